What follows belongs to an exercise in optimizing a design on an open flow for small area; a production flow would make more cautious choices. Where RTL was checked, it was by simulation tests only, not by an equivalence proof against the original. The runs stand in the order in which they began. Some may have run side by side, so a run need not build on the results above it, and the first need not be the original design. The series may have gaps, and a smaller design here may also do less where the tests do not look. Only the layout flow was run in runs 5, 6 and 9 to 11; the RTL was not checked for function there.

==> design.v <==
module trfu (
    input  wire        clk,
    input  wire        rst,        
    input  wire        line_in,    
    output reg         line_out,   
    output reg         line_oe,    
    input  wire [15:0] addr,
    input  wire [7:0]  wdata,
    input  wire        we,
    input  wire        re,
    output reg  [7:0]  rdata,
    output wire        exit_app
);
    localparam [7:0]  START_MARKER   = 8'h1B;
    localparam [7:0]  TOKEN          = 8'h0E;
    localparam [15:0] TR_WAIT_BOUND  = 16'd3000;
    localparam [15:0] TR_PULSE_MIN   = 16'd8;
    localparam [15:0] TR_PULSE_MAX   = 16'd1000;
    localparam [7:0]  RETRY_MAX      = 8'd3;
    localparam [15:0] RXBUF_SIZE     = 16'd32;
    localparam [15:0] TXBUF_SIZE     = 16'd32;
    localparam [15:0] ZERO_FINAL_SHORTEN = 16'd5;
    localparam [2:0] PH_IDLE = 3'd0, PH_RECOVER = 3'd1, PH_RECEIVE = 3'd2,
                     PH_HELD = 3'd3, PH_TRANSMIT = 3'd4, PH_EXITED = 3'd5;
    localparam [1:0] TR_W_LOW = 2'd0, TR_W_RISE = 2'd1, TR_M_HIGH = 2'd2, TR_M_LOW = 2'd3;
    localparam [1:0] RX_WAIT_FALL1 = 2'd0, RX_WINDOW = 2'd1, RX_ZERO_TAIL = 2'd2, RX_WAIT_RISE = 2'd3;
    localparam [2:0] FS_START = 3'd0, FS_SEQ = 3'd1, FS_LENH = 3'd2, FS_LENL = 3'd3,
                     FS_TOKEN = 3'd4, FS_BODY = 3'd5, FS_CKSUM = 3'd6;
    localparam [7:0] EV_NONE = 8'd0, EV_TR_NO_LOW = 8'd1, EV_TR_NO_HIGH = 8'd2,
                     EV_TR_HIGH_LONG = 8'd3, EV_TR_LOW_LONG = 8'd4, EV_TR_SHORT = 8'd5,
                     EV_EOT_NO_FALL = 8'd6, EV_EOT_ZERO_TAIL = 8'd7, EV_EOT_NO_RISE = 8'd8,
                     EV_EXIT_LOW = 8'd9, EV_EXIT_RETRY = 8'd10, EV_CMD_ILLEGAL = 8'd11,
                     EV_CMD_PHASE = 8'd12, EV_CMD_TXLEN = 8'd13, EV_TX_DONE = 8'd14,
                     EV_TIMING_OK = 8'd15;
    localparam [8:0] SYM_DATA0 = 9'd25;
    reg [2:0]  phase;
    reg [15:0] t_h, t_l, t_p, t_q, t_w;
    reg        tvalid;
    reg [1:0]  trs;
    reg [15:0] c_cnt;
    reg [15:0] hm;
    reg        prev;
    reg [1:0]  rxs;
    reg [15:0] sc;
    reg [15:0] lowrun;
    reg [7:0]  sr;
    reg [1:0]  discard;
    reg [2:0]  fs;
    reg [7:0]  ck;
    reg [7:0]  seqw;
    reg [15:0] lenw;
    reg [15:0] bidx;
    reg [7:0]  rxseq;
    reg [15:0] rxlen;
    reg [7:0]  rxck;
    reg [7:0]  txseq;
    reg [15:0] txlen;
    reg [7:0]  txck;
    reg [7:0]  retry;
    reg [7:0]  event_r;
    reg [8:0]  tx_sym;      
    reg [1:0]  tx_seg;      
    reg        tx_one;      
    reg [15:0] txrem;       
    reg [7:0]  tx_ck;       
    reg [7:0] rxbuf [0:31];
    reg [7:0] txbuf [0:31];
    function [15:0] sat16_inc(input [15:0] v);
        sat16_inc = (v == 16'hFFFF) ? v : v + 16'd1;
    endfunction
    wire rx   = line_in;
    wire fall = prev & ~rx;
    wire rise = ~prev & rx;
    assign exit_app = (phase == PH_EXITED);
    wire [7:0] status = {1'b0, tvalid, phase == PH_EXITED, phase == PH_TRANSMIT,
                         phase == PH_HELD, phase};
    always @* begin
        rdata = 8'h00;
        if (addr[15:12] == 4'h0) begin
            case (addr[11:0])
                12'h001: rdata = status;
                12'h002: rdata = event_r;
                12'h003: rdata = retry;
                12'h004: rdata = t_h[7:0];
                12'h005: rdata = t_h[15:8];
                12'h006: rdata = t_l[7:0];
                12'h007: rdata = t_l[15:8];
                12'h008: rdata = t_q[7:0];
                12'h009: rdata = t_q[15:8];
                12'h00A: rdata = t_w[7:0];
                12'h00B: rdata = t_w[15:8];
                12'h00C: rdata = t_p[7:0];
                12'h00D: rdata = t_p[15:8];
                12'h00E: rdata = rxseq;
                12'h00F: rdata = rxck;
                12'h010: rdata = rxlen[7:0];
                12'h011: rdata = rxlen[15:8];
                12'h012: rdata = txseq;
                12'h013: rdata = txck;
                12'h014: rdata = txlen[7:0];
                12'h015: rdata = txlen[15:8];
                12'h016: rdata = RXBUF_SIZE[7:0];
                12'h017: rdata = RXBUF_SIZE[15:8];
                12'h018: rdata = TXBUF_SIZE[7:0];
                12'h019: rdata = TXBUF_SIZE[15:8];
                12'h01A: rdata = START_MARKER;
                12'h01B: rdata = TOKEN;
                default: rdata = 8'h00;
            endcase
        end else if (addr[15:12] == 4'h1) begin
            if (addr[11:0] < RXBUF_SIZE[11:0]) rdata = rxbuf[addr[4:0]];
        end else if (addr[15:12] == 4'h2) begin
            if (addr[11:0] < TXBUF_SIZE[11:0]) rdata = txbuf[addr[4:0]];
        end
    end
    wire [15:0] n_frame = txlen + 16'd6;                  
    wire [15:0] trailer_sym = 16'd25 + {n_frame[12:0], 3'b000};
    wire [8:0]  sym_next = tx_sym + 9'd1;
    wire [8:0]  data_k   = sym_next - SYM_DATA0;          
    wire [5:0]  byte_j   = data_k[8:3];                   
    wire [2:0]  bit_i    = data_k[2:0];
    wire [5:0] txb_off = byte_j - 6'd5;
    wire [4:0] txb_idx = txb_off[4:0];
    reg [7:0] frame_byte;
    always @* begin
        if (byte_j == 6'd0)                  frame_byte = START_MARKER;
        else if (byte_j == 6'd1)             frame_byte = txseq;
        else if (byte_j == 6'd2)             frame_byte = txlen[15:8];
        else if (byte_j == 6'd3)             frame_byte = txlen[7:0];
        else if (byte_j == 6'd4)             frame_byte = TOKEN;
        else if ({10'd0, byte_j} < n_frame - 16'd1) frame_byte = txbuf[txb_idx];
        else                                 frame_byte = tx_ck;
    end
    wire next_is_trailer = ({7'd0, sym_next} == trailer_sym);
    wire next_is_data    = (sym_next >= SYM_DATA0) && !next_is_trailer;
    wire next_one        = (sym_next < 9'd23) ? 1'b1 :
                           (sym_next < SYM_DATA0) ? 1'b0 : frame_byte[bit_i];
    wire cur_is_trailer  = ({7'd0, tx_sym} == trailer_sym);
    wire cur_is_final    = ({7'd0, tx_sym} == trailer_sym - 16'd1);
    wire [15:0] zero_tail = t_p - 16'd3 * t_q;            
    wire [15:0] shorten   = (ZERO_FINAL_SHORTEN < zero_tail - 16'd1) ?
                            ZERO_FINAL_SHORTEN : zero_tail - 16'd1;
    reg [2:0]  phase_n;
    reg [15:0] t_h_n, t_l_n, t_p_n, t_q_n, t_w_n;
    reg        tvalid_n;
    reg [1:0]  trs_n;
    reg [15:0] c_n, hm_n;
    reg [1:0]  rxs_n;
    reg [15:0] sc_n, lowrun_n;
    reg [7:0]  sr_n;
    reg [1:0]  discard_n;
    reg [2:0]  fs_n;
    reg [7:0]  ck_n, seqw_n;
    reg [15:0] lenw_n, bidx_n;
    reg [7:0]  rxseq_n, rxck_n, txseq_n, txck_n;
    reg [15:0] rxlen_n, txlen_n;
    reg [7:0]  retry_n, event_n;
    reg        line_oe_n, line_out_n;
    reg [8:0]  tx_sym_n;
    reg [1:0]  tx_seg_n;
    reg        tx_one_n;
    reg [15:0] txrem_n;
    reg [7:0]  tx_ck_n;
    reg        rxbuf_we;
    reg [4:0]  rxbuf_wa;
    reg [7:0]  rxbuf_wd;
    reg        txbuf_we;
    reg [15:0] c1, sc1, lowrun1, lm, pv;
    reg [7:0]  rtry;
    reg        carry;
    reg [7:0]  srs;
    task enter_recover;
        begin
            phase_n = PH_RECOVER;
            trs_n   = TR_W_LOW;
            c_n     = 16'd0;
            fs_n    = FS_START;
            ck_n    = 8'h00;
            sr_n    = 8'h80;
        end
    endtask
    task do_exit(input [7:0] code);
        begin
            event_n    = code;
            phase_n    = PH_EXITED;
            line_oe_n  = 1'b0;
            line_out_n = 1'b1;
            fs_n       = FS_START;
            ck_n       = 8'h00;
            sr_n       = 8'h80;
            discard_n  = 2'd0;
        end
    endtask
    task spend_retry(input [7:0] code, input is_eot);
        begin
            event_n = code;
            rtry    = (retry == 8'hFF) ? retry : retry + 8'd1;
            retry_n = rtry;
            if (rtry > RETRY_MAX) begin
                do_exit(EV_EXIT_RETRY);
            end else begin
                trs_n = TR_W_LOW;
                c_n   = 16'd0;
                if (is_eot) enter_recover;
            end
        end
    endtask
    task deliver(input [7:0] b);
        begin
            case (fs)
                FS_START: begin
                    if (b == START_MARKER) begin
                        ck_n = b;
                        fs_n = FS_SEQ;
                    end
                end
                FS_SEQ: begin
                    seqw_n = b;
                    ck_n   = ck ^ b;
                    fs_n   = FS_LENH;
                end
                FS_LENH: begin
                    lenw_n[15:8] = b;
                    ck_n   = ck ^ b;
                    fs_n   = FS_LENL;
                end
                FS_LENL: begin
                    lenw_n[7:0] = b;
                    ck_n   = ck ^ b;
                    fs_n   = FS_TOKEN;
                end
                FS_TOKEN: begin
                    if (b == TOKEN) begin
                        ck_n   = ck ^ b;
                        bidx_n = 16'd0;
                        fs_n   = (lenw == 16'd0) ? FS_CKSUM : FS_BODY;
                    end else begin
                        fs_n = FS_START;
                        ck_n = 8'h00;
                    end
                end
                FS_BODY: begin
                    if (bidx >= RXBUF_SIZE) begin
                        fs_n = FS_START;
                        ck_n = 8'h00;
                    end else begin
                        rxbuf_we = 1'b1;
                        rxbuf_wa = bidx[4:0];
                        rxbuf_wd = b;
                        ck_n     = ck ^ b;
                        bidx_n   = bidx + 16'd1;
                        if (bidx + 16'd1 == lenw) fs_n = FS_CKSUM;
                    end
                end
                FS_CKSUM: begin
                    if (b == ck) begin
                        rxseq_n = seqw;
                        rxlen_n = lenw;
                        rxck_n  = b;
                        phase_n = PH_HELD;
                    end
                    fs_n = FS_START;
                    ck_n = 8'h00;
                end
                default: begin
                    fs_n = FS_START;
                    ck_n = 8'h00;
                end
            endcase
        end
    endtask
    task shift_bit(input b);
        begin
            carry = sr[0];
            srs   = {b, sr[7:1]};
            if (carry) begin
                sr_n    = 8'h80;
                retry_n = 8'h00;
                if (discard != 2'd0) discard_n = discard - 2'd1;
                else                 deliver(srs);
            end else begin
                sr_n = srs;
            end
        end
    endtask
    always @* begin
        phase_n   = phase;
        t_h_n = t_h; t_l_n = t_l; t_p_n = t_p; t_q_n = t_q; t_w_n = t_w;
        tvalid_n  = tvalid;
        trs_n     = trs;
        c_n       = c_cnt;
        hm_n      = hm;
        rxs_n     = rxs;
        sc_n      = sc;
        lowrun_n  = lowrun;
        sr_n      = sr;
        discard_n = discard;
        fs_n      = fs;
        ck_n      = ck;
        seqw_n    = seqw;
        lenw_n    = lenw;
        bidx_n    = bidx;
        rxseq_n   = rxseq;
        rxlen_n   = rxlen;
        rxck_n    = rxck;
        txseq_n   = txseq;
        txlen_n   = txlen;
        txck_n    = txck;
        retry_n   = retry;
        event_n   = event_r;
        line_oe_n = line_oe;
        line_out_n = line_out;
        tx_sym_n  = tx_sym;
        tx_seg_n  = tx_seg;
        tx_one_n  = tx_one;
        txrem_n   = txrem;
        tx_ck_n   = tx_ck;
        rxbuf_we  = 1'b0;
        rxbuf_wa  = 5'd0;
        rxbuf_wd  = 8'h00;
        txbuf_we  = 1'b0;
        c1 = 16'd0; sc1 = 16'd0; lowrun1 = 16'd0; lm = 16'd0; pv = 16'd0;
        rtry = 8'h00; carry = 1'b0; srs = 8'h00;
        case (phase)
            PH_RECOVER: begin
                c1  = sat16_inc(c_cnt);
                c_n = c1;
                case (trs)
                    TR_W_LOW: begin
                        if (!rx) begin
                            trs_n = TR_W_RISE;
                            c_n   = 16'd0;
                        end else if (c1 >= TR_WAIT_BOUND) begin
                            spend_retry(EV_TR_NO_LOW, 1'b0);
                        end
                    end
                    TR_W_RISE: begin
                        if (rx) begin
                            trs_n = TR_M_HIGH;
                            c_n   = 16'd0;
                        end else if (c1 >= TR_WAIT_BOUND) begin
                            spend_retry(EV_TR_NO_HIGH, 1'b0);
                        end
                    end
                    TR_M_HIGH: begin
                        if (!rx) begin
                            hm_n  = c1;
                            trs_n = TR_M_LOW;
                            c_n   = 16'd0;
                        end else if (c1 >= TR_PULSE_MAX) begin
                            spend_retry(EV_TR_HIGH_LONG, 1'b0);
                        end
                    end
                    default: begin  
                        if (rx) begin
                            lm = c1;
                            if (hm < TR_PULSE_MIN || lm < TR_PULSE_MIN) begin
                                spend_retry(EV_TR_SHORT, 1'b0);
                            end else begin
                                pv        = hm + lm;
                                t_h_n     = hm;
                                t_l_n     = lm;
                                t_p_n     = pv;
                                t_q_n     = pv >> 2;
                                t_w_n     = pv - (pv >> 3);
                                tvalid_n  = 1'b1;
                                event_n   = EV_TIMING_OK;
                                sr_n      = 8'hC0;
                                discard_n = 2'd3;
                                fs_n      = FS_START;
                                ck_n      = 8'h00;
                                phase_n   = PH_RECEIVE;
                                rxs_n     = RX_WAIT_FALL1;
                                sc_n      = 16'd0;
                                lowrun_n  = 16'd0;
                            end
                        end else if (c1 >= TR_PULSE_MAX) begin
                            spend_retry(EV_TR_LOW_LONG, 1'b0);
                        end
                    end
                endcase
            end
            PH_RECEIVE: begin
                sc1 = sat16_inc(sc);
                if (fall)     lowrun1 = 16'd0;
                else if (!rx) lowrun1 = sat16_inc(lowrun);
                else          lowrun1 = lowrun;
                sc_n     = sc1;
                lowrun_n = lowrun1;
                case (rxs)
                    RX_WAIT_FALL1: begin
                        if (fall)              rxs_n = RX_WINDOW;
                        else if (sc1 >= t_w)   spend_retry(EV_EOT_NO_FALL, 1'b1);
                    end
                    RX_WINDOW: begin
                        if (fall) begin
                            rxs_n = RX_ZERO_TAIL;
                            shift_bit(1'b0);
                        end else if (sc1 >= t_w) begin
                            rxs_n = RX_WAIT_RISE;
                            shift_bit(1'b1);
                        end
                    end
                    RX_ZERO_TAIL: begin
                        if (rise) begin
                            rxs_n = RX_WAIT_FALL1;
                            sc_n  = 16'd0;
                        end else if (lowrun1 >= t_p) begin
                            spend_retry(EV_EOT_ZERO_TAIL, 1'b1);
                        end
                    end
                    default: begin  
                        if (rise) begin
                            rxs_n = RX_WAIT_FALL1;
                            sc_n  = 16'd0;
                        end else if (!rx && lowrun1 >= t_p) begin
                            do_exit(EV_EXIT_LOW);
                        end else if ({1'b0, sc1} >= {t_p, 1'b0}) begin
                            spend_retry(EV_EOT_NO_RISE, 1'b1);
                        end
                    end
                endcase
            end
            PH_TRANSMIT: begin
                if (txrem > 16'd1) begin
                    txrem_n = txrem - 16'd1;
                end else if (cur_is_trailer) begin
                    line_oe_n  = 1'b0;
                    line_out_n = 1'b1;
                    txck_n     = tx_ck;
                    txlen_n    = 16'd0;
                    rxlen_n    = 16'd0;
                    event_n    = EV_TX_DONE;
                    enter_recover;
                    tx_sym_n   = 9'd0;
                    tx_seg_n   = 2'd0;
                    tx_one_n   = 1'b1;
                    txrem_n    = 16'd0;
                end else if (tx_one ? (tx_seg == 2'd0) : (tx_seg != 2'd3)) begin
                    tx_seg_n = tx_seg + 2'd1;
                    if (tx_one) begin
                        txrem_n    = t_l;
                        line_out_n = 1'b0;
                    end else begin
                        line_out_n = tx_seg[0];     
                        if (tx_seg == 2'd2)
                            txrem_n = cur_is_final ? zero_tail - shorten : zero_tail;
                        else
                            txrem_n = t_q;
                    end
                end else begin
                    tx_sym_n   = sym_next;
                    tx_seg_n   = 2'd0;
                    tx_one_n   = next_one;
                    line_out_n = 1'b1;
                    txrem_n    = (next_is_trailer || !next_one) ? t_q : t_h;
                    if (next_is_data && bit_i == 3'd0 &&
                        ({10'd0, byte_j} < n_frame - 16'd1))
                        tx_ck_n = tx_ck ^ frame_byte;
                end
            end
            default: ;  
        endcase
        if (we) begin
            if (addr == 16'h0000) begin
                case (wdata)
                    8'h00: ;  
                    8'h01: begin  
                        if (phase_n == PH_IDLE || phase_n == PH_EXITED) begin
                            retry_n    = 8'h00;
                            tvalid_n   = 1'b0;
                            event_n    = EV_NONE;
                            rxlen_n    = 16'd0;
                            line_oe_n  = 1'b0;
                            line_out_n = 1'b1;
                            enter_recover;
                            discard_n  = 2'd0;
                        end else begin
                            event_n = EV_CMD_PHASE;
                        end
                    end
                    8'h02: begin  
                        if (phase_n != PH_HELD) begin
                            event_n = EV_CMD_PHASE;
                        end else if (txlen > TXBUF_SIZE) begin
                            event_n = EV_CMD_TXLEN;
                        end else begin
                            phase_n    = PH_TRANSMIT;
                            tx_sym_n   = 9'd0;
                            tx_seg_n   = 2'd0;
                            tx_one_n   = 1'b1;
                            txrem_n    = t_h;
                            tx_ck_n    = 8'h00;
                            line_oe_n  = 1'b1;
                            line_out_n = 1'b1;
                        end
                    end
                    8'h03: begin  
                        if (phase_n == PH_HELD) begin
                            rxlen_n = 16'd0;
                            enter_recover;
                        end else begin
                            event_n = EV_CMD_PHASE;
                        end
                    end
                    8'h04: begin  
                        phase_n    = PH_IDLE;
                        line_oe_n  = 1'b0;
                        line_out_n = 1'b1;
                        tx_sym_n   = 9'd0;
                        tx_seg_n   = 2'd0;
                        tx_one_n   = 1'b1;
                        txrem_n    = 16'd0;
                        fs_n       = FS_START;
                        ck_n       = 8'h00;
                        sr_n       = 8'h80;
                        discard_n  = 2'd0;
                        rxlen_n    = 16'd0;
                    end
                    default: event_n = EV_CMD_ILLEGAL;
                endcase
            end else if (phase_n != PH_TRANSMIT) begin
                if (addr == 16'h0012) txseq_n = wdata;
                if (addr == 16'h0014) txlen_n[7:0] = wdata;
                if (addr == 16'h0015) txlen_n[15:8] = wdata;
                if (addr[15:12] == 4'h2 && addr[11:0] < TXBUF_SIZE[11:0]) txbuf_we = 1'b1;
            end
        end
    end
    always @(posedge clk) begin
        if (rst) begin
            phase    <= PH_IDLE;
            t_h <= 16'd0; t_l <= 16'd0; t_p <= 16'd0; t_q <= 16'd0; t_w <= 16'd0;
            tvalid   <= 1'b0;
            trs      <= TR_W_LOW;
            c_cnt    <= 16'd0;
            hm       <= 16'd0;
            prev     <= 1'b1;
            rxs      <= RX_WAIT_FALL1;
            sc       <= 16'd0;
            lowrun   <= 16'd0;
            sr       <= 8'h80;
            discard  <= 2'd0;
            fs       <= FS_START;
            ck       <= 8'h00;
            seqw     <= 8'h00;
            lenw     <= 16'd0;
            bidx     <= 16'd0;
            rxseq    <= 8'h00;
            rxlen    <= 16'd0;
            rxck     <= 8'h00;
            txseq    <= 8'h00;
            txlen    <= 16'd0;
            txck     <= 8'h00;
            retry    <= 8'h00;
            event_r  <= 8'h00;
            line_oe  <= 1'b0;
            line_out <= 1'b1;
            tx_sym   <= 9'd0;
            tx_seg   <= 2'd0;
            tx_one   <= 1'b1;
            txrem    <= 16'd0;
            tx_ck    <= 8'h00;
        end else begin
            phase    <= phase_n;
            t_h <= t_h_n; t_l <= t_l_n; t_p <= t_p_n; t_q <= t_q_n; t_w <= t_w_n;
            tvalid   <= tvalid_n;
            trs      <= trs_n;
            c_cnt    <= c_n;
            hm       <= hm_n;
            prev     <= rx;
            rxs      <= rxs_n;
            sc       <= sc_n;
            lowrun   <= lowrun_n;
            sr       <= sr_n;
            discard  <= discard_n;
            fs       <= fs_n;
            ck       <= ck_n;
            seqw     <= seqw_n;
            lenw     <= lenw_n;
            bidx     <= bidx_n;
            rxseq    <= rxseq_n;
            rxlen    <= rxlen_n;
            rxck     <= rxck_n;
            txseq    <= txseq_n;
            txlen    <= txlen_n;
            txck     <= txck_n;
            retry    <= retry_n;
            event_r  <= event_n;
            line_oe  <= line_oe_n;
            line_out <= line_out_n;
            tx_sym   <= tx_sym_n;
            tx_seg   <= tx_seg_n;
            tx_one   <= tx_one_n;
            txrem    <= txrem_n;
            tx_ck    <= tx_ck_n;
        end
    end
    always @(posedge clk) begin
        if (!rst && rxbuf_we) rxbuf[rxbuf_wa] <= rxbuf_wd;
        if (!rst && txbuf_we) txbuf[addr[4:0]] <= wdata;
    end
endmodule
==> run.sh <==
#!/bin/bash
# synth_recipe.tcl (not shown) runs the flow's synth.tcl, then flattens the netlist and writes it again
# the make line also repeats each setting of config.mk as NAME=value (left out here)
make -C /OpenROAD-flow-scripts/flow DESIGN_CONFIG=/design/flow/config.mk WORK_HOME=/design/flow/orfs CLKGATE_MAP_FILE= SYNTH_SCRIPT=/design/flow/synth_recipe.tcl finish
==> config.mk <==
export PLATFORM = sky130hd
export DESIGN_NAME = trfu
export DESIGN_NICKNAME = trfu
export VERILOG_FILES = /design/flow/design.v
export SDC_FILE = /design/flow/constraint.sdc
export NUM_CORES = 4
export LEC_CHECK = 0
export CAP_MARGIN = 20
export CORE_MARGIN = 2
export CORE_UTILIZATION = 40
export SLEW_MARGIN = 20
==> constraint.sdc <==
create_clock -name core_clock -period 10.0 [get_ports {clk}]
set_input_delay 2.0000 -clock core_clock [delete_from_list [all_inputs] [get_ports {clk}]]
set_output_delay 2.0000 -clock core_clock [all_outputs]
set_load 0.01 [all_outputs]
==> report_table.html, run 1 <==
<table>
<tr><th>Metric</th><th>Value</th></tr>
<tr><th colspan="2">CTS</th></tr>
<tr><td>CTS resizes</td><td>0</td></tr>
<tr><td>CTS H-Tree Depth</td><td>3</td></tr>
<tr><td>Clock tree from TritonCTS</td><td>done</td></tr>
<tr><td>Worst-skew pair later-pin latency</td><td>0.72 ns</td></tr>
<tr><td>Buffer count from post-CTS setup fixing</td><td>0</td></tr>
<tr><td>Clock slew at the register clock pins of the worst setup and hold paths</td><td>0.06 ns</td></tr>
<tr><td>Cell chosen for the clock root</td><td>clkbuf_16</td></tr>
<tr><td>Post-CTS Hold Buffers</td><td>0</td></tr>
<tr><td>Maximum number of buffers from clock root to sink</td><td>3</td></tr>
<tr><td>Number of buffers created by CTS</td><td>90</td></tr>
<tr><td>Clk sink count</td><td>828</td></tr>
<tr><th colspan="2">Worst setup path</th></tr>
<tr><td>Worst setup path category</td><td>input pin to primary output</td></tr>
<tr><td>Number of buffer and inverter instances along the worst setup path</td><td>3</td></tr>
<tr><td>Launching element type of the critical path</td><td>input pin</td></tr>
<tr><td>Top cell family by delay on the critical path</td><td>simple AND/OR/NAND/NOR gates</td></tr>
<tr><td>Endpoint of the worst-slack reg-to-reg timing path</td><td>txrem[15]</td></tr>
<tr><td>CP Data Arrival Time</td><td>6.06 ns</td></tr>
<tr><td>Type of destination of the critical path</td><td>primary output</td></tr>
<tr><td>Worst stage delay on the critical path</td><td>0.73 ns</td></tr>
<tr><td>Data required time at the worst endpoint</td><td>8.00 ns</td></tr>
<tr><td>Critical path peak fanout</td><td>7</td></tr>
<tr><td>R2R Path Start</td><td>tx_sym[0]</td></tr>
<tr><td>Cells along the critical path</td><td>clkdlybuf4s50_1 &gt; nor4_1 &gt; buf_4 &gt; nand2_1 &gt; nor2_1 &gt; nand2_1 &gt; nor2_1 &gt; a221oi_1 &gt; nand4_1 &gt; nor2_1 &gt; nand2_1 &gt; nand2_1 &gt; o221ai_1 &gt; clkdlybuf4s50_1</td></tr>
<tr><td>Critical Path Most Common Cell</td><td>nand2_1</td></tr>
<tr><td>Flop-to-flop setup slack</td><td>2.33 ns</td></tr>
<tr><td>Slowest stage cell, crit path</td><td>clkdlybuf4s50_1</td></tr>
<tr><td>Path depth of the worst reg2reg path</td><td>21</td></tr>
<tr><th colspan="2">Routing</th></tr>
<tr><td>Initial detailed-routing violation count</td><td>5025</td></tr>
<tr><td>Via count of the routed design</td><td>39600</td></tr>
<tr><td>Average wire length per cell after detail routing</td><td>24.9 µm</td></tr>
<tr><td>DRC violations left</td><td>0</td></tr>
<tr><td>Drt via density</td><td>6.18</td></tr>
<tr><td>Number of optimization iterations in the first detailed-route pass</td><td>6</td></tr>
<tr><td>Wire length reported by the detailed router</td><td>160000 µm</td></tr>
<tr><td>ANT nets after route</td><td>0</td></tr>
<tr><th colspan="2">Layout</th></tr>
<tr><td>Commonest cells after routing, fill and taps aside</td><td>nand2_1 (512), edfxtp_1 (512), nor2_1 (497), a21oi_1 (365), dfxtp_1 (316)</td></tr>
<tr><td>Synthesis-to-finish area growth</td><td>10.2%</td></tr>
<tr><td>Post-layout nets</td><td>4900</td></tr>
<tr><td>Share of post-route cells with drive strength above 1</td><td>0.104</td></tr>
<tr><th colspan="2">STA</th></tr>
<tr><td>Worst setup skew after layout</td><td>0.0611 ns</td></tr>
<tr><td>Maximum clock frequency</td><td>124 MHz</td></tr>
<tr><td>Final hold slack</td><td>0.466 ns</td></tr>
<tr><td>Share of the cycle needed by the critical path after routing</td><td>0.806</td></tr>
<tr><td>Headroom to the max-slew limit</td><td>0.212</td></tr>
<tr><td>Post-Route Setup TNS</td><td>0 ns</td></tr>
<tr><td>Unrepaired setup endpoints after global routing</td><td>false</td></tr>
<tr><td>Tmin final</td><td>8.06 ns</td></tr>
<tr><td>Final max-slew violation count</td><td>0</td></tr>
<tr><td>Endpoints failing hold</td><td>0</td></tr>
<tr><td>Slew at the pin closest to its max-slew limit</td><td>1.17 ns</td></tr>
<tr><td>Final number of setup-violating endpoints</td><td>0</td></tr>
<tr><th colspan="2">Floorplan</th></tr>
<tr><td>Top Ports</td><td>40</td></tr>
<tr><td>Die ar.</td><td>124000 µm²</td></tr>
<tr><td>Die Wd</td><td>352 µm</td></tr>
<tr><td>Initial cell density of the core</td><td>0.403</td></tr>
<tr><td>Floorplan row count</td><td>127</td></tr>
<tr><td>Die Height</td><td>352 µm</td></tr>
<tr><td>Core Area</td><td>120000 µm²</td></tr>
<tr><th colspan="2">Synthesis</th></tr>
<tr><td>Yosys cell types</td><td>103</td></tr>
<tr><td>Most used flip-flop cell after synthesis</td><td>edfxtp_1</td></tr>
<tr><td>Number of flops mapped to enable cells by yosys</td><td>512</td></tr>
<tr><td>Number of cells produced by synthesis</td><td>4800</td></tr>
<tr><td>Post-Syn Area</td><td>48400 µm²</td></tr>
<tr><td>Total of warnings raised by yosys</td><td>1</td></tr>
<tr><td>Proportion of synthesized chip area in sequential cells</td><td>0.449</td></tr>
<tr><td>Number of flip-flops and latches in the synthesized netlist</td><td>828</td></tr>
<tr><td>Post-synth ARST share</td><td>0</td></tr>
<tr><td>Post-Syn Area per Cell</td><td>10.1 µm²</td></tr>
<tr><th colspan="2">Global route</th></tr>
<tr><td>Total GRT Usage</td><td>0.254</td></tr>
<tr><td>Largest net degree at the start of global routing</td><td>76</td></tr>
<tr><td>Initial antenna violation count</td><td>8</td></tr>
<tr><td>First-pass GRT wire length</td><td>238000 µm</td></tr>
<tr><td>Via count of the first global-routing pass</td><td>36700</td></tr>
<tr><td>Total gr overflow</td><td>0</td></tr>
<tr><th colspan="2">Min path</th></tr>
<tr><td>Endpoint, Worst Hold</td><td>event_r[7]</td></tr>
<tr><td>Min-Delay Path Depth</td><td>1</td></tr>
<tr><td>Startpoint of the lowest-slack hold path</td><td>event_r[7]</td></tr>
<tr><td>Tightest Hold Check Type</td><td>flip-flop to flip-flop</td></tr>
<tr><th colspan="2">Run</th></tr>
<tr><td>Max-cap violation count</td><td>0</td></tr>
<tr><th colspan="2">Run status</th></tr>
<tr><td>Status</td><td>finished clean</td></tr>
<tr><th colspan="2">Placement</th></tr>
<tr><td>Placed wire-length estimate</td><td>112000 µm</td></tr>
<tr><td>Routability cong.</td><td>0.941</td></tr>
<tr><td>Number of buffers added on ports</td><td>38</td></tr>
</table>
layout make-up:
| type | instances | area (µm²) |
|---|---|---|
| Fill cell | 11300 | 66700 |
| Inverter | 146 | 548 |
| Tap cell | 1612 | 2020 |
| Sequential cell | 828 | 21700 |
| Clock inverter | 55 | 632 |
| Multi-Input combinational cell | 3534 | 25000 |
| Antenna cell | 3 | 7.51 |
| Clock buffer | 113 | 2410 |
| Timing Repair Buffer | 118 | 952 |
worst register-to-register path: cells and delay by family (launching register included):
family	cells	cell delay [ns]
flops	1	0.31
fa+ha+maj	2	1.25
buf+inv	6	1.96
mux	5	1.48
simple gates	1	0.48
compound gates	7	2.07
metal layers:
metal  up-vias  track usage  wire, µm
li1      17900            -         -
met1     19600        0.361     69100
met2      1758        0.391     71600
met3       288       0.0448     14200
met4        10       0.0840      5020
met5         -            0        64
logic make-up after synthesis:
logic type      after synthesis  synth area share
compound gates             1184             0.160
xor+xnor                    155            0.0287
fa+ha+maj                   153            0.0421
flops                       828             0.449
buf+inv                     445            0.0361
other cells                   1         0.0000775
simple gates               1698             0.166
mux                         336             0.119
cells in the mapped netlist, types with 20 or more instances:
cell type | count | area [µm²]
nand4_1 | 59 | 369
nand3b_1 | 20 | 150
nor3_1 | 93 | 465
nand2b_1 | 50 | 313
nor2_1 | 498 | 1870
o31ai_1 | 25 | 188
o211ai_1 | 35 | 263
a211oi_1 | 58 | 435
buf_2 | 31 | 155
nand2_1 | 512 | 1920
dfxtp_1 | 316 | 6330
a21oi_1 | 366 | 1830
a22oi_1 | 100 | 751
o21a_1 | 20 | 150
nand3_1 | 153 | 766
o22ai_1 | 27 | 169
nor2b_1 | 24 | 150
a221oi_1 | 27 | 236
inv_1 | 141 | 529
a21o_1 | 39 | 293
o21ai_0 | 216 | 1080
xnor2_1 | 90 | 788
edfxtp_1 | 512 | 15400
a31oi_1 | 37 | 231
nor4_1 | 34 | 213
mux4_2 | 189 | 4260
and2_1 | 48 | 300
nor3b_1 | 20 | 150
xor2_1 | 63 | 552
clkbuf_1 | 232 | 871
or3_1 | 34 | 213
ha_1 | 137 | 1710
buf_1 | 27 | 101
mux2i_1 | 131 | 1310
and3_1 | 69 | 432
stage by stage:
stage	util	setup WS [ns]	std cells	area [µm²]
after floorplan	-	3.02	4807	48400
after global placement	0.419	1.65	6238	50200
after detailed placement	0.419	1.60	6238	50200
after CTS	0.444	2.01	6406	53300
after global routing	0.444	1.73	6407	53300
final	0.444	1.94	6409	53300
how the worst max path moves through the flow:
stage,cells after the start,end,slack (ns),startpoint
after floorplan,22,txbuf[31][0],3.02,line_in
after global placement,20,txbuf[24][1],1.65,line_in
after detailed placement,20,txbuf[24][1],1.60,line_in
after CTS,13,rdata[4],2.01,addr[9]
after global routing,24,txrem[14],1.73,line_in
final,14,rdata[5],1.94,addr[9]
Power of run 1 is not shown: the default activity estimate is doubtful for this run.
==> inputs of run 2 (changes only) <==
==> design.v (replaced) <==
module trfu (
    input  wire        clk,
    input  wire        rst,        
    input  wire        line_in,    
    output wire        line_out,   
    output wire        line_oe,    
    input  wire [15:0] addr,
    input  wire [7:0]  wdata,
    input  wire        we,
    input  wire        re,
    output reg  [7:0]  rdata,
    output wire        exit_app
);
    localparam [7:0] START_MARKER = 8'h1B;
    localparam [7:0] TOKEN        = 8'h0E;
    localparam [2:0] PH_IDLE = 3'd0, PH_RECOVER = 3'd1, PH_RECEIVE = 3'd2,
                     PH_HELD = 3'd3, PH_TRANSMIT = 3'd4, PH_EXITED = 3'd5;
    localparam [1:0] TR_W_LOW = 2'd0, TR_W_RISE = 2'd1, TR_M_HIGH = 2'd2, TR_M_LOW = 2'd3;
    localparam [1:0] RX_WAIT_FALL1 = 2'd0, RX_WINDOW = 2'd1, RX_ZERO_TAIL = 2'd2, RX_WAIT_RISE = 2'd3;
    localparam [2:0] FS_START = 3'd0, FS_SEQ = 3'd1, FS_LENH = 3'd2, FS_LENL = 3'd3,
                     FS_TOKEN = 3'd4, FS_BODY = 3'd5, FS_CKSUM = 3'd6;
    reg [2:0]  phase;
    reg [9:0]  t_h, t_l;        
    reg        tvalid;
    reg [1:0]  st;              
    reg [11:0] cnt;             
    reg [10:0] aux;             
    reg        prev;
    reg [7:0]  sr;
    reg [1:0]  discard;
    reg [2:0]  fs;
    reg [7:0]  ck;              
    reg [7:0]  seqw;
    reg [5:0]  lenw;            
    reg [5:0]  bidx;            
    reg [7:0]  rxseq, rxck, txseq, txck;
    reg [15:0] txlen;
    reg [2:0]  retry;           
    reg [3:0]  event_r;
    reg [7:0] rxbuf [0:31];     
    reg [7:0] txbuf [0:31];
    wire [10:0] t_p = {1'b0, t_h} + {1'b0, t_l};
    wire [8:0]  t_q = t_p[10:2];
    wire [10:0] t_w = t_p - {3'b000, t_p[10:3]};
    wire rx   = line_in;
    wire fall = prev & ~rx;
    wire rise = ~prev & rx;
    wire held = (phase == PH_HELD);
    wire txing = (phase == PH_TRANSMIT);
    assign line_oe  = txing;
    assign line_out = ~(txing & st[0]);
    assign exit_app = (phase == PH_EXITED);
    wire [5:0] rxlen = (held | txing) ? bidx : 6'd0;
    wire [7:0] status = {1'b0, tvalid, exit_app, txing, held, phase};
    wire [4:0] rx_ridx = bidx[4:0] + ~addr[4:0];       
    wire [7:0] rx_rd = rxbuf[rx_ridx];
    wire [7:0] tx_rd = txbuf[addr[4:0]];
    wire       low12 = (addr[11:5] == 7'd0);
    always @* begin
        rdata = 8'h00;
        if (addr[15:12] == 4'h0 && low12) begin
            case (addr[4:0])
                5'h01: rdata = status;
                5'h02: rdata = {4'd0, event_r};
                5'h03: rdata = {5'd0, retry};
                5'h04: rdata = t_h[7:0];
                5'h05: rdata = {6'd0, t_h[9:8]};
                5'h06: rdata = t_l[7:0];
                5'h07: rdata = {6'd0, t_l[9:8]};
                5'h08: rdata = t_q[7:0];
                5'h09: rdata = {7'd0, t_q[8]};
                5'h0A: rdata = t_w[7:0];
                5'h0B: rdata = {5'd0, t_w[10:8]};
                5'h0C: rdata = t_p[7:0];
                5'h0D: rdata = {5'd0, t_p[10:8]};
                5'h0E: rdata = rxseq;
                5'h0F: rdata = rxck;
                5'h10: rdata = {2'd0, rxlen};
                5'h12: rdata = txseq;
                5'h13: rdata = txck;
                5'h14: rdata = txlen[7:0];
                5'h15: rdata = txlen[15:8];
                5'h16: rdata = 8'd32;
                5'h18: rdata = 8'd32;
                5'h1A: rdata = START_MARKER;
                5'h1B: rdata = TOKEN;
                default: rdata = 8'h00;
            endcase
        end else if (addr[15:12] == 4'h1 && low12) begin
            rdata = rx_rd;
        end else if (addr[15:12] == 4'h2 && low12) begin
            rdata = tx_rd;
        end
    end
    wire [9:0] pos    = aux[9:0];
    wire       pre    = pos[9];
    wire       pre_z  = (pos[9:1] == 9'h1FF);
    wire [5:0] byte_j = pos[8:3];
    wire [2:0] bit_i  = pos[2:0];
    wire [5:0] jm5    = byte_j - 6'd5;
    wire [5:0] nlast  = txlen[5:0] + 6'd5;               
    wire       is_last_byte = (byte_j == nlast);
    wire       is_trailer   = !pre && (byte_j == nlast + 6'd1);
    reg [7:0] frame_byte;
    always @* begin
        case (byte_j)
            6'd0: frame_byte = START_MARKER;
            6'd1: frame_byte = txseq;
            6'd2: frame_byte = 8'h00;
            6'd3: frame_byte = txlen[7:0];
            6'd4: frame_byte = TOKEN;
            default: frame_byte = is_last_byte ? ck : txbuf[jm5[4:0]];
        endcase
    end
    wire cur_one  = pre ? !pre_z : (!is_trailer && frame_byte[bit_i]);
    wire is_final = is_last_byte && (bit_i == 3'd7);
    wire [9:0] ztail  = {1'b0, t_q} + {8'd0, t_p[1:0]};    
    wire [9:0] ftail  = (ztail > 10'd6) ? ztail - 10'd5 : 10'd1;
    reg  [9:0] dur;
    always @* begin
        if (is_trailer)          dur = {1'b0, t_q};
        else if (cur_one)        dur = st[0] ? t_l : t_h;
        else if (st == 2'd3)     dur = is_final ? ftail : ztail;
        else                     dur = {1'b0, t_q};
    end
    wire last_seg = cur_one ? st[0] : (st == 2'd3);
    wire [11:0] c1 = cnt + 12'd1;
    wire [10:0] a1 = aux + 11'd1;
    wire [10:0] lowrun1 = fall ? 11'd0 : (!rx ? a1 : aux);
    reg [2:0]  phase_n;
    reg [9:0]  t_h_n, t_l_n;
    reg        tvalid_n;
    reg [1:0]  st_n;
    reg [11:0] cnt_n;
    reg [10:0] aux_n;
    reg [7:0]  sr_n;
    reg [1:0]  discard_n;
    reg [2:0]  fs_n;
    reg [7:0]  ck_n, seqw_n;
    reg [5:0]  lenw_n, bidx_n;
    reg [7:0]  rxseq_n, rxck_n, txseq_n, txck_n;
    reg [15:0] txlen_n;
    reg [2:0]  retry_n;
    reg [3:0]  event_n;
    reg        rx_shift;
    reg        txbuf_we;
    reg [7:0]  srs;
    task spend_retry(input [3:0] code, input is_eot);
        begin
            event_n = code;
            retry_n = retry + 3'd1;
            if (retry == 3'd3) begin
                event_n = 4'd10;
                phase_n = PH_EXITED;
            end else begin
                st_n  = 2'd0;
                cnt_n = 12'd0;
                if (is_eot) phase_n = PH_RECOVER;
            end
        end
    endtask
    task deliver(input [7:0] b);
        begin
            case (fs)
                FS_START: begin
                    ck_n = b;
                    if (b == START_MARKER) fs_n = FS_SEQ;
                end
                FS_SEQ: begin
                    seqw_n = b;
                    ck_n   = ck ^ b;
                    fs_n   = FS_LENH;
                end
                FS_LENH: begin
                    lenw_n = (b != 8'd0) ? 6'h3F : 6'h00;
                    ck_n   = ck ^ b;
                    fs_n   = FS_LENL;
                end
                FS_LENL: begin
                    lenw_n = (lenw[5] || b > 8'd32) ? 6'h3F : b[5:0];
                    ck_n   = ck ^ b;
                    fs_n   = FS_TOKEN;
                end
                FS_TOKEN: begin
                    ck_n   = ck ^ b;
                    bidx_n = 6'd0;
                    if (b == TOKEN) fs_n = (lenw == 6'd0) ? FS_CKSUM : FS_BODY;
                    else            fs_n = FS_START;
                end
                FS_BODY: begin
                    ck_n = ck ^ b;
                    if (bidx[5]) begin
                        fs_n = FS_START;
                    end else begin
                        rx_shift = 1'b1;
                        bidx_n   = bidx + 6'd1;
                        if (bidx + 6'd1 == lenw) fs_n = FS_CKSUM;
                    end
                end
                default: begin  
                    if (b == ck) begin
                        rxseq_n = seqw;
                        rxck_n  = b;
                        phase_n = PH_HELD;
                    end
                    fs_n = FS_START;
                end
            endcase
        end
    endtask
    task shift_bit(input b);
        begin
            srs = {b, sr[7:1]};
            if (sr[0]) begin
                sr_n    = 8'h80;
                retry_n = 3'd0;
                if (discard != 2'd0) discard_n = discard - 2'd1;
                else                 deliver(srs);
            end else begin
                sr_n = srs;
            end
        end
    endtask
    always @* begin
        phase_n   = phase;
        t_h_n     = t_h;
        t_l_n     = t_l;
        tvalid_n  = tvalid;
        st_n      = st;
        cnt_n     = cnt;
        aux_n     = aux;
        sr_n      = sr;
        discard_n = discard;
        fs_n      = fs;
        ck_n      = ck;
        seqw_n    = seqw;
        lenw_n    = lenw;
        bidx_n    = bidx;
        rxseq_n   = rxseq;
        rxck_n    = rxck;
        txseq_n   = txseq;
        txlen_n   = txlen;
        txck_n    = txck;
        retry_n   = retry;
        event_n   = event_r;
        rx_shift  = 1'b0;
        txbuf_we  = 1'b0;
        srs       = 8'h00;
        case (phase)
            PH_RECOVER: begin
                cnt_n = c1;
                case (st)
                    TR_W_LOW: begin
                        if (!rx) begin
                            st_n  = TR_W_RISE;
                            cnt_n = 12'd0;
                        end else if (c1 == 12'd3000) begin
                            spend_retry(4'd1, 1'b0);
                        end
                    end
                    TR_W_RISE: begin
                        if (rx) begin
                            st_n  = TR_M_HIGH;
                            cnt_n = 12'd0;
                        end else if (c1 == 12'd3000) begin
                            spend_retry(4'd2, 1'b0);
                        end
                    end
                    TR_M_HIGH: begin
                        if (!rx) begin
                            aux_n = c1[10:0];
                            st_n  = TR_M_LOW;
                            cnt_n = 12'd0;
                        end else if (c1 == 12'd1000) begin
                            spend_retry(4'd3, 1'b0);
                        end
                    end
                    default: begin  
                        if (rx) begin
                            if (aux[9:3] == 7'd0 || c1[9:3] == 7'd0) begin
                                spend_retry(4'd5, 1'b0);
                            end else begin
                                t_h_n     = aux[9:0];
                                t_l_n     = c1[9:0];
                                tvalid_n  = 1'b1;
                                event_n   = 4'd15;
                                sr_n      = 8'hC0;
                                discard_n = 2'd3;
                                fs_n      = FS_START;
                                phase_n   = PH_RECEIVE;
                                st_n      = RX_WAIT_FALL1;
                                cnt_n     = 12'd0;
                                aux_n     = 11'd0;
                            end
                        end else if (c1 == 12'd1000) begin
                            spend_retry(4'd4, 1'b0);
                        end
                    end
                endcase
            end
            PH_RECEIVE: begin
                cnt_n = c1;
                aux_n = lowrun1;
                case (st)
                    RX_WAIT_FALL1: begin
                        if (fall)                        st_n = RX_WINDOW;
                        else if (c1 >= {1'b0, t_w})      spend_retry(4'd6, 1'b1);
                    end
                    RX_WINDOW: begin
                        if (fall) begin
                            st_n = RX_ZERO_TAIL;
                            shift_bit(1'b0);
                        end else if (c1 >= {1'b0, t_w}) begin
                            st_n = RX_WAIT_RISE;
                            shift_bit(1'b1);
                        end
                    end
                    RX_ZERO_TAIL: begin
                        if (rise) begin
                            st_n  = RX_WAIT_FALL1;
                            cnt_n = 12'd0;
                        end else if (lowrun1 >= t_p) begin
                            spend_retry(4'd7, 1'b1);
                        end
                    end
                    default: begin  
                        if (rise) begin
                            st_n  = RX_WAIT_FALL1;
                            cnt_n = 12'd0;
                        end else if (!rx && lowrun1 >= t_p) begin
                            event_n = 4'd9;
                            phase_n = PH_EXITED;
                        end else if (c1 >= {t_p, 1'b0}) begin
                            spend_retry(4'd8, 1'b1);
                        end
                    end
                endcase
            end
            PH_TRANSMIT: begin
                cnt_n = c1;
                if (c1[9:0] == dur) begin
                    cnt_n = 12'd0;
                    if (is_trailer) begin
                        txck_n  = ck;
                        txlen_n = 16'd0;
                        event_n = 4'd14;
                        phase_n = PH_RECOVER;
                        st_n    = 2'd0;
                    end else if (last_seg) begin
                        st_n  = 2'd0;
                        aux_n = a1;
                        if (!pre && bit_i == 3'd7 && !is_last_byte)
                            ck_n = ck ^ frame_byte;
                    end else begin
                        st_n = st + 2'd1;
                    end
                end
            end
            default: ;
        endcase
        if (we) begin
            if (addr == 16'h0000) begin
                case (wdata)
                    8'h00: ;
                    8'h01: begin  
                        if (phase_n == PH_IDLE || phase_n == PH_EXITED) begin
                            retry_n  = 3'd0;
                            tvalid_n = 1'b0;
                            event_n  = 4'd0;
                            phase_n  = PH_RECOVER;
                            st_n     = 2'd0;
                            cnt_n    = 12'd0;
                        end else begin
                            event_n = 4'd12;
                        end
                    end
                    8'h02: begin  
                        if (phase_n != PH_HELD) begin
                            event_n = 4'd12;
                        end else if (txlen > 16'd32) begin
                            event_n = 4'd13;
                        end else begin
                            phase_n = PH_TRANSMIT;
                            st_n    = 2'd0;
                            cnt_n   = 12'd0;
                            aux_n   = 11'd999;
                            ck_n    = 8'h00;
                        end
                    end
                    8'h03: begin  
                        if (phase_n == PH_HELD) begin
                            phase_n = PH_RECOVER;
                            st_n    = 2'd0;
                            cnt_n   = 12'd0;
                        end else begin
                            event_n = 4'd12;
                        end
                    end
                    8'h04: phase_n = PH_IDLE;  
                    default: event_n = 4'd11;
                endcase
            end else if (phase_n != PH_TRANSMIT) begin
                if (addr == 16'h0012) txseq_n = wdata;
                if (addr == 16'h0014) txlen_n[7:0] = wdata;
                if (addr == 16'h0015) txlen_n[15:8] = wdata;
                if (addr[15:5] == 11'h100) txbuf_we = 1'b1;
            end
        end
    end
    always @(posedge clk) begin
        if (rst) begin
            phase   <= PH_IDLE;
            t_h     <= 10'd0;
            t_l     <= 10'd0;
            tvalid  <= 1'b0;
            rxseq   <= 8'h00;
            rxck    <= 8'h00;
            txseq   <= 8'h00;
            txlen   <= 16'd0;
            txck    <= 8'h00;
            retry   <= 3'd0;
            event_r <= 4'd0;
        end else begin
            phase   <= phase_n;
            t_h     <= t_h_n;
            t_l     <= t_l_n;
            tvalid  <= tvalid_n;
            rxseq   <= rxseq_n;
            rxck    <= rxck_n;
            txseq   <= txseq_n;
            txlen   <= txlen_n;
            txck    <= txck_n;
            retry   <= retry_n;
            event_r <= event_n;
        end
    end
    always @(posedge clk) begin
        prev    <= rx;
        st      <= st_n;
        cnt     <= cnt_n;
        aux     <= aux_n;
        sr      <= sr_n;
        discard <= discard_n;
        fs      <= fs_n;
        ck      <= ck_n;
        seqw    <= seqw_n;
        lenw    <= lenw_n;
        bidx    <= bidx_n;
    end
    integer k;
    always @(posedge clk) begin
        if (!rst && rx_shift) begin
            for (k = 31; k > 0; k = k - 1) rxbuf[k] <= rxbuf[k-1];
            rxbuf[0] <= srs;
        end
        if (!rst && txbuf_we) txbuf[addr[4:0]] <= wdata;
    end
endmodule
==> report_table.html, run 2 <==
<table>
<tr><th>Metric</th><th>Value</th></tr>
<tr><th colspan="2">Run status</th></tr>
<tr><td>Status</td><td>finished clean</td></tr>
<tr><th colspan="2">Floorplan</th></tr>
<tr><td>Die Wd</td><td>304 µm (-14%)</td></tr>
<tr><td>Floorplan row count</td><td>109 (-14%)</td></tr>
<tr><td>Die Height</td><td>304 µm (-14%)</td></tr>
<tr><td>Top Ports</td><td>40 (unchanged)</td></tr>
<tr><td>Initial cell density of the core</td><td>0.405 (+0.00188)</td></tr>
<tr><td>Die ar.</td><td>92300 µm² (-25%)</td></tr>
<tr><td>Core Area</td><td>88800 µm² (-26%)</td></tr>
<tr><th colspan="2">Placement</th></tr>
<tr><td>Placed wire-length estimate</td><td>90500 µm (-19%)</td></tr>
<tr><td>Placed Instance Area</td><td>38000 µm² (-24%)</td></tr>
<tr><td>Routability cong.</td><td>0.972 (+3.3%)</td></tr>
<tr><td>Number of buffers added on ports</td><td>38 (unchanged)</td></tr>
<tr><th colspan="2">STA</th></tr>
<tr><td>Share of the cycle needed by the critical path after routing</td><td>0.919 (+0.113)</td></tr>
<tr><td>Post-Route Setup TNS</td><td>0 ns (unchanged)</td></tr>
<tr><td>Maximum clock frequency</td><td>109 MHz (-12%)</td></tr>
<tr><td>Headroom to the max-slew limit</td><td>0.181 (-0.0313)</td></tr>
<tr><td>Final number of setup-violating endpoints</td><td>0 (unchanged)</td></tr>
<tr><td>Final hold slack</td><td>0.443 ns (-0.0231 ns)</td></tr>
<tr><td>Unrepaired setup endpoints after global routing</td><td>false</td></tr>
<tr><td>Endpoints failing hold</td><td>0 (unchanged)</td></tr>
<tr><td>Worst setup skew after layout</td><td>0.0321 ns (-0.0290 ns)</td></tr>
<tr><td>Final max-slew violation count</td><td>0 (unchanged)</td></tr>
<tr><td>Tmin final</td><td>9.19 ns (+1.13 ns)</td></tr>
<tr><td>Slew at the pin closest to its max-slew limit</td><td>1.22 ns (+0.0548 ns)</td></tr>
<tr><th colspan="2">Synthesis</th></tr>
<tr><td>Post-Syn Area per Cell</td><td>11.7 µm² (+17%)</td></tr>
<tr><td>Post-synth ARST share</td><td>0 (unchanged)</td></tr>
<tr><td>Total of warnings raised by yosys</td><td>2 (+1)</td></tr>
<tr><td>Top-area cell type share of the netlist area</td><td>0.455 (+0.137)</td></tr>
<tr><td>Yosys cell types</td><td>106 (+2.9%)</td></tr>
<tr><td>Most numerous cell types in the synthesized netlist</td><td>edfxtp_1 (545), nor2_1 (290), nand2_1 (208)</td></tr>
<tr><td>Proportion of synthesized chip area in sequential cells</td><td>0.518 (+0.0694)</td></tr>
<tr><td>Most instantiated library cell after synthesis</td><td>edfxtp_1</td></tr>
<tr><td>Number of flops mapped to enable cells by yosys</td><td>545 (+6.4%)</td></tr>
<tr><td>Number of cells produced by synthesis</td><td>3060 (-36%)</td></tr>
<tr><td>Most used flip-flop cell after synthesis</td><td>edfxtp_1</td></tr>
<tr><td>Post-synthesis cell type with the largest combined area</td><td>edfxtp_1</td></tr>
<tr><td>Number of flip-flops and latches in the synthesized netlist</td><td>658 (-21%)</td></tr>
<tr><td>Post-Syn Area</td><td>36000 µm² (-26%)</td></tr>
<tr><td>Top cells by area, synth</td><td>edfxtp_1 (46%), mux4_2 (8.7%), dfxtp_1 (6.3%), nor2_1 (3.0%), ha_1 (2.6%)</td></tr>
<tr><th colspan="2">Worst setup path</th></tr>
<tr><td>Type of destination of the critical path</td><td>primary output</td></tr>
<tr><td>Critical path peak fanout</td><td>8 (+1)</td></tr>
<tr><td>Data required time at the worst endpoint</td><td>8.00 ns (about the same)</td></tr>
<tr><td>CP Data Arrival Time</td><td>7.19 ns (+1.13 ns)</td></tr>
<tr><td>Number of buffer and inverter instances along the worst setup path</td><td>3 (unchanged)</td></tr>
<tr><td>Slowest stage cell, crit path</td><td>nor2_1</td></tr>
<tr><td>Top cell family by delay on the critical path</td><td>buffers and inverters</td></tr>
<tr><td>Worst stage delay on the critical path</td><td>0.94 ns (+0.21 ns)</td></tr>
<tr><td>Worst setup path category</td><td>input pin to primary output</td></tr>
<tr><td>Cells along the critical path</td><td>clkdlybuf4s50_1 &gt; clkinv_1 &gt; ha_1 &gt; a21o_1 &gt; a21oi_1 &gt; xnor2_1 &gt; nand3b_1 &gt; nor2_1 &gt; a22o_1 &gt; a221oi_1 &gt; nand4_1 &gt; o221ai_1 &gt; o221ai_1 &gt; clkdlybuf4s50_1</td></tr>
<tr><td>Launching element type of the critical path</td><td>input pin</td></tr>
<tr><th colspan="2">Routing</th></tr>
<tr><td>Average wire length per cell after detail routing</td><td>30.0 µm (+20%)</td></tr>
<tr><td>DRC violations left</td><td>0 (unchanged)</td></tr>
<tr><td>Number of optimization iterations in the first detailed-route pass</td><td>7 (+1)</td></tr>
<tr><td>Via count of the routed design</td><td>29100 (-27%)</td></tr>
<tr><td>ANT nets after route</td><td>0 (unchanged)</td></tr>
<tr><td>Drt via density</td><td>6.71 (+8.5%)</td></tr>
<tr><td>Initial detailed-routing violation count</td><td>4582 (-8.8%)</td></tr>
<tr><td>Wire length reported by the detailed router</td><td>130000 µm (-19%)</td></tr>
<tr><th colspan="2">Global route</th></tr>
<tr><td>Total gr overflow</td><td>0 (unchanged)</td></tr>
<tr><td>First-pass GRT wire length</td><td>189000 µm (-21%)</td></tr>
<tr><td>Via count of the first global-routing pass</td><td>27300 (-26%)</td></tr>
<tr><td>Largest net degree at the start of global routing</td><td>138 (+82%)</td></tr>
<tr><td>Initial antenna violation count</td><td>3 (-5)</td></tr>
<tr><td>Total GRT Usage</td><td>0.274 (+0.0201)</td></tr>
<tr><th colspan="2">CTS</th></tr>
<tr><td>CTS resizes</td><td>0 (unchanged)</td></tr>
<tr><td>Maximum number of buffers from clock root to sink</td><td>3 (unchanged)</td></tr>
<tr><td>Clock tree from TritonCTS</td><td>done</td></tr>
<tr><td>Worst-skew pair later-pin latency</td><td>0.67 ns (-0.05 ns)</td></tr>
<tr><td>Clock slew at the register clock pins of the worst setup and hold paths</td><td>0.06 ns (about the same)</td></tr>
<tr><td>Cell chosen for the clock root</td><td>clkbuf_16</td></tr>
<tr><td>Post-CTS Hold Buffers</td><td>0 (unchanged)</td></tr>
<tr><td>Clk sink count</td><td>658 (-21%)</td></tr>
<tr><td>CTS H-Tree Depth</td><td>3 (unchanged)</td></tr>
<tr><td>Number of buffers created by CTS</td><td>74 (-18%)</td></tr>
<tr><td>Buffer count from post-CTS setup fixing</td><td>0 (unchanged)</td></tr>
<tr><th colspan="2">Layout</th></tr>
<tr><td>Share of post-route cells with drive strength above 1</td><td>0.148 (+0.0441)</td></tr>
<tr><td>Synthesis-to-finish area growth</td><td>12.8%</td></tr>
<tr><td>Fill cell instance count of the final layout</td><td>7877 (-30%)</td></tr>
<tr><td>Commonest cells after routing, fill and taps aside</td><td>edfxtp_1 (545), nor2_1 (281), nand2_1 (207), a21oi_1 (149), mux4_2 (139)</td></tr>
<tr><td>Area used by multi-input combinational logic</td><td>16400 µm² (-35%)</td></tr>
<tr><td>Flip-flop and latch area</td><td>18600 µm² (-14%)</td></tr>
<tr><td>Most common library cell in the layout ignoring fill and taps</td><td>edfxtp_1</td></tr>
<tr><td>Post-layout nets</td><td>3216 (-34%)</td></tr>
<tr><td>Non-Filler Cell Area, Final</td><td>40600 µm² (-24%)</td></tr>
<tr><th colspan="2">Min path</th></tr>
<tr><td>Tightest Hold Check Type</td><td>flip-flop to flip-flop</td></tr>
<tr><th colspan="2">Run</th></tr>
<tr><td>Max-cap violation count</td><td>0 (unchanged)</td></tr>
</table>
-- run 2: layer usage --
metal / wire [µm] / GRT usage / up-vias
li1: - / - / 12300
met1: 53100 / 0.389 / 14500
met2: 58700 / 0.427 / 1948
met3: 13100 / 0.0431 / 307
met4: 5050 / 0.0967 / 0
met5: 0 / 0 / -
-- run 2: cells by family (layout without fill, tap and decap cells) --
group | Yosys count | after routing | synth area share
simple gates | 935 | 935 | 0.129
flops | 658 | 658 | 0.518
xor+xnor | 95 | 95 | 0.0258
mux | 208 | 208 | 0.107
buf+inv | 266 | 374 | 0.0306
other cells | 0 | 1 | 0
compound gates | 817 | 817 | 0.161
fa+ha+maj | 81 | 81 | 0.0290
-- run 2: stage by stage --
step / cells / utilization / setup WS, ns
6_report: 4334 / 0.457 / 0.812
3_5_place_dp: 4193 / 0.428 / 1.12
4_1_cts: 4330 / 0.456 / 1.08
5_1_grt: 4333 / 0.457 / 0.701
3_3_place_gp: 4193 / 0.428 / 1.16
2_1_floorplan: 3060 / - / -0.636
-- run 2: final timing paths --
check	cells past startpoint	endpoint	slack (ns)	start
setup / recovery	14	rdata[2]	0.81	addr[2]
hold reg to reg	0	rxbuf[23][0]	0.44	rxbuf[22][0]
setup reg to reg	18	txbuf[19][2]	1.83	aux[3]
hold / removal	0	rxbuf[23][0]	0.44	rxbuf[22][0]
-- run 2: cell type report --
cell class / count / area share
Timing Repair Buffer: 156 / 0.0315
Tap cell: 1165 / 0.0359
Inverter: 81 / 0.00762
Clock inverter: 51 / 0.0144
Clock buffer: 86 / 0.0468
Sequential cell: 658 / 0.460
Antenna cell: 1 / 0.0000617
Multi-Input combinational cell: 2136 / 0.404
-- run 2: worst reg2reg max path, delay by kind of cell (launching register included) --
family,cells,cell delay [ns]
simple gates,4,1.83
buf+inv,4,1.80
fa+ha+maj,1,0.62
xor+xnor,2,0.66
flops,1,0.71
compound gates,7,2.26
Power of run 2 is not shown: the default activity estimate is doubtful for this run.
==> inputs of run 3 (changes only) <==
--- a/design.v
+++ b/design.v
@@ -39,3 +39,6 @@
     reg [3:0]  event_r;
-    reg [7:0] rxbuf [0:31];     
+    reg [7:0] rxring [0:31];
+    reg [4:0] rot;
+    reg [7:0] rxpend;
+    reg       rxpflag;
     reg [7:0] txbuf [0:31];
@@ -54,6 +57,16 @@
     wire [7:0] status = {1'b0, tvalid, exit_app, txing, held, phase};
-    wire [4:0] rx_ridx = bidx[4:0] + ~addr[4:0];       
-    wire [7:0] rx_rd = rxbuf[rx_ridx];
-    wire [7:0] tx_rd = txbuf[addr[4:0]];
     wire       low12 = (addr[11:5] == 7'd0);
+    wire [4:0] rx_ridx = addr[4:0] + rot;
+    wire       rd_rx = (addr[15:12] == 4'h1) && low12;
+    wire       rd_tx = (addr[15:12] == 4'h2) && low12;
+    wire [31:0] sel_rx = {31'd0, rd_rx} << rx_ridx;
+    wire [31:0] sel_tx = {31'd0, rd_tx} << addr[4:0];
+    wire [255:0] rx_flat, tx_flat;
+    genvar gi;
+    generate for (gi = 0; gi < 32; gi = gi + 1) begin : FLAT
+        assign rx_flat[8*gi+7:8*gi] = rxring[gi];
+        assign tx_flat[8*gi+7:8*gi] = txbuf[gi];
+    end endgenerate
+    wire [7:0] buf_rd;
+    trfu_aomux #(.N(64)) u_rdmux (.d({tx_flat, rx_flat}), .sel({sel_tx, sel_rx}), .y(buf_rd));
     always @* begin
@@ -88,6 +101,4 @@
             endcase
-        end else if (addr[15:12] == 4'h1 && low12) begin
-            rdata = rx_rd;
-        end else if (addr[15:12] == 4'h2 && low12) begin
-            rdata = tx_rd;
+        end else begin
+            rdata = buf_rd;
         end
@@ -103,2 +114,5 @@
     wire       is_trailer   = !pre && (byte_j == nlast + 6'd1);
+    wire [31:0] sel_txp = 32'd1 << jm5[4:0];
+    wire [7:0]  txp_rd;
+    trfu_aomux #(.N(32)) u_txmux (.d(tx_flat), .sel(sel_txp), .y(txp_rd));
     reg [7:0] frame_byte;
@@ -111,3 +125,3 @@
             6'd4: frame_byte = TOKEN;
-            default: frame_byte = is_last_byte ? ck : txbuf[jm5[4:0]];
+            default: frame_byte = is_last_byte ? ck : txp_rd;
         endcase
@@ -449,10 +463,48 @@
     end
+    wire rx_ins = rxpflag && (rot + bidx[4:0] == 5'd0);
     integer k;
     always @(posedge clk) begin
-        if (!rst && rx_shift) begin
-            for (k = 31; k > 0; k = k - 1) rxbuf[k] <= rxbuf[k-1];
-            rxbuf[0] <= srs;
-        end
-        if (!rst && txbuf_we) txbuf[addr[4:0]] <= wdata;
+        rot <= rot + 5'd1;
+        for (k = 31; k > 0; k = k - 1) rxring[k] <= rxring[k-1];
+        rxring[0] <= rx_ins ? rxpend : rxring[31];
+        if (rx_shift) rxpend <= srs;
+        rxpflag <= rx_shift | (rxpflag & !rx_ins);
+        if (txbuf_we) txbuf[addr[4:0]] <= wdata;
     end
 endmodule
+module trfu_aomux #(parameter N = 32) (
+    input  wire [8*N-1:0] d,
+    input  wire [N-1:0]   sel,
+    output wire [7:0]     y
+);
+    localparam K = (N + 2) / 3;
+    wire [3*K-1:0] s = {{(3*K-N){1'b0}}, sel};
+    genvar b, g;
+    generate for (b = 0; b < 8; b = b + 1) begin : BIT
+        wire [3*K-1:0] v;
+        for (g = 0; g < N; g = g + 1) begin : V
+            assign v[g] = d[8*g+b];
+        end
+        for (g = N; g < 3*K; g = g + 1) begin : Z
+            assign v[g] = 1'b0;
+        end
+        wire [K-1:0] n;
+        for (g = 0; g < K; g = g + 1) begin : G
+            trfu_aoi222 u (.a1(v[3*g]), .a2(s[3*g]), .b1(v[3*g+1]), .b2(s[3*g+1]),
+                           .c1(v[3*g+2]), .c2(s[3*g+2]), .y(n[g]));
+        end
+        trfu_nandn #(.K(K)) u_or (.a(n), .y(y[b]));
+    end endgenerate
+endmodule
+module trfu_aoi222 (
+    input  wire a1, a2, b1, b2, c1, c2,
+    output wire y
+);
+    assign y = ~((a1 & a2) | (b1 & b2) | (c1 & c2));
+endmodule
+module trfu_nandn #(parameter K = 4) (
+    input  wire [K-1:0] a,
+    output wire         y
+);
+    assign y = ~&a;
+endmodule
--- a/config.mk
+++ b/config.mk
@@ -11 +11,2 @@
 export SLEW_MARGIN = 20
+export SYNTH_HIERARCHICAL = 1
==> report_table.html, run 3 <==
<table>
<tr><th>Metric</th><th>Value</th></tr>
<tr><th colspan="2">Run</th></tr>
<tr><td>Max-cap violation count</td><td>0 (unchanged)</td></tr>
<tr><th colspan="2">Floorplan</th></tr>
<tr><td>Floorplan row count</td><td>103 (-5.5%)</td></tr>
<tr><td>Die Height</td><td>286 µm (-5.9%)</td></tr>
<tr><td>Core Area</td><td>78900 µm² (-11%)</td></tr>
<tr><td>Top Ports</td><td>40 (unchanged)</td></tr>
<tr><td>Die Wd</td><td>286 µm (-5.9%)</td></tr>
<tr><td>Initial cell density of the core</td><td>0.403 (-0.00155)</td></tr>
<tr><td>Die ar.</td><td>81800 µm² (-11%)</td></tr>
<tr><th colspan="2">STA</th></tr>
<tr><td>Share of the cycle needed by the critical path after routing</td><td>0.898 (-0.0208)</td></tr>
<tr><td>Slew at the pin closest to its max-slew limit</td><td>1.15 ns (-0.0770 ns)</td></tr>
<tr><td>Post-Route Setup TNS</td><td>0 ns (unchanged)</td></tr>
<tr><td>Headroom to the max-slew limit</td><td>0.235 (+0.0543)</td></tr>
<tr><td>Maximum clock frequency</td><td>111 MHz (+2.3%)</td></tr>
<tr><td>Final number of setup-violating endpoints</td><td>0 (unchanged)</td></tr>
<tr><td>Unrepaired setup endpoints after global routing</td><td>false</td></tr>
<tr><td>Worst setup skew after layout</td><td>0.0370 ns (+0.00491 ns)</td></tr>
<tr><td>Endpoints failing hold</td><td>0 (unchanged)</td></tr>
<tr><td>Final max-slew violation count</td><td>0 (unchanged)</td></tr>
<tr><td>Tmin final</td><td>8.98 ns (-0.208 ns)</td></tr>
<tr><th colspan="2">Synthesis</th></tr>
<tr><td>Number of cells produced by synthesis</td><td>3025 (-1.1%)</td></tr>
<tr><td>Most instantiated library cell after synthesis</td><td>dfxtp_1</td></tr>
<tr><td>Number of flops mapped to enable cells by yosys</td><td>297 (-46%)</td></tr>
<tr><td>Yosys cell types</td><td>101 (-4.7%)</td></tr>
<tr><td>Top-area cell type share of the netlist area</td><td>0.280 (-0.175)</td></tr>
<tr><td>Most numerous cell types in the synthesized netlist</td><td>dfxtp_1 (375), nor2_1 (351), edfxtp_1 (297)</td></tr>
<tr><td>Most used flip-flop cell after synthesis</td><td>dfxtp_1</td></tr>
<tr><td>Top cells by area, synth</td><td>edfxtp_1 (28%), dfxtp_1 (24%), a222oi_1 (8.5%), nor2_1 (4.1%), ha_1 (3.0%)</td></tr>
<tr><td>Total of warnings raised by yosys</td><td>8 (+6)</td></tr>
<tr><td>Proportion of synthesized chip area in sequential cells</td><td>0.516 (-0.00186)</td></tr>
<tr><td>Number of flip-flops and latches in the synthesized netlist</td><td>672 (+2.1%)</td></tr>
<tr><td>Post-Syn Area per Cell</td><td>10.5 µm² (-10%)</td></tr>
<tr><td>Post-Syn Area</td><td>31800 µm² (-12%)</td></tr>
<tr><td>Post-synthesis cell type with the largest combined area</td><td>edfxtp_1</td></tr>
<tr><td>Post-synth ARST share</td><td>0 (unchanged)</td></tr>
<tr><th colspan="2">Worst setup path</th></tr>
<tr><td>R2R Path Start</td><td>t_h[0]</td></tr>
<tr><td>Launching element type of the critical path</td><td>flip-flop</td></tr>
<tr><td>Path depth of the worst reg2reg path</td><td>28 (+10)</td></tr>
<tr><td>Critical path peak fanout</td><td>9 (+1)</td></tr>
<tr><td>Endpoint of the worst-slack reg-to-reg timing path</td><td>cnt[3]</td></tr>
<tr><td>CP Data Arrival Time</td><td>6.98 ns (-0.21 ns)</td></tr>
<tr><td>Data required time at the worst endpoint</td><td>8.00 ns (about the same)</td></tr>
<tr><td>Type of destination of the critical path</td><td>primary output</td></tr>
<tr><td>Worst setup path category</td><td>flip-flop to primary output</td></tr>
<tr><td>Flop-to-flop setup slack</td><td>1.53 ns (-0.30 ns)</td></tr>
<tr><th colspan="2">CTS</th></tr>
<tr><td>Clock slew at the register clock pins of the worst setup and hold paths</td><td>0.06 ns (about the same)</td></tr>
<tr><td>Worst-skew pair later-pin latency</td><td>0.66 ns (about the same)</td></tr>
<tr><td>Clock tree from TritonCTS</td><td>done</td></tr>
<tr><td>Number of buffers created by CTS</td><td>72 (-2.7%)</td></tr>
<tr><td>Maximum number of buffers from clock root to sink</td><td>3 (unchanged)</td></tr>
<tr><td>CTS resizes</td><td>0 (unchanged)</td></tr>
<tr><td>Buffer count from post-CTS setup fixing</td><td>0 (unchanged)</td></tr>
<tr><td>Clk sink count</td><td>672 (+2.1%)</td></tr>
<tr><td>Cell chosen for the clock root</td><td>clkbuf_16</td></tr>
<tr><td>Post-CTS Hold Buffers</td><td>0 (unchanged)</td></tr>
<tr><td>CTS H-Tree Depth</td><td>3 (unchanged)</td></tr>
<tr><th colspan="2">Run status</th></tr>
<tr><td>Status</td><td>finished clean</td></tr>
<tr><th colspan="2">Routing</th></tr>
<tr><td>Drt via density</td><td>6.71 (about the same)</td></tr>
<tr><td>ANT nets after route</td><td>0 (unchanged)</td></tr>
<tr><td>Wire length reported by the detailed router</td><td>127000 µm (-2.5%)</td></tr>
<tr><td>Number of optimization iterations in the first detailed-route pass</td><td>14 (+7)</td></tr>
<tr><td>Initial detailed-routing violation count</td><td>4897 (+6.9%)</td></tr>
<tr><td>Average wire length per cell after detail routing</td><td>29.9 µm (-0.11%)</td></tr>
<tr><td>DRC violations left</td><td>0 (unchanged)</td></tr>
<tr><td>Via count of the routed design</td><td>28400 (-2.4%)</td></tr>
<tr><th colspan="2">Global route</th></tr>
<tr><td>Initial antenna violation count</td><td>5 (+2)</td></tr>
<tr><td>Largest net degree at the start of global routing</td><td>77 (-44%)</td></tr>
<tr><td>Total gr overflow</td><td>0 (unchanged)</td></tr>
<tr><td>First-pass GRT wire length</td><td>182000 µm (-3.7%)</td></tr>
<tr><td>Via count of the first global-routing pass</td><td>26500 (-3.0%)</td></tr>
<tr><td>Total GRT Usage</td><td>0.299 (+0.0253)</td></tr>
<tr><th colspan="2">Placement</th></tr>
<tr><td>Number of buffers added on ports</td><td>38 (unchanged)</td></tr>
<tr><td>Placed Instance Area</td><td>33700 µm² (-11%)</td></tr>
<tr><td>Placed wire-length estimate</td><td>94200 µm (+4.1%)</td></tr>
<tr><td>Routability cong.</td><td>1.04 (+7.1%)</td></tr>
<tr><th colspan="2">Layout</th></tr>
<tr><td>Post-layout nets</td><td>3232 (+0.50%)</td></tr>
<tr><td>Synthesis-to-finish area growth</td><td>14.2%</td></tr>
<tr><td>Share of post-route cells with drive strength above 1</td><td>0.0846 (-0.0632)</td></tr>
<tr><td>Most common library cell in the layout ignoring fill and taps</td><td>dfxtp_1</td></tr>
<tr><td>Commonest cells after routing, fill and taps aside</td><td>dfxtp_1 (375), nor2_1 (349), edfxtp_1 (297), a222oi_1 (270), nand2_1 (209)</td></tr>
<tr><td>Non-Filler Cell Area, Final</td><td>36300 µm² (-10%)</td></tr>
<tr><th colspan="2">Min path</th></tr>
<tr><td>Min-Delay Path Depth</td><td>0 (unchanged)</td></tr>
<tr><td>Startpoint of the lowest-slack hold path</td><td>rxring[1][4]</td></tr>
<tr><td>Endpoint, Worst Hold</td><td>rxring[2][4]</td></tr>
<tr><td>Tightest Hold Check Type</td><td>flip-flop to flip-flop</td></tr>
</table>
run 3: cell types whose count changed in the layout (fill, tap and decap cells not counted), sizes merged, moves of 21 or more:
cell    change
a222oi    +261
nor3       -47
nor2       +61
mux4      -139
conb       +48
a22o       -52
dfxtp     +262
buf        -40
edfxtp    -248
nand4      +38
a31oi      -21
a221oi     -53
run 3: final cells by class:
cell class / instances / area (µm²)
Sequential cell: 672 / 16400
Clock buffer: 100 / 2110
Multi-Input combinational cell: 2195 / 14800
Inverter: 64 / 240
Timing Repair Buffer: 116 / 948
Tap cell: 1050 / 1310
Fill cell: 7362 / 42500
Clock inverter: 34 / 494
Antenna cell: 1 / 2.50
run 3: logic make-up (layout without fill, tap and decap cells):
family,count (synthesis),count (layout),share of synthesized area
DFF,672,672,0.516
and+or+nand+nor,967,967,0.146
adders and majority gates,82,82,0.0334
other,2,49,0.000236
buffers and inverters,204,314,0.0250
AOI/OAI and AO/OA,902,902,0.220
muxes,86,86,0.0277
xor gates and xnor gates,110,110,0.0320
run 3: per-layer routing:
layer	track usage	vias up	wire, µm
met1	0.384	14000	48500
met4	0.154	6	7830
met3	0.0527	365	12500
met5	0	-	41
li1	-	12200	-
met2	0.484	1853	57800
run 3: worst max-delay path by stage:
stage | startpoint | end | slack [ns] | cells after the start
floorplan | line_in | cnt[5] | 3.50 | 23
global placement | addr[2] | rdata[3] | 1.15 | 14
detailed placement | addr[2] | rdata[3] | 1.15 | 14
CTS | addr[2] | rdata[3] | 1.13 | 14
global route | t_h[0] | rdata[7] | 0.59 | 22
finish | t_h[0] | rdata[7] | 1.02 | 22
run 3: metrics by stage:
step | hold slack [ns] | utilization | cells | worst slack, ns
floorplan | 0.330 | - | 3071 | 3.50
global placement | 0.334 | 0.427 | 4096 | 1.15
detailed placement | 0.336 | 0.427 | 4096 | 1.15
CTS | 0.320 | 0.460 | 4230 | 1.13
global route | 0.330 | 0.461 | 4231 | 0.590
finish | 0.328 | 0.461 | 4232 | 1.02
run 3: critical path: stages, from the launching register on:
cell and delay, ns:
dfxtp_1 0.41, ha_1 0.29, fa_1 0.43, a211oi_2 0.59
o21ai_0 0.27, nor2b_1 0.19, buf_4 0.18, inv_1 0.25
ha_1 0.29, nor2b_1 0.12, o21ai_0 0.15, nand2b_1 0.11
a21o_1 0.19, a21o_1 0.20, a21oi_1 0.26, a21oi_1 0.07
a21oi_1 0.16, xor2_1 0.35, nor2_1 0.07, a2111oi_1 0.80
buf_4 0.23, o21ai_0 0.18, clkdlybuf4s50_1 0.55
run 3: modules after synthesis, one instance, submodules excluded, excerpt:
module	area, µm²	cells inside	times used
trfu	28600	2671	1
trfu_aoi222	10.0	1	264
Power of run 3 is not shown: the default activity estimate is doubtful for this run.
==> inputs of run 4 (changes only) <==
--- a/design.v
+++ b/design.v
@@ -17,4 +17,4 @@
                      PH_HELD = 3'd3, PH_TRANSMIT = 3'd4, PH_EXITED = 3'd5;
-    localparam [1:0] TR_W_LOW = 2'd0, TR_W_RISE = 2'd1, TR_M_HIGH = 2'd2, TR_M_LOW = 2'd3;
-    localparam [1:0] RX_WAIT_FALL1 = 2'd0, RX_WINDOW = 2'd1, RX_ZERO_TAIL = 2'd2, RX_WAIT_RISE = 2'd3;
+    localparam [1:0] RX_WAIT_FALL1 = 2'd0, RX_ZERO_TAIL = 2'd1, RX_WAIT_RISE = 2'd2,
+                     RX_WINDOW = 2'd3;
     localparam [2:0] FS_START = 3'd0, FS_SEQ = 3'd1, FS_LENH = 3'd2, FS_LENL = 3'd3,
@@ -24,3 +24,3 @@
     reg        tvalid;
-    reg [1:0]  st;              
+    reg [1:0]  st;
     reg [11:0] cnt;             
@@ -28,3 +28,3 @@
     reg        prev;
-    reg [7:0]  sr;
+    reg [7:0]  sr;              
     reg [1:0]  discard;
@@ -39,7 +39,7 @@
     reg [3:0]  event_r;
-    reg [7:0] rxring [0:31];
     reg [4:0] rot;
-    reg [7:0] rxpend;
-    reg       rxpflag;
-    reg [7:0] txbuf [0:31];
+    reg [7:0] rxring [0:31];
+    reg [7:0] txring [0:31];
+    reg [7:0] pend;
+    reg       pflag;
     wire [10:0] t_p = {1'b0, t_h} + {1'b0, t_l};
@@ -50,3 +50,5 @@
     wire rise = ~prev & rx;
-    wire held = (phase == PH_HELD);
+    wire recov = (phase == PH_RECOVER);
+    wire recv  = (phase == PH_RECEIVE);
+    wire held  = (phase == PH_HELD);
     wire txing = (phase == PH_TRANSMIT);
@@ -58,7 +60,7 @@
     wire       low12 = (addr[11:5] == 7'd0);
-    wire [4:0] rx_ridx = addr[4:0] + rot;
+    wire       page0 = (addr[15:12] == 4'h0) && low12;
     wire       rd_rx = (addr[15:12] == 4'h1) && low12;
     wire       rd_tx = (addr[15:12] == 4'h2) && low12;
-    wire [31:0] sel_rx = {31'd0, rd_rx} << rx_ridx;
-    wire [31:0] sel_tx = {31'd0, rd_tx} << addr[4:0];
+    wire [4:0] slot  = addr[4:0] + rot;
+    wire [31:0] dec  = 32'd1 << slot;
     wire [255:0] rx_flat, tx_flat;
@@ -67,39 +69,31 @@
         assign rx_flat[8*gi+7:8*gi] = rxring[gi];
-        assign tx_flat[8*gi+7:8*gi] = txbuf[gi];
+        assign tx_flat[8*gi+7:8*gi] = txring[gi];
     end endgenerate
-    wire [7:0] buf_rd;
-    trfu_aomux #(.N(64)) u_rdmux (.d({tx_flat, rx_flat}), .sel({sel_tx, sel_rx}), .y(buf_rd));
+    wire [7:0] rx_rd, tx_raw;
+    trfu_aomux #(.N(32)) u_rxmux (.d(rx_flat), .sel(dec), .y(rx_rd));
+    trfu_aomux #(.N(32)) u_txmux (.d(tx_flat), .sel(dec), .y(tx_raw));
+    wire [7:0] tx_rd = tx_raw ^ {8{slot[0]}};
+    wire [31:0] rsel = 32'd1 << addr[4:0];
+    wire [7:0] reg_rd;
+    trfu_aoterms #(.T(21)) u_reg0 (.a({rsel[26], txlen[8], txlen[0], txck[0], txseq[0], rxlen[0], rxck[0], rxseq[0], t_p[8], t_p[0], t_w[8], t_w[0], t_q[8], t_q[0], t_l[8], t_l[0], t_h[8], t_h[0], retry[0], event_r[0], phase[0]}),
+        .s({rsel[26], rsel[21], rsel[20], rsel[19], rsel[18], rsel[16], rsel[15], rsel[14], rsel[13], rsel[12], rsel[11], rsel[10], rsel[9], rsel[8], rsel[7], rsel[6], rsel[5], rsel[4], rsel[3], rsel[2], rsel[1]}), .y(reg_rd[0]));
+    trfu_aoterms #(.T(21)) u_reg1 (.a({rsel[27], rsel[26], txlen[9], txlen[1], txck[1], txseq[1], rxlen[1], rxck[1], rxseq[1], t_p[9], t_p[1], t_w[9], t_w[1], t_q[1], t_l[9], t_l[1], t_h[9], t_h[1], retry[1], event_r[1], phase[1]}),
+        .s({rsel[27], rsel[26], rsel[21], rsel[20], rsel[19], rsel[18], rsel[16], rsel[15], rsel[14], rsel[13], rsel[12], rsel[11], rsel[10], rsel[8], rsel[7], rsel[6], rsel[5], rsel[4], rsel[3], rsel[2], rsel[1]}), .y(reg_rd[1]));
+    trfu_aoterms #(.T(18)) u_reg2 (.a({rsel[27], txlen[10], txlen[2], txck[2], txseq[2], rxlen[2], rxck[2], rxseq[2], t_p[10], t_p[2], t_w[10], t_w[2], t_q[2], t_l[2], t_h[2], retry[2], event_r[2], phase[2]}),
+        .s({rsel[27], rsel[21], rsel[20], rsel[19], rsel[18], rsel[16], rsel[15], rsel[14], rsel[13], rsel[12], rsel[11], rsel[10], rsel[8], rsel[6], rsel[4], rsel[3], rsel[2], rsel[1]}), .y(reg_rd[2]));
+    trfu_aoterms #(.T(16)) u_reg3 (.a({rsel[27], rsel[26], txlen[11], txlen[3], txck[3], txseq[3], rxlen[3], rxck[3], rxseq[3], t_p[3], t_w[3], t_q[3], t_l[3], t_h[3], event_r[3], held}),
+        .s({rsel[27], rsel[26], rsel[21], rsel[20], rsel[19], rsel[18], rsel[16], rsel[15], rsel[14], rsel[12], rsel[10], rsel[8], rsel[6], rsel[4], rsel[2], rsel[1]}), .y(reg_rd[3]));
+    trfu_aoterms #(.T(14)) u_reg4 (.a({rsel[26], txlen[12], txlen[4], txck[4], txseq[4], rxlen[4], rxck[4], rxseq[4], t_p[4], t_w[4], t_q[4], t_l[4], t_h[4], txing}),
+        .s({rsel[26], rsel[21], rsel[20], rsel[19], rsel[18], rsel[16], rsel[15], rsel[14], rsel[12], rsel[10], rsel[8], rsel[6], rsel[4], rsel[1]}), .y(reg_rd[4]));
+    trfu_aoterms #(.T(15)) u_reg5 (.a({rsel[24], rsel[22], txlen[13], txlen[5], txck[5], txseq[5], rxlen[5], rxck[5], rxseq[5], t_p[5], t_w[5], t_q[5], t_l[5], t_h[5], exit_app}),
+        .s({rsel[24], rsel[22], rsel[21], rsel[20], rsel[19], rsel[18], rsel[16], rsel[15], rsel[14], rsel[12], rsel[10], rsel[8], rsel[6], rsel[4], rsel[1]}), .y(reg_rd[5]));
+    trfu_aoterms #(.T(12)) u_reg6 (.a({txlen[14], txlen[6], txck[6], txseq[6], rxck[6], rxseq[6], t_p[6], t_w[6], t_q[6], t_l[6], t_h[6], tvalid}),
+        .s({rsel[21], rsel[20], rsel[19], rsel[18], rsel[15], rsel[14], rsel[12], rsel[10], rsel[8], rsel[6], rsel[4], rsel[1]}), .y(reg_rd[6]));
+    trfu_aoterms #(.T(11)) u_reg7 (.a({txlen[15], txlen[7], txck[7], txseq[7], rxck[7], rxseq[7], t_p[7], t_w[7], t_q[7], t_l[7], t_h[7]}),
+        .s({rsel[21], rsel[20], rsel[19], rsel[18], rsel[15], rsel[14], rsel[12], rsel[10], rsel[8], rsel[6], rsel[4]}), .y(reg_rd[7]));
     always @* begin
-        rdata = 8'h00;
-        if (addr[15:12] == 4'h0 && low12) begin
-            case (addr[4:0])
-                5'h01: rdata = status;
-                5'h02: rdata = {4'd0, event_r};
-                5'h03: rdata = {5'd0, retry};
-                5'h04: rdata = t_h[7:0];
-                5'h05: rdata = {6'd0, t_h[9:8]};
-                5'h06: rdata = t_l[7:0];
-                5'h07: rdata = {6'd0, t_l[9:8]};
-                5'h08: rdata = t_q[7:0];
-                5'h09: rdata = {7'd0, t_q[8]};
-                5'h0A: rdata = t_w[7:0];
-                5'h0B: rdata = {5'd0, t_w[10:8]};
-                5'h0C: rdata = t_p[7:0];
-                5'h0D: rdata = {5'd0, t_p[10:8]};
-                5'h0E: rdata = rxseq;
-                5'h0F: rdata = rxck;
-                5'h10: rdata = {2'd0, rxlen};
-                5'h12: rdata = txseq;
-                5'h13: rdata = txck;
-                5'h14: rdata = txlen[7:0];
-                5'h15: rdata = txlen[15:8];
-                5'h16: rdata = 8'd32;
-                5'h18: rdata = 8'd32;
-                5'h1A: rdata = START_MARKER;
-                5'h1B: rdata = TOKEN;
-                default: rdata = 8'h00;
-            endcase
-        end else begin
-            rdata = buf_rd;
-        end
+        if (page0)      rdata = reg_rd;
+        else if (rd_rx) rdata = rx_rd;
+        else if (rd_tx) rdata = tx_rd;
+        else            rdata = 8'h00;
     end
@@ -109,23 +103,20 @@
     wire [5:0] byte_j = pos[8:3];
-    wire [2:0] bit_i  = pos[2:0];
-    wire [5:0] jm5    = byte_j - 6'd5;
     wire [5:0] nlast  = txlen[5:0] + 6'd5;               
-    wire       is_last_byte = (byte_j == nlast);
-    wire       is_trailer   = !pre && (byte_j == nlast + 6'd1);
-    wire [31:0] sel_txp = 32'd1 << jm5[4:0];
-    wire [7:0]  txp_rd;
-    trfu_aomux #(.N(32)) u_txmux (.d(tx_flat), .sel(sel_txp), .y(txp_rd));
-    reg [7:0] frame_byte;
+    wire       is_trailer = !pre && (byte_j == nlast + 6'd1);
+    wire       is_final   = !pre && (byte_j == nlast) && (pos[2:0] == 3'd7);
+    wire       cur_one    = pre ? !pre_z : sr[0];
+    wire [10:0] a1     = aux + 11'd1;
+    wire [5:0]  byte_n = a1[8:3];
+    wire        load_n = !a1[9] && (a1[2:0] == 3'd0) && (byte_n != nlast + 6'd1);
+    reg [7:0] fbyte;
     always @* begin
-        case (byte_j)
-            6'd0: frame_byte = START_MARKER;
-            6'd1: frame_byte = txseq;
-            6'd2: frame_byte = 8'h00;
-            6'd3: frame_byte = txlen[7:0];
-            6'd4: frame_byte = TOKEN;
-            default: frame_byte = is_last_byte ? ck : txp_rd;
+        case (byte_n)
+            6'd0: fbyte = START_MARKER;
+            6'd1: fbyte = txseq;
+            6'd2: fbyte = 8'h00;
+            6'd3: fbyte = txlen[7:0];
+            6'd4: fbyte = TOKEN;
+            default: fbyte = (byte_n == nlast) ? ck : pend;
         endcase
     end
-    wire cur_one  = pre ? !pre_z : (!is_trailer && frame_byte[bit_i]);
-    wire is_final = is_last_byte && (bit_i == 3'd7);
     wire [9:0] ztail  = {1'b0, t_q} + {8'd0, t_p[1:0]};    
@@ -141,4 +132,7 @@
     wire [11:0] c1 = cnt + 12'd1;
-    wire [10:0] a1 = aux + 11'd1;
     wire [10:0] lowrun1 = fall ? 11'd0 : (!rx ? a1 : aux);
+    wire c_3000 = c1[11] & c1[9] & c1[8] & c1[7] & c1[5] & c1[4] & c1[3];
+    wire c_1000 = c1[9] & c1[8] & c1[7] & c1[6] & c1[5] & c1[3];
+    wire w_hit  = (c1 >= {1'b0, t_w});
+    wire lr_hit = (lowrun1 >= t_p);
     reg [2:0]  phase_n;
@@ -158,6 +152,6 @@
     reg [3:0]  event_n;
-    reg        rx_shift;
-    reg        txbuf_we;
+    reg        rx_put;
+    reg        tx_we;
     reg [7:0]  srs;
-    task spend_retry(input [3:0] code, input is_eot);
+    task spend_retry(input [3:0] code);
         begin
@@ -169,5 +163,5 @@
             end else begin
-                st_n  = 2'd0;
-                cnt_n = 12'd0;
-                if (is_eot) phase_n = PH_RECOVER;
+                phase_n = PH_RECOVER;
+                st_n    = 2'd0;
+                cnt_n   = 12'd0;
             end
@@ -177,5 +171,5 @@
         begin
+            ck_n = ((fs == FS_START) ? 8'h00 : ck) ^ b;
             case (fs)
                 FS_START: begin
-                    ck_n = b;
                     if (b == START_MARKER) fs_n = FS_SEQ;
@@ -184,3 +178,2 @@
                     seqw_n = b;
-                    ck_n   = ck ^ b;
                     fs_n   = FS_LENH;
@@ -189,3 +182,2 @@
                     lenw_n = (b != 8'd0) ? 6'h3F : 6'h00;
-                    ck_n   = ck ^ b;
                     fs_n   = FS_LENL;
@@ -194,3 +186,2 @@
                     lenw_n = (lenw[5] || b > 8'd32) ? 6'h3F : b[5:0];
-                    ck_n   = ck ^ b;
                     fs_n   = FS_TOKEN;
@@ -198,3 +189,2 @@
                 FS_TOKEN: begin
-                    ck_n   = ck ^ b;
                     bidx_n = 6'd0;
@@ -204,3 +194,2 @@
                 FS_BODY: begin
-                    ck_n = ck ^ b;
                     if (bidx[5]) begin
@@ -208,4 +197,4 @@
                     end else begin
-                        rx_shift = 1'b1;
-                        bidx_n   = bidx + 6'd1;
+                        rx_put = 1'b1;
+                        bidx_n = bidx + 6'd1;
                         if (bidx + 6'd1 == lenw) fs_n = FS_CKSUM;
@@ -259,4 +248,4 @@
         event_n   = event_r;
-        rx_shift  = 1'b0;
-        txbuf_we  = 1'b0;
+        rx_put    = 1'b0;
+        tx_we     = 1'b0;
         srs       = 8'h00;
@@ -265,50 +254,25 @@
                 cnt_n = c1;
-                case (st)
-                    TR_W_LOW: begin
-                        if (!rx) begin
-                            st_n  = TR_W_RISE;
-                            cnt_n = 12'd0;
-                        end else if (c1 == 12'd3000) begin
-                            spend_retry(4'd1, 1'b0);
-                        end
-                    end
-                    TR_W_RISE: begin
-                        if (rx) begin
-                            st_n  = TR_M_HIGH;
-                            cnt_n = 12'd0;
-                        end else if (c1 == 12'd3000) begin
-                            spend_retry(4'd2, 1'b0);
-                        end
-                    end
-                    TR_M_HIGH: begin
-                        if (!rx) begin
-                            aux_n = c1[10:0];
-                            st_n  = TR_M_LOW;
-                            cnt_n = 12'd0;
-                        end else if (c1 == 12'd1000) begin
-                            spend_retry(4'd3, 1'b0);
-                        end
-                    end
-                    default: begin  
-                        if (rx) begin
-                            if (aux[9:3] == 7'd0 || c1[9:3] == 7'd0) begin
-                                spend_retry(4'd5, 1'b0);
-                            end else begin
-                                t_h_n     = aux[9:0];
-                                t_l_n     = c1[9:0];
-                                tvalid_n  = 1'b1;
-                                event_n   = 4'd15;
-                                sr_n      = 8'hC0;
-                                discard_n = 2'd3;
-                                fs_n      = FS_START;
-                                phase_n   = PH_RECEIVE;
-                                st_n      = RX_WAIT_FALL1;
-                                cnt_n     = 12'd0;
-                                aux_n     = 11'd0;
-                            end
-                        end else if (c1 == 12'd1000) begin
-                            spend_retry(4'd4, 1'b0);
+                if (rx == st[0]) begin            
+                    st_n  = st + 2'd1;
+                    cnt_n = 12'd0;
+                    if (st == 2'd2) aux_n = c1[10:0];
+                    if (st == 2'd3) begin
+                        if (aux[9:3] == 7'd0 || c1[9:3] == 7'd0) begin
+                            spend_retry(4'd5);
+                        end else begin
+                            t_h_n     = aux[9:0];
+                            t_l_n     = c1[9:0];
+                            tvalid_n  = 1'b1;
+                            event_n   = 4'd15;
+                            sr_n      = 8'hC0;
+                            discard_n = 2'd3;
+                            fs_n      = FS_START;
+                            phase_n   = PH_RECEIVE;
+                            st_n      = RX_WAIT_FALL1;
+                            aux_n     = 11'd0;
                         end
                     end
-                endcase
+                end else if (st[1] ? c_1000 : c_3000) begin
+                    spend_retry({2'b00, st} + 4'd1);
+                end
             end
@@ -319,4 +283,4 @@
                     RX_WAIT_FALL1: begin
-                        if (fall)                        st_n = RX_WINDOW;
-                        else if (c1 >= {1'b0, t_w})      spend_retry(4'd6, 1'b1);
+                        if (fall)       st_n = RX_WINDOW;
+                        else if (w_hit) spend_retry(4'd6);
                     end
@@ -326,3 +290,3 @@
                             shift_bit(1'b0);
-                        end else if (c1 >= {1'b0, t_w}) begin
+                        end else if (w_hit) begin
                             st_n = RX_WAIT_RISE;
@@ -331,10 +295,2 @@
                     end
-                    RX_ZERO_TAIL: begin
-                        if (rise) begin
-                            st_n  = RX_WAIT_FALL1;
-                            cnt_n = 12'd0;
-                        end else if (lowrun1 >= t_p) begin
-                            spend_retry(4'd7, 1'b1);
-                        end
-                    end
                     default: begin  
@@ -343,7 +299,11 @@
                             cnt_n = 12'd0;
-                        end else if (!rx && lowrun1 >= t_p) begin
-                            event_n = 4'd9;
-                            phase_n = PH_EXITED;
-                        end else if (c1 >= {t_p, 1'b0}) begin
-                            spend_retry(4'd8, 1'b1);
+                        end else if (!rx && lr_hit) begin
+                            if (st[0]) begin
+                                spend_retry(4'd7);
+                            end else begin
+                                event_n = 4'd9;
+                                phase_n = PH_EXITED;
+                            end
+                        end else if (!st[0] && c1 >= {t_p, 1'b0}) begin
+                            spend_retry(4'd8);
                         end
@@ -357,3 +317,3 @@
                     if (is_trailer) begin
-                        txck_n  = ck;
+                        txck_n  = sr;
                         txlen_n = 16'd0;
@@ -365,4 +325,8 @@
                         aux_n = a1;
-                        if (!pre && bit_i == 3'd7 && !is_last_byte)
-                            ck_n = ck ^ frame_byte;
+                        if (load_n) begin
+                            sr_n = fbyte;
+                            ck_n = ck ^ fbyte;
+                        end else begin
+                            sr_n = {sr[0], sr[7:1]};
+                        end
                     end else begin
@@ -419,3 +383,3 @@
                 if (addr == 16'h0015) txlen_n[15:8] = wdata;
-                if (addr[15:5] == 11'h100) txbuf_we = 1'b1;
+                if (rd_tx) tx_we = 1'b1;
             end
@@ -463,3 +427,11 @@
     end
-    wire rx_ins = rxpflag && (rot + bidx[4:0] == 5'd0);
+    wire rx_ins = pflag && (rot + bidx[4:0] == 5'd0);
+    wire tx_take = txing && (rot + byte_j[4:0] == 5'd0);    
+    wire [31:0] tx_hit = {dec[30:0], dec[31]} & {32{tx_we}};
+    wire [7:0] wd_n = ~wdata;
+    wire [255:0] tx_next;
+    generate for (gi = 0; gi < 32; gi = gi + 1) begin : TXR
+        trfu_mx2i u_m [7:0] (.a0(txring[(gi + 31) % 32]), .a1((gi % 2) ? wdata : wd_n),
+                             .s(tx_hit[gi]), .y(tx_next[8*gi+7:8*gi]));
+    end endgenerate
     integer k;
@@ -467,7 +439,8 @@
         rot <= rot + 5'd1;
+        for (k = 0; k < 32; k = k + 1) txring[k] <= tx_next[8*k +: 8];
         for (k = 31; k > 0; k = k - 1) rxring[k] <= rxring[k-1];
-        rxring[0] <= rx_ins ? rxpend : rxring[31];
-        if (rx_shift) rxpend <= srs;
-        rxpflag <= rx_shift | (rxpflag & !rx_ins);
-        if (txbuf_we) txbuf[addr[4:0]] <= wdata;
+        rxring[0] <= rx_ins ? pend : rxring[31];
+        if (rx_put)       pend <= srs;
+        else if (tx_take) pend <= txring[28];
+        pflag <= rx_put | (pflag & !rx_ins);
     end
@@ -498,2 +471,24 @@
 endmodule
+module trfu_aoterms #(parameter T = 3) (
+    input  wire [T-1:0] a,
+    input  wire [T-1:0] s,
+    output wire         y
+);
+    localparam K = (T + 2) / 3;
+    wire [3*K-1:0] va = {{(3*K-T){1'b0}}, a};
+    wire [3*K-1:0] vs = {{(3*K-T){1'b0}}, s};
+    wire [K-1:0] n;
+    genvar g;
+    generate for (g = 0; g < K; g = g + 1) begin : G
+        trfu_aoi222 u (.a1(va[3*g]), .a2(vs[3*g]), .b1(va[3*g+1]), .b2(vs[3*g+1]),
+                       .c1(va[3*g+2]), .c2(vs[3*g+2]), .y(n[g]));
+    end endgenerate
+    trfu_nandn #(.K(K)) u_or (.a(n), .y(y));
+endmodule
+module trfu_mx2i (
+    input  wire a0, a1, s,
+    output wire y
+);
+    assign y = ~(s ? a1 : a0);
+endmodule
 module trfu_aoi222 (
==> report_table.html, run 4 <==
<table>
<tr><th>Metric</th><th>Value</th></tr>
<tr><th colspan="2">Run status</th></tr>
<tr><td>Status</td><td>finished clean</td></tr>
<tr><th colspan="2">Floorplan</th></tr>
<tr><td>Die Height</td><td>278 µm (-2.9%)</td></tr>
<tr><td>Core Area</td><td>74300 µm² (-5.8%)</td></tr>
<tr><td>Die Wd</td><td>278 µm (-2.9%)</td></tr>
<tr><td>Top Ports</td><td>40 (unchanged)</td></tr>
<tr><td>Initial cell density of the core</td><td>0.404 (about the same)</td></tr>
<tr><td>Die ar.</td><td>77200 µm² (-5.6%)</td></tr>
<tr><td>Floorplan row count</td><td>100 (-2.9%)</td></tr>
<tr><th colspan="2">Worst setup path</th></tr>
<tr><td>Critical path peak fanout</td><td>16 (+7)</td></tr>
<tr><td>Worst setup path category</td><td>input pin to primary output</td></tr>
<tr><td>CP Data Arrival Time</td><td>7.40 ns (+0.42 ns)</td></tr>
<tr><td>Launching element type of the critical path</td><td>input pin</td></tr>
<tr><td>Number of buffer and inverter instances along the worst setup path</td><td>3 (-1)</td></tr>
<tr><td>Flop-to-flop setup slack</td><td>1.78 ns (+0.25 ns)</td></tr>
<tr><td>Cells along the critical path</td><td>clkdlybuf4s50_1 &gt; ha_1 &gt; fa_1 &gt; a21o_1 &gt; a21oi_1 &gt; xor2_1 &gt; buf_4 &gt; nor2_1 &gt; nand3_1 &gt; nor2_2 &gt; a222oi_1 &gt; nand4_1 &gt; or3_1 &gt; xnor2_1 &gt; o22a_1 &gt; nor2_1 &gt; clkdlybuf4s50_1</td></tr>
<tr><td>Data required time at the worst endpoint</td><td>8.00 ns (about the same)</td></tr>
<tr><td>Slowest stage cell, crit path</td><td>nor2_2</td></tr>
<tr><td>Worst stage delay on the critical path</td><td>0.94 ns (+0.14 ns)</td></tr>
<tr><td>Top cell family by delay on the critical path</td><td>simple AND/OR/NAND/NOR gates</td></tr>
<tr><td>Path depth of the worst reg2reg path</td><td>30 (+7.1%)</td></tr>
<tr><td>R2R Path Start</td><td>t_h[0]</td></tr>
<tr><td>Type of destination of the critical path</td><td>primary output</td></tr>
<tr><td>Endpoint of the worst-slack reg-to-reg timing path</td><td>ck[0]</td></tr>
<tr><th colspan="2">Synthesis</th></tr>
<tr><td>Post-Syn Area</td><td>30000 µm² (-5.7%)</td></tr>
<tr><td>Post-synth ARST share</td><td>0 (unchanged)</td></tr>
<tr><td>Total of warnings raised by yosys</td><td>9 (+1)</td></tr>
<tr><td>Top cells by area, synth</td><td>dfxtp_1 (42%), mux2i_1 (9.9%), a222oi_1 (7.4%), edfxtp_1 (4.1%), nor2_1 (3.4%)</td></tr>
<tr><td>Number of flip-flops and latches in the synthesized netlist</td><td>672 (unchanged)</td></tr>
<tr><td>Top-area cell type share of the netlist area</td><td>0.421 (+0.141)</td></tr>
<tr><td>Number of flops mapped to enable cells by yosys</td><td>41 (-86%)</td></tr>
<tr><td>Post-synthesis cell type with the largest combined area</td><td>dfxtp_1</td></tr>
<tr><td>Most instantiated library cell after synthesis</td><td>dfxtp_1</td></tr>
<tr><td>Most used flip-flop cell after synthesis</td><td>dfxtp_1</td></tr>
<tr><td>Proportion of synthesized chip area in sequential cells</td><td>0.462 (-0.0541)</td></tr>
<tr><td>Most numerous cell types in the synthesized netlist</td><td>dfxtp_1 (631), mux2i_1 (296), nor2_1 (271)</td></tr>
<tr><td>Post-Syn Area per Cell</td><td>9.92 µm² (-5.7%)</td></tr>
<tr><td>Yosys cell types</td><td>96 (-5.0%)</td></tr>
<tr><td>Number of cells produced by synthesis</td><td>3023 (-0.066%)</td></tr>
<tr><th colspan="2">Routing</th></tr>
<tr><td>Via count of the routed design</td><td>26700 (-5.8%)</td></tr>
<tr><td>DRC violations left</td><td>0 (unchanged)</td></tr>
<tr><td>Number of optimization iterations in the first detailed-route pass</td><td>7 (-7)</td></tr>
<tr><td>ANT nets after route</td><td>0 (unchanged)</td></tr>
<tr><td>Average wire length per cell after detail routing</td><td>27.0 µm (-9.7%)</td></tr>
<tr><td>Drt via density</td><td>6.43 (-4.1%)</td></tr>
<tr><td>Wire length reported by the detailed router</td><td>112000 µm (-11%)</td></tr>
<tr><td>Initial detailed-routing violation count</td><td>4076 (-17%)</td></tr>
<tr><th colspan="2">STA</th></tr>
<tr><td>Worst setup skew after layout</td><td>0.0426 ns (+0.00564 ns)</td></tr>
<tr><td>Final number of setup-violating endpoints</td><td>0 (unchanged)</td></tr>
<tr><td>Final max-slew violation count</td><td>0 (unchanged)</td></tr>
<tr><td>Headroom to the max-slew limit</td><td>0.125 (-0.110)</td></tr>
<tr><td>Share of the cycle needed by the critical path after routing</td><td>0.940 (+0.0421)</td></tr>
<tr><td>Slew at the pin closest to its max-slew limit</td><td>1.31 ns (+0.164 ns)</td></tr>
<tr><td>Maximum clock frequency</td><td>106 MHz (-4.5%)</td></tr>
<tr><td>Tmin final</td><td>9.40 ns (+0.421 ns)</td></tr>
<tr><td>Endpoints failing hold</td><td>0 (unchanged)</td></tr>
<tr><td>Unrepaired setup endpoints after global routing</td><td>false</td></tr>
<tr><td>Post-Route Setup TNS</td><td>0 ns (unchanged)</td></tr>
<tr><th colspan="2">Run</th></tr>
<tr><td>Max-cap violation count</td><td>0 (unchanged)</td></tr>
<tr><th colspan="2">CTS</th></tr>
<tr><td>Post-CTS Hold Buffers</td><td>0 (unchanged)</td></tr>
<tr><td>Cell chosen for the clock root</td><td>clkbuf_16</td></tr>
<tr><td>Maximum number of buffers from clock root to sink</td><td>3 (unchanged)</td></tr>
<tr><td>Clk sink count</td><td>672 (unchanged)</td></tr>
<tr><td>Number of buffers created by CTS</td><td>73 (+1.4%)</td></tr>
<tr><td>Clock tree from TritonCTS</td><td>done</td></tr>
<tr><td>Clock slew at the register clock pins of the worst setup and hold paths</td><td>0.06 ns (about the same)</td></tr>
<tr><td>Worst-skew pair later-pin latency</td><td>0.65 ns (about the same)</td></tr>
<tr><td>Buffer count from post-CTS setup fixing</td><td>0 (unchanged)</td></tr>
<tr><td>CTS H-Tree Depth</td><td>3 (unchanged)</td></tr>
<tr><td>CTS resizes</td><td>0 (unchanged)</td></tr>
<tr><th colspan="2">Global route</th></tr>
<tr><td>Initial antenna violation count</td><td>5 (unchanged)</td></tr>
<tr><td>Via count of the first global-routing pass</td><td>25800 (-2.8%)</td></tr>
<tr><td>Largest net degree at the start of global routing</td><td>78 (+1.3%)</td></tr>
<tr><td>Total GRT Usage</td><td>0.282 (-0.0173)</td></tr>
<tr><td>Total gr overflow</td><td>0 (unchanged)</td></tr>
<tr><td>First-pass GRT wire length</td><td>165000 µm (-9.2%)</td></tr>
<tr><th colspan="2">Placement</th></tr>
<tr><td>Placed wire-length estimate</td><td>77800 µm (-17%)</td></tr>
<tr><td>Routability cong.</td><td>0.966 (-7.2%)</td></tr>
<tr><td>Number of buffers added on ports</td><td>38 (unchanged)</td></tr>
<tr><th colspan="2">Layout</th></tr>
<tr><td>Antenna Diode Count</td><td>0 (-1)</td></tr>
<tr><td>Most common library cell in the layout ignoring fill and taps</td><td>dfxtp_1</td></tr>
<tr><td>Fill cell instance count of the final layout</td><td>6947 (-5.6%)</td></tr>
<tr><td>Synthesis-to-finish area growth</td><td>15.6%</td></tr>
<tr><td>Commonest cells after routing, fill and taps aside</td><td>dfxtp_1 (631), mux2i_1 (296), nor2_1 (245), a222oi_1 (223), nand2_1 (219)</td></tr>
<tr><td>Share of post-route cells with drive strength above 1</td><td>0.0930 (+0.00848)</td></tr>
<tr><td>Post-layout nets</td><td>3250 (+0.56%)</td></tr>
<tr><th colspan="2">Min path</th></tr>
<tr><td>Tightest Hold Check Type</td><td>flip-flop to flip-flop</td></tr>
<tr><td>Startpoint of the lowest-slack hold path</td><td>rxring[25][5]</td></tr>
<tr><td>Min-Delay Path Depth</td><td>0 (unchanged)</td></tr>
<tr><td>Endpoint, Worst Hold</td><td>rxring[26][5]</td></tr>
</table>
## run 4: area by class of cell
class	instances	area [µm²]	area share
well taps	969	1210	0.0350
flip-flops and latches	672	13900	0.400
clock inverters	34	601	0.0173
repair buffers	122	1010	0.0290
multi-input cells	2179	15600	0.450
clock buffers	99	2090	0.0602
inverters	86	323	0.00931
## run 4: cell families (layout without fill, tap and decap cells)
| kind of cell | count (synthesis) | in the layout | synth area share |
|---|---|---|---|
| buffers and inverters | 207 | 341 | 0.0267 |
| multiplexers | 320 | 320 | 0.108 |
| other | 5 | 40 | 0.000626 |
| flip-flops | 672 | 672 | 0.462 |
| adder cells (fa/ha/maj) | 87 | 87 | 0.0378 |
| XOR/XNOR | 114 | 114 | 0.0347 |
| AND/OR/NAND/NOR | 867 | 867 | 0.140 |
| AO/OA/AOI/OAI | 751 | 751 | 0.190 |
## run 4: Yosys stat by module, one instance, submodules excluded, excerpt
module,cells inside,flops+latches,times used
trfu_aoi222,1,0,220
trfu_mx2i,1,0,256
trfu,2464,672,1
## run 4: routing by layer
| layer | track usage | part of all wire |
|---|---|---|
| met1 | 0.368 | 0.41 |
| met4 | 0.129 | 0.049 |
| met3 | 0.0558 | 0.096 |
| met5 | 0 | 0.00035 |
| met2 | 0.449 | 0.45 |
## run 4: per-stage QoR
| step | setup WS [ns] | instance area, µm² | hold slack [ns] | std cells | utilization |
|---|---|---|---|---|---|
| after floorplan | 2.72 | 30100 | 0.330 | 3058 | - |
| after global placement | 0.847 | 32000 | 0.334 | 4028 | 0.430 |
| after detailed placement | 0.768 | 32000 | 0.336 | 4028 | 0.431 |
| after CTS | 0.741 | 34700 | 0.335 | 4161 | 0.467 |
| after global routing | 0.460 | 34700 | 0.347 | 4161 | 0.467 |
| final | 0.599 | 34700 | 0.333 | 4161 | 0.467 |
## run 4: worst register-to-register path, delay by kind of cell, from the launching register on
family                     cells  cell delay [ns]
AOI/OAI and AO/OA             13             3.07
buffers and inverters          3             0.57
DFF                            1             0.42
and+or+nand+nor                9             2.48
xor gates and xnor gates       1             0.29
adders and majority gates      4             1.25
## run 4: worst max path at each step
stage               slack [ns]  depth (start not counted)       end    start
finish                    0.60                         17  rdata[0]  addr[0]
global route              0.46                         17  rdata[0]  addr[0]
CTS                       0.74                         17  rdata[0]  addr[0]
detailed placement        0.77                         17  rdata[0]  addr[0]
global placement          0.85                         17  rdata[0]  addr[0]
floorplan                 2.72                         14  rdata[3]  addr[0]
Power of run 4 is not shown: the default activity estimate is doubtful for this run.
==> inputs of run 5 (changes only) <==
--- a/design.v
+++ b/design.v
@@ -44,5 +44,50 @@
     reg       pflag;
-    wire [10:0] t_p = {1'b0, t_h} + {1'b0, t_l};
-    wire [8:0]  t_q = t_p[10:2];
-    wire [10:0] t_w = t_p - {3'b000, t_p[10:3]};
+    wire recov = ~phase[2] & ~phase[1] & phase[0];
+    wire recv  = phase[1] & ~phase[0];
+    wire held  = phase[1] & phase[0];
+    wire txing = phase[2] & ~phase[0];
+    assign exit_app = phase[2] & phase[0];
+    assign line_oe  = txing;
+    assign line_out = ~(txing & st[0]);
+    wire [10:0] t_p;
+    wire [10:0] pc;
+    assign pc[0] = 1'b0;
+    genvar gi;
+    generate for (gi = 0; gi < 10; gi = gi + 1) begin : PADD
+        assign t_p[gi]  = t_h[gi] ^ t_l[gi] ^ pc[gi];
+        assign pc[gi+1] = (t_h[gi] & t_l[gi]) | (pc[gi] & (t_h[gi] ^ t_l[gi]));
+    end endgenerate
+    assign t_p[10] = pc[10];
+    wire [8:0] t_q = t_p[10:2];
+    wire [10:0] t_w;
+    wire [11:0] wc;
+    wire [10:0] p8n = ~{3'b000, t_p[10:3]};
+    assign wc[0] = 1'b1;
+    wire [10:0] wn_lo;           
+    generate for (gi = 0; gi < 11; gi = gi + 1) begin : WSUB
+        assign t_w[gi]  = t_p[gi] ^ p8n[gi] ^ wc[gi];
+        assign wn_lo[gi] = ~(t_p[gi] ^ p8n[gi] ^ wc[gi]);
+        assign wc[gi+1] = (t_p[gi] & p8n[gi]) | (wc[gi] & (t_p[gi] ^ p8n[gi]));
+    end endgenerate
+    wire [11:0] c1;
+    wire [12:0] cc;
+    assign cc[0] = 1'b1;
+    generate for (gi = 0; gi < 12; gi = gi + 1) begin : CINC
+        assign c1[gi]   = cnt[gi] ^ cc[gi];
+        assign cc[gi+1] = cnt[gi] & cc[gi];
+    end endgenerate
+    wire [10:0] a1;
+    wire [11:0] ac;
+    assign ac[0] = 1'b1;
+    generate for (gi = 0; gi < 11; gi = gi + 1) begin : AINC
+        assign a1[gi]   = aux[gi] ^ ac[gi];
+        assign ac[gi+1] = aux[gi] & ac[gi];
+    end endgenerate
+    wire [12:0] gw;
+    wire [11:0] wn = {1'b1, wn_lo};
+    assign gw[0] = 1'b1;
+    generate for (gi = 0; gi < 12; gi = gi + 1) begin : WCMP
+        trfu_maj u_maj (.a(c1[gi]), .b(wn[gi]), .c(gw[gi]), .y(gw[gi+1]));
+    end endgenerate
+    wire w_hit = gw[12];
     wire rx   = line_in;
@@ -50,11 +95,8 @@
     wire rise = ~prev & rx;
-    wire recov = (phase == PH_RECOVER);
-    wire recv  = (phase == PH_RECEIVE);
-    wire held  = (phase == PH_HELD);
-    wire txing = (phase == PH_TRANSMIT);
-    assign line_oe  = txing;
-    assign line_out = ~(txing & st[0]);
-    assign exit_app = (phase == PH_EXITED);
+    wire [10:0] lowrun1 = prev ? 11'd0 : a1;
+    wire lr_hit = (lowrun1 == t_p);
+    wire p2_hit = (c1 == {t_p, 1'b0});
+    wire c_3000 = c1[11] & c1[9] & c1[8] & c1[7] & c1[5] & c1[4] & c1[3];
+    wire c_1000 = c1[9] & c1[8] & c1[7] & c1[6] & c1[5] & c1[3];
     wire [5:0] rxlen = (held | txing) ? bidx : 6'd0;
-    wire [7:0] status = {1'b0, tvalid, exit_app, txing, held, phase};
     wire       low12 = (addr[11:5] == 7'd0);
@@ -63,6 +105,11 @@
     wire       rd_tx = (addr[15:12] == 4'h2) && low12;
-    wire [4:0] slot  = addr[4:0] + rot;
+    wire [4:0] slot;
+    wire [5:0] sc5;
+    assign sc5[0] = 1'b0;
+    generate for (gi = 0; gi < 5; gi = gi + 1) begin : SLOT
+        assign slot[gi]  = addr[gi] ^ rot[gi] ^ sc5[gi];
+        assign sc5[gi+1] = (addr[gi] & rot[gi]) | (sc5[gi] & (addr[gi] ^ rot[gi]));
+    end endgenerate
     wire [31:0] dec  = 32'd1 << slot;
     wire [255:0] rx_flat, tx_flat;
-    genvar gi;
     generate for (gi = 0; gi < 32; gi = gi + 1) begin : FLAT
@@ -99,40 +146,39 @@
     end
-    wire [9:0] pos    = aux[9:0];
-    wire       pre    = pos[9];
-    wire       pre_z  = (pos[9:1] == 9'h1FF);
-    wire [5:0] byte_j = pos[8:3];
-    wire [5:0] nlast  = txlen[5:0] + 6'd5;               
-    wire       is_trailer = !pre && (byte_j == nlast + 6'd1);
-    wire       is_final   = !pre && (byte_j == nlast) && (pos[2:0] == 3'd7);
-    wire       cur_one    = pre ? !pre_z : sr[0];
-    wire [10:0] a1     = aux + 11'd1;
-    wire [5:0]  byte_n = a1[8:3];
-    wire        load_n = !a1[9] && (a1[2:0] == 3'd0) && (byte_n != nlast + 6'd1);
+    wire [9:0] pos   = aux[9:0];
+    wire [5:0] field = pos[8:3];
+    wire       pre   = pos[9] & (field < 6'd59);
+    wire       pre_z = (pos[9:1] == 9'd491);
+    wire [5:0] d;
+    wire [6:0] dc;
+    wire [5:0] tln = ~txlen[5:0];
+    assign dc[0] = 1'b1;
+    generate for (gi = 0; gi < 6; gi = gi + 1) begin : DSUB
+        assign d[gi]    = field[gi] ^ tln[gi] ^ dc[gi];
+        assign dc[gi+1] = (field[gi] & tln[gi]) | (dc[gi] & (field[gi] ^ tln[gi]));
+    end endgenerate
+    wire d_ck      = (d == 6'd63);
+    wire d_last    = (d == 6'd0);
+    wire is_trailer = (d == 6'd1);
+    wire is_final   = d_last & (pos[2:0] == 3'd7);
+    wire cur_one    = pre ? !pre_z : sr[0];
+    wire byte_end      = (pos[2:0] == 3'd7);      
     reg [7:0] fbyte;
     always @* begin
-        case (byte_n)
-            6'd0: fbyte = START_MARKER;
-            6'd1: fbyte = txseq;
-            6'd2: fbyte = 8'h00;
-            6'd3: fbyte = txlen[7:0];
-            6'd4: fbyte = TOKEN;
-            default: fbyte = (byte_n == nlast) ? ck : pend;
+        case (field)
+            6'd58: fbyte = START_MARKER;
+            6'd59: fbyte = txseq;
+            6'd60: fbyte = 8'h00;
+            6'd61: fbyte = txlen[7:0];
+            6'd62: fbyte = TOKEN;
+            default: fbyte = d_ck ? ck : pend;
         endcase
     end
-    wire [9:0] ztail  = {1'b0, t_q} + {8'd0, t_p[1:0]};    
-    wire [9:0] ftail  = (ztail > 10'd6) ? ztail - 10'd5 : 10'd1;
-    reg  [9:0] dur;
-    always @* begin
-        if (is_trailer)          dur = {1'b0, t_q};
-        else if (cur_one)        dur = st[0] ? t_l : t_h;
-        else if (st == 2'd3)     dur = is_final ? ftail : ztail;
-        else                     dur = {1'b0, t_q};
-    end
-    wire last_seg = cur_one ? st[0] : (st == 2'd3);
-    wire [11:0] c1 = cnt + 12'd1;
-    wire [10:0] lowrun1 = fall ? 11'd0 : (!rx ? a1 : aux);
-    wire c_3000 = c1[11] & c1[9] & c1[8] & c1[7] & c1[5] & c1[4] & c1[3];
-    wire c_1000 = c1[9] & c1[8] & c1[7] & c1[6] & c1[5] & c1[3];
-    wire w_hit  = (c1 >= {1'b0, t_w});
-    wire lr_hit = (lowrun1 >= t_p);
+    wire [9:0] dur = (cur_one & !is_trailer) ? (st[0] ? t_l : t_h) : {1'b0, t_q};
+    wire last_seg  = cur_one ? st[0] : (st == 2'd3);
+    wire [1:0] r  = t_p[1:0];
+    wire [3:0] qr = {1'b0, t_q[2:0]} + {2'b00, r};
+    wire big      = (t_q[8:3] != 6'd0) || (qr > 4'd6);
+    wire [2:0] lo3 = !is_final ? (3'd0 - {1'b0, r}) :
+                     big       ? (3'd5 - {1'b0, r}) : (t_q[2:0] - 3'd1);
+    wire [9:0] init3 = {{7{!is_final && (r != 2'd0)}}, lo3};
     reg [2:0]  phase_n;
@@ -146,3 +192,3 @@
     reg [2:0]  fs_n;
-    reg [7:0]  ck_n, seqw_n;
+    reg [7:0]  seqw_n;
     reg [5:0]  lenw_n, bidx_n;
@@ -154,3 +200,8 @@
     reg        tx_we;
+    reg        ck_en;           
     reg [7:0]  srs;
+    wire       ck_clr = txing ? (field == 6'd58) : (fs == FS_START);
+    wire [7:0] srs_w = {~fall, sr[7:1]};
+    wire [7:0] ck_op = txing ? fbyte : srs_w;
+    wire [7:0] ck_x   = (ck_clr ? 8'h00 : ck) ^ ck_op;
     task spend_retry(input [3:0] code);
@@ -159,3 +210,3 @@
             retry_n = retry + 3'd1;
-            if (retry == 3'd3) begin
+            if (retry[1] & retry[0]) begin
                 event_n = 4'd10;
@@ -171,3 +222,3 @@
         begin
-            ck_n = ((fs == FS_START) ? 8'h00 : ck) ^ b;
+            ck_en = 1'b1;
             case (fs)
@@ -185,3 +236,3 @@
                 FS_LENL: begin
-                    lenw_n = (lenw[5] || b > 8'd32) ? 6'h3F : b[5:0];
+                    lenw_n = (lenw[5] || b[7:6] != 2'd0 || (b[5] && b[4:0] != 5'd0)) ? 6'h3F : b[5:0];
                     fs_n   = FS_TOKEN;
@@ -232,3 +283,3 @@
         st_n      = st;
-        cnt_n     = cnt;
+        cnt_n     = c1;              
         aux_n     = aux;
@@ -237,3 +288,2 @@
         fs_n      = fs;
-        ck_n      = ck;
         seqw_n    = seqw;
@@ -250,90 +300,85 @@
         tx_we     = 1'b0;
-        srs       = 8'h00;
-        case (phase)
-            PH_RECOVER: begin
-                cnt_n = c1;
-                if (rx == st[0]) begin            
-                    st_n  = st + 2'd1;
-                    cnt_n = 12'd0;
-                    if (st == 2'd2) aux_n = c1[10:0];
-                    if (st == 2'd3) begin
-                        if (aux[9:3] == 7'd0 || c1[9:3] == 7'd0) begin
-                            spend_retry(4'd5);
-                        end else begin
-                            t_h_n     = aux[9:0];
-                            t_l_n     = c1[9:0];
-                            tvalid_n  = 1'b1;
-                            event_n   = 4'd15;
-                            sr_n      = 8'hC0;
-                            discard_n = 2'd3;
-                            fs_n      = FS_START;
-                            phase_n   = PH_RECEIVE;
-                            st_n      = RX_WAIT_FALL1;
-                            aux_n     = 11'd0;
-                        end
+        ck_en     = 1'b0;
+        srs       = {1'b0, sr[7:1]};
+        if (recov) begin
+            if (rx == st[0]) begin            
+                st_n  = st + 2'd1;
+                cnt_n = 12'd0;
+                if (st == 2'd2) aux_n = c1[10:0];
+                if (st == 2'd3) begin
+                    if (aux[9:3] == 7'd0 || c1[9:3] == 7'd0) begin
+                        spend_retry(4'd5);
+                    end else begin
+                        t_h_n     = aux[9:0];
+                        t_l_n     = c1[9:0];
+                        tvalid_n  = 1'b1;
+                        event_n   = 4'd15;
+                        sr_n      = 8'hC0;
+                        discard_n = 2'd3;
+                        fs_n      = FS_START;
+                        phase_n   = PH_RECEIVE;
+                        st_n      = RX_WAIT_FALL1;
                     end
-                end else if (st[1] ? c_1000 : c_3000) begin
-                    spend_retry({2'b00, st} + 4'd1);
                 end
+            end else if (st[1] ? c_1000 : c_3000) begin
+                spend_retry({2'b00, st} + 4'd1);
             end
-            PH_RECEIVE: begin
-                cnt_n = c1;
-                aux_n = lowrun1;
-                case (st)
-                    RX_WAIT_FALL1: begin
-                        if (fall)       st_n = RX_WINDOW;
-                        else if (w_hit) spend_retry(4'd6);
-                    end
-                    RX_WINDOW: begin
-                        if (fall) begin
-                            st_n = RX_ZERO_TAIL;
-                            shift_bit(1'b0);
-                        end else if (w_hit) begin
-                            st_n = RX_WAIT_RISE;
-                            shift_bit(1'b1);
-                        end
-                    end
-                    default: begin  
-                        if (rise) begin
-                            st_n  = RX_WAIT_FALL1;
-                            cnt_n = 12'd0;
-                        end else if (!rx && lr_hit) begin
-                            if (st[0]) begin
-                                spend_retry(4'd7);
-                            end else begin
-                                event_n = 4'd9;
-                                phase_n = PH_EXITED;
-                            end
-                        end else if (!st[0] && c1 >= {t_p, 1'b0}) begin
-                            spend_retry(4'd8);
-                        end
+        end
+        if (recv) begin
+            aux_n = lowrun1;
+            case (st)
+                RX_WAIT_FALL1: begin
+                    if (fall)       st_n = RX_WINDOW;
+                    else if (w_hit) spend_retry(4'd6);
+                end
+                RX_WINDOW: begin
+                    if (fall) begin
+                        st_n = RX_ZERO_TAIL;
+                        shift_bit(1'b0);
+                    end else if (w_hit) begin
+                        st_n = RX_WAIT_RISE;
+                        shift_bit(1'b1);
                     end
-                endcase
-            end
-            PH_TRANSMIT: begin
-                cnt_n = c1;
-                if (c1[9:0] == dur) begin
-                    cnt_n = 12'd0;
-                    if (is_trailer) begin
-                        txck_n  = sr;
-                        txlen_n = 16'd0;
-                        event_n = 4'd14;
-                        phase_n = PH_RECOVER;
-                        st_n    = 2'd0;
-                    end else if (last_seg) begin
-                        st_n  = 2'd0;
-                        aux_n = a1;
-                        if (load_n) begin
-                            sr_n = fbyte;
-                            ck_n = ck ^ fbyte;
+                end
+                default: begin  
+                    if (rise) begin
+                        st_n  = RX_WAIT_FALL1;
+                        cnt_n = 12'd0;
+                    end else if (!rx && lr_hit) begin
+                        if (st[0]) begin
+                            spend_retry(4'd7);
                         end else begin
-                            sr_n = {sr[0], sr[7:1]};
+                            event_n = 4'd9;
+                            phase_n = PH_EXITED;
                         end
+                    end else if (!st[0] && p2_hit) begin
+                        spend_retry(4'd8);
+                    end
+                end
+            endcase
+        end
+        if (txing) begin
+            if (c1[9:0] == dur) begin
+                cnt_n = 12'd0;
+                if (is_trailer) begin
+                    txck_n  = sr;
+                    txlen_n = 16'd0;
+                    event_n = 4'd14;
+                    phase_n = PH_RECOVER;
+                    st_n    = 2'd0;
+                end else if (last_seg) begin
+                    st_n  = 2'd0;
+                    aux_n = a1;
+                    if (byte_end && !d_last) begin
+                        sr_n  = fbyte;
+                        ck_en = 1'b1;
                     end else begin
-                        st_n = st + 2'd1;
+                        sr_n = {sr[0], sr[7:1]};
                     end
+                end else begin
+                    st_n = st + 2'd1;
+                    if (st == 2'd2) cnt_n = {2'b00, init3};
                 end
             end
-            default: ;
-        endcase
+        end
         if (we) begin
@@ -357,3 +402,3 @@
                             event_n = 4'd12;
-                        end else if (txlen > 16'd32) begin
+                        end else if (txlen[15:6] != 10'd0 || (txlen[5] && txlen[4:0] != 5'd0)) begin
                             event_n = 4'd13;
@@ -363,4 +408,3 @@
                             cnt_n   = 12'd0;
-                            aux_n   = 11'd999;
-                            ck_n    = 8'h00;
+                            aux_n   = 11'd959;
                         end
@@ -422,3 +466,3 @@
         fs      <= fs_n;
-        ck      <= ck_n;
+        if (ck_en) ck <= ck_x;
         seqw    <= seqw_n;
@@ -427,4 +471,6 @@
     end
-    wire rx_ins = pflag && (rot + bidx[4:0] == 5'd0);
-    wire tx_take = txing && (rot + byte_j[4:0] == 5'd0);    
+    wire [4:0] rb = rot + bidx[4:0];
+    wire [4:0] rf = rot + field[4:0];
+    wire rx_ins  = pflag && (rb == 5'd0);
+    wire tx_take = txing && (rf == 5'd0);      
     wire [31:0] tx_hit = {dec[30:0], dec[31]} & {32{tx_we}};
@@ -443,3 +489,3 @@
         if (rx_put)       pend <= srs;
-        else if (tx_take) pend <= txring[28];
+        else if (tx_take) pend <= ~txring[1];
         pflag <= rx_put | (pflag & !rx_ins);
@@ -487,2 +533,8 @@
 endmodule
+module trfu_maj (
+    input  wire a, b, c,
+    output wire y
+);
+    assign y = (a & b) | (a & c) | (b & c);
+endmodule
 module trfu_mx2i (
--- a/config.mk
+++ b/config.mk
@@ -7,6 +7,8 @@
 export LEC_CHECK = 0
-export CAP_MARGIN = 20
+export CAP_MARGIN = 0
 export CORE_MARGIN = 2
 export CORE_UTILIZATION = 40
-export SLEW_MARGIN = 20
+export CTS_BUF_LIST = sky130_fd_sc_hd__clkbuf_8
+export CTS_CLUSTER_SIZE = 20
+export SLEW_MARGIN = 0
 export SYNTH_HIERARCHICAL = 1
==> report_table.html, run 5 <==
<table>
<tr><th>Metric</th><th>Value</th></tr>
<tr><th colspan="2">Floorplan</th></tr>
<tr><td>Die Wd</td><td>265 µm (-4.6%)</td></tr>
<tr><td>Top Ports</td><td>40 (unchanged)</td></tr>
<tr><td>Core Area</td><td>67300 µm² (-9.5%)</td></tr>
<tr><td>Die ar.</td><td>70200 µm² (-9.0%)</td></tr>
<tr><td>Initial cell density of the core</td><td>0.405 (+0.00148)</td></tr>
<tr><td>Die Height</td><td>265 µm (-4.6%)</td></tr>
<tr><td>Floorplan row count</td><td>95 (-5.0%)</td></tr>
<tr><th colspan="2">Synthesis</th></tr>
<tr><td>Post-synth ARST share</td><td>0 (unchanged)</td></tr>
<tr><td>Most instantiated library cell after synthesis</td><td>dfxtp_1</td></tr>
<tr><td>Number of cells produced by synthesis</td><td>2529 (-16%)</td></tr>
<tr><td>Yosys cell types</td><td>81 (-16%)</td></tr>
<tr><td>Post-Syn Area</td><td>27300 µm² (-9.1%)</td></tr>
<tr><td>Post-synthesis cell type with the largest combined area</td><td>dfxtp_1</td></tr>
<tr><td>Number of flops mapped to enable cells by yosys</td><td>36 (-12%)</td></tr>
<tr><td>Number of flip-flops and latches in the synthesized netlist</td><td>672 (unchanged)</td></tr>
<tr><td>Proportion of synthesized chip area in sequential cells</td><td>0.507 (+0.0447)</td></tr>
<tr><td>Post-Syn Area per Cell</td><td>10.8 µm² (+8.6%)</td></tr>
<tr><td>Total of warnings raised by yosys</td><td>9 (unchanged)</td></tr>
<tr><td>Most numerous cell types in the synthesized netlist</td><td>dfxtp_1 (636), mux2i_1 (329), nor2_1 (249)</td></tr>
<tr><td>Top-area cell type share of the netlist area</td><td>0.467 (+0.0461)</td></tr>
<tr><td>Top cells by area, synth</td><td>dfxtp_1 (47%), mux2i_1 (12%), a222oi_1 (8.1%), edfxtp_1 (4.0%), nor2_1 (3.4%)</td></tr>
<tr><td>Most used flip-flop cell after synthesis</td><td>dfxtp_1</td></tr>
<tr><th colspan="2">STA</th></tr>
<tr><td>Worst setup skew after layout</td><td>0.0596 ns (+0.0170 ns)</td></tr>
<tr><td>Final max-slew violation count</td><td>0 (unchanged)</td></tr>
<tr><td>Unrepaired setup endpoints after global routing</td><td>false</td></tr>
<tr><td>Maximum clock frequency</td><td>101 MHz (-4.7%)</td></tr>
<tr><td>Final number of setup-violating endpoints</td><td>0 (unchanged)</td></tr>
<tr><td>Endpoints failing hold</td><td>0 (unchanged)</td></tr>
<tr><td>Slew at the pin closest to its max-slew limit</td><td>1.34 ns (+0.0300 ns)</td></tr>
<tr><td>Share of the cycle needed by the critical path after routing</td><td>0.986 (+0.0459)</td></tr>
<tr><td>Headroom to the max-slew limit</td><td>0.0981 (-0.0267)</td></tr>
<tr><td>Tmin final</td><td>9.86 ns (+0.459 ns)</td></tr>
<tr><td>Post-Route Setup TNS</td><td>0 ns (unchanged)</td></tr>
<tr><th colspan="2">Layout</th></tr>
<tr><td>Share of post-route cells with drive strength above 1</td><td>0.124 (+0.0313)</td></tr>
<tr><td>Commonest cells after routing, fill and taps aside</td><td>dfxtp_1 (636), mux2i_1 (329), nor2_1 (249), a222oi_1 (220), clkbuf_8 (137)</td></tr>
<tr><td>Most common library cell in the layout ignoring fill and taps</td><td>dfxtp_1</td></tr>
<tr><td>Area used by multi-input combinational logic</td><td>13000 µm² (-17%)</td></tr>
<tr><td>Flip-flop and latch area</td><td>13800 µm² (-0.36%)</td></tr>
<tr><td>Synthesis-to-finish area growth</td><td>17.1%</td></tr>
<tr><td>Post-layout nets</td><td>2849 (-12%)</td></tr>
<tr><td>Fill cell instance count of the final layout</td><td>6218 (-10%)</td></tr>
<tr><th colspan="2">Global route</th></tr>
<tr><td>Initial antenna violation count</td><td>1 (-4)</td></tr>
<tr><td>Largest net degree at the start of global routing</td><td>77 (-1.3%)</td></tr>
<tr><td>Total GRT Usage</td><td>0.264 (-0.0184)</td></tr>
<tr><td>Via count of the first global-routing pass</td><td>22100 (-14%)</td></tr>
<tr><td>First-pass GRT wire length</td><td>140000 µm (-15%)</td></tr>
<tr><td>Total gr overflow</td><td>0 (unchanged)</td></tr>
<tr><th colspan="2">Worst setup path</th></tr>
<tr><td>Type of destination of the critical path</td><td>primary output</td></tr>
<tr><td>Launching element type of the critical path</td><td>input pin</td></tr>
<tr><td>CP Data Arrival Time</td><td>7.86 ns (+0.46 ns)</td></tr>
<tr><td>Worst setup path category</td><td>input pin to primary output</td></tr>
<tr><td>Data required time at the worst endpoint</td><td>8.00 ns (about the same)</td></tr>
<tr><td>Critical path peak fanout</td><td>17 (+1)</td></tr>
<tr><th colspan="2">Placement</th></tr>
<tr><td>Number of buffers added on ports</td><td>38 (unchanged)</td></tr>
<tr><td>Placed wire-length estimate</td><td>68000 µm (-13%)</td></tr>
<tr><td>Routability cong.</td><td>0.973 (+0.67%)</td></tr>
<tr><th colspan="2">CTS</th></tr>
<tr><td>Maximum number of buffers from clock root to sink</td><td>3 (unchanged)</td></tr>
<tr><td>Cell chosen for the clock root</td><td>clkbuf_8</td></tr>
<tr><td>CTS H-Tree Depth</td><td>3 (unchanged)</td></tr>
<tr><td>Number of buffers created by CTS</td><td>107 (+47%)</td></tr>
<tr><td>Clock tree from TritonCTS</td><td>done</td></tr>
<tr><td>Clock slew at the register clock pins of the worst setup and hold paths</td><td>0.06 ns (about the same)</td></tr>
<tr><td>Worst-skew pair later-pin latency</td><td>0.76 ns (+0.11 ns)</td></tr>
<tr><td>Clk sink count</td><td>672 (unchanged)</td></tr>
<tr><td>Buffer count from post-CTS setup fixing</td><td>0 (unchanged)</td></tr>
<tr><th colspan="2">Routing</th></tr>
<tr><td>Drt via density</td><td>6.11 (-4.9%)</td></tr>
<tr><td>Via count of the routed design</td><td>22700 (-15%)</td></tr>
<tr><td>Number of optimization iterations in the first detailed-route pass</td><td>9 (+2)</td></tr>
<tr><td>Average wire length per cell after detail routing</td><td>25.5 µm (-5.7%)</td></tr>
<tr><td>Initial detailed-routing violation count</td><td>3296 (-19%)</td></tr>
<tr><td>Wire length reported by the detailed router</td><td>94700 µm (-16%)</td></tr>
<tr><td>DRC violations left</td><td>0 (unchanged)</td></tr>
<tr><td>ANT nets after route</td><td>0 (unchanged)</td></tr>
<tr><th colspan="2">Min path</th></tr>
<tr><td>Tightest Hold Check Type</td><td>flip-flop to flip-flop</td></tr>
<tr><th colspan="2">Run status</th></tr>
<tr><td>Status</td><td>finished clean</td></tr>
<tr><th colspan="2">Run</th></tr>
<tr><td>Max-cap violation count</td><td>0 (unchanged)</td></tr>
</table>
[run 5: changes by cell type after synthesis, moves of 33 or more]
cell | previous run | this run
a21oi_1 | 144 | 80
clkbuf_1 | 105 | 65
ha_1 | 81 | 44
mux2i_1 | 296 | 329
nand2_1 | 219 | 120
o21ai_0 | 110 | 50
[run 5: layout make-up]
cell class                 instances  area share
sequential                       672       0.433
tap                              873      0.0342
clock buffer                     137      0.0591
inverter                          84     0.00988
antenna                            1   0.0000784
multi-input combinational       1728       0.407
clock inverter                    61      0.0169
timing repair buffer             157      0.0401
[run 5: timing repair]
action                                  4_1_cts  5_1_grt
pin swaps                                     3        3
resized for setup                             5        7
endpoints found under the setup margin        3       16
hold buffers                                  0        0
[run 5: per-module statistics from Yosys, one instance, submodules excluded, a selection]
module       times used  area, µm²  flops+latches  cells
trfu_mx2i           256       10.0              0      1
trfu                  1      21900            672   1958
trfu_maj             12       11.3              0      1
trfu_aoi222         220       10.0              0      1
[run 5: kinds of logic (layout without fill, tap and decap cells)]
group / Yosys count / count (layout) / synth area share
AOI/OAI and AO/OA: 494 / 494 / 0.147
xor gates and xnor gates: 74 / 74 / 0.0248
buffers and inverters: 165 / 439 / 0.0237
adders and majority gates: 82 / 82 / 0.0443
and+or+nand+nor: 688 / 688 / 0.123
muxes: 348 / 348 / 0.129
other: 6 / 43 / 0.000826
DFF: 672 / 672 / 0.507
[run 5: final timing paths]
kind / startpoint / end / slack (ns) / cells past startpoint
min reg2reg: rxring[30][6] / rxring[31][6] / 0.32 / 0
max: addr[0] / rdata[6] / 0.14 / 17
max reg2reg: t_l[0] / txring[24][0] / 0.49 / 32
min: rxring[30][6] / rxring[31][6] / 0.32 / 0
[run 5: worst max-delay path: stages]
cell	delay [ns]
clkdlybuf4s50_1	0.75
ha_1	0.25
fa_1	0.16
inv_1	0.05
fa_1	0.37
fa_1	0.38
xnor2_1	0.44
xnor2_1	0.20
buf_4	0.29
nor2_1	0.31
a222oi_1	0.63
nand4_1	0.31
or3_1	0.50
xnor2_1	0.19
o22a_1	0.29
nor2_1	0.15
clkdlybuf4s50_1	0.56
[run 5: through the flow]
| step | instances | hold WS [ns] | instance area [µm²] | util | setup WS (ns) |
|---|---|---|---|---|---|
| floorplan | 2565 | 0.330 | 27400 | - | 0.654 |
| global placement | 3514 | 0.333 | 29500 | 0.438 | 0.243 |
| detailed placement | 3514 | 0.337 | 29500 | 0.438 | 0.223 |
| CTS | 3712 | 0.306 | 31900 | 0.474 | 0.0302 |
| global route | 3713 | 0.311 | 31900 | 0.474 | 0.0140 |
| finish | 3713 | 0.319 | 31900 | 0.474 | 0.140 |
[run 5: metal layers]
layer,GRT usage,part of all wire,routed length [µm]
met1,0.347,0.42,39400
met2,0.419,0.45,42500
met3,0.0507,0.086,8150
met4,0.122,0.049,4680
met5,0,0,0
Power of run 5 is not shown: the default activity estimate is doubtful for this run.
==> inputs of run 6 (changes only) <==
--- a/config.mk
+++ b/config.mk
@@ -7,8 +7,8 @@
 export LEC_CHECK = 0
-export CAP_MARGIN = 0
+export CAP_MARGIN = 20
 export CORE_MARGIN = 2
 export CORE_UTILIZATION = 40
-export CTS_BUF_LIST = sky130_fd_sc_hd__clkbuf_8
-export CTS_CLUSTER_SIZE = 20
-export SLEW_MARGIN = 0
+export CTS_CLUSTER_DIAMETER = 100
+export CTS_CLUSTER_SIZE = 30
+export SLEW_MARGIN = 20
 export SYNTH_HIERARCHICAL = 1
==> report_table.html, run 6 <==
<table>
<tr><th>Metric</th><th>Value</th></tr>
<tr><th colspan="2">CTS</th></tr>
<tr><td>Buffer count from post-CTS setup fixing</td><td>0 (unchanged)</td></tr>
<tr><td>Clock slew at the register clock pins of the worst setup and hold paths</td><td>0.12 ns (+0.06 ns)</td></tr>
<tr><td>Maximum number of buffers from clock root to sink</td><td>3 (unchanged)</td></tr>
<tr><td>Cell chosen for the clock root</td><td>clkbuf_16</td></tr>
<tr><td>Worst-skew pair later-pin latency</td><td>0.68 ns (-0.08 ns)</td></tr>
<tr><td>Number of buffers created by CTS</td><td>30 (-72%)</td></tr>
<tr><td>Clk sink count</td><td>672 (unchanged)</td></tr>
<tr><td>Clock tree from TritonCTS</td><td>done</td></tr>
<tr><td>Post-CTS Hold Buffers</td><td>0 (unchanged)</td></tr>
<tr><td>CTS H-Tree Depth</td><td>1 (-2)</td></tr>
<tr><th colspan="2">STA</th></tr>
<tr><td>Final number of setup-violating endpoints</td><td>0 (unchanged)</td></tr>
<tr><td>Slew at the pin closest to its max-slew limit</td><td>1.17 ns (-0.170 ns)</td></tr>
<tr><td>Least setup slack across all paths after layout</td><td>0.216 ns (+0.0760 ns)</td></tr>
<tr><td>Tmin final</td><td>9.78 ns (-0.0760 ns)</td></tr>
<tr><td>Endpoints failing hold</td><td>0 (unchanged)</td></tr>
<tr><td>Final max-slew violation count</td><td>0 (unchanged)</td></tr>
<tr><td>Share of the cycle needed by the critical path after routing</td><td>0.978 (-0.00760)</td></tr>
<tr><td>Worst setup skew after layout</td><td>0.0782 ns (+0.0186 ns)</td></tr>
<tr><td>Headroom to the max-slew limit</td><td>0.218 (+0.120)</td></tr>
<tr><td>Maximum clock frequency</td><td>102 MHz (+0.78%)</td></tr>
<tr><td>Post-Route Setup TNS</td><td>0 ns (unchanged)</td></tr>
<tr><td>Unrepaired setup endpoints after global routing</td><td>false</td></tr>
<tr><th colspan="2">Routing</th></tr>
<tr><td>Wire length reported by the detailed router</td><td>93200 µm (-1.6%)</td></tr>
<tr><td>Number of optimization iterations in the first detailed-route pass</td><td>10 (+1)</td></tr>
<tr><td>Drt via density</td><td>6.21 (+1.6%)</td></tr>
<tr><td>Via count of the routed design</td><td>22100 (-2.6%)</td></tr>
<tr><td>DRC violations left</td><td>0 (unchanged)</td></tr>
<tr><td>ANT nets after route</td><td>0 (unchanged)</td></tr>
<tr><td>Initial detailed-routing violation count</td><td>3349 (+1.6%)</td></tr>
<tr><td>Average wire length per cell after detail routing</td><td>26.2 µm (+2.7%)</td></tr>
<tr><th colspan="2">Worst setup path</th></tr>
<tr><td>Worst stage delay on the critical path</td><td>0.47 ns (-0.28 ns)</td></tr>
<tr><td>Slowest stage cell, crit path</td><td>fa_2</td></tr>
<tr><td>Critical path peak fanout</td><td>2 (-15)</td></tr>
<tr><td>Flop-to-flop setup slack</td><td>0.44 ns (-0.05 ns)</td></tr>
<tr><td>Cells along the critical path</td><td>ha_1 &gt; fa_1 &gt; inv_1 &gt; fa_1 &gt; fa_2 &gt; fa_2 &gt; fa_1 &gt; fa_2 &gt; fa_2 &gt; fa_1 &gt; fa_2 &gt; fa_1 &gt; fa_1 &gt; inv_1 &gt; ha_1 &gt; ha_1 &gt; xnor2_1 &gt; a222oi_1 &gt; and4_1 &gt; nand3_1 &gt; mux2i_1 &gt; o22a_1 &gt; nor2_1 &gt; dlygate4sd2_1</td></tr>
<tr><td>Launching element type of the critical path</td><td>flip-flop</td></tr>
<tr><td>Number of buffer and inverter instances along the worst setup path</td><td>3 (-1)</td></tr>
<tr><td>Critical Path Most Common Cell</td><td>fa_1</td></tr>
<tr><td>R2R Path Start</td><td>t_l[0]</td></tr>
<tr><td>Top cell family by delay on the critical path</td><td>adder cells</td></tr>
<tr><td>Path depth of the worst reg2reg path</td><td>32 (unchanged)</td></tr>
<tr><td>Data required time at the worst endpoint</td><td>8.00 ns (about the same)</td></tr>
<tr><td>Type of destination of the critical path</td><td>primary output</td></tr>
<tr><td>Worst setup path category</td><td>flip-flop to primary output</td></tr>
<tr><td>Endpoint of the worst-slack reg-to-reg timing path</td><td>txring[24][0]</td></tr>
<tr><td>CP Data Arrival Time</td><td>7.78 ns (-0.08 ns)</td></tr>
<tr><th colspan="2">Global route</th></tr>
<tr><td>Routing usage on met1</td><td>0.347 (about the same)</td></tr>
<tr><td>Met2 layer usage reported by global route</td><td>0.419 (+0.000709)</td></tr>
<tr><td>Global routing met3 resource utilization</td><td>0.0351 (-0.0156)</td></tr>
<tr><td>Total GRT Usage</td><td>0.257 (-0.00618)</td></tr>
<tr><td>Via count of the first global-routing pass</td><td>21300 (-3.5%)</td></tr>
<tr><td>First-pass GRT wire length</td><td>138000 µm (-2.0%)</td></tr>
<tr><td>Initial antenna violation count</td><td>3 (+2)</td></tr>
<tr><td>Most Used Layer, Global Route</td><td>met2</td></tr>
<tr><td>Largest net degree at the start of global routing</td><td>77 (unchanged)</td></tr>
<tr><td>Total gr overflow</td><td>0 (unchanged)</td></tr>
<tr><th colspan="2">Min path</th></tr>
<tr><td>Endpoint, Worst Hold</td><td>rxring[31][4]</td></tr>
<tr><td>Startpoint of the lowest-slack hold path</td><td>rxring[30][4]</td></tr>
<tr><td>Tightest Hold Check Type</td><td>flip-flop to flip-flop</td></tr>
<tr><td>Min-Delay Path Depth</td><td>0 (unchanged)</td></tr>
<tr><th colspan="2">Run</th></tr>
<tr><td>Max-cap violation count</td><td>0 (unchanged)</td></tr>
<tr><th colspan="2">Layout</th></tr>
<tr><td>Non-Filler Cell Area, Final</td><td>30500 µm² (-4.5%)</td></tr>
<tr><td>Commonest cells after routing, fill and taps aside</td><td>dfxtp_1 (636), mux2i_1 (329), nor2_1 (242), a222oi_1 (220), nand2_1 (120)</td></tr>
<tr><td>Most common library cell in the layout ignoring fill and taps</td><td>dfxtp_1</td></tr>
<tr><td>Antenna Diode Count</td><td>0 (-1)</td></tr>
<tr><td>Synthesis-to-finish area growth</td><td>11.8%</td></tr>
<tr><td>Fill cell instance count of the final layout</td><td>6271 (+0.85%)</td></tr>
<tr><td>Post-layout nets</td><td>2773 (-2.7%)</td></tr>
<tr><td>Layout Utilization</td><td>0.453 (-0.0212)</td></tr>
<tr><td>Share of post-route cells with drive strength above 1</td><td>0.0890 (-0.0353)</td></tr>
<tr><th colspan="2">Synthesis</th></tr>
<tr><td>Post-Syn Area per Cell</td><td>10.8 µm² (unchanged)</td></tr>
<tr><td>Fraction of the mapped netlist area in simple logic gates</td><td>0.123 (unchanged)</td></tr>
<tr><td>Top cells by area, synth</td><td>dfxtp_1 (47%), mux2i_1 (12%), a222oi_1 (8.1%), edfxtp_1 (4.0%), nor2_1 (3.4%)</td></tr>
<tr><td>Combinational family with the most area after synthesis</td><td>compound AO/OA/AOI/OAI gates</td></tr>
<tr><td>Proportion of synthesized chip area in sequential cells</td><td>0.507 (unchanged)</td></tr>
<tr><td>Number of cells produced by synthesis</td><td>2529 (unchanged)</td></tr>
<tr><td>Compound-cell area share of the yosys netlist</td><td>0.147 (unchanged)</td></tr>
<tr><td>Post-synthesis cell type with the largest combined area</td><td>dfxtp_1</td></tr>
<tr><td>Most used flip-flop cell after synthesis</td><td>dfxtp_1</td></tr>
<tr><td>Most numerous cell types in the synthesized netlist</td><td>dfxtp_1 (636), mux2i_1 (329), nor2_1 (249)</td></tr>
<tr><td>Most instantiated library cell after synthesis</td><td>dfxtp_1</td></tr>
<tr><td>Fraction of synthesized area in multiplexers</td><td>0.129 (unchanged)</td></tr>
<tr><td>Number of flops mapped to enable cells by yosys</td><td>36 (unchanged)</td></tr>
<tr><td>Number of flip-flops and latches in the synthesized netlist</td><td>672 (unchanged)</td></tr>
<tr><td>Post-Syn Area</td><td>27300 µm² (unchanged)</td></tr>
<tr><td>Post-synth ARST share</td><td>0 (unchanged)</td></tr>
<tr><td>Area share of xor/xnor cells in the synthesized design</td><td>0.0248 (unchanged)</td></tr>
<tr><td>Top-area cell type share of the netlist area</td><td>0.467 (unchanged)</td></tr>
<tr><td>Yosys cell types</td><td>81 (unchanged)</td></tr>
<tr><td>Synthesized-area fraction occupied by adder cells</td><td>0.0443 (unchanged)</td></tr>
<tr><td>Total of warnings raised by yosys</td><td>9 (unchanged)</td></tr>
<tr><th colspan="2">Placement</th></tr>
<tr><td>Placed wire-length estimate</td><td>68100 µm (+0.16%)</td></tr>
<tr><td>Worst slack after detailed placement</td><td>0.214 ns (-0.00848 ns)</td></tr>
<tr><td>Number of buffers added on ports</td><td>38 (unchanged)</td></tr>
<tr><td>Routability cong.</td><td>0.973 (unchanged)</td></tr>
<tr><td>Placed Instance Area</td><td>29500 µm² (about the same)</td></tr>
<tr><th colspan="2">Floorplan</th></tr>
<tr><td>Initial cell density of the core</td><td>0.405 (unchanged)</td></tr>
<tr><td>Top Ports</td><td>40 (unchanged)</td></tr>
<tr><td>Floorplan row count</td><td>95 (unchanged)</td></tr>
<tr><td>Core Area</td><td>67300 µm² (unchanged)</td></tr>
<tr><td>Die Height</td><td>265 µm (unchanged)</td></tr>
<tr><td>Die ar.</td><td>70200 µm² (unchanged)</td></tr>
<tr><td>Die Wd</td><td>265 µm (unchanged)</td></tr>
<tr><th colspan="2">Run status</th></tr>
<tr><td>Status</td><td>finished clean</td></tr>
</table>
==> run 6: cell counts after synthesis <==
No cell type changed its count.
==> run 6: per-layer routing <==
layer / vias up / wire, µm
met5: - / 32
met2: 1089 / 42400
met3: 211 / 7390
met1: 10900 / 39100
met4: 6 / 4240
li1: 9917 / -
==> run 6: worst max path at each step <==
stage                start  slack, ns  depth (start not counted)            end
finish              t_l[0]       0.22                         24       rdata[2]
detailed placement  t_h[0]       0.21                         32  txring[24][0]
global route        t_h[0]       0.01                         30         aux[6]
global placement    t_h[0]       0.24                         32  txring[24][0]
CTS                 t_l[0]      0.009                         24       rdata[1]
floorplan           t_h[0]       0.65                         34  txring[22][1]
==> run 6: kinds of logic after synthesis <==
logic type | after synthesis
AO/OA/AOI/OAI | 494
XOR/XNOR | 74
adder cells (fa/ha/maj) | 82
buffers and inverters | 165
flip-flops | 672
multiplexers | 348
other | 6
AND/OR/NAND/NOR | 688
==> run 6: layout make-up <==
cell class,count,area [µm²],share of cell area
inverter,84,315,0.0103
clock inverter,13,226,0.00743
clock buffer,30,751,0.0246
sequential,672,13800,0.453
tap,873,1090,0.0358
timing repair buffer,158,1290,0.0424
multi-input combinational,1728,13000,0.426
==> run 6: Yosys stat by module (local to each module, per instance), a selection <==
module	times used	flops+latches	cell area, µm²	cells inside
trfu	1	672	21900	1958
trfu_mx2i	256	0	10.0	1
trfu_aoi222	220	0	10.0	1
trfu_maj	12	0	11.3	1
==> run 6: repair_timing <==
action                                  4_1_cts  5_1_grt
pin swaps                                     2        1
gates resized for setup                       4        5
endpoints found under the setup margin        2       11
==> run 6: stage by stage <==
stage / instances / hold slack [ns]
floorplan: 2565 / 0.330
global placement: 3514 / 0.333
detailed placement: 3515 / 0.337
CTS: 3558 / 0.349
global route: 3558 / 0.352
finish: 3558 / 0.340
Power of run 6 is not shown: the default activity estimate is doubtful for this run.
==> inputs of run 7 (changes only) <==
--- a/design.v
+++ b/design.v
@@ -44,2 +44,3 @@
     reg       pflag;
+    wire idle  = ~phase[2] & ~phase[1] & ~phase[0];
     wire recov = ~phase[2] & ~phase[1] & phase[0];
@@ -96,4 +97,4 @@
     wire [10:0] lowrun1 = prev ? 11'd0 : a1;
-    wire lr_hit = (lowrun1 == t_p);
-    wire p2_hit = (c1 == {t_p, 1'b0});
+    wire lr_hit = ~prev & (a1 == t_p);
+    wire p2_hit = ~c1[0] & (c1[11:1] == t_p);
     wire c_3000 = c1[11] & c1[9] & c1[8] & c1[7] & c1[5] & c1[4] & c1[3];
@@ -200,3 +201,4 @@
     reg        tx_we;
-    reg        ck_en;           
+    reg        ck_en;
+    reg        go_exit, go_held, tx_done;    
     reg [7:0]  srs;
@@ -212,3 +214,3 @@
                 event_n = 4'd10;
-                phase_n = PH_EXITED;
+                phase_n = PH_EXITED; go_exit = 1'b1;
             end else begin
@@ -257,3 +259,3 @@
                         rxck_n  = b;
-                        phase_n = PH_HELD;
+                        phase_n = PH_HELD; go_held = 1'b1;
                     end
@@ -301,2 +303,5 @@
         ck_en     = 1'b0;
+        go_exit   = 1'b0;
+        go_held   = 1'b0;
+        tx_done   = 1'b0;
         srs       = {1'b0, sr[7:1]};
@@ -351,3 +356,3 @@
                             event_n = 4'd9;
-                            phase_n = PH_EXITED;
+                            phase_n = PH_EXITED; go_exit = 1'b1;
                         end
@@ -366,3 +371,3 @@
                     event_n = 4'd14;
-                    phase_n = PH_RECOVER;
+                    phase_n = PH_RECOVER; tx_done = 1'b1;
                     st_n    = 2'd0;
@@ -388,3 +393,3 @@
                     8'h01: begin  
-                        if (phase_n == PH_IDLE || phase_n == PH_EXITED) begin
+                        if (idle | exit_app | go_exit) begin
                             retry_n  = 3'd0;
@@ -400,3 +405,3 @@
                     8'h02: begin  
-                        if (phase_n != PH_HELD) begin
+                        if (!(held | go_held)) begin
                             event_n = 4'd12;
@@ -412,3 +417,3 @@
                     8'h03: begin  
-                        if (phase_n == PH_HELD) begin
+                        if (held | go_held) begin
                             phase_n = PH_RECOVER;
@@ -423,3 +428,3 @@
                 endcase
-            end else if (phase_n != PH_TRANSMIT) begin
+            end else if (!txing | tx_done) begin
                 if (addr == 16'h0012) txseq_n = wdata;
--- a/config.mk
+++ b/config.mk
@@ -11,3 +11,3 @@
 export CTS_CLUSTER_DIAMETER = 100
-export CTS_CLUSTER_SIZE = 30
+export CTS_CLUSTER_SIZE = 25
 export SLEW_MARGIN = 20
==> report_table.html, run 7 <==
<table>
<tr><th>Metric</th><th>Value</th></tr>
<tr><th colspan="2">Synthesis</th></tr>
<tr><td>Post-synthesis cell type with the largest combined area</td><td>dfxtp_1</td></tr>
<tr><td>Yosys cell types</td><td>83 (+2.5%)</td></tr>
<tr><td>Most numerous cell types in the synthesized netlist</td><td>dfxtp_1 (636), mux2i_1 (330), a222oi_1 (221)</td></tr>
<tr><td>Number of flops mapped to enable cells by yosys</td><td>36 (unchanged)</td></tr>
<tr><td>Top cells by area, synth</td><td>dfxtp_1 (47%), mux2i_1 (12%), a222oi_1 (8.1%), edfxtp_1 (3.9%), ha_1 (2.0%)</td></tr>
<tr><td>Post-Syn Area per Cell</td><td>11.0 µm² (+2.2%)</td></tr>
<tr><td>Number of cells produced by synthesis</td><td>2484 (-1.8%)</td></tr>
<tr><td>Proportion of synthesized chip area in sequential cells</td><td>0.505 (-0.00211)</td></tr>
<tr><td>Total of warnings raised by yosys</td><td>9 (unchanged)</td></tr>
<tr><td>Post-Syn Area</td><td>27400 µm² (+0.42%)</td></tr>
<tr><td>Top-area cell type share of the netlist area</td><td>0.465 (-0.00194)</td></tr>
<tr><td>Post-synth ARST share</td><td>0 (unchanged)</td></tr>
<tr><td>Number of flip-flops and latches in the synthesized netlist</td><td>672 (unchanged)</td></tr>
<tr><td>Most instantiated library cell after synthesis</td><td>dfxtp_1</td></tr>
<tr><td>Most used flip-flop cell after synthesis</td><td>dfxtp_1</td></tr>
<tr><th colspan="2">STA</th></tr>
<tr><td>Headroom to the max-slew limit</td><td>0.205 (-0.0132)</td></tr>
<tr><td>Unrepaired setup endpoints after global routing</td><td>false</td></tr>
<tr><td>Final max-slew violation count</td><td>0 (unchanged)</td></tr>
<tr><td>Maximum clock frequency</td><td>103 MHz (+0.59%)</td></tr>
<tr><td>Worst setup skew after layout</td><td>0.0199 ns (-0.0583 ns)</td></tr>
<tr><td>Final number of setup-violating endpoints</td><td>0 (unchanged)</td></tr>
<tr><td>Slew at the pin closest to its max-slew limit</td><td>1.19 ns (+0.0155 ns)</td></tr>
<tr><td>Endpoints failing hold</td><td>0 (unchanged)</td></tr>
<tr><td>Tmin final</td><td>9.73 ns (-0.0572 ns)</td></tr>
<tr><td>Post-Route Setup TNS</td><td>0 ns (unchanged)</td></tr>
<tr><td>Share of the cycle needed by the critical path after routing</td><td>0.973 (-0.00572)</td></tr>
<tr><th colspan="2">Global route</th></tr>
<tr><td>Total GRT Usage</td><td>0.261 (+0.00339)</td></tr>
<tr><td>Largest net degree at the start of global routing</td><td>86 (+12%)</td></tr>
<tr><td>Via count of the first global-routing pass</td><td>21500 (+1.3%)</td></tr>
<tr><td>Initial antenna violation count</td><td>0 (-3)</td></tr>
<tr><td>First-pass GRT wire length</td><td>140000 µm (+1.5%)</td></tr>
<tr><td>Total gr overflow</td><td>0 (unchanged)</td></tr>
<tr><th colspan="2">Routing</th></tr>
<tr><td>Via count of the routed design</td><td>22000 (-0.25%)</td></tr>
<tr><td>Sum of met3 wire segment lengths after detailed routing</td><td>7940 µm (+7.4%)</td></tr>
<tr><td>Number of optimization iterations in the first detailed-route pass</td><td>10 (unchanged)</td></tr>
<tr><td>Drt via density</td><td>6.34 (+2.1%)</td></tr>
<tr><td>Total routed wire length on the met1 layer</td><td>40500 µm (+3.6%)</td></tr>
<tr><td>Total met2 wirelength after detailed routing</td><td>42300 µm (-0.31%)</td></tr>
<tr><td>DRC violations left</td><td>0 (unchanged)</td></tr>
<tr><td>Wire length reported by the detailed router</td><td>94100 µm (+0.99%)</td></tr>
<tr><td>Top routing layer used</td><td>met4</td></tr>
<tr><td>Average wire length per cell after detail routing</td><td>27.1 µm (+3.3%)</td></tr>
<tr><td>Initial detailed-routing violation count</td><td>3236 (-3.4%)</td></tr>
<tr><td>ANT nets after route</td><td>0 (unchanged)</td></tr>
<tr><th colspan="2">CTS</th></tr>
<tr><td>CTS H-Tree Depth</td><td>2 (+1)</td></tr>
<tr><td>Worst-skew pair later-pin latency</td><td>0.59 ns (-0.09 ns)</td></tr>
<tr><td>Maximum number of buffers from clock root to sink</td><td>3 (unchanged)</td></tr>
<tr><td>Clk sink count</td><td>672 (unchanged)</td></tr>
<tr><td>Clock slew at the register clock pins of the worst setup and hold paths</td><td>0.09 ns (-0.03 ns)</td></tr>
<tr><td>Clock tree from TritonCTS</td><td>done</td></tr>
<tr><td>Cell chosen for the clock root</td><td>clkbuf_16</td></tr>
<tr><td>Number of buffers created by CTS</td><td>34 (+13%)</td></tr>
<tr><th colspan="2">Layout</th></tr>
<tr><td>Non-Filler Instances</td><td>3477 (-2.3%)</td></tr>
<tr><td>Synthesis-to-finish area growth</td><td>12.9%</td></tr>
<tr><td>Commonest cells after routing, fill and taps aside</td><td>dfxtp_1 (634), mux2i_1 (330), a222oi_1 (221), nor2_1 (130), nand2_1 (115)</td></tr>
<tr><td>Most common library cell in the layout ignoring fill and taps</td><td>dfxtp_1</td></tr>
<tr><td>Fill cell instance count of the final layout</td><td>6102 (-2.7%)</td></tr>
<tr><td>Layout Utilization</td><td>0.459 (+0.00561)</td></tr>
<tr><td>Post-layout nets</td><td>2691 (-3.0%)</td></tr>
<tr><td>Share of post-route cells with drive strength above 1</td><td>0.0980 (+0.00895)</td></tr>
<tr><th colspan="2">Floorplan</th></tr>
<tr><td>Die Wd</td><td>266 µm (+0.21%)</td></tr>
<tr><td>Core Area</td><td>67400 µm² (+0.18%)</td></tr>
<tr><td>Floorplan row count</td><td>95 (unchanged)</td></tr>
<tr><td>Top Ports</td><td>40 (unchanged)</td></tr>
<tr><td>Initial cell density of the core</td><td>0.406 (+0.000975)</td></tr>
<tr><td>Die ar.</td><td>70500 µm² (+0.41%)</td></tr>
<tr><td>Die Height</td><td>266 µm (+0.21%)</td></tr>
<tr><th colspan="2">Worst setup path</th></tr>
<tr><td>Type of destination of the critical path</td><td>primary output</td></tr>
<tr><td>Data required time at the worst endpoint</td><td>8.00 ns (about the same)</td></tr>
<tr><td>Critical path peak fanout</td><td>12 (+10)</td></tr>
<tr><td>Worst setup path category</td><td>input pin to primary output</td></tr>
<tr><td>CP Data Arrival Time</td><td>7.73 ns (-0.05 ns)</td></tr>
<tr><td>Launching element type of the critical path</td><td>input pin</td></tr>
<tr><th colspan="2">Placement</th></tr>
<tr><td>Number of buffers added on ports</td><td>38 (unchanged)</td></tr>
<tr><td>Placed Instances</td><td>3426 (-2.5%)</td></tr>
<tr><td>Placed wire-length estimate</td><td>67600 µm (-0.70%)</td></tr>
<tr><td>Routability cong.</td><td>0.949 (-2.5%)</td></tr>
<tr><th colspan="2">Run</th></tr>
<tr><td>Max-cap violation count</td><td>0 (unchanged)</td></tr>
<tr><th colspan="2">Min path</th></tr>
<tr><td>Tightest Hold Check Type</td><td>flip-flop to flip-flop</td></tr>
<tr><th colspan="2">Run status</th></tr>
<tr><td>Status</td><td>finished clean</td></tr>
</table>
==> run 7: worst paths after layout <==
path | depth (start not counted) | from | endpoint | slack, ns
min reg2reg | 0 | rxring[7][1] | rxring[8][1] | 0.35
min | 0 | rxring[7][1] | rxring[8][1] | 0.35
max | 16 | addr[0] | rdata[6] | 0.27
max reg2reg | 29 | t_h[0] | cnt[2] | 0.96
==> run 7: layout make-up <==
cell class / count / area (µm²) / area share
Antenna cell: 1 / 2.50 / 0.0000810
Clock buffer: 40 / 915 / 0.0296
Clock inverter: 7 / 77.6 / 0.00251
Inverter: 86 / 323 / 0.0104
Multi-Input combinational cell: 1670 / 13600 / 0.440
Sequential cell: 672 / 13800 / 0.447
Tap cell: 873 / 1090 / 0.0353
Timing Repair Buffer: 128 / 1090 / 0.0351
==> run 7: worst max-delay path, stage by stage <==
cell,delay (ns)
clkdlybuf4s50_1,0.65
ha_1,0.22
fa_1,0.16
inv_1,0.06
fa_1,0.39
fa_1,0.39
xnor2_1,0.23
xnor2_2,0.60
nor3_2,0.30
a222oi_1,0.72
nand4_1,0.24
or3_1,0.49
xnor2_1,0.17
o22ai_1,0.35
and2_1,0.18
clkdlybuf4s50_1,0.54
==> run 7: cells by family (layout without fill, tap and decap cells) <==
| logic type | after synthesis | count (layout) | share of synthesized area |
|---|---|---|---|
| other cells | 6 | 43 | 0.000823 |
| mux | 351 | 351 | 0.129 |
| simple gates | 624 | 624 | 0.122 |
| buf+inv | 178 | 261 | 0.0253 |
| xor+xnor | 85 | 85 | 0.0283 |
| flops | 672 | 672 | 0.505 |
| fa+ha+maj | 82 | 82 | 0.0441 |
| compound gates | 486 | 486 | 0.145 |
==> run 7: repair_timing <==
| action | CTS | global route |
|---|---|---|
| hold buffers | 0 | 0 |
| setup buffers | 0 | 0 |
| setup endpoints to repair | 3 | 4 |
| pin swaps | 3 | 1 |
| resized for setup | 10 | 6 |
==> run 7: through the flow <==
stage	area, µm²	setup slack [ns]	hold WS, ns
after global routing	30900	0.0347	0.351
after CTS	30700	0.0272	0.346
after floorplan	27500	1.32	0.330
final	30900	0.273	0.353
after global placement	29600	0.414	0.336
after detailed placement	29700	0.367	0.335
==> run 7: Yosys stat by module, one instance, submodules excluded, excerpt <==
module / times used / cells inside / flip-flops and latches
trfu_aoi222: 220 / 1 / 0
trfu_maj: 12 / 1 / 0
trfu_mx2i: 256 / 1 / 0
trfu: 1 / 1913 / 672
==> run 7: per-layer routing <==
| layer | GRT usage | up-vias |
|---|---|---|
| li1 | - | 9746 |
| met1 | 0.364 | 11000 |
| met2 | 0.408 | 1073 |
| met3 | 0.0416 | 183 |
| met4 | 0.0938 | 0 |
| met5 | 0 | - |
Power of run 7 is not shown: the default activity estimate is doubtful for this run.
==> inputs of run 8 (changes only) <==
==> flow/run.sh (new file) <==
#!/bin/bash
# Layout: the standard flow (standard.sh, all ORFS steps, standard
# synthesis) with two settings passed through ORFS's own variables:
#  - the port buffers that global placement adds are buf_1 cells;
#  - clock tree synthesis clusters up to 25 sinks within 100 um per leaf
#    buffer and inserts no dummy loads.
# The whole make output goes to standard.log in this folder; ORFS keeps
# each step's own log under orfs/logs/.
set -euo pipefail
export BUFFER_PORTS_ARGS="-buffer_cell sky130_fd_sc_hd__buf_1"
export CTS_ARGS="-sink_clustering_enable -repair_clock_nets -dont_use_dummy_load -sink_clustering_size 25 -sink_clustering_max_diameter 100"
bash standard.sh > standard.log 2>&1
==> standard.sh (new file) <==
#!/bin/bash
# synth_recipe.tcl (not shown) runs the flow's synth.tcl, then flattens the netlist and writes it again
# the make line also repeats each setting of config.mk as NAME=value (left out here)
make -C /OpenROAD-flow-scripts/flow DESIGN_CONFIG=/design/flow/config.mk WORK_HOME=/design/flow/orfs CLKGATE_MAP_FILE= SYNTH_SCRIPT=/design/flow/synth_recipe.tcl "${@:-finish}"
--- a/config.mk
+++ b/config.mk
@@ -10,4 +10,2 @@
 export CORE_UTILIZATION = 40
-export CTS_CLUSTER_DIAMETER = 100
-export CTS_CLUSTER_SIZE = 25
 export SLEW_MARGIN = 20
removed: run.sh
==> report_table.html, run 8 <==
<table>
<tr><th>Metric</th><th>Value</th></tr>
<tr><th colspan="2">Run status</th></tr>
<tr><td>Status</td><td>finished clean</td></tr>
<tr><th colspan="2">Placement</th></tr>
<tr><td>Routability cong.</td><td>0.967 (+2.0%)</td></tr>
<tr><td>Number of buffers added on ports</td><td>38 (unchanged)</td></tr>
<tr><td>Placed wire-length estimate</td><td>67800 µm (+0.28%)</td></tr>
<tr><td>Worst slack after detailed placement</td><td>0.727 ns (+0.359 ns)</td></tr>
<tr><th colspan="2">Worst setup path</th></tr>
<tr><td>R2R Path Start</td><td>t_h[0]</td></tr>
<tr><td>Top cell family by delay on the critical path</td><td>adder cells</td></tr>
<tr><td>CP Data Arrival Time</td><td>7.72 ns (about the same)</td></tr>
<tr><td>Data required time at the worst endpoint</td><td>8.00 ns (about the same)</td></tr>
<tr><td>Critical Path Most Common Cell</td><td>fa_1</td></tr>
<tr><td>Slowest stage cell, crit path</td><td>fa_2</td></tr>
<tr><td>Critical path peak fanout</td><td>5 (-7)</td></tr>
<tr><td>Worst setup path start</td><td>t_h[0]</td></tr>
<tr><td>Worst stage delay on the critical path</td><td>0.50 ns (-0.22 ns)</td></tr>
<tr><td>Number of buffer and inverter instances along the worst setup path</td><td>8 (+5)</td></tr>
<tr><td>Type of destination of the critical path</td><td>primary output</td></tr>
<tr><td>Worst setup path category</td><td>flip-flop to primary output</td></tr>
<tr><td>Launching element type of the critical path</td><td>flip-flop</td></tr>
<tr><th colspan="2">Synthesis</th></tr>
<tr><td>Number of flops mapped to enable cells by yosys</td><td>36 (unchanged)</td></tr>
<tr><td>Proportion of synthesized chip area in sequential cells</td><td>0.505 (unchanged)</td></tr>
<tr><td>Total of warnings raised by yosys</td><td>9 (unchanged)</td></tr>
<tr><td>Post-synthesis cell type with the largest combined area</td><td>dfxtp_1</td></tr>
<tr><td>Post-Syn Area</td><td>27400 µm² (unchanged)</td></tr>
<tr><td>Number of flip-flops and latches in the synthesized netlist</td><td>672 (unchanged)</td></tr>
<tr><td>Top cells by area, synth</td><td>dfxtp_1 (47%), mux2i_1 (12%), a222oi_1 (8.1%), edfxtp_1 (3.9%), ha_1 (2.0%)</td></tr>
<tr><td>Post-synth ARST share</td><td>0 (unchanged)</td></tr>
<tr><td>Most used flip-flop cell after synthesis</td><td>dfxtp_1</td></tr>
<tr><td>Number of cells produced by synthesis</td><td>2484 (unchanged)</td></tr>
<tr><td>Most numerous cell types in the synthesized netlist</td><td>dfxtp_1 (636), mux2i_1 (330), a222oi_1 (221)</td></tr>
<tr><td>Yosys cell types</td><td>83 (unchanged)</td></tr>
<tr><td>Post-Syn Area per Cell</td><td>11.0 µm² (unchanged)</td></tr>
<tr><td>Top-area cell type share of the netlist area</td><td>0.465 (unchanged)</td></tr>
<tr><td>Most instantiated library cell after synthesis</td><td>dfxtp_1</td></tr>
<tr><th colspan="2">Layout</th></tr>
<tr><td>Commonest cells after routing, fill and taps aside</td><td>dfxtp_1 (634), mux2i_1 (330), a222oi_1 (221), nor2_1 (129), nand2_1 (115)</td></tr>
<tr><td>Synthesis-to-finish area growth</td><td>11.0%</td></tr>
<tr><td>Share of post-route cells with drive strength above 1</td><td>0.0878 (-0.0101)</td></tr>
<tr><td>Post-layout nets</td><td>2674 (-0.63%)</td></tr>
<tr><td>Most common library cell in the layout ignoring fill and taps</td><td>dfxtp_1</td></tr>
<tr><td>Antenna Diode Count</td><td>0 (-1)</td></tr>
<tr><td>Layout Utilization</td><td>0.451 (-0.00772)</td></tr>
<tr><th colspan="2">CTS</th></tr>
<tr><td>Cell chosen for the clock root</td><td>clkbuf_16</td></tr>
<tr><td>Clock slew at the register clock pins of the worst setup and hold paths</td><td>0.10 ns (about the same)</td></tr>
<tr><td>CTS H-Tree Depth</td><td>2 (unchanged)</td></tr>
<tr><td>Clock tree from TritonCTS</td><td>done</td></tr>
<tr><td>Clk sink count</td><td>672 (unchanged)</td></tr>
<tr><td>Worst-skew pair later-pin latency</td><td>0.59 ns (about the same)</td></tr>
<tr><td>Number of buffers created by CTS</td><td>34 (unchanged)</td></tr>
<tr><td>Post-CTS Hold Buffers</td><td>0 (unchanged)</td></tr>
<tr><td>Maximum number of buffers from clock root to sink</td><td>3 (unchanged)</td></tr>
<tr><th colspan="2">Global route</th></tr>
<tr><td>Total GRT Usage</td><td>0.263 (+0.00245)</td></tr>
<tr><td>Via count of the first global-routing pass</td><td>21000 (-2.5%)</td></tr>
<tr><td>Total gr overflow</td><td>0 (unchanged)</td></tr>
<tr><td>Largest net degree at the start of global routing</td><td>86 (unchanged)</td></tr>
<tr><td>First-pass GRT wire length</td><td>140000 µm (+0.32%)</td></tr>
<tr><td>Initial antenna violation count</td><td>6 (+6)</td></tr>
<tr><th colspan="2">Min path</th></tr>
<tr><td>Startpoint of the lowest-slack hold path</td><td>rxring[7][6]</td></tr>
<tr><td>Tightest Hold Check Type</td><td>flip-flop to flip-flop</td></tr>
<tr><th colspan="2">Floorplan</th></tr>
<tr><td>Die Wd</td><td>266 µm (unchanged)</td></tr>
<tr><td>Core Area</td><td>67400 µm² (unchanged)</td></tr>
<tr><td>Top Ports</td><td>40 (unchanged)</td></tr>
<tr><td>Die ar.</td><td>70500 µm² (unchanged)</td></tr>
<tr><td>Die Height</td><td>266 µm (unchanged)</td></tr>
<tr><td>Floorplan row count</td><td>95 (unchanged)</td></tr>
<tr><td>Initial cell density of the core</td><td>0.406 (unchanged)</td></tr>
<tr><th colspan="2">STA</th></tr>
<tr><td>Final hold slack</td><td>0.334 ns (-0.0188 ns)</td></tr>
<tr><td>Share of the cycle needed by the critical path after routing</td><td>0.972 (about the same)</td></tr>
<tr><td>Worst setup skew after layout</td><td>0.0689 ns (+0.0490 ns)</td></tr>
<tr><td>Post-Route Setup TNS</td><td>0 ns (unchanged)</td></tr>
<tr><td>Tmin final</td><td>9.72 ns (-0.00606 ns)</td></tr>
<tr><td>Headroom to the max-slew limit</td><td>0.184 (-0.0212)</td></tr>
<tr><td>Slew at the pin closest to its max-slew limit</td><td>1.22 ns (+0.0373 ns)</td></tr>
<tr><td>Least setup slack across all paths after layout</td><td>0.279 ns (+0.00606 ns)</td></tr>
<tr><td>Final max-slew violation count</td><td>0 (unchanged)</td></tr>
<tr><td>Maximum clock frequency</td><td>103 MHz (about the same)</td></tr>
<tr><td>Final number of setup-violating endpoints</td><td>0 (unchanged)</td></tr>
<tr><td>Endpoints failing hold</td><td>0 (unchanged)</td></tr>
<tr><td>Unrepaired setup endpoints after global routing</td><td>false</td></tr>
<tr><th colspan="2">Routing</th></tr>
<tr><td>Average wire length per cell after detail routing</td><td>27.8 µm (+2.7%)</td></tr>
<tr><td>DRC violations left</td><td>0 (unchanged)</td></tr>
<tr><td>Initial detailed-routing violation count</td><td>3482 (+7.6%)</td></tr>
<tr><td>Sum of met3 wire segment lengths after detailed routing</td><td>8650 µm (+9.0%)</td></tr>
<tr><td>Total met2 wirelength after detailed routing</td><td>42300 µm (about the same)</td></tr>
<tr><td>Drt via density</td><td>6.39 (+0.87%)</td></tr>
<tr><td>Number of optimization iterations in the first detailed-route pass</td><td>14 (+4)</td></tr>
<tr><td>Top routing layer used</td><td>met5</td></tr>
<tr><td>Wire length reported by the detailed router</td><td>95800 µm (+1.8%)</td></tr>
<tr><td>ANT nets after route</td><td>0 (unchanged)</td></tr>
<tr><td>Via count of the routed design</td><td>22000 (-0.032%)</td></tr>
<tr><td>Total routed wire length on the met1 layer</td><td>41900 µm (+3.5%)</td></tr>
<tr><th colspan="2">Run</th></tr>
<tr><td>Max-cap violation count</td><td>0 (unchanged)</td></tr>
</table>
[run 8: per-module statistics from Yosys (local to each module, per instance), excerpt]
| module | flip-flops and latches | cells inside | cell area (µm²) | times used |
|---|---|---|---|---|
| trfu_mx2i | 0 | 1 | 10.0 | 256 |
| trfu_maj | 0 | 1 | 11.3 | 12 |
| trfu_aoi222 | 0 | 1 | 10.0 | 220 |
| trfu | 672 | 1913 | 22000 | 1 |
[run 8: final cells by class]
type	instances	area [µm²]
well taps	873	1090
repair buffers	111	692
clock buffers	34	851
flip-flops and latches	672	13800
inverters	86	323
multi-input cells	1670	13600
fillers	6235	37000
[run 8: metrics by stage]
step | instances | instance area, µm²
detailed placement | 3412 | 29400
global route | 3446 | 30400
global placement | 3411 | 29300
floorplan | 2520 | 27500
CTS | 3446 | 30300
finish | 3446 | 30400
[run 8: path summary, 6_finish.rpt]
path / endpoint / slack, ns / cells past startpoint
setup / recovery: rdata[1] / 0.28 / 28
hold / removal: rxring[8][6] / 0.33 / 0
setup reg to reg: cnt[5] / 0.86 / 31
hold reg to reg: rxring[8][6] / 0.33 / 0
[run 8: cell families after synthesis]
kind of cell | Yosys count | share of synthesized area
flops | 672 | 0.505
xor+xnor | 85 | 0.0283
simple gates | 624 | 0.122
other cells | 6 | 0.000823
fa+ha+maj | 82 | 0.0441
buf+inv | 178 | 0.0253
mux | 351 | 0.129
compound gates | 486 | 0.145
[run 8: timing repair]
action	in CTS	in global routing
setup buffers	0	0
endpoints found under the setup margin	0	3
gates resized for setup	0	6
[run 8: per-layer routing]
metal / GRT usage / up-vias
met5: 0 / -
met4: 0.0829 / 6
met3: 0.0436 / 171
met2: 0.406 / 1132
met1: 0.376 / 11000
li1: - / 9703
Power of run 8 is not shown: the default activity estimate is doubtful for this run.
==> inputs of run 9 (changes only) <==
--- a/design.v
+++ b/design.v
@@ -72,2 +72,9 @@
     end endgenerate
+    wire [5:0] b1;
+    wire [6:0] bc;
+    assign bc[0] = 1'b1;
+    generate for (gi = 0; gi < 6; gi = gi + 1) begin : BINC
+        assign b1[gi]   = bidx[gi] ^ bc[gi];
+        assign bc[gi+1] = bidx[gi] & bc[gi];
+    end endgenerate
     wire [11:0] c1;
@@ -251,4 +258,4 @@
                         rx_put = 1'b1;
-                        bidx_n = bidx + 6'd1;
-                        if (bidx + 6'd1 == lenw) fs_n = FS_CKSUM;
+                        bidx_n = b1;
+                        if (b1 == lenw) fs_n = FS_CKSUM;
                     end
@@ -476,4 +483,19 @@
     end
-    wire [4:0] rb = rot + bidx[4:0];
-    wire [4:0] rf = rot + field[4:0];
+    wire [4:0] rb, rf;
+    wire [5:0] rbc, rfc;
+    assign rbc[0] = 1'b0;
+    assign rfc[0] = 1'b0;
+    generate for (gi = 0; gi < 5; gi = gi + 1) begin : RADD
+        assign rb[gi]    = rot[gi] ^ bidx[gi] ^ rbc[gi];
+        assign rbc[gi+1] = (rot[gi] & bidx[gi]) | (rbc[gi] & (rot[gi] ^ bidx[gi]));
+        assign rf[gi]    = rot[gi] ^ field[gi] ^ rfc[gi];
+        assign rfc[gi+1] = (rot[gi] & field[gi]) | (rfc[gi] & (rot[gi] ^ field[gi]));
+    end endgenerate
+    wire [4:0] rot1;
+    wire [5:0] r1c;
+    assign r1c[0] = 1'b1;
+    generate for (gi = 0; gi < 5; gi = gi + 1) begin : RINC
+        assign rot1[gi]  = rot[gi] ^ r1c[gi];
+        assign r1c[gi+1] = rot[gi] & r1c[gi];
+    end endgenerate
     wire rx_ins  = pflag && (rb == 5'd0);
@@ -489,3 +511,3 @@
     always @(posedge clk) begin
-        rot <= rot + 5'd1;
+        rot <= rot1;
         for (k = 0; k < 32; k = k + 1) txring[k] <= tx_next[8*k +: 8];
--- a/config.mk
+++ b/config.mk
@@ -10,2 +10,3 @@
 export CORE_UTILIZATION = 40
+export GPL_TIMING_DRIVEN = 0
 export SLEW_MARGIN = 20
==> report_table.html, run 9 <==
<table>
<tr><th>Metric</th><th>Value</th></tr>
<tr><th colspan="2">Placement</th></tr>
<tr><td>Routability cong.</td><td>1.01 (+4.2%)</td></tr>
<tr><td>Placed wire-length estimate</td><td>69900 µm (+3.1%)</td></tr>
<tr><td>Number of buffers added on ports</td><td>35 (-7.9%)</td></tr>
<tr><th colspan="2">Routing</th></tr>
<tr><td>Wire length reported by the detailed router</td><td>96400 µm (+0.58%)</td></tr>
<tr><td>Drt via density</td><td>6.25 (-2.3%)</td></tr>
<tr><td>ANT nets after route</td><td>0 (unchanged)</td></tr>
<tr><td>Average wire length per cell after detail routing</td><td>27.6 µm (-0.78%)</td></tr>
<tr><td>DRC violations left</td><td>0 (unchanged)</td></tr>
<tr><td>Number of optimization iterations in the first detailed-route pass</td><td>10 (-4)</td></tr>
<tr><td>Initial detailed-routing violation count</td><td>3043 (-13%)</td></tr>
<tr><td>Via count of the routed design</td><td>21800 (-0.99%)</td></tr>
<tr><th colspan="2">Worst setup path</th></tr>
<tr><td>Worst setup path start</td><td>t_h[0]</td></tr>
<tr><td>Flop-to-flop setup slack</td><td>0.42 ns (-0.44 ns)</td></tr>
<tr><td>Worst setup path category</td><td>flip-flop to primary output</td></tr>
<tr><td>CP Data Arrival Time</td><td>7.75 ns (+0.03 ns)</td></tr>
<tr><td>Top cell family by delay on the critical path</td><td>adder cells</td></tr>
<tr><td>Slowest stage cell, crit path</td><td>a222oi_1</td></tr>
<tr><td>Critical path peak fanout</td><td>4 (-1)</td></tr>
<tr><td>Path depth of the worst reg2reg path</td><td>32 (+3.2%)</td></tr>
<tr><td>Endpoint of the worst-slack reg-to-reg timing path</td><td>cnt[8]</td></tr>
<tr><td>Number of buffer and inverter instances along the worst setup path</td><td>5 (-3)</td></tr>
<tr><td>Type of destination of the critical path</td><td>primary output</td></tr>
<tr><td>Critical Path Most Common Cell</td><td>fa_2</td></tr>
<tr><td>Data required time at the worst endpoint</td><td>8.00 ns (about the same)</td></tr>
<tr><td>R2R Path Start</td><td>t_h[0]</td></tr>
<tr><td>Launching element type of the critical path</td><td>flip-flop</td></tr>
<tr><td>Worst stage delay on the critical path</td><td>0.61 ns (+0.11 ns)</td></tr>
<tr><th colspan="2">STA</th></tr>
<tr><td>Tmin final</td><td>9.75 ns (+0.0322 ns)</td></tr>
<tr><td>Headroom to the max-slew limit</td><td>0.223 (+0.0389)</td></tr>
<tr><td>Share of the cycle needed by the critical path after routing</td><td>0.975 (+0.00322)</td></tr>
<tr><td>Post-Route Setup TNS</td><td>0 ns (unchanged)</td></tr>
<tr><td>Final max-slew violation count</td><td>0 (unchanged)</td></tr>
<tr><td>Final number of setup-violating endpoints</td><td>0 (unchanged)</td></tr>
<tr><td>Final hold slack</td><td>0.333 ns (-0.00140 ns)</td></tr>
<tr><td>Endpoints failing hold</td><td>0 (unchanged)</td></tr>
<tr><td>Worst setup skew after layout</td><td>0.0695 ns (+0.000572 ns)</td></tr>
<tr><td>Maximum clock frequency</td><td>103 MHz (-0.33%)</td></tr>
<tr><td>Slew at the pin closest to its max-slew limit</td><td>1.16 ns (-0.0627 ns)</td></tr>
<tr><th colspan="2">Min path</th></tr>
<tr><td>Tightest Hold Check Type</td><td>flip-flop to flip-flop</td></tr>
<tr><td>Min-Delay Path Depth</td><td>0 (unchanged)</td></tr>
<tr><td>Startpoint of the lowest-slack hold path</td><td>rxring[22][7]</td></tr>
<tr><td>Endpoint, Worst Hold</td><td>rxring[23][7]</td></tr>
<tr><th colspan="2">CTS</th></tr>
<tr><td>CTS H-Tree Depth</td><td>2 (unchanged)</td></tr>
<tr><td>Maximum number of buffers from clock root to sink</td><td>3 (unchanged)</td></tr>
<tr><td>Worst-skew pair later-pin latency</td><td>0.59 ns (about the same)</td></tr>
<tr><td>Cell chosen for the clock root</td><td>clkbuf_16</td></tr>
<tr><td>Number of buffers created by CTS</td><td>34 (unchanged)</td></tr>
<tr><td>Clk sink count</td><td>672 (unchanged)</td></tr>
<tr><td>Clock slew at the register clock pins of the worst setup and hold paths</td><td>0.09 ns (about the same)</td></tr>
<tr><td>Clock tree from TritonCTS</td><td>done</td></tr>
<tr><th colspan="2">Floorplan</th></tr>
<tr><td>Die ar.</td><td>70100 µm² (-0.68%)</td></tr>
<tr><td>Die Wd</td><td>265 µm (-0.34%)</td></tr>
<tr><td>Top Ports</td><td>40 (unchanged)</td></tr>
<tr><td>Floorplan row count</td><td>95 (unchanged)</td></tr>
<tr><td>Initial cell density of the core</td><td>0.404 (-0.00209)</td></tr>
<tr><td>Die Height</td><td>265 µm (-0.34%)</td></tr>
<tr><td>Core Area</td><td>67300 µm² (-0.18%)</td></tr>
<tr><th colspan="2">Synthesis</th></tr>
<tr><td>Most used flip-flop cell after synthesis</td><td>dfxtp_1</td></tr>
<tr><td>Most instantiated library cell after synthesis</td><td>dfxtp_1</td></tr>
<tr><td>Yosys cell types</td><td>81 (-2.4%)</td></tr>
<tr><td>Proportion of synthesized chip area in sequential cells</td><td>0.508 (+0.00351)</td></tr>
<tr><td>Number of flops mapped to enable cells by yosys</td><td>36 (unchanged)</td></tr>
<tr><td>Number of cells produced by synthesis</td><td>2483 (-0.040%)</td></tr>
<tr><td>Post-synth ARST share</td><td>0 (unchanged)</td></tr>
<tr><td>Top cells by area, synth</td><td>dfxtp_1 (47%), mux2i_1 (11%), a222oi_1 (8.1%), edfxtp_1 (4.0%), nor2_1 (2.9%)</td></tr>
<tr><td>Top-area cell type share of the netlist area</td><td>0.468 (+0.00323)</td></tr>
<tr><td>Most numerous cell types in the synthesized netlist</td><td>dfxtp_1 (636), mux2i_1 (309), a222oi_1 (220)</td></tr>
<tr><td>Post-synthesis cell type with the largest combined area</td><td>dfxtp_1</td></tr>
<tr><td>Post-Syn Area</td><td>27200 µm² (-0.69%)</td></tr>
<tr><td>Total of warnings raised by yosys</td><td>9 (unchanged)</td></tr>
<tr><td>Number of flip-flops and latches in the synthesized netlist</td><td>672 (unchanged)</td></tr>
<tr><td>Post-Syn Area per Cell</td><td>10.9 µm² (-0.65%)</td></tr>
<tr><th colspan="2">Run</th></tr>
<tr><td>Max-cap violation count</td><td>0 (unchanged)</td></tr>
<tr><th colspan="2">Layout</th></tr>
<tr><td>Post-layout nets</td><td>2722 (+1.8%)</td></tr>
<tr><td>Commonest cells after routing, fill and taps aside</td><td>dfxtp_1 (634), mux2i_1 (309), a222oi_1 (220), nor2_1 (172), nand2_1 (121)</td></tr>
<tr><td>Synthesis-to-finish area growth</td><td>10.5%</td></tr>
<tr><td>Share of post-route cells with drive strength above 1</td><td>0.0791 (-0.00877)</td></tr>
<tr><td>Most common library cell in the layout ignoring fill and taps</td><td>dfxtp_1</td></tr>
<tr><td>Fill cell instance count of the final layout</td><td>6384 (+2.4%)</td></tr>
<tr><th colspan="2">Global route</th></tr>
<tr><td>Initial antenna violation count</td><td>1 (-5)</td></tr>
<tr><td>Largest net degree at the start of global routing</td><td>26 (-70%)</td></tr>
<tr><td>First-pass GRT wire length</td><td>140000 µm (+0.16%)</td></tr>
<tr><td>Total gr overflow</td><td>0 (unchanged)</td></tr>
<tr><td>Total GRT Usage</td><td>0.267 (+0.00367)</td></tr>
<tr><td>Via count of the first global-routing pass</td><td>21100 (+0.36%)</td></tr>
<tr><th colspan="2">Run status</th></tr>
<tr><td>Status</td><td>finished clean</td></tr>
</table>
run 9: what timing repair did:
| action | in CTS | in global routing |
|---|---|---|
| setup buffers | 2 | 0 |
| hold buffers | 0 | 0 |
| pin swaps | 5 | 3 |
| gates resized for setup | 8 | 17 |
| setup endpoints to repair | 23 | 20 |
run 9: worst max path at each step:
stage                     cells past startpoint  slack (ns)        to
after floorplan                              26        1.32   bidx[0]
after global placement                       31       -1.21    cnt[8]
after detailed placement                     32       -0.30    cnt[8]
after CTS                                    25       0.009  rdata[1]
after global routing                         27       -0.02  rdata[2]
final                                        27        0.25  rdata[2]
run 9: layout make-up:
| type | instances | area (µm²) | share of cell area |
|---|---|---|---|
| Buffer | 87 | 363 | 0.0121 |
| Sequential cell | 672 | 13800 | 0.460 |
| Multi-Input combinational cell | 1670 | 13000 | 0.435 |
| Timing Repair Buffer | 65 | 510 | 0.0170 |
| Antenna cell | 2 | 5.00 | 0.000167 |
| Inverter | 90 | 340 | 0.0113 |
| Clock buffer | 34 | 851 | 0.0283 |
| Tap cell | 873 | 1090 | 0.0364 |
run 9: kinds of logic (layout without fill, tap and decap cells):
logic type / count (synthesis) / after routing / synth area share
buf+inv: 177 / 276 / 0.0256
flops: 672 / 672 / 0.508
mux: 333 / 333 / 0.124
fa+ha+maj: 85 / 85 / 0.0469
simple gates: 629 / 629 / 0.118
compound gates: 509 / 509 / 0.153
xor+xnor: 72 / 72 / 0.0238
other cells: 6 / 44 / 0.000829
run 9: worst reg2reg max path, delay by kind of cell (launching register included):
kind	cells	cell delay (ns)
adders and majority gates	17	5.48
AOI/OAI and AO/OA	5	0.79
and+or+nand+nor	3	1.23
buffers and inverters	7	1.60
DFF	1	0.36
run 9: layer usage:
| layer | vias up | wire [µm] | global-route usage |
|---|---|---|---|
| met5 | - | 0 | 0 |
| met4 | 0 | 5230 | 0.137 |
| met3 | 220 | 7390 | 0.0369 |
| met2 | 1044 | 44100 | 0.432 |
| met1 | 10800 | 39700 | 0.349 |
| li1 | 9714 | - | - |
run 9: per-stage QoR:
stage	util	setup slack (ns)	std cells	cell area (µm²)
global placement	0.424	-1.21	3427	28500
CTS	0.445	0.00948	3488	29900
finish	0.446	0.247	3493	30000
floorplan	-	1.32	2519	27300
global route	0.446	-0.0178	3491	30000
detailed placement	0.432	-0.303	3452	29100
run 9: per-module statistics from Yosys (local to each module, per instance), excerpt:
module	flops+latches	cell area, µm²	times used	cells inside
trfu_maj	0	11.3	12	1
trfu_mx2i	0	10.0	256	1
trfu_aoi222	0	10.0	220	1
trfu	672	21800	1	1912
Power of run 9 is not shown: the default activity estimate is doubtful for this run.
==> inputs of run 10 (changes only) <==
==> run.sh (new file) <==
#!/bin/bash
# synth_recipe.tcl (not shown) runs the flow's synth.tcl, then flattens the netlist and writes it again
# the make line also repeats each setting of config.mk as NAME=value (left out here)
make -C /OpenROAD-flow-scripts/flow DESIGN_CONFIG=/design/flow/config.mk WORK_HOME=/design/flow/orfs CLKGATE_MAP_FILE= SYNTH_SCRIPT=/design/flow/synth_recipe.tcl finish
--- a/config.mk
+++ b/config.mk
@@ -9,4 +9,5 @@
 export CORE_MARGIN = 2
-export CORE_UTILIZATION = 40
-export GPL_TIMING_DRIVEN = 0
+export CORE_UTILIZATION = 55
+export CTS_CLUSTER_DIAMETER = 100
+export CTS_CLUSTER_SIZE = 25
 export SLEW_MARGIN = 20
removed: flow/run.sh
removed: standard.sh
==> report_table.html, run 10 <==
<table>
<tr><th>Metric</th><th>Value</th></tr>
<tr><th colspan="2">Run status</th></tr>
<tr><td>Status</td><td>finished clean</td></tr>
<tr><th colspan="2">Worst setup path</th></tr>
<tr><td>Critical path peak fanout</td><td>16 (+12)</td></tr>
<tr><td>Worst stage delay on the critical path</td><td>0.82 ns (+0.21 ns)</td></tr>
<tr><td>Endpoint of the worst-slack reg-to-reg timing path</td><td>cnt[11]</td></tr>
<tr><td>R2R Path Start</td><td>t_h[0]</td></tr>
<tr><td>Launching element type of the critical path</td><td>input pin</td></tr>
<tr><td>Slowest stage cell, crit path</td><td>xnor2_1</td></tr>
<tr><td>Worst setup path category</td><td>input pin to primary output</td></tr>
<tr><td>Cells along the critical path</td><td>clkdlybuf4s50_1 &gt; ha_1 &gt; fa_1 &gt; inv_1 &gt; fa_1 &gt; fa_1 &gt; xnor2_1 &gt; xnor2_1 &gt; nor2_1 &gt; a222oi_1 &gt; nand4_1 &gt; or3_1 &gt; xnor2_1 &gt; o22a_1 &gt; nor2_1 &gt; clkdlybuf4s50_1</td></tr>
<tr><td>Data required time at the worst endpoint</td><td>8.00 ns (about the same)</td></tr>
<tr><td>Flop-to-flop setup slack</td><td>1.09 ns (+0.67 ns)</td></tr>
<tr><td>Path depth of the worst reg2reg path</td><td>29 (-9.4%)</td></tr>
<tr><td>CP Data Arrival Time</td><td>7.85 ns (+0.10 ns)</td></tr>
<tr><td>Type of destination of the critical path</td><td>primary output</td></tr>
<tr><th colspan="2">STA</th></tr>
<tr><td>Worst setup skew after layout</td><td>0.0219 ns (-0.0476 ns)</td></tr>
<tr><td>Slew at the pin closest to its max-slew limit</td><td>1.10 ns (-0.0567 ns)</td></tr>
<tr><td>Headroom to the max-slew limit</td><td>0.261 (+0.0379)</td></tr>
<tr><td>Final max-slew violation count</td><td>0 (unchanged)</td></tr>
<tr><td>Tmin final</td><td>9.85 ns (+0.0961 ns)</td></tr>
<tr><td>Post-Route Setup TNS</td><td>0 ns (unchanged)</td></tr>
<tr><td>Unrepaired setup endpoints after global routing</td><td>false</td></tr>
<tr><td>Final number of setup-violating endpoints</td><td>0 (unchanged)</td></tr>
<tr><td>Maximum clock frequency</td><td>102 MHz (-0.98%)</td></tr>
<tr><td>Endpoints failing hold</td><td>0 (unchanged)</td></tr>
<tr><td>Share of the cycle needed by the critical path after routing</td><td>0.985 (+0.00961)</td></tr>
<tr><th colspan="2">Synthesis</th></tr>
<tr><td>Combinational family with the most area after synthesis</td><td>compound AO/OA/AOI/OAI gates</td></tr>
<tr><td>Most used flip-flop cell after synthesis</td><td>dfxtp_1</td></tr>
<tr><td>Post-Syn Area</td><td>27200 µm² (unchanged)</td></tr>
<tr><td>Post-synthesis cell type with the largest combined area</td><td>dfxtp_1</td></tr>
<tr><td>Proportion of synthesized chip area in sequential cells</td><td>0.508 (unchanged)</td></tr>
<tr><td>Compound-cell area share of the yosys netlist</td><td>0.153 (unchanged)</td></tr>
<tr><td>Fraction of synthesized area in multiplexers</td><td>0.124 (unchanged)</td></tr>
<tr><td>Number of cells produced by synthesis</td><td>2483 (unchanged)</td></tr>
<tr><td>Synthesized-area fraction occupied by adder cells</td><td>0.0469 (unchanged)</td></tr>
<tr><td>Yosys cell types</td><td>81 (unchanged)</td></tr>
<tr><td>Fraction of the mapped netlist area in simple logic gates</td><td>0.118 (unchanged)</td></tr>
<tr><td>Top cells by area, synth</td><td>dfxtp_1 (47%), mux2i_1 (11%), a222oi_1 (8.1%), edfxtp_1 (4.0%), nor2_1 (2.9%)</td></tr>
<tr><td>Most instantiated library cell after synthesis</td><td>dfxtp_1</td></tr>
<tr><td>Area share of xor/xnor cells in the synthesized design</td><td>0.0238 (unchanged)</td></tr>
<tr><td>Top-area cell type share of the netlist area</td><td>0.468 (unchanged)</td></tr>
<tr><td>Total of warnings raised by yosys</td><td>9 (unchanged)</td></tr>
<tr><td>Post-Syn Area per Cell</td><td>10.9 µm² (unchanged)</td></tr>
<tr><td>Most numerous cell types in the synthesized netlist</td><td>dfxtp_1 (636), mux2i_1 (309), a222oi_1 (220)</td></tr>
<tr><td>Number of flops mapped to enable cells by yosys</td><td>36 (unchanged)</td></tr>
<tr><td>Post-synth ARST share</td><td>0 (unchanged)</td></tr>
<tr><td>Number of flip-flops and latches in the synthesized netlist</td><td>672 (unchanged)</td></tr>
<tr><th colspan="2">Run</th></tr>
<tr><td>Max-cap violation count</td><td>0 (unchanged)</td></tr>
<tr><th colspan="2">CTS</th></tr>
<tr><td>Maximum number of buffers from clock root to sink</td><td>3 (unchanged)</td></tr>
<tr><td>Clk sink count</td><td>672 (unchanged)</td></tr>
<tr><td>CTS H-Tree Depth</td><td>1 (-1)</td></tr>
<tr><td>Worst-skew pair later-pin latency</td><td>0.64 ns (+0.05 ns)</td></tr>
<tr><td>Number of buffers created by CTS</td><td>31 (-8.8%)</td></tr>
<tr><td>Clock tree from TritonCTS</td><td>done</td></tr>
<tr><td>Cell chosen for the clock root</td><td>clkbuf_16</td></tr>
<tr><td>Clock slew at the register clock pins of the worst setup and hold paths</td><td>0.10 ns (about the same)</td></tr>
<tr><th colspan="2">Floorplan</th></tr>
<tr><td>Die ar.</td><td>51200 µm² (-27%)</td></tr>
<tr><td>Die Wd</td><td>226 µm (-14%)</td></tr>
<tr><td>Core Area</td><td>48800 µm² (-27%)</td></tr>
<tr><td>Initial cell density of the core</td><td>0.556 (+0.152)</td></tr>
<tr><td>Floorplan row count</td><td>81 (-15%)</td></tr>
<tr><td>Die Height</td><td>226 µm (-14%)</td></tr>
<tr><td>Top Ports</td><td>40 (unchanged)</td></tr>
<tr><th colspan="2">Placement</th></tr>
<tr><td>Number of buffers added on ports</td><td>38 (+8.6%)</td></tr>
<tr><td>Placed wire-length estimate</td><td>63900 µm (-8.5%)</td></tr>
<tr><td>Routability cong.</td><td>1.05 (+4.2%)</td></tr>
<tr><th colspan="2">Layout</th></tr>
<tr><td>Post-layout nets</td><td>2676 (-1.7%)</td></tr>
<tr><td>Commonest cells after routing, fill and taps aside</td><td>dfxtp_1 (634), mux2i_1 (309), a222oi_1 (220), nor2_1 (203), nand2_1 (121)</td></tr>
<tr><td>Fill cell instance count of the final layout</td><td>4203 (-34%)</td></tr>
<tr><td>Most common library cell in the layout ignoring fill and taps</td><td>dfxtp_1</td></tr>
<tr><td>Synthesis-to-finish area growth</td><td>8.94%</td></tr>
<tr><td>Share of post-route cells with drive strength above 1</td><td>0.0713 (-0.00778)</td></tr>
<tr><th colspan="2">Min path</th></tr>
<tr><td>Startpoint of the lowest-slack hold path</td><td>rxring[30][3]</td></tr>
<tr><td>Tightest Hold Check Type</td><td>flip-flop to flip-flop</td></tr>
<tr><td>Min-Delay Path Depth</td><td>0 (unchanged)</td></tr>
<tr><td>Endpoint, Worst Hold</td><td>rxring[31][3]</td></tr>
<tr><th colspan="2">Routing</th></tr>
<tr><td>Initial detailed-routing violation count</td><td>3294 (+8.2%)</td></tr>
<tr><td>DRC violations left</td><td>0 (unchanged)</td></tr>
<tr><td>ANT nets after route</td><td>0 (unchanged)</td></tr>
<tr><td>Number of optimization iterations in the first detailed-route pass</td><td>14 (+4)</td></tr>
<tr><td>Via count of the routed design</td><td>21200 (-2.9%)</td></tr>
<tr><td>Drt via density</td><td>6.53 (+4.5%)</td></tr>
<tr><td>Average wire length per cell after detail routing</td><td>26.5 µm (-3.8%)</td></tr>
<tr><td>Wire length reported by the detailed router</td><td>86100 µm (-11%)</td></tr>
<tr><th colspan="2">Global route</th></tr>
<tr><td>Initial antenna violation count</td><td>1 (unchanged)</td></tr>
<tr><td>Via count of the first global-routing pass</td><td>20300 (-3.6%)</td></tr>
<tr><td>Largest net degree at the start of global routing</td><td>74 (+180%)</td></tr>
<tr><td>Total GRT Usage</td><td>0.333 (+0.0661)</td></tr>
<tr><td>Total gr overflow</td><td>0 (unchanged)</td></tr>
<tr><td>First-pass GRT wire length</td><td>128000 µm (-8.4%)</td></tr>
</table>
[run 10: cells by family after synthesis]
kind of cell	count (synthesis)
flip-flops	672
AND/OR/NAND/NOR	629
adder cells (fa/ha/maj)	85
AO/OA/AOI/OAI	509
multiplexers	333
buffers and inverters	177
XOR/XNOR	72
other	6
[run 10: worst max-delay path: cells and delay by family]
family                   cells  cell delay, ns
XOR/XNOR                     3            1.15
AO/OA/AOI/OAI                2            0.85
adder cells (fa/ha/maj)      4            1.10
buffers and inverters        3            1.22
AND/OR/NAND/NOR              4            1.51
[run 10: area by class of cell]
type,instances,area [µm²],area share
Sequential cell,672,13800,0.467
Multi-Input combinational cell,1670,12900,0.435
Timing Repair Buffer,109,908,0.0307
Tap cell,664,831,0.0281
Clock buffer,37,798,0.0270
Inverter,90,338,0.0114
Clock inverter,3,48.8,0.00165
Antenna cell,1,2.50,0.0000845
[run 10: per-module statistics from Yosys (local to each module, per instance), excerpt]
module	cells	flops+latches	cell area, µm²
trfu	1912	672	21800
trfu_aoi222	1	0	10.0
trfu_maj	1	0	11.3
trfu_mx2i	1	0	10.0
[run 10: metal layers]
metal  GRT usage  share of wire  vias to the layer above
met1       0.445           0.42                    10400
met3      0.0372          0.071                      180
met4       0.151          0.050                        0
met5           0              0                        -
li1            -              -                     9639
met2       0.545           0.46                      998
[run 10: worst max-delay path by stage]
stage	start	end	slack, ns	cells past startpoint
2_1_floorplan	t_h[0]	bidx[0]	1.32	26
3_3_place_gp	addr[0]	rdata[2]	0.20	17
3_5_place_dp	addr[0]	rdata[2]	0.17	17
4_1_cts	t_h[0]	rdata[0]	0.007	24
5_1_grt	t_h[0]	rdata[1]	0.04	25
6_report	addr[0]	rdata[7]	0.15	16
[run 10: stage by stage]
step / instances / utilization / setup WS, ns / hold slack, ns / cell area, µm²
finish: 3246 / 0.606 / 0.151 / 0.343 / 29600
global route: 3245 / 0.606 / 0.0351 / 0.349 / 29600
CTS: 3245 / 0.605 / 0.00687 / 0.340 / 29600
floorplan: 2519 / - / 1.32 / 0.330 / 27300
global placement: 3205 / 0.588 / 0.199 / 0.332 / 28700
detailed placement: 3205 / 0.588 / 0.165 / 0.337 / 28700
[run 10: what timing repair did]
action / CTS / global route
endpoints found under the setup margin: 3 / 3
hold buffers: 0 / 0
hold endpoints to repair: 0 / 0
gates resized for setup: 8 / 9
pin swaps: 1 / 3
setup buffers: 0 / 0
Power of run 10 is not shown: the default activity estimate is doubtful for this run.
==> inputs of run 11 (changes only) <==
--- a/config.mk
+++ b/config.mk
@@ -9,3 +9,3 @@
 export CORE_MARGIN = 2
-export CORE_UTILIZATION = 55
+export CORE_UTILIZATION = 70
 export CTS_CLUSTER_DIAMETER = 100
==> report_table.html, run 11 <==
<table>
<tr><th>Metric</th><th>Value</th></tr>
<tr><th colspan="2">Run status</th></tr>
<tr><td>Status</td><td>finished clean</td></tr>
<tr><th colspan="2">CTS</th></tr>
<tr><td>Post-CTS Hold Buffers</td><td>0 (unchanged)</td></tr>
<tr><td>Clock slew at the register clock pins of the worst setup and hold paths</td><td>0.10 ns (about the same)</td></tr>
<tr><td>Worst-skew pair later-pin latency</td><td>0.65 ns (about the same)</td></tr>
<tr><td>Maximum number of buffers from clock root to sink</td><td>3 (unchanged)</td></tr>
<tr><td>Cell chosen for the clock root</td><td>clkbuf_16</td></tr>
<tr><td>Clock tree from TritonCTS</td><td>done</td></tr>
<tr><td>Clk sink count</td><td>672 (unchanged)</td></tr>
<tr><td>CTS H-Tree Depth</td><td>1 (unchanged)</td></tr>
<tr><td>Number of buffers created by CTS</td><td>31 (unchanged)</td></tr>
<tr><th colspan="2">Global route</th></tr>
<tr><td>Total GRT Usage</td><td>0.422 (+0.0887)</td></tr>
<tr><td>First-pass GRT wire length</td><td>131000 µm (+2.1%)</td></tr>
<tr><td>Initial antenna violation count</td><td>2 (+1)</td></tr>
<tr><td>Total gr overflow</td><td>0 (unchanged)</td></tr>
<tr><td>Via count of the first global-routing pass</td><td>22000 (+8.2%)</td></tr>
<tr><td>Largest net degree at the start of global routing</td><td>74 (unchanged)</td></tr>
<tr><th colspan="2">Synthesis</th></tr>
<tr><td>Most used flip-flop cell after synthesis</td><td>dfxtp_1</td></tr>
<tr><td>Post-Syn Area per Cell</td><td>10.9 µm² (unchanged)</td></tr>
<tr><td>Number of cells produced by synthesis</td><td>2483 (unchanged)</td></tr>
<tr><td>Number of flops mapped to enable cells by yosys</td><td>36 (unchanged)</td></tr>
<tr><td>Top-area cell type share of the netlist area</td><td>0.468 (unchanged)</td></tr>
<tr><td>Yosys cell types</td><td>81 (unchanged)</td></tr>
<tr><td>Post-synthesis cell type with the largest combined area</td><td>dfxtp_1</td></tr>
<tr><td>Top cells by area, synth</td><td>dfxtp_1 (47%), mux2i_1 (11%), a222oi_1 (8.1%), edfxtp_1 (4.0%), nor2_1 (2.9%)</td></tr>
<tr><td>Proportion of synthesized chip area in sequential cells</td><td>0.508 (unchanged)</td></tr>
<tr><td>Post-synth ARST share</td><td>0 (unchanged)</td></tr>
<tr><td>Most instantiated library cell after synthesis</td><td>dfxtp_1</td></tr>
<tr><td>Post-Syn Area</td><td>27200 µm² (unchanged)</td></tr>
<tr><td>Number of flip-flops and latches in the synthesized netlist</td><td>672 (unchanged)</td></tr>
<tr><td>Most numerous cell types in the synthesized netlist</td><td>dfxtp_1 (636), mux2i_1 (309), a222oi_1 (220)</td></tr>
<tr><td>Total of warnings raised by yosys</td><td>9 (unchanged)</td></tr>
<tr><th colspan="2">Floorplan</th></tr>
<tr><td>Die Height</td><td>201 µm (-11%)</td></tr>
<tr><td>Die Wd</td><td>201 µm (-11%)</td></tr>
<tr><td>Initial cell density of the core</td><td>0.707 (+0.150)</td></tr>
<tr><td>Floorplan row count</td><td>72 (-11%)</td></tr>
<tr><td>Die ar.</td><td>40400 µm² (-21%)</td></tr>
<tr><td>Top Ports</td><td>40 (unchanged)</td></tr>
<tr><td>Core Area</td><td>38500 µm² (-21%)</td></tr>
<tr><th colspan="2">Worst setup path</th></tr>
<tr><td>Worst setup path category</td><td>flip-flop to primary output</td></tr>
<tr><td>Data required time at the worst endpoint</td><td>8.00 ns (about the same)</td></tr>
<tr><td>R2R Path Start</td><td>t_h[0]</td></tr>
<tr><td>Critical path peak fanout</td><td>4 (-12)</td></tr>
<tr><td>Path depth of the worst reg2reg path</td><td>28 (-3.4%)</td></tr>
<tr><td>CP Data Arrival Time</td><td>7.74 ns (-0.11 ns)</td></tr>
<tr><td>Launching element type of the critical path</td><td>flip-flop</td></tr>
<tr><td>Type of destination of the critical path</td><td>primary output</td></tr>
<tr><td>Endpoint of the worst-slack reg-to-reg timing path</td><td>cnt[11]</td></tr>
<tr><td>Flop-to-flop setup slack</td><td>0.95 ns (-0.14 ns)</td></tr>
<tr><th colspan="2">Layout</th></tr>
<tr><td>Fill cell instance count of the final layout</td><td>2586 (-38%)</td></tr>
<tr><td>Layout Utilization</td><td>0.768 (+0.162)</td></tr>
<tr><td>Most common library cell in the layout ignoring fill and taps</td><td>dfxtp_1</td></tr>
<tr><td>Non-Filler Instances</td><td>3113 (-4.1%)</td></tr>
<tr><td>Share of post-route cells with drive strength above 1</td><td>0.0763 (+0.00504)</td></tr>
<tr><td>Synthesis-to-finish area growth</td><td>8.66%</td></tr>
<tr><td>Commonest cells after routing, fill and taps aside</td><td>dfxtp_1 (634), mux2i_1 (309), a222oi_1 (220), nor2_1 (205), nand2_1 (121)</td></tr>
<tr><td>Post-layout nets</td><td>2690 (+0.52%)</td></tr>
<tr><th colspan="2">Routing</th></tr>
<tr><td>DRC violations left</td><td>0 (unchanged)</td></tr>
<tr><td>ANT nets after route</td><td>0 (unchanged)</td></tr>
<tr><td>Via count of the routed design</td><td>22200 (+4.8%)</td></tr>
<tr><td>Wire length reported by the detailed router</td><td>87200 µm (+1.3%)</td></tr>
<tr><td>Drt via density</td><td>7.14 (+9.3%)</td></tr>
<tr><td>Average wire length per cell after detail routing</td><td>28.0 µm (+5.6%)</td></tr>
<tr><td>Initial detailed-routing violation count</td><td>3588 (+8.9%)</td></tr>
<tr><td>Number of optimization iterations in the first detailed-route pass</td><td>13 (-1)</td></tr>
<tr><th colspan="2">STA</th></tr>
<tr><td>Maximum clock frequency</td><td>103 MHz (+1.1%)</td></tr>
<tr><td>Tmin final</td><td>9.74 ns (-0.106 ns)</td></tr>
<tr><td>Endpoints failing hold</td><td>0 (unchanged)</td></tr>
<tr><td>Final max-slew violation count</td><td>0 (unchanged)</td></tr>
<tr><td>Post-Route Setup TNS</td><td>0 ns (unchanged)</td></tr>
<tr><td>Worst setup skew after layout</td><td>0.0250 ns (+0.00309 ns)</td></tr>
<tr><td>Slew at the pin closest to its max-slew limit</td><td>1.25 ns (+0.142 ns)</td></tr>
<tr><td>Share of the cycle needed by the critical path after routing</td><td>0.974 (-0.0106)</td></tr>
<tr><td>Headroom to the max-slew limit</td><td>0.166 (-0.0948)</td></tr>
<tr><td>Final number of setup-violating endpoints</td><td>0 (unchanged)</td></tr>
<tr><td>Least setup slack across all paths after layout</td><td>0.257 ns (+0.106 ns)</td></tr>
<tr><th colspan="2">Min path</th></tr>
<tr><td>Endpoint, Worst Hold</td><td>rxring[8][4]</td></tr>
<tr><td>Tightest Hold Check Type</td><td>flip-flop to flip-flop</td></tr>
<tr><td>Startpoint of the lowest-slack hold path</td><td>rxring[7][4]</td></tr>
<tr><td>Min-Delay Path Depth</td><td>0 (unchanged)</td></tr>
<tr><th colspan="2">Placement</th></tr>
<tr><td>Worst slack after detailed placement</td><td>0.395 ns (+0.230 ns)</td></tr>
<tr><td>Placed wire-length estimate</td><td>62600 µm (-2.0%)</td></tr>
<tr><td>Placed Instances</td><td>3072 (-4.1%)</td></tr>
<tr><td>Number of buffers added on ports</td><td>38 (unchanged)</td></tr>
<tr><td>Routability cong.</td><td>1.06 (+0.54%)</td></tr>
<tr><th colspan="2">Run</th></tr>
<tr><td>Max-cap violation count</td><td>0 (unchanged)</td></tr>
</table>
-- run 11: cell count changes in the layout (fill, tap and decap cells not counted), sizes merged --
cell          change
buf              +14
clkbuf            -2
clkinv            +2
dlygate4sd2       -1
dlymetal6s2s      +1
inv               -1
-- run 11: area by class of cell --
cell class	count	area [µm²]	share of cell area
tap	518	648	0.0219
multi-input combinational	1670	12900	0.435
sequential	672	13800	0.468
clock buffer	35	791	0.0268
antenna	1	2.50	0.0000847
inverter	90	338	0.0114
clock inverter	4	56.3	0.00191
timing repair buffer	123	1020	0.0346
-- run 11: worst max-delay path, stage by stage (launching register included) --
cell           delay [ns]
dfxtp_2              0.37
ha_1                 0.17
fa_1                 0.17
inv_1                0.06
fa_1                 0.39
fa_2                 0.36
fa_1                 0.46
fa_2                 0.52
fa_1                 0.42
fa_2                 0.41
fa_2                 0.41
fa_2                 0.42
fa_1                 0.45
fa_1                 0.42
inv_1                0.06
ha_1                 0.15
ha_1                 0.16
xnor2_1              0.08
a222oi_1             0.33
and4_1               0.27
nand3_2              0.15
nor2_2               0.14
a211oi_1             0.07
a21oi_1              0.26
nor2_1               0.08
dlygate4sd2_1        0.31
-- run 11: worst max-delay path by stage --
stage / startpoint / slack (ns) / endpoint / cells past startpoint
detailed placement: t_h[0] / 0.40 / rdata[2] / 25
global route: t_h[0] / -0.02 / rdata[2] / 25
global placement: t_h[0] / 0.45 / rdata[2] / 25
CTS: t_h[0] / -0.17 / rdata[1] / 25
finish: t_h[0] / 0.26 / rdata[2] / 25
floorplan: t_h[0] / 1.32 / bidx[0] / 26
-- run 11: kinds of logic (layout without fill, tap and decap cells) --
logic type | Yosys count | in the layout | share of synthesized area
AOI/OAI and AO/OA | 509 | 509 | 0.153
xor gates and xnor gates | 72 | 72 | 0.0238
adders and majority gates | 85 | 85 | 0.0469
buffers and inverters | 177 | 252 | 0.0256
DFF | 672 | 672 | 0.508
muxes | 333 | 333 | 0.124
other | 6 | 43 | 0.000829
and+or+nand+nor | 629 | 629 | 0.118
-- run 11: per-module statistics from Yosys (local to each module, per instance), a selection --
module | cell area [µm²] | cells
trfu | 21800 | 1912
trfu_mx2i | 10.0 | 1
trfu_maj | 11.3 | 1
trfu_aoi222 | 10.0 | 1
-- run 11: repair_timing --
| item | in CTS | in global routing |
|---|---|---|
| setup endpoints to repair | 3 | 4 |
| setup buffers | 0 | 1 |
| pin swaps | 1 | 7 |
| resized for setup | 3 | 13 |
-- run 11: through the flow --
| stage | hold WS [ns] | area [µm²] |
|---|---|---|
| global route | 0.353 | 29500 |
| floorplan | 0.330 | 27300 |
| finish | 0.348 | 29500 |
| global placement | 0.332 | 28600 |
| detailed placement | 0.335 | 28600 |
| CTS | 0.353 | 29500 |
-- run 11: routing by layer --
metal / vias up / routed length [µm] / global-route usage
li1: 9643 / - / -
met1: 10700 / 31800 / 0.530
met2: 1560 / 40700 / 0.697
met3: 316 / 9340 / 0.0698
met4: 0 / 5370 / 0.230
met5: - / 0 / 0
Power of run 11 is not shown: the default activity estimate is doubtful for this run.
==> inputs of run 12 (changes only) <==
--- a/design.v
+++ b/design.v
@@ -113,10 +113,22 @@
     wire       rd_tx = (addr[15:12] == 4'h2) && low12;
-    wire [4:0] slot;
-    wire [5:0] sc5;
-    assign sc5[0] = 1'b0;
-    generate for (gi = 0; gi < 5; gi = gi + 1) begin : SLOT
-        assign slot[gi]  = addr[gi] ^ rot[gi] ^ sc5[gi];
-        assign sc5[gi+1] = (addr[gi] & rot[gi]) | (sc5[gi] & (addr[gi] ^ rot[gi]));
+    wire [1:0] slo;
+    wire       slc1, slc2;
+    assign slo[0] = addr[0] ^ rot[0];
+    assign slc1   = addr[0] & rot[0];
+    assign slo[1] = addr[1] ^ rot[1] ^ slc1;
+    assign slc2   = (addr[1] & rot[1]) | (slc1 & (addr[1] ^ rot[1]));
+    wire [2:0] shi;
+    wire [3:0] shc;
+    assign shc[0] = 1'b0;
+    generate for (gi = 0; gi < 3; gi = gi + 1) begin : SHI
+        assign shi[gi]   = addr[gi+2] ^ rot[gi+2] ^ shc[gi];
+        assign shc[gi+1] = (addr[gi+2] & rot[gi+2]) | (shc[gi] & (addr[gi+2] ^ rot[gi+2]));
+    end endgenerate
+    wire [3:0] dlo  = 4'd1 << slo;
+    wire [7:0] dhi0 = 8'd1 << shi;
+    wire [7:0] dhi  = slc2 ? {dhi0[6:0], dhi0[7]} : dhi0;
+    wire [31:0] dec;
+    generate for (gi = 0; gi < 32; gi = gi + 1) begin : DEC
+        assign dec[gi] = dhi[gi / 4] & dlo[gi % 4];
     end endgenerate
-    wire [31:0] dec  = 32'd1 << slot;
     wire [255:0] rx_flat, tx_flat;
@@ -129,3 +141,3 @@
     trfu_aomux #(.N(32)) u_txmux (.d(tx_flat), .sel(dec), .y(tx_raw));
-    wire [7:0] tx_rd = tx_raw ^ {8{slot[0]}};
+    wire [7:0] tx_rd = tx_raw ^ {8{slo[0]}};    
     wire [31:0] rsel = 32'd1 << addr[4:0];
==> report_table.html, run 12 <==
<table>
<tr><th>Metric</th><th>Value</th></tr>
<tr><th colspan="2">CTS</th></tr>
<tr><td>Number of buffers created by CTS</td><td>31 (unchanged)</td></tr>
<tr><td>Cell chosen for the clock root</td><td>clkbuf_16</td></tr>
<tr><td>Maximum number of buffers from clock root to sink</td><td>3 (unchanged)</td></tr>
<tr><td>Worst-skew pair later-pin latency</td><td>0.66 ns (about the same)</td></tr>
<tr><td>Clk sink count</td><td>672 (unchanged)</td></tr>
<tr><td>Post-CTS Hold Buffers</td><td>0 (unchanged)</td></tr>
<tr><td>Clock tree from TritonCTS</td><td>done</td></tr>
<tr><td>CTS H-Tree Depth</td><td>1 (unchanged)</td></tr>
<tr><td>Clock slew at the register clock pins of the worst setup and hold paths</td><td>0.10 ns (about the same)</td></tr>
<tr><th colspan="2">Layout</th></tr>
<tr><td>Most common library cell in the layout ignoring fill and taps</td><td>dfxtp_1</td></tr>
<tr><td>Share of post-route cells with drive strength above 1</td><td>0.0641 (-0.0122)</td></tr>
<tr><td>Synthesis-to-finish area growth</td><td>8.17%</td></tr>
<tr><td>Fill cell instance count of the final layout</td><td>2436 (-5.8%)</td></tr>
<tr><td>Flip-flop and latch area</td><td>13800 µm² (unchanged)</td></tr>
<tr><td>Post-layout nets</td><td>2731 (+1.5%)</td></tr>
<tr><td>Commonest cells after routing, fill and taps aside</td><td>dfxtp_1 (634), mux2i_1 (301), a222oi_1 (220), nor2_1 (208), nand2_1 (151)</td></tr>
<tr><td>Area used by multi-input combinational logic</td><td>12900 µm² (+0.15%)</td></tr>
<tr><th colspan="2">Worst setup path</th></tr>
<tr><td>Data required time at the worst endpoint</td><td>8.00 ns (about the same)</td></tr>
<tr><td>Launching element type of the critical path</td><td>flip-flop</td></tr>
<tr><td>Critical path peak fanout</td><td>4 (unchanged)</td></tr>
<tr><td>Worst stage delay on the critical path</td><td>0.54 ns (+0.02 ns)</td></tr>
<tr><td>Type of destination of the critical path</td><td>primary output</td></tr>
<tr><td>Path depth of the worst reg2reg path</td><td>28 (unchanged)</td></tr>
<tr><td>Slowest stage cell, crit path</td><td>clkdlybuf4s50_1</td></tr>
<tr><td>CP Data Arrival Time</td><td>7.81 ns (+0.07 ns)</td></tr>
<tr><td>Top cell family by delay on the critical path</td><td>adder cells</td></tr>
<tr><td>Number of gates on the worst path with buffers counted</td><td>24 (-4.0%)</td></tr>
<tr><td>Number of buffer and inverter instances along the worst setup path</td><td>4 (+1)</td></tr>
<tr><td>Worst setup path category</td><td>flip-flop to primary output</td></tr>
<tr><td>Flop-to-flop setup slack</td><td>1.17 ns (+0.22 ns)</td></tr>
<tr><td>Cells along the critical path</td><td>ha_1 &gt; fa_1 &gt; inv_1 &gt; fa_1 &gt; fa_2 &gt; fa_2 &gt; fa_2 &gt; fa_2 &gt; fa_2 &gt; fa_1 &gt; fa_1 &gt; fa_2 &gt; fa_1 &gt; inv_1 &gt; ha_1 &gt; inv_1 &gt; a222oi_1 &gt; and4_1 &gt; nand4_1 &gt; nor2_1 &gt; a211oi_1 &gt; a21oi_1 &gt; nor2_1 &gt; clkdlybuf4s50_1</td></tr>
<tr><td>Critical Path Most Common Cell</td><td>fa_2</td></tr>
<tr><th colspan="2">STA</th></tr>
<tr><td>Share of the cycle needed by the critical path after routing</td><td>0.981 (+0.00678)</td></tr>
<tr><td>Headroom to the max-slew limit</td><td>0.164 (-0.00216)</td></tr>
<tr><td>Unrepaired setup endpoints after global routing</td><td>false</td></tr>
<tr><td>Slew at the pin closest to its max-slew limit</td><td>1.25 ns (+0.00323 ns)</td></tr>
<tr><td>Worst setup skew after layout</td><td>0.0254 ns (+0.000404 ns)</td></tr>
<tr><td>Final hold slack</td><td>0.354 ns (+0.00627 ns)</td></tr>
<tr><td>Post-Route Setup TNS</td><td>0 ns (unchanged)</td></tr>
<tr><td>Final max-slew violation count</td><td>0 (unchanged)</td></tr>
<tr><td>Tmin final</td><td>9.81 ns (+0.0678 ns)</td></tr>
<tr><td>Maximum clock frequency</td><td>102 MHz (-0.69%)</td></tr>
<tr><td>Endpoints failing hold</td><td>0 (unchanged)</td></tr>
<tr><td>Final number of setup-violating endpoints</td><td>0 (unchanged)</td></tr>
<tr><th colspan="2">Placement</th></tr>
<tr><td>Routability cong.</td><td>1.00 (-5.1%)</td></tr>
<tr><td>Placed wire-length estimate</td><td>66800 µm (+6.6%)</td></tr>
<tr><td>Number of buffers added on ports</td><td>38 (unchanged)</td></tr>
<tr><th colspan="2">Synthesis</th></tr>
<tr><td>Post-synth ARST share</td><td>0 (unchanged)</td></tr>
<tr><td>Total of warnings raised by yosys</td><td>9 (unchanged)</td></tr>
<tr><td>Post-Syn Area</td><td>27200 µm² (about the same)</td></tr>
<tr><td>Post-Syn Area per Cell</td><td>10.7 µm² (-2.5%)</td></tr>
<tr><td>Most numerous cell types in the synthesized netlist</td><td>dfxtp_1 (636), mux2i_1 (301), a222oi_1 (220)</td></tr>
<tr><td>Number of flip-flops and latches in the synthesized netlist</td><td>672 (unchanged)</td></tr>
<tr><td>Proportion of synthesized chip area in sequential cells</td><td>0.508 (about the same)</td></tr>
<tr><td>Most used flip-flop cell after synthesis</td><td>dfxtp_1</td></tr>
<tr><td>Post-synthesis cell type with the largest combined area</td><td>dfxtp_1</td></tr>
<tr><td>Yosys cell types</td><td>82 (+1.2%)</td></tr>
<tr><td>Top-area cell type share of the netlist area</td><td>0.468 (about the same)</td></tr>
<tr><td>Top cells by area, synth</td><td>dfxtp_1 (47%), mux2i_1 (11%), a222oi_1 (8.1%), edfxtp_1 (4.0%), nor2_1 (2.9%)</td></tr>
<tr><td>Number of cells produced by synthesis</td><td>2546 (+2.5%)</td></tr>
<tr><td>Number of flops mapped to enable cells by yosys</td><td>36 (unchanged)</td></tr>
<tr><td>Most instantiated library cell after synthesis</td><td>dfxtp_1</td></tr>
<tr><th colspan="2">Routing</th></tr>
<tr><td>Initial detailed-routing violation count</td><td>4354 (+21%)</td></tr>
<tr><td>DRC violations left</td><td>0 (unchanged)</td></tr>
<tr><td>Via count of the routed design</td><td>23800 (+7.0%)</td></tr>
<tr><td>Wire length reported by the detailed router</td><td>98400 µm (+13%)</td></tr>
<tr><td>Drt via density</td><td>7.53 (+5.5%)</td></tr>
<tr><td>Average wire length per cell after detail routing</td><td>31.2 µm (+11%)</td></tr>
<tr><td>ANT nets after route</td><td>0 (unchanged)</td></tr>
<tr><td>Number of optimization iterations in the first detailed-route pass</td><td>14 (+1)</td></tr>
<tr><th colspan="2">Floorplan</th></tr>
<tr><td>Die ar.</td><td>40400 µm² (about the same)</td></tr>
<tr><td>Die Wd</td><td>201 µm (about the same)</td></tr>
<tr><td>Die Height</td><td>201 µm (about the same)</td></tr>
<tr><td>Core Area</td><td>38500 µm² (unchanged)</td></tr>
<tr><td>Floorplan row count</td><td>72 (unchanged)</td></tr>
<tr><td>Initial cell density of the core</td><td>0.707 (about the same)</td></tr>
<tr><td>Top Ports</td><td>40 (unchanged)</td></tr>
<tr><th colspan="2">Global route</th></tr>
<tr><td>Largest net degree at the start of global routing</td><td>77 (+4.1%)</td></tr>
<tr><td>Total gr overflow</td><td>0 (unchanged)</td></tr>
<tr><td>Total GRT Usage</td><td>0.478 (+0.0568)</td></tr>
<tr><td>Initial antenna violation count</td><td>5 (+3)</td></tr>
<tr><td>First-pass GRT wire length</td><td>147000 µm (+12%)</td></tr>
<tr><td>Via count of the first global-routing pass</td><td>23800 (+8.1%)</td></tr>
<tr><th colspan="2">Min path</th></tr>
<tr><td>Min-Delay Path Depth</td><td>0 (unchanged)</td></tr>
<tr><td>Tightest Hold Check Type</td><td>flip-flop to flip-flop</td></tr>
<tr><th colspan="2">Run</th></tr>
<tr><td>Max-cap violation count</td><td>0 (unchanged)</td></tr>
<tr><th colspan="2">Run status</th></tr>
<tr><td>Status</td><td>finished clean</td></tr>
</table>
run 12: cell count changes in the layout (fill, tap and decap cells not counted), moves of 13 or more:
cell	previous run	this run
buf_4	84	66
nand2b_1	30	17
nand2_1	121	151
a21oi_1	85	116
nand3_1	50	92
run 12: cells by family (layout without fill, tap and decap cells):
logic type,after synthesis,after routing,share of synthesized area
other,6,46,0.000828
xor gates and xnor gates,77,77,0.0254
AOI/OAI and AO/OA,515,515,0.151
and+or+nand+nor,699,699,0.125
adders and majority gates,85,85,0.0466
DFF,672,672,0.508
muxes,319,319,0.118
buffers and inverters,173,226,0.0248
run 12: final cells by class:
| cell class | count | share of cell area |
|---|---|---|
| flip-flops and latches | 672 | 0.470 |
| repair buffers | 104 | 0.0298 |
| inverters | 83 | 0.0106 |
| clock inverters | 3 | 0.00162 |
| clock buffers | 36 | 0.0277 |
| well taps | 518 | 0.0220 |
| diodes | 4 | 0.000340 |
| multi-input cells | 1737 | 0.438 |
run 12: worst reg2reg max path, delay by kind of cell, from the launching register on:
family	cells	cell delay (ns)
compound gates	3	0.54
buf+inv	3	0.24
simple gates	5	1.25
flops	1	0.36
fa+ha+maj	17	6.39
run 12: timing repair:
action | in CTS | in global routing
endpoints found under the setup margin | 3 | 3
gates resized for setup | 8 | 6
pin swaps | 2 | 3
setup buffers | 0 | 0
run 12: path summary, 6_finish.rpt:
check | start | endpoint
setup / recovery | t_h[0] | rdata[0]
hold / removal | rxring[22][6] | rxring[23][6]
setup reg to reg | t_h[0] | cnt[0]
hold reg to reg | rxring[22][6] | rxring[23][6]
run 12: routing by layer:
layer,up-vias,share of wire,global-route usage
li1,9800,-,-
met3,667,0.12,0.114
met1,11200,0.34,0.557
met5,-,0.00010,0
met2,2094,0.44,0.753
met4,2,0.10,0.395
run 12: through the flow:
stage | utilization | area, µm² | instances | setup slack [ns]
floorplan | - | 27300 | 2582 | 1.48
global placement | 0.741 | 28500 | 3114 | 0.452
detailed placement | 0.741 | 28500 | 3114 | 0.423
CTS | 0.764 | 29400 | 3153 | 0.0241
global route | 0.764 | 29400 | 3153 | 0.0170
finish | 0.764 | 29400 | 3157 | 0.189
run 12: modules after synthesis, one instance, submodules excluded, excerpt:
module	times used	flops+latches	area (µm²)	cells inside
trfu_aoi222	220	0	10.0	1
trfu_mx2i	256	0	10.0	1
trfu_maj	12	0	11.3	1
trfu	1	672	21800	1975
Power of run 12 is not shown: the default activity estimate is doubtful for this run.
==> inputs of run 13 (changes only) <==
--- a/config.mk
+++ b/config.mk
@@ -9,3 +9,3 @@
 export CORE_MARGIN = 2
-export CORE_UTILIZATION = 70
+export CORE_UTILIZATION = 60
 export CTS_CLUSTER_DIAMETER = 100
==> report_table.html, run 13 <==
<table>
<tr><th>Metric</th><th>Value</th></tr>
<tr><th colspan="2">Run status</th></tr>
<tr><td>Status</td><td>finished clean</td></tr>
<tr><th colspan="2">CTS</th></tr>
<tr><td>Post-CTS Hold Buffers</td><td>0 (unchanged)</td></tr>
<tr><td>Cell chosen for the clock root</td><td>clkbuf_16</td></tr>
<tr><td>Worst-skew pair later-pin latency</td><td>0.63 ns (-0.03 ns)</td></tr>
<tr><td>Clock tree from TritonCTS</td><td>done</td></tr>
<tr><td>Clk sink count</td><td>672 (unchanged)</td></tr>
<tr><td>Buffer count from post-CTS setup fixing</td><td>0 (unchanged)</td></tr>
<tr><td>Maximum number of buffers from clock root to sink</td><td>3 (unchanged)</td></tr>
<tr><td>Clock slew at the register clock pins of the worst setup and hold paths</td><td>0.11 ns (about the same)</td></tr>
<tr><td>CTS H-Tree Depth</td><td>1 (unchanged)</td></tr>
<tr><td>Number of buffers created by CTS</td><td>31 (unchanged)</td></tr>
<tr><th colspan="2">Placement</th></tr>
<tr><td>Number of buffers added on ports</td><td>38 (unchanged)</td></tr>
<tr><td>Routability cong.</td><td>1.01 (+0.51%)</td></tr>
<tr><td>Placed wire-length estimate</td><td>65200 µm (-2.4%)</td></tr>
<tr><th colspan="2">Worst setup path</th></tr>
<tr><td>Data required time at the worst endpoint</td><td>8.00 ns (about the same)</td></tr>
<tr><td>Number of buffer and inverter instances along the worst setup path</td><td>4 (unchanged)</td></tr>
<tr><td>Launching element type of the critical path</td><td>flip-flop</td></tr>
<tr><td>CP Data Arrival Time</td><td>7.74 ns (-0.07 ns)</td></tr>
<tr><td>Worst setup path start</td><td>t_h[0]</td></tr>
<tr><td>Worst setup path category</td><td>flip-flop to primary output</td></tr>
<tr><td>Top cell family by delay on the critical path</td><td>adder cells</td></tr>
<tr><td>Critical path peak fanout</td><td>4 (unchanged)</td></tr>
<tr><td>Critical Path Most Common Cell</td><td>fa_1</td></tr>
<tr><td>Cells along the critical path</td><td>ha_1 &gt; fa_1 &gt; inv_1 &gt; fa_1 &gt; fa_1 &gt; fa_1 &gt; fa_1 &gt; fa_2 &gt; fa_2 &gt; fa_2 &gt; fa_2 &gt; fa_1 &gt; fa_1 &gt; inv_1 &gt; ha_1 &gt; inv_1 &gt; a222oi_1 &gt; and4_1 &gt; nand4_1 &gt; nor2_1 &gt; a211oi_2 &gt; a21oi_1 &gt; nor2_1 &gt; clkdlybuf4s50_1</td></tr>
<tr><td>Type of destination of the critical path</td><td>primary output</td></tr>
<tr><td>R2R Path Start</td><td>t_h[0]</td></tr>
<tr><td>Worst stage delay on the critical path</td><td>0.52 ns (-0.02 ns)</td></tr>
<tr><td>Slowest stage cell, crit path</td><td>clkdlybuf4s50_1</td></tr>
<tr><th colspan="2">Layout</th></tr>
<tr><td>Fill cell instance count of the final layout</td><td>3601 (+48%)</td></tr>
<tr><td>Synthesis-to-finish area growth</td><td>8.41%</td></tr>
<tr><td>Post-layout nets</td><td>2733 (+0.073%)</td></tr>
<tr><td>Share of post-route cells with drive strength above 1</td><td>0.0640 (-0.0000972)</td></tr>
<tr><td>Commonest cells after routing, fill and taps aside</td><td>dfxtp_1 (634), mux2i_1 (301), a222oi_1 (220), nor2_1 (208), nand2_1 (151)</td></tr>
<tr><td>Most common library cell in the layout ignoring fill and taps</td><td>dfxtp_1</td></tr>
<tr><th colspan="2">STA</th></tr>
<tr><td>Headroom to the max-slew limit</td><td>0.204 (+0.0404)</td></tr>
<tr><td>Final hold slack</td><td>0.346 ns (-0.00784 ns)</td></tr>
<tr><td>Unrepaired setup endpoints after global routing</td><td>false</td></tr>
<tr><td>Maximum clock frequency</td><td>103 MHz (+0.74%)</td></tr>
<tr><td>Tmin final</td><td>9.74 ns (-0.0721 ns)</td></tr>
<tr><td>Post-Route Setup TNS</td><td>0 ns (unchanged)</td></tr>
<tr><td>Slew at the pin closest to its max-slew limit</td><td>1.19 ns (-0.0593 ns)</td></tr>
<tr><td>Final max-slew violation count</td><td>0 (unchanged)</td></tr>
<tr><td>Worst setup skew after layout</td><td>0.0221 ns (-0.00328 ns)</td></tr>
<tr><td>Endpoints failing hold</td><td>0 (unchanged)</td></tr>
<tr><td>Share of the cycle needed by the critical path after routing</td><td>0.974 (-0.00721)</td></tr>
<tr><td>Final number of setup-violating endpoints</td><td>0 (unchanged)</td></tr>
<tr><th colspan="2">Synthesis</th></tr>
<tr><td>Yosys cell types</td><td>82 (unchanged)</td></tr>
<tr><td>Most numerous cell types in the synthesized netlist</td><td>dfxtp_1 (636), mux2i_1 (301), a222oi_1 (220)</td></tr>
<tr><td>Number of flip-flops and latches in the synthesized netlist</td><td>672 (unchanged)</td></tr>
<tr><td>Proportion of synthesized chip area in sequential cells</td><td>0.508 (unchanged)</td></tr>
<tr><td>Post-Syn Area</td><td>27200 µm² (unchanged)</td></tr>
<tr><td>Post-synthesis cell type with the largest combined area</td><td>dfxtp_1</td></tr>
<tr><td>Post-synth ARST share</td><td>0 (unchanged)</td></tr>
<tr><td>Total of warnings raised by yosys</td><td>9 (unchanged)</td></tr>
<tr><td>Number of cells produced by synthesis</td><td>2546 (unchanged)</td></tr>
<tr><td>Post-Syn Area per Cell</td><td>10.7 µm² (unchanged)</td></tr>
<tr><td>Most instantiated library cell after synthesis</td><td>dfxtp_1</td></tr>
<tr><td>Most used flip-flop cell after synthesis</td><td>dfxtp_1</td></tr>
<tr><td>Top cells by area, synth</td><td>dfxtp_1 (47%), mux2i_1 (11%), a222oi_1 (8.1%), edfxtp_1 (4.0%), nor2_1 (2.9%)</td></tr>
<tr><td>Number of flops mapped to enable cells by yosys</td><td>36 (unchanged)</td></tr>
<tr><td>Top-area cell type share of the netlist area</td><td>0.468 (unchanged)</td></tr>
<tr><th colspan="2">Floorplan</th></tr>
<tr><td>Floorplan row count</td><td>77 (+6.9%)</td></tr>
<tr><td>Initial cell density of the core</td><td>0.611 (-0.0960)</td></tr>
<tr><td>Die ar.</td><td>47000 µm² (+16%)</td></tr>
<tr><td>Top Ports</td><td>40 (unchanged)</td></tr>
<tr><td>Die Height</td><td>217 µm (+7.9%)</td></tr>
<tr><td>Core Area</td><td>44500 µm² (+16%)</td></tr>
<tr><td>Die Wd</td><td>217 µm (+7.9%)</td></tr>
<tr><th colspan="2">Min path</th></tr>
<tr><td>Startpoint of the lowest-slack hold path</td><td>rxring[30][6]</td></tr>
<tr><td>Tightest Hold Check Type</td><td>flip-flop to flip-flop</td></tr>
<tr><th colspan="2">Global route</th></tr>
<tr><td>Initial antenna violation count</td><td>5 (unchanged)</td></tr>
<tr><td>Via count of the first global-routing pass</td><td>21600 (-9.0%)</td></tr>
<tr><td>Total GRT Usage</td><td>0.380 (-0.0983)</td></tr>
<tr><td>First-pass GRT wire length</td><td>135000 µm (-8.3%)</td></tr>
<tr><td>Largest net degree at the start of global routing</td><td>77 (unchanged)</td></tr>
<tr><td>Total gr overflow</td><td>0 (unchanged)</td></tr>
<tr><th colspan="2">Routing</th></tr>
<tr><td>Average wire length per cell after detail routing</td><td>28.1 µm (-9.7%)</td></tr>
<tr><td>Via count of the routed design</td><td>22300 (-6.2%)</td></tr>
<tr><td>Drt via density</td><td>6.89 (-8.4%)</td></tr>
<tr><td>ANT nets after route</td><td>0 (unchanged)</td></tr>
<tr><td>Initial detailed-routing violation count</td><td>3469 (-20%)</td></tr>
<tr><td>Wire length reported by the detailed router</td><td>91100 µm (-7.5%)</td></tr>
<tr><td>DRC violations left</td><td>0 (unchanged)</td></tr>
<tr><td>Number of optimization iterations in the first detailed-route pass</td><td>13 (-1)</td></tr>
<tr><th colspan="2">Run</th></tr>
<tr><td>Max-cap violation count</td><td>0 (unchanged)</td></tr>
</table>
run 13: final cells by class:
class | count | area [µm²] | share of cell area
Multi-Input combinational cell | 1737 | 12900 | 0.437
Tap cell | 592 | 741 | 0.0251
Antenna cell | 4 | 10.0 | 0.000340
Clock buffer | 37 | 798 | 0.0271
Clock inverter | 4 | 41.3 | 0.00140
Inverter | 83 | 312 | 0.0106
Timing Repair Buffer | 106 | 880 | 0.0298
Sequential cell | 672 | 13800 | 0.469
run 13: kinds of logic (layout without fill, tap and decap cells):
group           after synthesis  after routing  synth area share
other cells                   6             46          0.000828
flops                       672            672             0.508
compound gates              515            515             0.151
mux                         319            319             0.118
simple gates                699            699             0.125
xor+xnor                     77             77            0.0254
fa+ha+maj                    85             85            0.0466
buf+inv                     173            230            0.0248
run 13: modules after synthesis, one instance, submodules excluded, excerpt:
module | cells inside | cell area [µm²] | flops+latches | copies in the design
trfu | 1975 | 21800 | 672 | 1
trfu_mx2i | 1 | 10.0 | 0 | 256
trfu_maj | 1 | 11.3 | 0 | 12
trfu_aoi222 | 1 | 10.0 | 0 | 220
run 13: through the flow:
stage / instances / utilization / instance area [µm²] / setup WS (ns)
final: 3235 / 0.662 / 29500 / 0.261
after global routing: 3232 / 0.662 / 29500 / 0.00752
after CTS: 3231 / 0.662 / 29500 / 0.00991
after detailed placement: 3190 / 0.642 / 28600 / 0.420
after global placement: 3190 / 0.642 / 28600 / 0.379
after floorplan: 2582 / - / 27300 / 1.48
run 13: final timing paths:
path | end | slack [ns] | cells past startpoint
hold / removal | rxring[31][6] | 0.35 | 0
setup reg to reg | cnt[9] | 0.91 | 28
setup / recovery | rdata[0] | 0.26 | 24
hold reg to reg | rxring[31][6] | 0.35 | 0
run 13: routing by layer:
layer | up-vias | share of wire | GRT usage | wire length [µm]
li1 | 9804 | - | - | -
met1 | 10900 | 0.38 | 0.482 | 34900
met2 | 1317 | 0.47 | 0.637 | 42700
met3 | 286 | 0.093 | 0.0553 | 8450
met4 | 2 | 0.055 | 0.191 | 5020
met5 | - | 0.00012 | 0 | 11
run 13: repair_timing:
action,CTS,global route
gates resized for setup,8,7
setup endpoints to repair,3,3
pin swaps,2,1
gates cloned,0,0
Power of run 13 is not shown: the default activity estimate is doubtful for this run.
==> inputs of run 14 (changes only) <==
--- a/design.v
+++ b/design.v
@@ -495,12 +495,11 @@
     end
-    wire [4:0] rb, rf;
-    wire [5:0] rbc, rfc;
-    assign rbc[0] = 1'b0;
-    assign rfc[0] = 1'b0;
+    wire [4:0] rx_x = txing ? field[4:0] : bidx[4:0];
+    wire [4:0] rsum;
+    wire [5:0] rsc;
+    assign rsc[0] = 1'b0;
     generate for (gi = 0; gi < 5; gi = gi + 1) begin : RADD
-        assign rb[gi]    = rot[gi] ^ bidx[gi] ^ rbc[gi];
-        assign rbc[gi+1] = (rot[gi] & bidx[gi]) | (rbc[gi] & (rot[gi] ^ bidx[gi]));
-        assign rf[gi]    = rot[gi] ^ field[gi] ^ rfc[gi];
-        assign rfc[gi+1] = (rot[gi] & field[gi]) | (rfc[gi] & (rot[gi] ^ field[gi]));
+        assign rsum[gi]  = rot[gi] ^ rx_x[gi] ^ rsc[gi];
+        assign rsc[gi+1] = (rot[gi] & rx_x[gi]) | (rsc[gi] & (rot[gi] ^ rx_x[gi]));
     end endgenerate
+    wire rsum0 = (rsum == 5'd0);
     wire [4:0] rot1;
@@ -512,4 +511,4 @@
     end endgenerate
-    wire rx_ins  = pflag && (rb == 5'd0);
-    wire tx_take = txing && (rf == 5'd0);      
+    wire rx_ins  = pflag && !txing && rsum0;
+    wire tx_take = txing && rsum0;             
     wire [31:0] tx_hit = {dec[30:0], dec[31]} & {32{tx_we}};
==> flow/run.sh (new file) <==
#!/bin/bash
# Layout: the standard flow (standard.sh: all ORFS steps, standard
# synthesis, power grid and tap cells) with two settings passed through
# ORFS's own variables:
#  - the buffers that global placement puts on the ports are buf_2 cells;
#  - clock tree synthesis clusters up to 25 sinks within 100 um per leaf
#    buffer and inserts no dummy loads.
# The whole make output goes to standard.log in this folder; ORFS keeps
# each step's own log under orfs/logs/.
set -euo pipefail
export BUFFER_PORTS_ARGS="-buffer_cell sky130_fd_sc_hd__buf_2"
export CTS_ARGS="-sink_clustering_enable -repair_clock_nets -dont_use_dummy_load -sink_clustering_size 25 -sink_clustering_max_diameter 100"
bash standard.sh > standard.log 2>&1
==> standard.sh (new file) <==
#!/bin/bash
# synth_recipe.tcl (not shown) runs the flow's synth.tcl, then flattens the netlist and writes it again
# the make line also repeats each setting of config.mk as NAME=value (left out here)
make -C /OpenROAD-flow-scripts/flow DESIGN_CONFIG=/design/flow/config.mk WORK_HOME=/design/flow/orfs CLKGATE_MAP_FILE= SYNTH_SCRIPT=/design/flow/synth_recipe.tcl "${@:-finish}"
--- a/config.mk
+++ b/config.mk
@@ -9,5 +9,3 @@
 export CORE_MARGIN = 2
-export CORE_UTILIZATION = 60
-export CTS_CLUSTER_DIAMETER = 100
-export CTS_CLUSTER_SIZE = 25
+export CORE_UTILIZATION = 70
 export SLEW_MARGIN = 20
removed: run.sh
==> report_table.html, run 14 <==
<table>
<tr><th>Metric</th><th>Value</th></tr>
<tr><th colspan="2">Min path</th></tr>
<tr><td>Min-Delay Path Depth</td><td>0 (unchanged)</td></tr>
<tr><td>Tightest Hold Check Type</td><td>flip-flop to flip-flop</td></tr>
<tr><td>Endpoint, Worst Hold</td><td>rxring[30][0]</td></tr>
<tr><td>Startpoint of the lowest-slack hold path</td><td>rxring[29][0]</td></tr>
<tr><th colspan="2">Placement</th></tr>
<tr><td>Placed wire-length estimate</td><td>63700 µm (-2.3%)</td></tr>
<tr><td>Placed Instances</td><td>3044 (-4.6%)</td></tr>
<tr><td>Number of buffers added on ports</td><td>38 (unchanged)</td></tr>
<tr><td>Worst slack after detailed placement</td><td>0.778 ns (+0.358 ns)</td></tr>
<tr><td>Routability cong.</td><td>1.05 (+4.4%)</td></tr>
<tr><th colspan="2">Worst setup path</th></tr>
<tr><td>Flop-to-flop setup slack</td><td>1.08 ns (+0.17 ns)</td></tr>
<tr><td>Critical path peak fanout</td><td>6 (+2)</td></tr>
<tr><td>Path depth of the worst reg2reg path</td><td>27 (-3.6%)</td></tr>
<tr><td>R2R Path Start</td><td>t_h[0]</td></tr>
<tr><td>Data required time at the worst endpoint</td><td>8.00 ns (about the same)</td></tr>
<tr><td>Worst setup path category</td><td>flip-flop to primary output</td></tr>
<tr><td>Launching element type of the critical path</td><td>flip-flop</td></tr>
<tr><td>Type of destination of the critical path</td><td>primary output</td></tr>
<tr><td>Endpoint of the worst-slack reg-to-reg timing path</td><td>retry[2]</td></tr>
<tr><td>CP Data Arrival Time</td><td>7.74 ns (about the same)</td></tr>
<tr><th colspan="2">STA</th></tr>
<tr><td>Slew at the pin closest to its max-slew limit</td><td>1.39 ns (+0.195 ns)</td></tr>
<tr><td>Worst setup skew after layout</td><td>0.0376 ns (+0.0155 ns)</td></tr>
<tr><td>Maximum clock frequency</td><td>103 MHz (about the same)</td></tr>
<tr><td>Share of the cycle needed by the critical path after routing</td><td>0.974 (about the same)</td></tr>
<tr><td>Tmin final</td><td>9.74 ns (+0.000659 ns)</td></tr>
<tr><td>Headroom to the max-slew limit</td><td>0.0755 (-0.129)</td></tr>
<tr><td>Endpoints failing hold</td><td>0 (unchanged)</td></tr>
<tr><td>Least setup slack across all paths after layout</td><td>0.260 ns (-0.000659 ns)</td></tr>
<tr><td>Final max-slew violation count</td><td>0 (unchanged)</td></tr>
<tr><td>Final number of setup-violating endpoints</td><td>0 (unchanged)</td></tr>
<tr><th colspan="2">Global route</th></tr>
<tr><td>First-pass GRT wire length</td><td>137000 µm (+1.7%)</td></tr>
<tr><td>Largest net degree at the start of global routing</td><td>63 (-18%)</td></tr>
<tr><td>Initial antenna violation count</td><td>4 (-1)</td></tr>
<tr><td>Total GRT Usage</td><td>0.450 (+0.0696)</td></tr>
<tr><td>Via count of the first global-routing pass</td><td>22200 (+2.7%)</td></tr>
<tr><td>Total gr overflow</td><td>0 (unchanged)</td></tr>
<tr><th colspan="2">Layout</th></tr>
<tr><td>Post-layout nets</td><td>2660 (-2.7%)</td></tr>
<tr><td>Commonest cells after routing, fill and taps aside</td><td>dfxtp_1 (634), mux2i_1 (313), a222oi_1 (220), nor2_1 (209), nand2_1 (126)</td></tr>
<tr><td>Area used by multi-input combinational logic</td><td>12800 µm² (-0.63%)</td></tr>
<tr><td>Non-Filler Instances</td><td>3079 (-4.8%)</td></tr>
<tr><td>Share of post-route cells with drive strength above 1</td><td>0.0820 (+0.0180)</td></tr>
<tr><td>Fill cell instance count of the final layout</td><td>2672 (-26%)</td></tr>
<tr><td>Flip-flop and latch area</td><td>13800 µm² (unchanged)</td></tr>
<tr><td>Synthesis-to-finish area growth</td><td>6.90%</td></tr>
<tr><td>Layout Utilization</td><td>0.754 (+0.0922)</td></tr>
<tr><td>Most common library cell in the layout ignoring fill and taps</td><td>dfxtp_1</td></tr>
<tr><th colspan="2">Floorplan</th></tr>
<tr><td>Top Ports</td><td>40 (unchanged)</td></tr>
<tr><td>Floorplan row count</td><td>72 (-6.5%)</td></tr>
<tr><td>Die ar.</td><td>40300 µm² (-14%)</td></tr>
<tr><td>Core Area</td><td>38400 µm² (-14%)</td></tr>
<tr><td>Initial cell density of the core</td><td>0.706 (+0.0949)</td></tr>
<tr><td>Die Wd</td><td>201 µm (-7.5%)</td></tr>
<tr><td>Die Height</td><td>201 µm (-7.5%)</td></tr>
<tr><th colspan="2">Run status</th></tr>
<tr><td>Status</td><td>finished clean</td></tr>
<tr><th colspan="2">Synthesis</th></tr>
<tr><td>Yosys cell types</td><td>89 (+8.5%)</td></tr>
<tr><td>Top cells by area, synth</td><td>dfxtp_1 (47%), mux2i_1 (12%), a222oi_1 (8.1%), edfxtp_1 (4.0%), nor2_1 (3.1%)</td></tr>
<tr><td>Post-Syn Area</td><td>27100 µm² (-0.39%)</td></tr>
<tr><td>Post-synth ARST share</td><td>0 (unchanged)</td></tr>
<tr><td>Post-Syn Area per Cell</td><td>10.9 µm² (+2.0%)</td></tr>
<tr><td>Number of cells produced by synthesis</td><td>2486 (-2.4%)</td></tr>
<tr><td>Most instantiated library cell after synthesis</td><td>dfxtp_1</td></tr>
<tr><td>Top-area cell type share of the netlist area</td><td>0.470 (+0.00182)</td></tr>
<tr><td>Most used flip-flop cell after synthesis</td><td>dfxtp_1</td></tr>
<tr><td>Most numerous cell types in the synthesized netlist</td><td>dfxtp_1 (636), mux2i_1 (313), nor2_1 (224)</td></tr>
<tr><td>Number of flops mapped to enable cells by yosys</td><td>36 (unchanged)</td></tr>
<tr><td>Number of flip-flops and latches in the synthesized netlist</td><td>672 (unchanged)</td></tr>
<tr><td>Post-synthesis cell type with the largest combined area</td><td>dfxtp_1</td></tr>
<tr><td>Total of warnings raised by yosys</td><td>9 (unchanged)</td></tr>
<tr><td>Proportion of synthesized chip area in sequential cells</td><td>0.510 (+0.00197)</td></tr>
<tr><th colspan="2">CTS</th></tr>
<tr><td>Clock slew at the register clock pins of the worst setup and hold paths</td><td>0.11 ns (about the same)</td></tr>
<tr><td>CTS H-Tree Depth</td><td>1 (unchanged)</td></tr>
<tr><td>Number of buffers created by CTS</td><td>30 (-3.2%)</td></tr>
<tr><td>Maximum number of buffers from clock root to sink</td><td>3 (unchanged)</td></tr>
<tr><td>Cell chosen for the clock root</td><td>clkbuf_16</td></tr>
<tr><td>Worst-skew pair later-pin latency</td><td>0.64 ns (about the same)</td></tr>
<tr><td>Clk sink count</td><td>672 (unchanged)</td></tr>
<tr><td>Clock tree from TritonCTS</td><td>done</td></tr>
<tr><th colspan="2">Routing</th></tr>
<tr><td>Via count of the routed design</td><td>22700 (+2.0%)</td></tr>
<tr><td>Wire length reported by the detailed router</td><td>93200 µm (+2.4%)</td></tr>
<tr><td>Initial detailed-routing violation count</td><td>3778 (+8.9%)</td></tr>
<tr><td>ANT nets after route</td><td>0 (unchanged)</td></tr>
<tr><td>DRC violations left</td><td>0 (unchanged)</td></tr>
<tr><td>Drt via density</td><td>7.38 (+7.1%)</td></tr>
<tr><td>Average wire length per cell after detail routing</td><td>30.3 µm (+7.5%)</td></tr>
<tr><td>Number of optimization iterations in the first detailed-route pass</td><td>13 (unchanged)</td></tr>
<tr><th colspan="2">Run</th></tr>
<tr><td>Max-cap violation count</td><td>0 (unchanged)</td></tr>
</table>
run 14: cell count changes in the layout (fill, tap and decap cells not counted), moves of 8 or more:
cell,before,now
o221ai_1,0,8
mux2i_1,301,313
a21o_1,12,2
nor3_1,34,21
a22o_1,4,16
nor2_2,2,14
clkdlybuf4s50_1,35,0
buf_4,68,51
buf_2,1,38
a21oi_1,116,101
nand3_1,93,47
nand2_1,151,126
run 14: repair_timing:
| action | 4_1_cts | 5_1_grt |
|---|---|---|
| gates resized for setup | 0 | 9 |
| hold buffers | 0 | 0 |
| endpoints found under the setup margin | 0 | 2 |
| setup buffers | 0 | 1 |
run 14: stage by stage:
step	hold slack (ns)	setup TNS [ns]	area [µm²]
CTS	0.341	0	28900
finish	0.337	0	28900
global placement	0.333	0	28100
detailed placement	0.335	0	28100
global route	0.345	-0.0308	28900
floorplan	0.330	0	27200
run 14: worst max-delay path by stage:
stage | startpoint | end | slack, ns | depth (start not counted)
floorplan | t_h[0] | rdata[1] | 1.55 | 26
global placement | t_l[0] | rdata[2] | 0.74 | 27
detailed placement | t_h[0] | rdata[2] | 0.78 | 25
CTS | t_l[0] | rdata[2] | 0.1 | 25
global route | t_h[0] | rdata[1] | -0.03 | 25
finish | t_h[0] | rdata[1] | 0.26 | 25
run 14: Yosys stat by module (local to each module, per instance), a selection:
module | flip-flops and latches | cell area (µm²) | cells inside | times used
trfu_aoi222 | 0 | 10.0 | 1 | 220
trfu_mx2i | 0 | 10.0 | 1 | 256
trfu_maj | 0 | 11.3 | 1 | 12
trfu | 672 | 21700 | 1915 | 1
run 14: worst max-delay path: stages (launching register included):
cell	delay, ns
dfxtp_2	0.37
ha_1	0.16
fa_1	0.17
inv_1	0.05
fa_1	0.40
fa_2	0.37
fa_1	0.41
fa_2	0.36
fa_1	0.64
fa_1	0.48
fa_1	0.46
fa_1	0.46
fa_1	0.49
fa_1	0.43
inv_1	0.06
ha_1	0.15
ha_1	0.15
inv_1	0.04
a222oi_1	0.30
and4_1	0.25
nand4_1	0.24
nor2_1	0.22
a211oi_2	0.10
a21oi_2	0.14
nor2_1	0.05
buf_2	0.17
run 14: cell families after synthesis:
kind of cell    Yosys count  share of synthesized area
flops                   672                      0.510
simple gates            634                      0.118
compound gates          511                      0.152
mux                     328                      0.122
buf+inv                 172                     0.0257
xor+xnor                 82                     0.0275
fa+ha+maj                81                     0.0441
other cells               6                   0.000832
run 14: layer usage:
metal | GRT usage | part of all wire | up-vias
met5 | 0 | 0.00025 | -
li1 | - | - | 9572
met1 | 0.536 | 0.34 | 10800
met4 | 0.350 | 0.091 | 4
met2 | 0.710 | 0.44 | 1834
met3 | 0.100 | 0.12 | 547
run 14: cell type report:
type | instances | area share
sequential | 672 | 0.477
multi-input combinational | 1678 | 0.442
clock buffer | 30 | 0.0259
tap | 518 | 0.0224
timing repair buffer | 92 | 0.0210
inverter | 88 | 0.0114
antenna | 1 | 0.0000864
Power of run 14 is not shown: the default activity estimate is doubtful for this run.

-- static timing again, ports no longer ideal --
In the flow no input, the clock included, has a driving cell. The finished layouts below were timed again as built, in two steps. Step 1 (the two cells are an assumption about what drives the block):
set clk [get_ports {clk}]
set_driving_cell -lib_cell sky130_fd_sc_hd__clkbuf_16 $clk
set_driving_cell -lib_cell sky130_fd_sc_hd__buf_2 [delete_from_list [all_inputs] $clk]
Step 2, shift: input delay + t, output delay - t, t = (earliest + latest rising clock arrival at the registers) / 2. This alone moves slack from input paths to output paths. Slacks: no drivers / after step 1 / after step 2; pairs: no drivers / after step 1.
run	t, ns	setup WS [ns]	clock arrival spread, ns
run 1	0.768	1.937 / 1.910 / 1.337	0.061 / 0.061
run 2	0.715	0.812 / 0.788 / 0.788	0.032 / 0.032
run 3	0.708	1.020 / 0.950 / 1.051	0.037 / 0.037
run 4	0.685	0.599 / 0.574 / 0.574	0.043 / 0.043
run 5	0.784	0.140 / 0.112 / 0.115	0.059 / 0.060
run 6	0.704	0.216 / 0.157 / 0.263	0.078 / 0.079
run 7	0.647	0.273 / 0.224 / 0.238	0.020 / 0.020
run 8	0.625	0.279 / 0.213 / 0.631	0.075 / 0.075
run 9	0.627	0.247 / 0.180 / 0.296	0.071 / 0.071
run 10	0.690	0.151 / 0.125 / 0.125	0.029 / 0.029
run 11	0.695	0.257 / 0.197 / 0.254	0.029 / 0.030
run 12	0.704	0.189 / 0.127 / 0.221	0.029 / 0.029
run 13	0.684	0.261 / 0.201 / 0.303	0.026 / 0.026
run 14	0.683	0.260 / 0.203 / 0.844	0.038 / 0.038
After both steps every run listed still meets setup and hold. The setup slack of run 1, which loses most, moves by -0.027 ns with the drivers and by -0.600 ns with both steps.
